Source: an optimization exercise on an open RTL-to-GDS flow (aim: small area). Production flows keep margins and buffers that such runs may drop.
At most, simulation tests tie the RTL to the original design; equivalence was not proved.
Runs are listed by start time; runs that overlapped did not see each other's results, and the first one shown may already differ from the original design.
The series may have gaps, and a smaller design here may also do less where the tests do not look.
Function not checked in run 2: the RTL went through the layout flow alone. The clock port is modelled as an ideal driver; clocking choices that lean on that would not hold on a real chip.

==> flow/design.v <==
module avr_boot_engine (
    input  wire        clk,
    input  wire        rst,           
    output wire        link_load,     
    output reg  [7:0]  link_tx,
    output wire        link_poll,     
    input  wire        link_done,
    input  wire        link_wcol,
    input  wire [7:0]  link_rx,
    output wire        nvm_poll,      
    input  wire        nvm_busy,
    output wire        nvm_op,        
    output reg  [1:0]  nvm_cmd,       
    output reg  [16:0] nvm_addr,
    output reg  [7:0]  nvm_lo,
    output reg  [7:0]  nvm_hi,
    output wire        pm_re,
    output reg  [16:0] pm_addr,
    input  wire [7:0]  pm_data,
    output wire        aux_re,
    output wire        aux_we,
    output reg  [15:0] aux_addr,
    output reg  [7:0]  aux_wdata,
    input  wire [7:0]  aux_rdata,
    output reg         escape,
    output reg  [2:0]  esc_cause,
    output reg         irq_inhibit
);
    localparam integer C           = 256;
    localparam integer TIMEOUT_MAX = 1000;
    localparam integer ERR_MAX     = 8;
    localparam [7:0]   AUX_MARKER  = 8'h01;
    localparam [7:0]   ACK_B0 = 8'hA0, ACK_B2 = 8'hA2, ACK_B3 = 8'hA3;
    localparam [7:0]   SIG0 = 8'h5A, SIG1 = 8'h5B, SIG2 = 8'h5C;
    localparam [7:0] OP_PING = 8'h30, OP_LEAVE = 8'h51, OP_SETADDR = 8'h55,
                     OP_WRITE = 8'h64, OP_READ = 8'h74, OP_SIG = 8'h75;
    localparam [2:0] CAUSE_LEAVE = 3'd0, CAUSE_TIMEOUT = 3'd1, CAUSE_COLLISION = 3'd2,
                     CAUSE_DESYNC = 3'd3, CAUSE_OVERSIZE = 3'd4;
    localparam [1:0] NVM_ERASE = 2'd0, NVM_STAGE = 2'd1, NVM_COMMIT = 2'd2, NVM_RWW = 2'd3;
    localparam [3:0] S_LOAD     = 4'd0,    
                     S_POLL     = 4'd1,    
                     S_FDONE    = 4'd2,    
                     S_DISPATCH = 4'd3,    
                     S_CHECK    = 4'd4,    
                     S_AUXW     = 4'd5,    
                     S_NWAIT    = 4'd6,    
                     S_NOP      = 4'd7,    
                     S_RD       = 4'd8,    
                     S_RDCAP    = 4'd9,    
                     S_ESC      = 4'd10;   
    localparam [2:0] F_IDLE = 3'd0, F_ACK = 3'd1, F_LEAVE = 3'd2,
                     F_INGEST = 3'd3, F_READ = 3'd4, F_READEND = 3'd5;
    localparam [2:0] P_ERASE = 3'd0, P_STAGE = 3'd1, P_COMMIT = 3'd2,
                     P_RWW = 3'd3, P_DONE = 3'd4;
    reg [3:0]  state;
    reg [2:0]  fctx;
    reg [1:0]  bi;           
    reg [2:0]  pstep;
    reg [15:0] addr_r;       
    reg [15:0] len_r;        
    reg        auxsel;
    reg        hibank;
    reg [3:0]  errcnt;
    reg [9:0]  pollcnt;
    reg [7:0]  in0, in1, in2, in3;
    reg [7:0]  out0, out1, out2, out3;
    reg [15:0] a0;
    reg [15:0] p;
    reg [16:0] k;
    reg [15:0] l;
    reg [8*C-1:0] pb;
    reg [7:0] out_cur;
    always @(*) begin
        case (bi)
            2'd0: out_cur = out0;
            2'd1: out_cur = out1;
            2'd2: out_cur = out2;
            default: out_cur = out3;
        endcase
    end
    wire [7:0] pb_lo = pb[8*k[7:0] +: 8];
    wire [7:0] pb_hi = pb[8*{k[7:1], 1'b1} +: 8];
    wire [3:0] errcnt_inc  = errcnt + 4'd1;
    wire [9:0] pollcnt_inc = pollcnt + 10'd1;
    reg pad_bad;
    always @(*) begin
        pad_bad = 1'b0;
        if (l != 16'd0) begin
            case (l[1:0])
                2'd1: pad_bad = (in1 != 8'h00) || (in2 != 8'h00) || (in3 != 8'h00);
                2'd2: pad_bad = (in2 != 8'h00) || (in3 != 8'h00);
                2'd3: pad_bad = (in3 != 8'h00);
                default: pad_bad = 1'b0;
            endcase
        end
    end
    wire k_lt_l = (k < {1'b0, l});
    assign link_load = (state == S_LOAD);
    assign link_poll = (state == S_POLL);
    assign nvm_poll  = (state == S_NWAIT);
    assign nvm_op    = (state == S_NOP);
    assign pm_re     = (state == S_RD) && k_lt_l && !auxsel;
    assign aux_re    = (state == S_RD) && k_lt_l && auxsel;
    assign aux_we    = (state == S_AUXW) && k_lt_l;
    always @(*) begin
        link_tx   = out_cur;
        pm_addr   = {hibank, p};
        aux_addr  = p;
        aux_wdata = pb_lo;
        nvm_lo    = pb_lo;
        nvm_hi    = pb_hi;
        case (pstep)
            P_ERASE:  begin nvm_cmd = NVM_ERASE;  nvm_addr = {hibank, a0}; end
            P_STAGE:  begin nvm_cmd = NVM_STAGE;  nvm_addr = {hibank, p};  end
            P_COMMIT: begin nvm_cmd = NVM_COMMIT; nvm_addr = {hibank, a0}; end
            default:  begin nvm_cmd = NVM_RWW;    nvm_addr = {hibank, a0}; end
        endcase
    end
    always @(posedge clk) begin
        if (rst) begin
            state       <= S_LOAD;
            fctx        <= F_IDLE;
            bi          <= 2'd0;
            pstep       <= P_ERASE;
            addr_r      <= 16'h0000;
            len_r       <= 16'h0000;
            auxsel      <= 1'b0;
            hibank      <= 1'b0;
            errcnt      <= 4'd0;
            pollcnt     <= 10'd0;
            out0        <= 8'h00;
            out1        <= 8'h00;
            out2        <= 8'h00;
            out3        <= 8'h00;
            escape      <= 1'b0;
            esc_cause   <= 3'd0;
            irq_inhibit <= 1'b0;
        end else begin
            case (state)
                S_LOAD: begin
                    pollcnt   <= 10'd0;
                    state     <= S_POLL;
                end
                S_POLL: begin
                    if (link_wcol && errcnt_inc >= ERR_MAX) begin
                        errcnt    <= errcnt_inc;
                        escape    <= 1'b1;
                        esc_cause <= CAUSE_COLLISION;
                        state     <= S_ESC;
                    end else begin
                        if (link_wcol)
                            errcnt <= errcnt_inc;
                        if (link_done) begin
                            case (bi)
                                2'd0: in0 <= link_rx;
                                2'd1: in1 <= link_rx;
                                2'd2: in2 <= link_rx;
                                default: in3 <= link_rx;
                            endcase
                            bi <= bi + 2'd1;
                            state <= (bi == 2'd3) ? S_FDONE : S_LOAD;
                        end else if (pollcnt_inc > TIMEOUT_MAX) begin
                            pollcnt   <= pollcnt_inc;
                            escape    <= 1'b1;
                            esc_cause <= CAUSE_TIMEOUT;
                            state     <= S_ESC;
                        end else begin
                            pollcnt <= pollcnt_inc;
                        end
                    end
                end
                S_FDONE: begin
                    case (fctx)
                        F_IDLE:  state <= S_DISPATCH;
                        F_LEAVE: begin
                            escape    <= 1'b1;
                            esc_cause <= CAUSE_LEAVE;
                            state     <= S_ESC;
                        end
                        F_INGEST: begin
                            if (k < C)
                                pb[32*k[7:2] +: 32] <= {in3, in2, in1, in0};
                            k <= k + 17'd4;
                            if (k + 17'd4 < {1'b0, l}) begin
                                fctx  <= F_INGEST;
                                out0 <= 8'h00; out1 <= 8'h00; out2 <= 8'h00; out3 <= 8'h00;
                                state <= S_LOAD;
                            end else begin
                                state <= S_CHECK;
                            end
                        end
                        F_READ:  state <= S_RD;
                        default: begin
                            fctx  <= F_IDLE;
                            out0 <= 8'h00; out1 <= 8'h00; out2 <= 8'h00; out3 <= 8'h00;
                            state <= S_LOAD;
                        end
                    endcase
                end
                S_DISPATCH: begin
                    case (in0)
                        OP_PING, OP_LEAVE, OP_SETADDR: begin
                            if (in0 == OP_SETADDR)
                                addr_r <= {in2, in1};
                            fctx <= (in0 == OP_LEAVE) ? F_LEAVE : F_ACK;
                            out0 <= ACK_B0; out1 <= 8'h00; out2 <= ACK_B2; out3 <= ACK_B3;
                            state <= S_LOAD;
                        end
                        OP_SIG: begin
                            fctx <= F_ACK;
                            out0 <= SIG0; out1 <= SIG1; out2 <= SIG2; out3 <= 8'h00;
                            state <= S_LOAD;
                        end
                        OP_WRITE, OP_READ: begin
                            len_r  <= {in1, in2};
                            l      <= {in1, in2};
                            auxsel <= (in3 == AUX_MARKER);
                            hibank <= addr_r[15];
                            a0     <= {addr_r[14:0], 1'b0};
                            p      <= {addr_r[14:0], 1'b0};
                            k      <= 17'd0;
                            if (in0 == OP_READ) begin
                                state <= S_RD;
                            end else if ({in1, in2} == 16'd0) begin
                                state <= S_CHECK;
                            end else begin
                                fctx <= F_INGEST;
                                out0 <= 8'h00; out1 <= 8'h00; out2 <= 8'h00; out3 <= 8'h00;
                                state <= S_LOAD;
                            end
                        end
                        default: begin
                            fctx <= F_IDLE;
                            out0 <= 8'h00; out1 <= 8'h00; out2 <= 8'h00; out3 <= 8'h00;
                            state <= S_LOAD;
                        end
                    endcase
                end
                S_CHECK: begin
                    k <= 17'd0;
                    p <= a0;
                    if (pad_bad) begin
                        escape    <= 1'b1;
                        esc_cause <= CAUSE_DESYNC;
                        state     <= S_ESC;
                    end else if (l > C) begin
                        escape    <= 1'b1;
                        esc_cause <= CAUSE_OVERSIZE;
                        state     <= S_ESC;
                    end else if (auxsel) begin
                        state <= S_AUXW;
                    end else begin
                        l           <= l + {15'd0, l[0]};
                        len_r       <= l + {15'd0, l[0]};
                        irq_inhibit <= 1'b1;
                        pstep       <= P_ERASE;
                        state       <= S_NWAIT;
                    end
                end
                S_AUXW: begin
                    if (k_lt_l) begin
                        p         <= p + 16'd1;
                        k         <= k + 17'd1;
                    end else begin
                        addr_r <= p;
                        fctx   <= F_ACK;
                        out0 <= ACK_B0; out1 <= 8'h00; out2 <= ACK_B2; out3 <= ACK_B3;
                        state  <= S_LOAD;
                    end
                end
                S_NWAIT: begin
                    if (!nvm_busy) begin
                        if (pstep == P_DONE) begin
                            irq_inhibit <= 1'b0;
                            addr_r      <= p;
                            fctx        <= F_ACK;
                            out0 <= ACK_B0; out1 <= 8'h00; out2 <= ACK_B2; out3 <= ACK_B3;
                            state       <= S_LOAD;
                        end else begin
                            state <= S_NOP;
                        end
                    end
                end
                S_NOP: begin
                    state  <= S_NWAIT;
                    case (pstep)
                        P_ERASE: begin
                            pstep    <= (l != 16'd0) ? P_STAGE : P_COMMIT;
                        end
                        P_STAGE: begin
                            p        <= p + 16'd2;
                            k        <= k + 17'd2;
                            if (k + 17'd2 >= {1'b0, l})
                                pstep <= P_COMMIT;
                        end
                        P_COMMIT: begin
                            pstep    <= P_RWW;
                        end
                        default: begin
                            pstep   <= P_DONE;
                        end
                    endcase
                end
                S_RD: begin
                    if (k_lt_l) begin
                        state <= S_RDCAP;
                    end else if (k[1:0] != 2'd0) begin
                        if (k[1:0] <= 2'd1) out1 <= 8'h00;
                        if (k[1:0] <= 2'd2) out2 <= 8'h00;
                        out3  <= 8'h00;
                        fctx  <= F_READEND;
                        state <= S_LOAD;
                    end else begin
                        fctx <= F_IDLE;
                        out0 <= 8'h00; out1 <= 8'h00; out2 <= 8'h00; out3 <= 8'h00;
                        state <= S_LOAD;
                    end
                end
                S_RDCAP: begin
                    case (k[1:0])
                        2'd0: out0 <= auxsel ? aux_rdata : pm_data;
                        2'd1: out1 <= auxsel ? aux_rdata : pm_data;
                        2'd2: out2 <= auxsel ? aux_rdata : pm_data;
                        default: out3 <= auxsel ? aux_rdata : pm_data;
                    endcase
                    p <= p + 16'd1;
                    k <= k + 17'd1;
                    if (k[1:0] == 2'd3) begin
                        fctx  <= F_READ;
                        state <= S_LOAD;
                    end else begin
                        state <= S_RD;
                    end
                end
                default: begin
                    state <= S_ESC;
                end
            endcase
        end
    end
endmodule
==> flow/run.sh <==
#!/bin/bash
# synth_recipe.tcl (not shown) runs the flow's synth.tcl, then flattens the netlist and writes it again
# the make line also repeats each setting of config.mk as NAME=value (left out here)
make -C /OpenROAD-flow-scripts/flow DESIGN_CONFIG=/design/flow/config.mk WORK_HOME=/design/flow/orfs CLKGATE_MAP_FILE= SYNTH_SCRIPT=/design/flow/synth_recipe.tcl finish
==> flow/config.mk <==
export PLATFORM = sky130hd
export DESIGN_NAME = avr_boot_engine
export DESIGN_NICKNAME = avr_boot_engine
export VERILOG_FILES = /design/flow/design.v
export SDC_FILE = /design/flow/constraint.sdc
export NUM_CORES = 4
export LEC_CHECK = 0
export CAP_MARGIN = 20
export CORE_MARGIN = 2
export CORE_UTILIZATION = 30
export SLEW_MARGIN = 20
==> flow/constraint.sdc <==
create_clock -name core_clock -period 10.0 [get_ports {clk}]
set_input_delay 2.0000 -clock core_clock [delete_from_list [all_inputs] [get_ports {clk}]]
set_output_delay 2.0000 -clock core_clock [all_outputs]
set_load 0.01 [all_outputs]
==> key figures, run 1 <==
Status
  – Status: complete, no violations

Clock tree
  – Resize count post-CTS: 0
  – Clock Latency Late Sink: 0.94 ns
  – H-tree levels: 4
  – Cts hold-fix bufs: 0
  – Num CTS Buffers: 244
  – Clock slew at reported path FFs: 0.06 ns
  – CTS Buffer Depth: 4
  – Root Buffer: clkbuf_16
  – CTS tree: done
  – Clock Sinks: 2225
  – Post-CTS setup buffers: 0

GRT
  – Gr ovfl total: 0
  – Largest net degree at the start of global routing: 190
  – Initial antenna violation count: 21
  – GRT Total Usage: 16.96%
  – First-pass GRT wire length: 507600 um
  – Vias in the first global route: 71560

Yosys
  – Top_reg_cell synth: edfxtp_1
  – Mapped Nets: 7647
  – Yosys top cell area share: 54.95%
  – Post-synth top cells: edfxtp_1, mux2_2, mux4_2
  – Avg Synthesized Cell Area: 15.51 um2
  – Cell variety after synth: 88
  – Mapped Cells: 7552
  – Area leader, netlist: edfxtp_1
  – #FFs+latches synth: 2225
  – Syn Std Cell Area: 117200 um2
  – Share of the yosys chip area belonging to registers: 56.33%
  – Most frequent cell after synthesis: edfxtp_1
  – Post-synth EDFFs: 2144
  – Synthesis Warnings: 1
  – Synth top area cells: edfxtp_1, mux2_2, mux4_2, mux2i_1, dfxtp_1
  – Async S/R FF share, synth: 0%

Placement
  – Post-DP HPWL: 210900 um
  – Worst slack at placement: 2.650 ns
  – RD Place Congestion: 0.8300
  – Port bufs: 124

Min path
  – Hold_sp: addr_r[5]
  – Hold/Removal Path Class: reg2reg
  – WHS Path Cells: 0

Cells and area
  – Layout Nets: 7503
  – Layout cell share with drive strength beyond 1: 42.29%
  – Area grow syn2layout: 12.83%
  – Reg area: 66000 um2
  – Multi-input gate area: 48050 um2
  – Layout filler cell count: 37070

Detailed routing
  – Residual DRC: 0
  – Avg Vias per Cell: 5.572
  – First-pass iteration count of the detailed router: 5
  – Vias: 71410
  – Drt wl/cell: 27.20 um
  – Antenna-violating nets left: 0
  – Starting DRC count in detailed routing: 8031
  – Routed WL: 348600 um

Timing
  – Worst hold slack: 0.4589 ns
  – Post-Route Skew: 0.07531 ns
  – Post-route setup TNS: 0 ns
  – Unrepaired setup endpoints after global routing: false
  – Worst-margin pin slew: 1.240 ns
  – Final setup fails: 0
  – Post-layout worst setup margin: 1.512 ns
  – Final hold vios: 0
  – Highest clock rate: 0.1178 GHz
  – Worst rel slew slack: 17.36%
  – Max-slew violation count: 0
  – Fin crit share: 84.88%
  – Min cycle time layout: 8.488 ns

Run
  – Max-cap violations: 0

Critical path
  – Worst EP required: 8.00 ns
  – Crit path cell chain: buf_4 > inv_8 > buf_12 > o21ai_0 > a21oi_1 > o21ai_0 > a21oi_1 > o21ai_0 > o21ai_0 > clkdlybuf4s50_1
  – CP startpoint: k[0]
  – Crit end category: output pin
  – Worst r2r src: k[4]
  – Top cell family by delay on the critical path: compound AO/OA/AOI/OAI gates
  – CP max stage cell: o21ai_0
  – Crit path top cell by count: o21ai_0
  – CP peak stage delay: 0.99 ns
  – Critical Path AT: 6.49 ns
  – CP Depth: 10
  – R2R cell count: 15
  – CP Launch Type: flop
  – Worst-path fanout max: 57
  – Bufs and invs on worst path: 4
  – Crit Path Class: reg2out

Floorplan
  – Row count: 229
  – Effective utilization at floorplan: 30.13%
  – Chip height: 629.0 um
  – Core Region: 388800 um2
  – Chip Width: 629.0 um
  – Ports: 125
  – Die footprint: 395600 um2
-- per-layer routing --
metal  routed length [um]  vias up  global-route usage [%]
met1               150300    38260                   23.44
met5                    8        -                       0
met3                25910      495                   2.655
met2               160300     2865                   27.06
li1                     -    29790                       -
met4                12050        2                   5.788
-- per-stage QoR --
| step | cell area (um2) | cells | util [%] |
|---|---|---|---|
| after floorplan | 117200 | 7552 | - |
| after CTS | 132100 | 12810 | 33.97 |
| after detailed placement | 124200 | 12360 | 31.93 |
| after global routing | 132200 | 12810 | 34.00 |
| final | 132200 | 12820 | 34.00 |
| after global placement | 123900 | 12350 | 31.88 |
-- state kept, by name (all words and copies together) (netlist names), 2 cells and up --
name,cells
p,16
out2,8
in0,8
pollcnt,10
addr_r,16
state,4
pstep,3
out3,8
a0,15
bi,2
in2,8
out1,8
pb,2048
fctx,3
esc_cause,3
in3,8
out0,8
l,16
in1,8
k,17
errcnt,4
-- worst paths after layout --
kind | slack [ns] | to
worst max-delay path | 1.51 | aux_wdata[3]
worst min-delay path | 0.46 | a0[6]
worst max register to register | 3.93 | out2[7]
worst min register to register | 0.46 | a0[6]
-- logic make-up after synthesis --
logic type | share of synthesized area [%]
mux | 32.14
xor+xnor | 0.4272
simple gates | 3.147
compound gates | 4.156
buf+inv | 3.089
flops | 56.33
fa+ha+maj | 0.7048
-- layout by cell type, fill, tap and decap left out, types with 19 or more instances in the layout --
cell             count
inv_1               48
a211oi_1            29
nand2_1            267
clkinv_2            50
and3_1              22
mux4_2             474
xnor2_1             33
nor2_4              52
nand2b_1            19
mux2_1              19
a21oi_1            148
a22oi_1             71
buf_12              32
dfxtp_1             81
buf_4              198
clkinv_1            63
clkbuf_1            44
clkdlybuf4s50_1    123
nand3_1             88
clkbuf_16          246
o21ai_0            165
nand4_1             28
xor2_1              21
edfxtp_1          2144
mux2_2            2054
ha_1                66
a221oi_1           113
mux2i_1            358
nor2_1             142
nor3_1              35
bufinv_16           28
-- cell type report --
class	count	area share [%]
clock inverter	159	1.179
timing repair buffer	359	2.639
clock buffer	295	4.819
antenna	3	0.005679
multi-input combinational	4524	36.35
sequential	2225	49.93
inverter	54	0.1628
tap	5197	4.919
Power of run 1 is not shown: the default activity estimate is doubtful for this run.
==> run 2: changes to the inputs <==
==> flow/design.v (replaced) <==
module avr_boot_engine (
    input  wire        clk,
    input  wire        rst,           
    output wire        link_load,     
    output reg  [7:0]  link_tx,
    output wire        link_poll,     
    input  wire        link_done,
    input  wire        link_wcol,
    input  wire [7:0]  link_rx,
    output wire        nvm_poll,      
    input  wire        nvm_busy,
    output wire        nvm_op,        
    output reg  [1:0]  nvm_cmd,       
    output reg  [16:0] nvm_addr,
    output reg  [7:0]  nvm_lo,
    output reg  [7:0]  nvm_hi,
    output wire        pm_re,
    output reg  [16:0] pm_addr,
    input  wire [7:0]  pm_data,
    output wire        aux_re,
    output wire        aux_we,
    output reg  [15:0] aux_addr,
    output reg  [7:0]  aux_wdata,
    input  wire [7:0]  aux_rdata,
    output wire        escape,
    output reg  [2:0]  esc_cause,
    output wire        irq_inhibit
);
    localparam [7:0]   AUX_MARKER  = 8'h01;
    localparam [2:0] CAUSE_LEAVE = 3'd0, CAUSE_TIMEOUT = 3'd1, CAUSE_COLLISION = 3'd2,
                     CAUSE_DESYNC = 3'd3, CAUSE_OVERSIZE = 3'd4;
    localparam [3:0] S_LOAD  = 4'd0,    
                     S_POLL  = 4'd1,    
                     S_PWR   = 4'd2,    
                     S_FDONE = 4'd3,    
                     S_CHECK = 4'd4,    
                     S_AUXW  = 4'd5,    
                     S_NWAIT = 4'd6,    
                     S_NOP   = 4'd7,    
                     S_S2    = 4'd8,    
                     S_RDS   = 4'd9,    
                     S_RDC   = 4'd10,   
                     S_ESC   = 4'd11;   
    localparam [2:0] K_CMD = 3'd0, K_ACK = 3'd1, K_SIG = 3'd2, K_PAY = 3'd3, K_OUT = 3'd4;
    localparam [2:0] O_OTHER = 3'd0, O_PING = 3'd1, O_LEAVE = 3'd2, O_SETADDR = 3'd3,
                     O_SIG = 3'd4, O_WRITE = 3'd5, O_READ = 3'd6;
    localparam [2:0] P_ERASE = 3'd0, P_STAGE = 3'd1, P_COMMIT = 3'd2,
                     P_RWW = 3'd3, P_DONE = 3'd4;
    reg [3:0]  state;
    reg [2:0]  kind;
    reg [2:0]  op;
    reg [1:0]  bi;           
    reg [2:0]  pstep;
    reg [15:0] addr_r;       
    reg        hibank;
    reg        auxsel;
    reg [3:0]  errcnt;
    reg [9:0]  pollcnt;
    reg [15:0] p;            
    reg [15:0] r;            
    reg        l8;           
    reg [7:0]  llo;          
    reg        big;          
    reg        bad;          
    reg [7:0]  rx;           
    reg        rv;           
    reg [7:0]    ph;
    reg [2047:0] ring;
    wire [15:0] a0    = {addr_r[14:0], 1'b0};
    wire [15:0] p_inc = p + 16'd1;
    wire [15:0] r_dec = r - 16'd1;
    wire        r_nz  = (r != 16'd0);
    wire [7:0] slot  = (kind == K_OUT) ? {6'd0, bi} : p[7:0];
    wire       match = (ph == slot);
    wire [7:0] mem_rd = auxsel ? aux_rdata : pm_data;
    wire rd_issue = r_nz && ((state == S_RDS) || ((state == S_RDC) && match && (bi != 2'd3)));
    assign link_load   = (state == S_LOAD) && ((kind != K_OUT) || match);
    assign link_poll   = (state == S_POLL);
    assign nvm_poll    = (state == S_NWAIT);
    assign nvm_op      = (state == S_NOP) && ((pstep != P_STAGE) || match);
    assign pm_re       = rd_issue && !auxsel;
    assign aux_re      = rd_issue && auxsel;
    assign aux_we      = (state == S_AUXW) && r_nz && match;
    assign irq_inhibit = (state == S_NWAIT) || (state == S_NOP);
    assign escape      = (state == S_ESC);
    reg       ring_we;
    reg [7:0] ring_wd;
    always @(*) begin
        ring_we = match && ((state == S_PWR) || (state == S_RDC));
        ring_wd = (state == S_PWR) ? rx : (rv ? mem_rd : 8'h00);
    end
    wire [7:0] ring_in = ring_we ? ring_wd : ring[7:0];
    always @(*) begin
        case (kind)
            K_OUT: link_tx = ring[7:0];
            K_ACK: case (bi)
                       2'd0: link_tx = 8'hA0;
                       2'd1: link_tx = 8'h00;
                       2'd2: link_tx = 8'hA2;
                       default: link_tx = 8'hA3;
                   endcase
            K_SIG: case (bi)
                       2'd0: link_tx = 8'h5A;
                       2'd1: link_tx = 8'h5B;
                       2'd2: link_tx = 8'h5C;
                       default: link_tx = 8'h00;
                   endcase
            default: link_tx = 8'h00;
        endcase
        nvm_cmd   = pstep[1:0];
        nvm_addr  = {hibank, p};
        nvm_lo    = ring[7:0];
        nvm_hi    = ring[15:8];
        pm_addr   = {hibank, p};
        aux_addr  = p;
        aux_wdata = ring[7:0];
    end
    reg [2:0] op_dec;
    always @(*) begin
        case (link_rx)
            8'h30:   op_dec = O_PING;
            8'h51:   op_dec = O_LEAVE;
            8'h55:   op_dec = O_SETADDR;
            8'h75:   op_dec = O_SIG;
            8'h64:   op_dec = O_WRITE;
            8'h74:   op_dec = O_READ;
            default: op_dec = O_OTHER;
        endcase
    end
    always @(posedge clk) begin
        ph   <= ph + 8'd1;
        ring <= {ring_in, ring[2047:8]};
    end
    always @(posedge clk) begin
        if (rst) begin
            state  <= S_LOAD;
            kind   <= K_CMD;
            bi     <= 2'd0;
            addr_r <= 16'h0000;
            errcnt <= 4'd0;
        end else begin
            case (state)
                S_LOAD: begin
                    pollcnt <= 10'd0;
                    if (link_load)
                        state <= S_POLL;
                end
                S_POLL: begin
                    if (link_wcol)
                        errcnt <= errcnt + 4'd1;
                    if (link_wcol && errcnt == 4'd7) begin
                        esc_cause <= CAUSE_COLLISION;
                        state     <= S_ESC;
                    end else if (link_done) begin
                        if (kind == K_CMD) begin
                            case (bi)
                                2'd0: op <= op_dec;
                                2'd1: begin
                                    if (op == O_SETADDR) addr_r[7:0] <= link_rx;
                                    r[15:8] <= link_rx;
                                    l8      <= link_rx[0];
                                    big     <= (link_rx[7:1] != 7'd0);
                                end
                                2'd2: begin
                                    if (op == O_SETADDR) addr_r[15:8] <= link_rx;
                                    r[7:0] <= link_rx;
                                    llo    <= link_rx;
                                    if (l8 && link_rx != 8'd0) big <= 1'b1;
                                end
                                default: auxsel <= (link_rx == AUX_MARKER);
                            endcase
                        end
                        rx <= link_rx;
                        if (kind == K_PAY) begin
                            state <= S_PWR;
                        end else begin
                            bi    <= bi + 2'd1;
                            state <= (bi == 2'd3) ? S_FDONE : S_LOAD;
                        end
                    end else if (pollcnt == 10'd1000) begin
                        esc_cause <= CAUSE_TIMEOUT;
                        state     <= S_ESC;
                    end else begin
                        pollcnt <= pollcnt + 10'd1;
                    end
                end
                S_PWR: begin
                    if (match) begin
                        if (r_nz) begin
                            r <= r_dec;
                            p <= p_inc;
                        end else if (rx != 8'd0) begin
                            bad <= 1'b1;
                        end
                        bi    <= bi + 2'd1;
                        state <= (bi == 2'd3) ? S_FDONE : S_LOAD;
                    end
                end
                S_FDONE: begin
                    state <= S_LOAD;
                    case (kind)
                        K_CMD: begin
                            case (op)
                                O_PING, O_LEAVE, O_SETADDR: kind <= K_ACK;
                                O_SIG:  kind <= K_SIG;
                                O_WRITE: begin
                                    p      <= a0;
                                    hibank <= addr_r[15];
                                    bad    <= 1'b0;
                                    kind   <= K_PAY;
                                    if (!r_nz) state <= S_CHECK;
                                end
                                O_READ: begin
                                    p      <= a0;
                                    hibank <= addr_r[15];
                                    state  <= S_RDS;
                                end
                                default: kind <= K_CMD;
                            endcase
                        end
                        K_ACK: begin
                            kind <= K_CMD;
                            if (op == O_LEAVE) begin
                                esc_cause <= CAUSE_LEAVE;
                                state     <= S_ESC;
                            end
                        end
                        K_PAY: begin
                            if (!r_nz) state <= S_CHECK;
                        end
                        K_OUT: state <= S_RDS;
                        default: kind <= K_CMD;
                    endcase
                end
                S_CHECK: begin
                    r     <= {7'd0, l8, llo};
                    p     <= a0;
                    pstep <= P_ERASE;
                    if (bad) begin
                        esc_cause <= CAUSE_DESYNC;
                        state     <= S_ESC;
                    end else if (big) begin
                        esc_cause <= CAUSE_OVERSIZE;
                        state     <= S_ESC;
                    end else if (auxsel) begin
                        state <= S_AUXW;
                    end else begin
                        state <= S_NWAIT;
                    end
                end
                S_AUXW: begin
                    if (!r_nz) begin
                        addr_r <= p;
                        kind   <= K_ACK;
                        state  <= S_LOAD;
                    end else if (match) begin
                        r <= r_dec;
                        p <= p_inc;
                    end
                end
                S_NWAIT: begin
                    if (!nvm_busy) begin
                        if (pstep == P_DONE) begin
                            kind  <= K_ACK;
                            state <= S_LOAD;
                        end else begin
                            state <= S_NOP;
                        end
                    end
                end
                S_NOP: begin
                    case (pstep)
                        P_ERASE: begin
                            state <= S_NWAIT;
                            if (r_nz) begin
                                pstep <= P_STAGE;
                            end else begin
                                addr_r <= p;
                                pstep  <= P_COMMIT;
                            end
                        end
                        P_STAGE: begin
                            if (match) begin
                                r     <= r_dec;
                                p     <= p_inc;
                                state <= S_S2;
                            end
                        end
                        P_COMMIT: begin
                            state <= S_NWAIT;
                            pstep <= P_RWW;
                        end
                        default: begin
                            state <= S_NWAIT;
                            pstep <= P_DONE;
                        end
                    endcase
                end
                S_S2: begin
                    state <= S_NWAIT;
                    if (r_nz && r != 16'd1) begin
                        r <= r_dec;
                        p <= p_inc;
                    end else begin
                        addr_r <= p_inc;
                        p      <= a0;
                        pstep  <= P_COMMIT;
                    end
                end
                S_RDS: begin
                    if (!r_nz) begin
                        kind  <= K_CMD;
                        state <= S_LOAD;
                    end else begin
                        r     <= r_dec;
                        p     <= p_inc;
                        rv    <= 1'b1;
                        kind  <= K_OUT;
                        state <= S_RDC;
                    end
                end
                S_RDC: begin
                    if (match) begin
                        bi <= bi + 2'd1;
                        if (bi != 2'd3) begin
                            rv <= r_nz;
                            if (r_nz) begin
                                r <= r_dec;
                                p <= p_inc;
                            end
                        end else begin
                            state <= S_LOAD;
                        end
                    end
                end
                default: state <= S_ESC;
            endcase
        end
    end
endmodule
==> run 2 against run 1 <==
Count of clock-buffer cells in the layout down 26; via count down 72%; register-to-register slack better by 2.4 ns; synthesized cell count down 62%; still clean.
==> key figures, run 2 <==
Timing
  – Final hold vios: 0
  – Fin crit share: 59.27%
  – Post-route setup TNS: 0 ns
  – Worst-margin pin slew: 1.114 ns
  – Final setup fails: 0
  – Highest clock rate: 0.1687 GHz
  – Max-slew violation count: 0
  – Unrepaired setup endpoints after global routing: false
  – Min cycle time layout: 5.927 ns
  – Post-Route Skew: 0.03392 ns
  – Worst rel slew slack: 25.48%

Clock tree
  – CTS Buffer Depth: 3
  – Resize count post-CTS: 0
  – H-tree levels: 4
  – Post-CTS setup buffers: 0
  – Num CTS Buffers: 185
  – Cts hold-fix bufs: 0
  – Clock slew at reported path FFs: 0.07 ns
  – Root Buffer: clkbuf_16
  – Clock Latency Late Sink: 0.76 ns
  – Clock Sinks: 2158
  – CTS tree: done

GRT
  – GRT Total Usage: 8.170%
  – Initial antenna violation count: 2
  – Largest net degree at the start of global routing: 32
  – First-pass GRT wire length: 107500 um
  – Gr ovfl total: 0
  – Vias in the first global route: 19840

Status
  – Status: complete, no violations

Placement
  – Port bufs: 124
  – RD Place Congestion: 0.8244
  – Post-DP HPWL: 36570 um

Critical path
  – Crit Path Class: reg2out
  – Worst-path fanout max: 19
  – Bufs and invs on worst path: 1
  – CP max stage cell: dfxtp_1
  – Critical Path AT: 3.93 ns
  – CP peak stage delay: 0.83 ns
  – CP Launch Type: flop
  – Worst EP required: 8.00 ns
  – Crit end category: output pin
  – Top cell family by delay on the critical path: simple AND/OR/NAND/NOR gates
  – Crit path cell chain: nor3b_4 > o21ai_0 > nand3_1 > nor4_1 > clkdlybuf4s50_1

Yosys
  – Synthesis Warnings: 1
  – Syn Std Cell Area: 48490 um2
  – Most frequent cell after synthesis: dfxtp_1
  – Area leader, netlist: dfxtp_1
  – Yosys top cell area share: 86.09%
  – Avg Synthesized Cell Area: 16.71 um2
  – Share of the yosys chip area belonging to registers: 90.61%
  – Top_reg_cell synth: dfxtp_1
  – Post-synth EDFFs: 73
  – Async S/R FF share, synth: 0%
  – #FFs+latches synth: 2158
  – Cell variety after synth: 78
  – Mapped Cells: 2901
  – Post-synth top cells: dfxtp_1, nor2_1, nand2_1
  – Mapped Nets: 2942
  – Synth top area cells: dfxtp_1, edfxtp_1, buf_4, nor2_1, nand2_1

Floorplan
  – Chip height: 406.0 um
  – Die footprint: 164800 um2
  – Core Region: 160600 um2
  – Ports: 125
  – Row count: 147
  – Chip Width: 406.0 um
  – Effective utilization at floorplan: 30.20%

Detailed routing
  – Routed WL: 66280 um
  – Residual DRC: 0
  – Starting DRC count in detailed routing: 1113
  – Avg Vias per Cell: 3.664
  – First-pass iteration count of the detailed router: 6
  – Vias: 19860
  – Antenna-violating nets left: 0
  – Drt wl/cell: 12.23 um

Cells and area
  – Layout Nets: 3148
  – Commonest non-fill, non-tap cell in the layout: dfxtp_1
  – Max reg flops: 2048
  – Diodes inserted: 0
  – Most frequent cells in the layout: dfxtp_1, clkbuf_16, clkdlybuf4s50_1
  – Layout cell share with drive strength beyond 1: 10.19%
  – Area grow syn2layout: 20.04%

Min path
  – Hold/Removal Path Class: reg2reg

Run
  – Max-cap violations: 0
==> run 2: cell count changes in the layout (fill, tap and decap cells not counted), sizes merged, moves of 94 or more <==
| cell | previous run | this run |
|---|---|---|
| mux2 | 2077 | 2 |
| mux4 | 474 | 0 |
| dfxtp | 81 | 2085 |
| nand2 | 271 | 75 |
| a221oi | 115 | 6 |
| mux2i | 358 | 10 |
| buf | 236 | 6 |
| o21ai | 168 | 56 |
| edfxtp | 2144 | 73 |
| a21oi | 148 | 54 |
==> run 2: logic make-up (layout without fill, tap and decap cells) <==
| kind of cell | Yosys count | count (layout) | synth area share (%) |
|---|---|---|---|
| AO/OA/AOI/OAI | 208 | 208 | 2.939 |
| adder cells (fa/ha/maj) | 12 | 12 | 0.3097 |
| buffers and inverters | 131 | 489 | 1.541 |
| AND/OR/NAND/NOR | 329 | 329 | 3.427 |
| flip-flops | 2158 | 2158 | 90.61 |
| XOR/XNOR | 51 | 51 | 0.9213 |
| multiplexers | 12 | 12 | 0.2529 |
==> run 2: per-stage QoR <==
step	std cells	utilization, %	cell area, um2	setup slack [ns]	hold slack [ns]
6_report	5419	36.25	58200	4.073	0.2917
5_1_grt	5419	36.25	58200	3.784	0.2998
4_1_cts	5419	36.24	58190	4.014	0.2878
3_5_place_dp	5080	32.27	51820	4.914	0.3121
3_3_place_gp	5080	32.27	51820	4.943	0.3102
2_1_floorplan	2901	-	48490	5.965	0.3096
==> run 2: layer usage <==
layer / GRT usage [%] / vias to the layer above / part of all wire (%)
li1: - / 9811 / -
met1: 11.75 / 9386 / 52
met3: 2.303 / 177 / 5.8
met2: 10.95 / 483 / 39
met5: 0 / - / 0
met4: 4.402 / 0 / 3.4
==> run 2: area by class of cell <==
type | count | area [um2]
Timing Repair Buffer | 130 | 1286
Tap cell | 2160 | 2703
Clock buffer | 269 | 5451
Multi-Input combinational cell | 612 | 3835
Inverter | 20 | 75.07
Fill cell | 14990 | 102400
Sequential cell | 2158 | 43930
Clock inverter | 70 | 919.6
==> run 2: final timing paths <==
check                                 from    endpoint  slack (ns)  depth (start not counted)
worst min register to register  ring[1018]  ring[1010]        0.29                          0
worst min-delay path            ring[1018]  ring[1010]        0.29                          0
worst max register to register    state[0]       r[15]        6.30                          6
worst max-delay path               kind[0]      aux_we        4.07                          5
Power of run 2 is not shown: the default activity estimate is doubtful for this run.
==> run 3: changes to the inputs <==
--- a/flow/design.v
+++ b/flow/design.v
@@ -41,4 +41,5 @@
                      S_RDS   = 4'd9,    
                      S_RDC   = 4'd10,   
+                     S_SWAP  = 4'd12,   
                      S_ESC   = 4'd11;   
     localparam [2:0] K_CMD = 3'd0, K_ACK = 3'd1, K_SIG = 3'd2, K_PAY = 3'd3, K_OUT = 3'd4;
@@ -55,6 +56,6 @@
     reg        hibank;
     reg        auxsel;
-    reg [3:0]  errcnt;
-    reg [9:0]  pollcnt;
+    reg [2:0]  errcnt;
+    reg [9:0]  pollcnt;      
     reg [15:0] p;            
     reg [15:0] r;            
@@ -65,12 +66,15 @@
     reg [7:0]  rx;           
     reg        rv;           
-    reg [7:0]    ph;
+    reg [6:0]    ph;
     reg [2047:0] ring;
+    localparam [9:0] POLL0 = 10'h001, POLL1000 = 10'h3ac;
+    wire [9:0] pollcnt_nx = {pollcnt[8:0], pollcnt[9] ^ pollcnt[6]};
     wire [15:0] a0    = {addr_r[14:0], 1'b0};
     wire [15:0] p_inc = p + 16'd1;
     wire [15:0] r_dec = r - 16'd1;
     wire        r_nz  = (r != 16'd0);
-    wire [7:0] slot  = (kind == K_OUT) ? {6'd0, bi} : p[7:0];
-    wire       match = (ph == slot);
+    wire [7:0] slot  = (kind == K_OUT) ? {5'd0, bi, 1'b0} : p[7:0];
+    wire       match = (ph == slot[7:1]);
+    wire [7:0] rd_b  = slot[0] ? ring[15:8] : ring[7:0];
     wire [7:0] mem_rd = auxsel ? aux_rdata : pm_data;
     wire rd_issue = r_nz && ((state == S_RDS) || ((state == S_RDC) && match && (bi != 2'd3)));
@@ -90,8 +94,9 @@
         ring_wd = (state == S_PWR) ? rx : (rv ? mem_rd : 8'h00);
     end
-    wire [7:0] ring_in = ring_we ? ring_wd : ring[7:0];
+    wire [15:0] ring_in = {(ring_we &&  slot[0]) ? ring_wd : ring[15:8],
+                           (ring_we && !slot[0]) ? ring_wd : ring[7:0]};
     always @(*) begin
         case (kind)
-            K_OUT: link_tx = ring[7:0];
+            K_OUT: link_tx = rd_b;
             K_ACK: case (bi)
                        2'd0: link_tx = 8'hA0;
@@ -114,5 +119,5 @@
         pm_addr   = {hibank, p};
         aux_addr  = p;
-        aux_wdata = ring[7:0];
+        aux_wdata = rd_b;
     end
     reg [2:0] op_dec;
@@ -129,6 +134,6 @@
     end
     always @(posedge clk) begin
-        ph   <= ph + 8'd1;
-        ring <= {ring_in, ring[2047:8]};
+        ph   <= ph + 7'd1;
+        ring <= {ring_in, ring[2047:16]};
     end
     always @(posedge clk) begin
@@ -138,9 +143,9 @@
             bi     <= 2'd0;
             addr_r <= 16'h0000;
-            errcnt <= 4'd0;
+            errcnt <= 3'd0;
         end else begin
             case (state)
                 S_LOAD: begin
-                    pollcnt <= 10'd0;
+                    pollcnt <= POLL0;
                     if (link_load)
                         state <= S_POLL;
@@ -148,6 +153,6 @@
                 S_POLL: begin
                     if (link_wcol)
-                        errcnt <= errcnt + 4'd1;
-                    if (link_wcol && errcnt == 4'd7) begin
+                        errcnt <= errcnt + 3'd1;
+                    if (link_wcol && errcnt == 3'd7) begin
                         esc_cause <= CAUSE_COLLISION;
                         state     <= S_ESC;
@@ -178,9 +183,9 @@
                             state <= (bi == 2'd3) ? S_FDONE : S_LOAD;
                         end
-                    end else if (pollcnt == 10'd1000) begin
+                    end else if (pollcnt == POLL1000) begin
                         esc_cause <= CAUSE_TIMEOUT;
                         state     <= S_ESC;
                     end else begin
-                        pollcnt <= pollcnt + 10'd1;
+                        pollcnt <= pollcnt_nx;
                     end
                 end
@@ -298,14 +303,18 @@
                 end
                 S_S2: begin
-                    state <= S_NWAIT;
+                    p <= p_inc;
                     if (r_nz && r != 16'd1) begin
-                        r <= r_dec;
-                        p <= p_inc;
+                        r     <= r_dec;
+                        state <= S_NWAIT;
                     end else begin
-                        addr_r <= p_inc;
-                        p      <= a0;
-                        pstep  <= P_COMMIT;
+                        state <= S_SWAP;
                     end
                 end
+                S_SWAP: begin
+                    addr_r <= p;
+                    p      <= a0;
+                    pstep  <= P_COMMIT;
+                    state  <= S_NWAIT;
+                end
                 S_RDS: begin
                     if (!r_nz) begin
--- a/flow/config.mk
+++ b/flow/config.mk
@@ -9,3 +9,6 @@
 export CORE_MARGIN = 2
 export CORE_UTILIZATION = 30
+export CTS_BUF_LIST = sky130_fd_sc_hd__clkbuf_16
+export CTS_CLUSTER_DIAMETER = 60
+export CTS_CLUSTER_SIZE = 30
 export SLEW_MARGIN = 20
==> run 3 against run 2 <==
Critical path depth is 1 higher; sequential share of layout area is 4.3 points higher; register-to-register slack better by 0.14 ns; clock skew increased by 0.018 ns; setup slack improved by 0.0075 ns; area after synthesis decreased by 0.64%; cell area down 5.5%; wire length shrank 2.7%; cell count down 5.4%; die area fell by 0.63%; count of clock-buffer cells in the layout shrank 170.
==> key figures, run 3 <==
Clock tree
  – CTS Buffer Depth: 3
  – Clock slew at reported path FFs: 0.10 ns
  – Cts hold-fix bufs: 0
  – Clock Latency Late Sink: 0.73 ns
  – Post-CTS setup buffers: 0
  – Clock Sinks: 2156
  – H-tree levels: 3
  – Resize count post-CTS: 0
  – Root Buffer: clkbuf_16
  – CTS tree: done
  – Num CTS Buffers: 99

Critical path
  – CP Depth: 6
  – Crit path cell chain: or3b_1 > a21o_1 > a211oi_2 > and4_1 > and3_1 > clkdlybuf4s50_1
  – Worst r2r src: state[0]
  – CP endpoint: aux_we
  – R2R cell count: 5
  – Top cell family by delay on the critical path: simple AND/OR/NAND/NOR gates
  – RR Endpoint: llo[3]
  – CP max stage cell: clkdlybuf4s50_1
  – Crit Path Class: reg2out
  – Worst EP required: 8.00 ns
  – Crit end category: output pin
  – CP startpoint: kind[0]
  – Critical Path AT: 3.92 ns
  – CP Launch Type: flop
  – CP peak stage delay: 0.71 ns
  – Bufs and invs on worst path: 1
  – Worst-path fanout max: 18
  – R2R Setup Slk: 6.44 ns

Timing
  – Post-layout worst setup margin: 4.080 ns
  – Max-slew violation count: 0
  – Unrepaired setup endpoints after global routing: false
  – Fin crit share: 59.20%
  – Worst hold slack: 0.2963 ns
  – Final hold vios: 0
  – Post-Route Skew: 0.05229 ns
  – Final setup fails: 0
  – Highest clock rate: 0.1689 GHz
  – Post-route setup TNS: 0 ns
  – Worst-margin pin slew: 0.9671 ns
  – Min cycle time layout: 5.920 ns
  – Worst rel slew slack: 35.44%

Floorplan
  – Chip height: 404.7 um
  – Core Region: 160000 um2
  – Row count: 147
  – Die footprint: 163800 um2
  – Effective utilization at floorplan: 30.11%
  – Ports: 125
  – Chip Width: 404.7 um

Min path
  – Hold_sp: ring[121]
  – Hold/Removal Path Class: reg2reg

Yosys
  – Adder-Cell Fraction of Synth Area: 0.3117%
  – Post-synth EDFFs: 73
  – Mapped Nets: 2872
  – Synth top area cells: dfxtp_1, edfxtp_1, buf_4, nor2_1, mux2_2
  – Multiplexer share of the synthesized area: 1.234%
  – Yosys top cell area share: 86.56%
  – Share of the yosys chip area belonging to registers: 91.11%
  – Cell variety after synth: 72
  – Most frequent cell after synthesis: dfxtp_1
  – Simple-gate area share of the yosys netlist: 3.156%
  – #FFs+latches synth: 2156
  – Synthesis Warnings: 1
  – Area leader, netlist: dfxtp_1
  – Post-synthesis compound-gate area fraction: 2.148%
  – Mapped Cells: 2831
  – Syn Std Cell Area: 48180 um2
  – Post-synth top cells: dfxtp_1, nor2_1, edfxtp_1
  – Top_reg_cell synth: dfxtp_1
  – Async S/R FF share, synth: 0%
  – Avg Synthesized Cell Area: 17.02 um2
  – XOR/XNOR share of the synthesized area: 0.6908%
  – Combinational family with the most area after synthesis: simple AND/OR/NAND/NOR gates

Detailed routing
  – Drt wl/cell: 12.57 um
  – Starting DRC count in detailed routing: 1214
  – Residual DRC: 0
  – Antenna-violating nets left: 0
  – Vias: 18610
  – First-pass iteration count of the detailed router: 5
  – Routed WL: 64470 um
  – Avg Vias per Cell: 3.628

Run
  – Max-cap violations: 0

GRT
  – Gr ovfl total: 0
  – Vias in the first global route: 18010
  – Initial antenna violation count: 9
  – Largest net degree at the start of global routing: 36
  – GRT Total Usage: 7.880%
  – First-pass GRT wire length: 101400 um

Cells and area
  – Commonest non-fill, non-tap cell in the layout: dfxtp_1
  – Layout cell share with drive strength beyond 1: 7.169%
  – Area grow syn2layout: 14.21%
  – Layout Nets: 3018
  – Max reg flops: 2048
  – Most frequent cells in the layout: dfxtp_1, clkdlybuf4s50_1, nor2_1

Placement
  – RD Place Congestion: 0.7767
  – Post-DP HPWL: 38660 um
  – Port bufs: 124
  – Worst slack at placement: 4.831 ns

Status
  – Status: complete, no violations
## run 3: cell count changes after synthesis, sizes merged, moves of 11 or more
cell	previous run	this run
and2	2	13
buf	76	64
mux2i	10	29
nand2	75	62
o21ai	56	26
mux2	2	27
## run 3: worst min path at each step
stage / to / slack [ns] / depth (start not counted)
after global placement: ring[405] / 0.31 / 0
final: ring[105] / 0.30 / 0
after floorplan: ring[0] / 0.31 / 0
after detailed placement: ring[1302] / 0.31 / 0
after CTS: ring[1983] / 0.30 / 0
after global routing: ring[1959] / 0.30 / 0
## run 3: cells by family after synthesis
group / after synthesis
AO/OA/AOI/OAI: 157
XOR/XNOR: 38
adder cells (fa/ha/maj): 12
buffers and inverters: 116
flip-flops: 2156
multiplexers: 56
AND/OR/NAND/NOR: 296
## run 3: layout make-up
cell class	instances	area [um2]
Timing Repair Buffer	144	1391
Tap cell	2086	2610
Fill cell	15080	105000
Sequential cell	2156	43890
Antenna cell	2	5.005
Inverter	17	65.06
Clock buffer	99	2477
Multi-Input combinational cell	559	3660
Clock inverter	66	923.4
## run 3: metrics by stage
stage	cell area, um2	utilization [%]	instances
2_1_floorplan	48180	-	2831
3_3_place_gp	51610	32.25	4962
3_5_place_dp	51610	32.25	4962
4_1_cts	55010	34.38	5127
5_1_grt	55020	34.39	5128
6_report	55020	34.39	5129
## run 3: per-layer routing
layer  GRT usage (%)  wire [um]
met5               0         13
met4           3.686       2112
met3           2.068       3474
met2           10.38      24120
met1           11.80      34740
Power of run 3 is not shown: the default activity estimate is doubtful for this run.
==> run 4: changes to the inputs <==
--- a/flow/design.v
+++ b/flow/design.v
@@ -64,5 +64,4 @@
     reg        big;          
     reg        bad;          
-    reg [7:0]  rx;           
     reg        rv;           
     reg [6:0]    ph;
@@ -92,5 +91,5 @@
     always @(*) begin
         ring_we = match && ((state == S_PWR) || (state == S_RDC));
-        ring_wd = (state == S_PWR) ? rx : (rv ? mem_rd : 8'h00);
+        ring_wd = (state == S_PWR) ? p[15:8] : (rv ? mem_rd : 8'h00);
     end
     wire [15:0] ring_in = {(ring_we &&  slot[0]) ? ring_wd : ring[15:8],
@@ -134,5 +133,6 @@
     end
     always @(posedge clk) begin
-        ph   <= ph + 7'd1;
+        ph      <= ph + 7'd1;
+        pollcnt <= (state == S_LOAD) ? POLL0 : pollcnt_nx;
         ring <= {ring_in, ring[2047:16]};
     end
@@ -147,5 +147,4 @@
             case (state)
                 S_LOAD: begin
-                    pollcnt <= POLL0;
                     if (link_load)
                         state <= S_POLL;
@@ -176,7 +175,7 @@
                             endcase
                         end
-                        rx <= link_rx;
                         if (kind == K_PAY) begin
-                            state <= S_PWR;
+                            p[15:8] <= link_rx;
+                            state   <= S_PWR;
                         end else begin
                             bi    <= bi + 2'd1;
@@ -186,6 +185,4 @@
                         esc_cause <= CAUSE_TIMEOUT;
                         state     <= S_ESC;
-                    end else begin
-                        pollcnt <= pollcnt_nx;
                     end
                 end
@@ -195,5 +192,5 @@
                             r <= r_dec;
                             p <= p_inc;
-                        end else if (rx != 8'd0) begin
+                        end else if (p[15:8] != 8'd0) begin
                             bad <= 1'b1;
                         end
==> flow/flow/run.sh (new file) <==
#!/bin/bash
export BUFFER_PORTS_ARGS="-buffer_cell sky130_fd_sc_hd__buf_1"
export CTS_ARGS="-sink_clustering_enable -repair_clock_nets -dont_use_dummy_load -sink_clustering_size 25 -sink_clustering_max_diameter 60 -buf_list sky130_fd_sc_hd__clkbuf_16"
bash standard.sh > standard.log 2>&1
==> flow/standard.sh (new file) <==
#!/bin/bash
# synth_recipe.tcl (not shown) runs the flow's synth.tcl, then flattens the netlist and writes it again
# the make line also repeats each setting of config.mk as NAME=value (left out here)
make -C /OpenROAD-flow-scripts/flow DESIGN_CONFIG=/design/flow/config.mk WORK_HOME=/design/flow/orfs CLKGATE_MAP_FILE= SYNTH_SCRIPT=/design/flow/synth_recipe.tcl "${@:-finish}"
--- a/flow/config.mk
+++ b/flow/config.mk
@@ -9,6 +9,3 @@
 export CORE_MARGIN = 2
 export CORE_UTILIZATION = 30
-export CTS_BUF_LIST = sky130_fd_sc_hd__clkbuf_16
-export CTS_CLUSTER_DIAMETER = 60
-export CTS_CLUSTER_SIZE = 30
 export SLEW_MARGIN = 20
removed: flow/run.sh
==> run 4 against run 3 <==
Clock skew increased by 0.077 ns; die area shrank 0.37%; synthesized cell count barely moved; maximum frequency increased by 3.4%; via count rose by 0.16%; critical path type unchanged.
==> key figures, run 4 <==
Status
  – Status: complete, no violations

Yosys
  – Avg Synthesized Cell Area: 16.96 um2
  – Post-synth top cells: dfxtp_1, nor2_1, nand2_1
  – Most frequent cell after synthesis: dfxtp_1
  – Async S/R FF share, synth: 0%
  – Cell variety after synth: 77
  – Synth top area cells: dfxtp_1, edfxtp_1, buf_4, nor2_1, mux2_2
  – Share of the yosys chip area belonging to registers: 90.74%
  – Syn Std Cell Area: 48000 um2
  – Mapped Nets: 2870
  – Yosys top cell area share: 87.29%
  – Post-synth EDFFs: 55
  – Multiplexer share of the synthesized area: 1.262%
  – Area leader, netlist: dfxtp_1
  – Synthesis Warnings: 1
  – Post-synthesis compound-gate area fraction: 2.299%
  – Top_reg_cell synth: dfxtp_1
  – Adder-Cell Fraction of Synth Area: 0.2867%
  – XOR/XNOR share of the synthesized area: 0.6934%
  – Mapped Cells: 2830
  – Combinational family with the most area after synthesis: simple AND/OR/NAND/NOR gates
  – #FFs+latches synth: 2148
  – Simple-gate area share of the yosys netlist: 3.344%

Clock tree
  – Post-CTS setup buffers: 0
  – Clock Latency Late Sink: 0.75 ns
  – Resize count post-CTS: 0
  – Clock Sinks: 2148
  – H-tree levels: 3
  – CTS Buffer Depth: 3
  – CTS tree: done
  – Root Buffer: clkbuf_16
  – Cts hold-fix bufs: 0
  – Clock slew at reported path FFs: 0.09 ns
  – Num CTS Buffers: 111

Critical path
  – Worst-path fanout max: 15
  – RR Endpoint: p[1]
  – CP Launch Type: flop
  – Critical Path AT: 3.73 ns
  – CP max stage cell: nor3b_4
  – Crit path cell chain: nor3b_4 > nor2_1 > o32ai_1 > nand4_4 > o22ai_1 > nor3b_1 > buf_1
  – Worst EP required: 8.00 ns
  – CP peak stage delay: 0.61 ns
  – CP startpoint: kind[2]
  – CP endpoint: pm_re
  – Crit end category: output pin
  – Crit Path Class: reg2out
  – R2R Setup Slk: 6.49 ns
  – R2R cell count: 6
  – Worst r2r src: kind[2]

Cells and area
  – Max reg flops: 2048
  – Reg area: 43550 um2
  – Layout cell share with drive strength beyond 1: 5.971%
  – Area grow syn2layout: 11.20%
  – Multi-input gate area: 3790 um2
  – Layout filler cell count: 15120
  – Commonest non-fill, non-tap cell in the layout: dfxtp_1
  – Core Util, Final: 33.66%
  – Layout Nets: 3023
  – Most frequent cells in the layout: dfxtp_1, buf_1, clkbuf_16

Timing
  – Max-slew violation count: 0
  – Final hold vios: 0
  – Fin crit share: 57.27%
  – Final setup fails: 0
  – Highest clock rate: 0.1746 GHz
  – Post-route setup TNS: 0 ns
  – Post-Route Skew: 0.1297 ns
  – Unrepaired setup endpoints after global routing: false
  – Worst rel slew slack: 31.26%
  – Worst-margin pin slew: 1.025 ns
  – Post-layout worst setup margin: 4.273 ns
  – Worst hold slack: 0.2050 ns
  – Min cycle time layout: 5.727 ns

Placement
  – Post-DP HPWL: 40730 um
  – RD Place Congestion: 0.8245
  – Port bufs: 124
  – Worst slack at placement: 5.035 ns

Floorplan
  – Die footprint: 163200 um2
  – Chip Width: 404.0 um
  – Effective utilization at floorplan: 30.27%
  – Core Region: 158600 um2
  – Row count: 146
  – Chip height: 404.0 um
  – Ports: 125

Min path
  – Hold/Removal Path Class: reg2reg

Detailed routing
  – Starting DRC count in detailed routing: 908
  – Routed WL: 67480 um
  – Vias: 18640
  – First-pass iteration count of the detailed router: 5
  – Drt wl/cell: 13.35 um
  – Antenna-violating nets left: 0
  – Residual DRC: 0
  – Avg Vias per Cell: 3.688

GRT
  – Gr ovfl total: 0
  – First-pass GRT wire length: 105500 um
  – Largest net degree at the start of global routing: 40
  – Initial antenna violation count: 2
  – GRT Total Usage: 8.240%
  – Vias in the first global route: 18300

Run
  – Max-cap violations: 0
==> run 4: metrics by stage <==
step | cells | area (um2)
final | 5054 | 53370
after detailed placement | 4942 | 50590
after CTS | 5053 | 53360
after global placement | 4941 | 50580
after global routing | 5053 | 53370
after floorplan | 2830 | 48000
==> run 4: cell families (layout without fill, tap and decap cells) <==
family | Yosys count | after routing
compound gates | 159 | 159
flops | 2148 | 2148
mux | 57 | 57
simple gates | 301 | 301
other cells | 0 | 1
fa+ha+maj | 11 | 11
buf+inv | 116 | 267
xor+xnor | 38 | 38
==> run 4: per-layer routing <==
metal,vias to the layer above,GRT usage [%],part of all wire (%)
met5,-,0,0
met4,0,2.861,3.0
met3,139,2.490,6.0
met2,334,10.78,36
met1,8891,12.58,55
li1,9276,-,-
==> run 4: worst min-delay path by stage <==
stage,startpoint,endpoint,slack (ns),cells after the start
2_1_floorplan,ring[16],ring[0],0.31,0
6_report,ring[1381],ring[1365],0.20,0
4_1_cts,ring[1381],ring[1365],0.20,0
5_1_grt,ring[1381],ring[1365],0.19,0
3_5_place_dp,ring[1220],ring[1204],0.31,0
3_3_place_gp,ring[137],ring[121],0.31,0
==> run 4: worst max-delay path: cells and delay by family (launching register included) <==
kind / cells / cell delay [ns]
buffers and inverters: 1 / 0.21
AOI/OAI and AO/OA: 2 / 0.70
and+or+nand+nor: 4 / 1.53
DFF: 1 / 0.58
==> run 4: cell type report <==
cell class	instances	area share [%]
flip-flops and latches	2148	81.60
multi-input cells	566	7.101
clock buffers	111	5.204
well taps	2072	4.857
repair buffers	144	1.149
inverters	12	0.08439
diodes	1	0.004689
Power of run 4 is not shown: the default activity estimate is doubtful for this run.
==> run 5: changes to the inputs <==
==> flow/flow/run.sh (replaced) <==
#!/bin/bash
export BUFFER_PORTS_ARGS="-buffer_cell sky130_fd_sc_hd__buf_1"
export CTS_ARGS="-sink_clustering_enable -repair_clock_nets -dont_use_dummy_load -sink_clustering_size 30 -sink_clustering_max_diameter 100 -buf_list sky130_fd_sc_hd__clkbuf_16"
bash standard.sh > standard.log 2>&1
==> run 5 against run 4 <==
Cell area shrank 1.3%; hold slack gained 0.061 ns; setup slack gained 0.037 ns; wire length shrank 1.1%; die area is the same; synthesized cell count is the same; via count shrank 1.1%; global-route usage shrank 0.11 points; sequential share of layout area grew 1.0 points; flip-flop and latch count is the same; core utilization shrank 0.42 points; first-iteration DRC count grew 6.6%.
==> key figures, run 5 <==
Status
  – Status: complete, no violations

Cells and area
  – Area grow syn2layout: 9.794%
  – Commonest non-fill, non-tap cell in the layout: dfxtp_1
  – Layout Nets: 2996
  – Max reg flops: 2048
  – Most frequent cells in the layout: dfxtp_1, buf_1, clkbuf_16
  – Core Util, Final: 33.24%
  – Layout cell share with drive strength beyond 1: 5.112%

GRT
  – Gr ovfl total: 0
  – Met3 Track Usage GR: 2.185%
  – First-pass GRT wire length: 104200 um
  – Met1 usage: 12.59%
  – Most used routing layer: met1
  – Initial antenna violation count: 3
  – Grt met2 use: 10.73%
  – Largest net degree at the start of global routing: 40
  – GRT Total Usage: 8.132%
  – Vias in the first global route: 18030

Yosys
  – Top_reg_cell synth: dfxtp_1
  – Mapped Nets: 2870
  – Syn Std Cell Area: 48000 um2
  – Post-synth EDFFs: 55
  – Post-synth top cells: dfxtp_1, nor2_1, nand2_1
  – Async S/R FF share, synth: 0%
  – Mapped Cells: 2830
  – Most frequent cell after synthesis: dfxtp_1
  – Area leader, netlist: dfxtp_1
  – Yosys top cell area share: 87.29%
  – Avg Synthesized Cell Area: 16.96 um2
  – Cell variety after synth: 77
  – #FFs+latches synth: 2148
  – Synthesis Warnings: 1
  – Synth top area cells: dfxtp_1, edfxtp_1, buf_4, nor2_1, mux2_2
  – Share of the yosys chip area belonging to registers: 90.74%

Min path
  – Hold/Removal Path Class: reg2reg
  – Worst Hold End: ring[1731]
  – Hold_sp: ring[1747]
  – WHS Path Cells: 0

Clock tree
  – CTS Buffer Depth: 3
  – Root Buffer: clkbuf_16
  – Post-CTS setup buffers: 0
  – Clock slew at reported path FFs: 0.10 ns
  – Cts hold-fix bufs: 0
  – Clock Sinks: 2148
  – CTS tree: done
  – Clock Latency Late Sink: 0.70 ns
  – H-tree levels: 3
  – Num CTS Buffers: 84
  – Resize count post-CTS: 0

Floorplan
  – Row count: 146
  – Core Region: 158600 um2
  – Chip height: 404.0 um
  – Effective utilization at floorplan: 30.27%
  – Ports: 125
  – Die footprint: 163200 um2
  – Chip Width: 404.0 um

Timing
  – Post-route setup TNS: 0 ns
  – Worst rel slew slack: 28.82%
  – Min cycle time layout: 5.691 ns
  – Final hold vios: 0
  – Final setup fails: 0
  – Highest clock rate: 0.1757 GHz
  – Fin crit share: 56.91%
  – Post-Route Skew: 0.07785 ns
  – Unrepaired setup endpoints after global routing: false
  – Worst-margin pin slew: 1.062 ns
  – Worst hold slack: 0.2656 ns
  – Max-slew violation count: 0

Critical path
  – Worst-path fanout max: 15
  – CP max stage cell: nor3b_4
  – Crit end category: output pin
  – Critical Path AT: 3.69 ns
  – Worst r2r src: kind[2]
  – Crit Path Class: reg2out
  – CP Launch Type: flop
  – CP peak stage delay: 0.61 ns
  – R2R Setup Slk: 6.48 ns
  – R2R cell count: 7
  – RR Endpoint: r[13]
  – Crit path cell chain: nor3b_4 > nor2_1 > o32ai_1 > nand4_4 > o22ai_1 > nor3b_1 > buf_1
  – Worst EP required: 8.00 ns

Detailed routing
  – Antenna-violating nets left: 0
  – Avg Vias per Cell: 3.665
  – Drt wl/cell: 13.27 um
  – Residual DRC: 0
  – First-pass iteration count of the detailed router: 4
  – Starting DRC count in detailed routing: 968
  – Vias: 18430
  – Routed WL: 66710 um

Run
  – Max-cap violations: 0

Placement
  – Post-DP HPWL: 40730 um
  – RD Place Congestion: 0.8245
  – Port bufs: 124
## run 5: cell counts after synthesis
Identical to the previous run, type by type.
## run 5: logic make-up after synthesis
family,count (synthesis),synth area share (%)
adders and majority gates,11,0.2867
AOI/OAI and AO/OA,159,2.299
xor gates and xnor gates,38,0.6934
and+or+nand+nor,301,3.344
muxes,57,1.262
buffers and inverters,116,1.379
DFF,2148,90.74
## run 5: metal layers
layer	up-vias	part of all wire (%)
li1	9216	-
met1	8856	56
met2	254	37
met3	104	4.8
met4	0	2.6
met5	-	0
## run 5: per-stage QoR
stage / setup slack, ns / area, um2 / std cells
after detailed placement: 5.035 / 50590 / 4942
after CTS: 4.275 / 52690 / 5026
after floorplan: 5.965 / 48000 / 2830
after global placement: 5.051 / 50580 / 4941
after global routing: 4.024 / 52690 / 5026
final: 4.309 / 52700 / 5028
## run 5: worst max path at each step
| stage | start | to | slack (ns) | depth (start not counted) |
|---|---|---|---|---|
| 5_1_grt | kind[2] | pm_re | 4.02 | 7 |
| 6_report | kind[2] | pm_re | 4.31 | 7 |
| 3_3_place_gp | kind[2] | pm_re | 5.05 | 7 |
| 2_1_floorplan | kind[0] | pm_re | 5.97 | 9 |
| 4_1_cts | kind[2] | pm_re | 4.27 | 7 |
| 3_5_place_dp | kind[2] | pm_re | 5.04 | 7 |
## run 5: final cells by class
cell class	instances	area [um2]
Fill cell	15170	105900
Timing Repair Buffer	144	613.1
Sequential cell	2148	43550
Antenna cell	2	5.005
Clock buffer	84	2102
Multi-Input combinational cell	566	3790
Tap cell	2072	2592
Inverter	12	45.04
## run 5: worst max-delay path, delay by kind of cell (launching register included)
family	cells	cell delay, ns
and+or+nand+nor	4	1.51
AOI/OAI and AO/OA	2	0.70
DFF	1	0.59
buffers and inverters	1	0.21
Power of run 5 is not shown: the default activity estimate is doubtful for this run.
==> run 6: changes to the inputs <==
--- a/flow/design.v
+++ b/flow/design.v
@@ -24,5 +24,5 @@
     input  wire [7:0]  aux_rdata,
     output wire        escape,
-    output reg  [2:0]  esc_cause,
+    output wire [2:0]  esc_cause,
     output wire        irq_inhibit
 );
@@ -44,5 +44,5 @@
                      S_ESC   = 4'd11;   
     localparam [2:0] K_CMD = 3'd0, K_ACK = 3'd1, K_SIG = 3'd2, K_PAY = 3'd3, K_OUT = 3'd4;
-    localparam [2:0] O_OTHER = 3'd0, O_PING = 3'd1, O_LEAVE = 3'd2, O_SETADDR = 3'd3,
+    localparam [2:0] O_OTHER = 3'd7, O_PING = 3'd1, O_LEAVE = 3'd2, O_SETADDR = 3'd3,
                      O_SIG = 3'd4, O_WRITE = 3'd5, O_READ = 3'd6;
     localparam [2:0] P_ERASE = 3'd0, P_STAGE = 3'd1, P_COMMIT = 3'd2,
@@ -87,4 +87,5 @@
     assign irq_inhibit = (state == S_NWAIT) || (state == S_NOP);
     assign escape      = (state == S_ESC);
+    assign esc_cause   = op;
     reg       ring_we;
     reg [7:0] ring_wd;
@@ -154,5 +155,5 @@
                         errcnt <= errcnt + 3'd1;
                     if (link_wcol && errcnt == 3'd7) begin
-                        esc_cause <= CAUSE_COLLISION;
+                        op <= CAUSE_COLLISION;
                         state     <= S_ESC;
                     end else if (link_done) begin
@@ -183,5 +184,5 @@
                         end
                     end else if (pollcnt == POLL1000) begin
-                        esc_cause <= CAUSE_TIMEOUT;
+                        op <= CAUSE_TIMEOUT;
                         state     <= S_ESC;
                     end
@@ -224,5 +225,5 @@
                             kind <= K_CMD;
                             if (op == O_LEAVE) begin
-                                esc_cause <= CAUSE_LEAVE;
+                                op <= CAUSE_LEAVE;
                                 state     <= S_ESC;
                             end
@@ -240,8 +241,8 @@
                     pstep <= P_ERASE;
                     if (bad) begin
-                        esc_cause <= CAUSE_DESYNC;
+                        op <= CAUSE_DESYNC;
                         state     <= S_ESC;
                     end else if (big) begin
-                        esc_cause <= CAUSE_OVERSIZE;
+                        op <= CAUSE_OVERSIZE;
                         state     <= S_ESC;
                     end else if (auxsel) begin
==> run 6 against run 5 <==
Flip-flop and latch count fell by 3; setup slack improved by 0.20 ns; register-to-register slack improved by 0.05 ns; area after synthesis fell by 0.32%; maximum frequency rose by 3.7%; die area fell by 0.32%; via count rose by 0.11%; critical path type unchanged; highest routed layer unchanged.
==> key figures, run 6 <==
Run
  – Max-cap violations: 0

GRT
  – Gr ovfl total: 0
  – Vias in the first global route: 17710
  – Initial antenna violation count: 2
  – GRT Total Usage: 8.101%
  – Largest net degree at the start of global routing: 42
  – First-pass GRT wire length: 103300 um

Detailed routing
  – Vias: 18450
  – Antenna-violating nets left: 0
  – Avg Vias per Cell: 3.669
  – Routed WL: 66080 um
  – Drt wl/cell: 13.14 um
  – Starting DRC count in detailed routing: 1180
  – Residual DRC: 0
  – First-pass iteration count of the detailed router: 5

Floorplan
  – Row count: 146
  – Effective utilization at floorplan: 30.21%
  – Chip Width: 403.4 um
  – Chip height: 403.4 um
  – Ports: 125
  – Core Region: 158400 um2
  – Die footprint: 162700 um2

Clock tree
  – CTS Buffer Depth: 3
  – Clock Sinks: 2145
  – Clock slew at reported path FFs: 0.11 ns
  – Clock Latency Late Sink: 0.71 ns
  – Root Buffer: clkbuf_16
  – CTS tree: done
  – Resize count post-CTS: 0
  – Cts hold-fix bufs: 0
  – Num CTS Buffers: 85
  – Post-CTS setup buffers: 0
  – H-tree levels: 3

Cells and area
  – Layout filler cell count: 15050
  – Layout cell share with drive strength beyond 1: 4.707%
  – Commonest non-fill, non-tap cell in the layout: dfxtp_1
  – Multi-input gate area: 3761 um2
  – Area grow syn2layout: 9.861%
  – Design Area, Final: 52560 um2
  – Reg area: 43460 um2
  – Fin cells: 5029
  – Max reg flops: 2048
  – Layout Nets: 2996
  – Most frequent cells in the layout: dfxtp_1, buf_1, nor2_1

Yosys
  – Post-synth top cells: dfxtp_1, nor2_1, nand2_1
  – Avg Synthesized Cell Area: 16.89 um2
  – Area leader, netlist: dfxtp_1
  – Yosys top cell area share: 87.57%
  – Syn Std Cell Area: 47850 um2
  – Synthesis Warnings: 1
  – Mapped Nets: 2874
  – Share of the yosys chip area belonging to registers: 90.84%
  – Most frequent cell after synthesis: dfxtp_1
  – Async S/R FF share, synth: 0%
  – Post-synth EDFFs: 52
  – Synth top area cells: dfxtp_1, edfxtp_1, buf_4, nor2_1, mux2i_1
  – Top_reg_cell synth: dfxtp_1
  – Cell variety after synth: 68
  – Mapped Cells: 2833
  – #FFs+latches synth: 2145

Placement
  – RD Place Congestion: 0.7707
  – Post-DP HPWL: 39880 um
  – Port bufs: 124
  – Cell area after placement: 50430 um2
  – Placed Cells: 4940

Critical path
  – CP max stage cell: dfxtp_1
  – Crit path cell chain: nor3b_2 > buf_4 > nor2_1 > o32ai_1 > nand4_2 > o22a_1 > nor3b_1 > buf_1
  – Critical Path AT: 3.49 ns
  – Worst-path fanout max: 16
  – Crit Path Class: reg2out
  – R2R cell count: 7
  – CP Launch Type: flop
  – RR Endpoint: ring[2041]
  – CP peak stage delay: 0.58 ns
  – Crit end category: output pin
  – R2R Setup Slk: 6.53 ns
  – Worst EP required: 8.00 ns
  – Worst r2r src: kind[2]

Timing
  – Min cycle time layout: 5.486 ns
  – Fin crit share: 54.86%
  – Final hold vios: 0
  – Unrepaired setup endpoints after global routing: false
  – Post-Route Skew: 0.1084 ns
  – Final setup fails: 0
  – Worst hold slack: 0.2752 ns
  – Worst rel slew slack: 28.20%
  – Post-route setup TNS: 0 ns
  – Worst-margin pin slew: 1.077 ns
  – Highest clock rate: 0.1823 GHz
  – Max-slew violation count: 0

Status
  – Status: complete, no violations

Min path
  – WHS Path Cells: 0
  – Hold/Removal Path Class: reg2reg
  – Worst Hold End: ring[325]
  – Hold_sp: ring[341]
## run 6: logic make-up (layout without fill, tap and decap cells)
logic type	after synthesis	in the layout	synth area share [%]
adder cells (fa/ha/maj)	12	12	0.3138
XOR/XNOR	42	42	0.7688
other	0	4	0
AND/OR/NAND/NOR	304	304	3.298
buffers and inverters	115	235	1.339
flip-flops	2145	2145	90.84
AO/OA/AOI/OAI	159	159	2.205
multiplexers	56	56	1.240
## run 6: through the flow
stage / util (%) / worst slack, ns
global placement: 31.84 / 5.287
global route: 33.18 / 4.226
floorplan: - / 5.961
finish: 33.19 / 4.514
CTS: 33.18 / 4.424
detailed placement: 31.84 / 5.213
## run 6: per-layer routing
layer | track usage [%] | vias to the layer above | wire length (um)
met2 | 11.06 | 297 | 25560
met1 | 12.57 | 8848 | 36380
li1 | - | 9209 | -
met3 | 1.499 | 97 | 2633
met4 | 2.865 | 0 | 1502
met5 | 0 | - | 0
## run 6: cell type report
class                   count  area share [%]
well taps                2072           4.932
diodes                      4         0.01904
multi-input cells         573           7.155
inverters                  13         0.09283
clock buffers              85           4.047
repair buffers            137           1.071
flip-flops and latches   2145           82.68
## run 6: how the worst max path moves through the flow
stage          startpoint  depth (start not counted)  endpoint
5_1_grt           kind[2]                          8    aux_re
2_1_floorplan     kind[0]                          8    aux_re
3_5_place_dp      kind[2]                          8    aux_re
3_3_place_gp      kind[2]                          8    aux_re
6_report          kind[2]                          8    aux_re
4_1_cts           kind[2]                          8    aux_re
## run 6: critical path: cells and delay by family (launching register included)
| kind | cells | cell delay, ns |
|---|---|---|
| and+or+nand+nor | 4 | 1.13 |
| AOI/OAI and AO/OA | 2 | 0.67 |
| DFF | 1 | 0.58 |
| buffers and inverters | 2 | 0.43 |
Power of run 6 is not shown: the default activity estimate is doubtful for this run.
==> run 7: changes to the inputs <==
--- a/flow/config.mk
+++ b/flow/config.mk
@@ -9,3 +9,4 @@
 export CORE_MARGIN = 2
 export CORE_UTILIZATION = 30
+export GPL_TIMING_DRIVEN = 0
 export SLEW_MARGIN = 20
==> run 7 against run 6 <==
Still clean; wire length up 0.58%; die area unchanged; via count rose by 0.98%; cell area increased by 0.87%; hold slack got worse by 0.040 ns; flip-flop and latch count did not move; global-route usage about the same; cell count increased by 1.7%; first-iteration DRC count decreased by 1.4%; non-clock buffer count rose by 91; critical path depth did not move; register-to-register slack lost 0.07 ns; critical endpoint unchanged; largest cell class unchanged; highest routed layer unchanged.
==> key figures, run 7 <==
Yosys
  – Combinational family with the most area after synthesis: simple AND/OR/NAND/NOR gates
  – Post-synth EDFFs: 52
  – Adder-Cell Fraction of Synth Area: 0.3138%
  – Simple-gate area share of the yosys netlist: 3.298%
  – Mapped Cells: 2833
  – Post-synth top cells: dfxtp_1, nor2_1, nand2_1
  – Post-synthesis compound-gate area fraction: 2.204%
  – Synth top area cells: dfxtp_1, edfxtp_1, buf_4, nor2_1, mux2i_1
  – Multiplexer share of the synthesized area: 1.240%
  – Yosys top cell area share: 87.57%
  – Async S/R FF share, synth: 0%
  – Most frequent cell after synthesis: dfxtp_1
  – Top_reg_cell synth: dfxtp_1
  – XOR/XNOR share of the synthesized area: 0.7688%
  – Syn Std Cell Area: 47850 um2
  – Synthesis Warnings: 1
  – Mapped Nets: 2874
  – Area leader, netlist: dfxtp_1
  – #FFs+latches synth: 2145
  – Cell variety after synth: 68
  – Avg Synthesized Cell Area: 16.89 um2
  – Share of the yosys chip area belonging to registers: 90.84%

Clock tree
  – CTS Buffer Depth: 3
  – Num CTS Buffers: 83
  – Root Buffer: clkbuf_16
  – Clock Sinks: 2145
  – Clock slew at reported path FFs: 0.10 ns
  – Post-CTS setup buffers: 0
  – Cts hold-fix bufs: 0
  – CTS tree: done
  – Resize count post-CTS: 0
  – H-tree levels: 3
  – Clock Latency Late Sink: 0.71 ns

Timing
  – Final setup fails: 0
  – Min cycle time layout: 5.607 ns
  – Post-route setup TNS: 0 ns
  – Highest clock rate: 0.1784 GHz
  – Max-slew violation count: 0
  – Unrepaired setup endpoints after global routing: false
  – Worst-margin pin slew: 1.003 ns
  – Final hold vios: 0
  – Post-Route Skew: 0.1156 ns
  – Fin crit share: 56.07%
  – Worst rel slew slack: 33.11%

Cells and area
  – Reg area: 43460 um2
  – Area grow syn2layout: 10.82%
  – Layout cell share with drive strength beyond 1: 6.016%
  – Most frequent cells in the layout: dfxtp_1, buf_1, nor2_1
  – Layout Nets: 3085
  – Fin cells: 5117
  – Multi-input gate area: 3765 um2
  – Layout filler cell count: 15070
  – Design Area, Final: 53020 um2
  – Max reg flops: 2048
  – Commonest non-fill, non-tap cell in the layout: dfxtp_1

Placement
  – Post-DP HPWL: 40540 um
  – RD Place Congestion: 0.8086
  – Port bufs: 124
  – Placed Cells: 5031
  – Cell area after placement: 50930 um2

Floorplan
  – Core Region: 158400 um2
  – Ports: 125
  – Effective utilization at floorplan: 30.21%
  – Chip Width: 403.4 um
  – Chip height: 403.4 um
  – Die footprint: 162700 um2
  – Row count: 146

Critical path
  – R2R cell count: 7
  – Crit Path Class: reg2out
  – CP peak stage delay: 0.65 ns
  – Worst EP required: 8.00 ns
  – Critical Path AT: 3.61 ns
  – Worst-path fanout max: 9
  – CP Launch Type: flop
  – Crit end category: output pin
  – CP max stage cell: nor3b_4
  – Crit path cell chain: buf_2 > nor3b_4 > nor2_1 > o32ai_1 > nand4_2 > o22a_1 > nor3b_1 > buf_1

Detailed routing
  – Residual DRC: 0
  – Avg Vias per Cell: 3.641
  – Antenna-violating nets left: 0
  – Drt wl/cell: 12.99 um
  – Vias: 18630
  – First-pass iteration count of the detailed router: 5
  – Starting DRC count in detailed routing: 1164
  – Routed WL: 66460 um

GRT
  – Gr ovfl total: 0
  – Initial antenna violation count: 4
  – Largest net degree at the start of global routing: 31
  – GRT Total Usage: 8.114%
  – First-pass GRT wire length: 103300 um
  – Vias in the first global route: 17880

Run
  – Max-cap violations: 0

Min path
  – WHS Path Cells: 0
  – Hold/Removal Path Class: reg2reg

Status
  – Status: complete, no violations
-- run 7: changes by cell type in the layout (fill, tap and decap cells not counted), sizes merged --
| cell | previous run | this run |
|---|---|---|
| buf | 137 | 190 |
| clkbuf | 85 | 121 |
| diode | 4 | 3 |
-- run 7: logic make-up (layout without fill, tap and decap cells) --
logic type	after synthesis	in the layout
xor gates and xnor gates	42	42
muxes	56	56
DFF	2145	2145
and+or+nand+nor	304	304
other	0	3
buffers and inverters	115	324
adders and majority gates	12	12
AOI/OAI and AO/OA	159	159
-- run 7: metrics by stage --
| step | setup slack [ns] | utilization (%) | hold WS, ns |
|---|---|---|---|
| final | 4.393 | 33.48 | 0.2347 |
| after global routing | 4.149 | 33.47 | 0.2454 |
| after CTS | 3.998 | 33.47 | 0.2324 |
| after detailed placement | 4.706 | 32.16 | 0.3121 |
| after global placement | 4.648 | 32.14 | 0.3098 |
| after floorplan | 5.961 | - | 0.3096 |
-- run 7: worst paths after layout --
kind                                 from         to  slack (ns)
worst max register to register   state[0]       r[1]        6.46
worst min-delay path            ring[192]  ring[176]        0.23
worst max-delay path              kind[1]     aux_re        4.39
worst min register to register  ring[192]  ring[176]        0.23
-- run 7: per-layer routing --
| layer | global-route usage (%) | wire [um] |
|---|---|---|
| met1 | 12.35 | 35530 |
| met2 | 10.80 | 25210 |
| met3 | 2.006 | 3805 |
| met4 | 3.246 | 1909 |
| met5 | 0 | 0 |
-- run 7: layout make-up --
class / count / area share (%)
sequential: 2145 / 81.97
timing repair buffer: 126 / 0.9014
buffer: 102 / 1.116
multi-input combinational: 573 / 7.101
antenna: 3 / 0.01416
tap: 2072 / 4.889
inverter: 13 / 0.09203
clock buffer: 83 / 3.917
-- run 7: worst max-delay path: cells and delay by family (launching register included) --
kind | cells | cell delay (ns)
flip-flops | 1 | 0.30
AO/OA/AOI/OAI | 2 | 0.77
AND/OR/NAND/NOR | 4 | 1.54
buffers and inverters | 2 | 0.40
Power of run 7 is not shown: the default activity estimate is doubtful for this run.
==> run 8: changes to the inputs <==
--- a/flow/design.v
+++ b/flow/design.v
@@ -73,9 +73,9 @@
     wire [15:0] r_dec = r - 16'd1;
     wire        r_nz  = (r != 16'd0);
-    wire [7:0] slot  = (kind == K_OUT) ? {5'd0, bi, 1'b0} : p[7:0];
+    wire [7:0] slot  = (kind == K_OUT) ? {4'd0, bi, 2'b00} : p[7:0];
     wire       match = (ph == slot[7:1]);
     wire [7:0] rd_b  = slot[0] ? ring[15:8] : ring[7:0];
     wire [7:0] mem_rd = auxsel ? aux_rdata : pm_data;
-    wire rd_issue = r_nz && ((state == S_RDS) || ((state == S_RDC) && match && (bi != 2'd3)));
+    wire rd_issue = r_nz && (state == S_RDS);
     assign link_load   = (state == S_LOAD) && ((kind != K_OUT) || match);
     assign link_poll   = (state == S_POLL);
@@ -316,11 +316,13 @@
                 end
                 S_RDS: begin
-                    if (!r_nz) begin
+                    rv <= r_nz;
+                    if (r_nz) begin
+                        r <= r_dec;
+                        p <= p_inc;
+                    end
+                    if (!r_nz && bi == 2'd0) begin
                         kind  <= K_CMD;
                         state <= S_LOAD;
                     end else begin
-                        r     <= r_dec;
-                        p     <= p_inc;
-                        rv    <= 1'b1;
                         kind  <= K_OUT;
                         state <= S_RDC;
@@ -329,14 +331,6 @@
                 S_RDC: begin
                     if (match) begin
-                        bi <= bi + 2'd1;
-                        if (bi != 2'd3) begin
-                            rv <= r_nz;
-                            if (r_nz) begin
-                                r <= r_dec;
-                                p <= p_inc;
-                            end
-                        end else begin
-                            state <= S_LOAD;
-                        end
+                        bi    <= bi + 2'd1;
+                        state <= (bi == 2'd3) ? S_LOAD : S_RDS;
                     end
                 end
--- a/flow/config.mk
+++ b/flow/config.mk
@@ -6,7 +6,6 @@
 export NUM_CORES = 4
 export LEC_CHECK = 0
-export CAP_MARGIN = 20
+export CAP_MARGIN = 0
 export CORE_MARGIN = 2
 export CORE_UTILIZATION = 30
-export GPL_TIMING_DRIVEN = 0
-export SLEW_MARGIN = 20
+export SLEW_MARGIN = 0
==> run 8 against run 7 <==
Still clean; maximum frequency rose by 2.1%; via count shrank 1.1%; first-iteration DRC count down 15%; core utilization decreased by 0.31 points; hold slack better by 0.027 ns; die area fell by 0.18%; critical path type unchanged.
==> key figures, run 8 <==
Critical path
  – R2R Setup Slk: 6.50 ns
  – CP endpoint: aux_we
  – Crit Path Class: reg2out
  – CP Launch Type: flop
  – Worst-path fanout max: 19
  – R2R cell count: 6
  – RR Endpoint: ring[2033]
  – Crit end category: output pin
  – Critical Path AT: 3.49 ns
  – Worst EP required: 8.00 ns
  – Worst r2r src: kind[0]
  – CP startpoint: kind[0]

Clock tree
  – Num CTS Buffers: 85
  – Resize count post-CTS: 0
  – Clock Sinks: 2145
  – Post-CTS setup buffers: 0
  – Root Buffer: clkbuf_16
  – H-tree levels: 3
  – Clock slew at reported path FFs: 0.10 ns
  – CTS tree: done
  – Cts hold-fix bufs: 0
  – CTS Buffer Depth: 3
  – Clock Latency Late Sink: 0.69 ns

Yosys
  – Cell variety after synth: 65
  – Mapped Nets: 2870
  – Synthesis Warnings: 1
  – Avg Synthesized Cell Area: 16.88 um2
  – Post-synth top cells: dfxtp_1, nor2_1, nand2_1
  – Syn Std Cell Area: 47760 um2
  – Top_reg_cell synth: dfxtp_1
  – Share of the yosys chip area belonging to registers: 91.00%
  – Mapped Cells: 2830
  – Async S/R FF share, synth: 0%
  – Most frequent cell after synthesis: dfxtp_1
  – Yosys top cell area share: 87.73%
  – Area leader, netlist: dfxtp_1
  – Post-synth EDFFs: 52
  – Synth top area cells: dfxtp_1, edfxtp_1, buf_4, nor2_1, nand2_1
  – #FFs+latches synth: 2145

Cells and area
  – Reg area: 43460 um2
  – Layout cell share with drive strength beyond 1: 4.775%
  – Multi-input gate area: 3660 um2
  – Core Util, Final: 33.17%
  – Layout Nets: 2995
  – Layout filler cell count: 15250
  – Commonest non-fill, non-tap cell in the layout: dfxtp_1
  – Most frequent cells in the layout: dfxtp_1, buf_1, nor2_1
  – Area grow syn2layout: 9.855%
  – Max reg flops: 2048

GRT
  – GRT Total Usage: 8.065%
  – Vias in the first global route: 17500
  – Gr ovfl total: 0
  – First-pass GRT wire length: 101300 um
  – Initial antenna violation count: 12
  – Largest net degree at the start of global routing: 38

Timing
  – Worst-margin pin slew: 1.069 ns
  – Fin crit share: 54.94%
  – Min cycle time layout: 5.494 ns
  – Final hold vios: 0
  – Worst rel slew slack: 28.58%
  – Max-slew violation count: 0
  – Highest clock rate: 0.1820 GHz
  – Post-layout worst setup margin: 4.506 ns
  – Post-Route Skew: 0.08006 ns
  – Unrepaired setup endpoints after global routing: false
  – Post-route setup TNS: 0 ns
  – Final setup fails: 0

Floorplan
  – Effective utilization at floorplan: 30.19%
  – Chip height: 403 um
  – Ports: 125
  – Row count: 146
  – Core Region: 158200 um2
  – Chip Width: 403 um
  – Die footprint: 162400 um2

Placement
  – Port bufs: 124
  – RD Place Congestion: 0.7941
  – Post-DP HPWL: 41000 um
  – Worst slack at placement: 5.204 ns

Detailed routing
  – Routed WL: 65750 um
  – Residual DRC: 0
  – Top sig layer: met4
  – Vias: 18420
  – Starting DRC count in detailed routing: 984
  – Antenna-violating nets left: 0
  – Avg Vias per Cell: 3.665
  – First-pass iteration count of the detailed router: 6
  – DR WL met2: 24990 um
  – WL met1: 35870 um
  – Met3 wire len: 3084 um
  – Drt wl/cell: 13.08 um

Run
  – Max-cap violations: 0

Min path
  – WHS Path Cells: 0
  – Hold/Removal Path Class: reg2reg

Status
  – Status: complete, no violations
## run 8: through the flow
step	instances	hold WS [ns]	area [um2]
2_1_floorplan	2830	0.3096	47760
3_3_place_gp	4940	0.3096	50340
3_5_place_dp	4940	0.3121	50340
4_1_cts	5025	0.2655	52470
5_1_grt	5025	0.2590	52470
6_report	5026	0.2622	52470
## run 8: layout make-up
type / instances / area share (%)
sequential: 2145 / 82.83
multi-input combinational: 571 / 6.975
tap: 2072 / 4.941
clock buffer: 85 / 4.054
timing repair buffer: 138 / 1.090
inverter: 14 / 0.1002
antenna: 1 / 0.004769
## run 8: worst min path at each step
stage / startpoint / to / slack [ns]
after floorplan: ring[16] / ring[0] / 0.31
after CTS: ring[1392] / ring[1376] / 0.27
after global routing: ring[1296] / ring[1280] / 0.26
final: ring[1392] / ring[1376] / 0.26
after detailed placement: ring[1362] / ring[1346] / 0.31
after global placement: ring[1818] / ring[1802] / 0.31
## run 8: critical path: stages, from the launching register on
cell     delay, ns
dfxtp_1       0.71
or3b_1        0.46
o221a_2       0.27
nor3_1        0.07
nor3_1        0.67
and2_1        0.40
buf_1         0.24
## run 8: per-layer routing
metal	global-route usage [%]	vias to the layer above
met1	12.43	8860
met4	2.641	0
li1	-	9183
met5	0	-
met3	1.872	111
met2	10.92	265
## run 8: cells by family (layout without fill, tap and decap cells)
kind of cell             count (synthesis)  in the layout  synth area share, %
buffers and inverters                  114            237                1.347
AO/OA/AOI/OAI                          161            161                2.206
flip-flops                            2145           2145                91.00
other                                    0              1                    0
multiplexers                            50             50                1.176
XOR/XNOR                                41             41               0.7519
AND/OR/NAND/NOR                        308            308                3.233
adder cells (fa/ha/maj)                 11             11               0.2882
Power of run 8 is not shown: the default activity estimate is doubtful for this run.
==> run 9: changes to the inputs <==
--- a/flow/config.mk
+++ b/flow/config.mk
@@ -6,6 +6,6 @@
 export NUM_CORES = 4
 export LEC_CHECK = 0
-export CAP_MARGIN = 0
+export CAP_MARGIN = 20
 export CORE_MARGIN = 2
 export CORE_UTILIZATION = 30
-export SLEW_MARGIN = 0
+export SLEW_MARGIN = 20
==> run 9 against run 8 <==
Core utilization unchanged; count of clock-buffer cells in the layout did not move; maximum frequency did not move; area after synthesis is the same; hold slack stayed put; first-iteration DRC count unchanged; flip-flop and latch count unchanged; global-route usage unchanged; via count unchanged; setup slack unchanged; still clean on timing, DRC and antenna; register-to-register slack is essentially flat; non-clock buffer count did not move.
==> key figures, run 9 <==
Status
  – Status: complete, no violations

Clock tree
  – Root Buffer: clkbuf_16
  – Clock slew at reported path FFs: 0.10 ns
  – CTS Buffer Depth: 3
  – H-tree levels: 3
  – Num CTS Buffers: 85
  – Cts hold-fix bufs: 0
  – CTS tree: done
  – Post-CTS setup buffers: 0
  – Resize count post-CTS: 0
  – Clock Latency Late Sink: 0.69 ns
  – Clock Sinks: 2145

Yosys
  – XOR/XNOR share of the synthesized area: 0.7519%
  – Post-synth top cells: dfxtp_1, nor2_1, nand2_1
  – Share of the yosys chip area belonging to registers: 91.00%
  – Post-synth EDFFs: 52
  – Syn Std Cell Area: 47760 um2
  – Combinational family with the most area after synthesis: simple AND/OR/NAND/NOR gates
  – Avg Synthesized Cell Area: 16.88 um2
  – Mapped Nets: 2870
  – #FFs+latches synth: 2145
  – Adder-Cell Fraction of Synth Area: 0.2882%
  – Multiplexer share of the synthesized area: 1.176%
  – Synth top area cells: dfxtp_1, edfxtp_1, buf_4, nor2_1, nand2_1
  – Synthesis Warnings: 1
  – Yosys top cell area share: 87.73%
  – Mapped Cells: 2830
  – Async S/R FF share, synth: 0%
  – Simple-gate area share of the yosys netlist: 3.233%
  – Area leader, netlist: dfxtp_1
  – Most frequent cell after synthesis: dfxtp_1
  – Top_reg_cell synth: dfxtp_1
  – Post-synthesis compound-gate area fraction: 2.206%
  – Cell variety after synth: 65

Timing
  – Max-slew violation count: 0
  – Unrepaired setup endpoints after global routing: false
  – Min cycle time layout: 5.494 ns
  – Highest clock rate: 0.1820 GHz
  – Final setup fails: 0
  – Worst-margin pin slew: 1.069 ns
  – Post-route setup TNS: 0 ns
  – Final hold vios: 0
  – Worst rel slew slack: 28.58%
  – Post-Route Skew: 0.08006 ns
  – Fin crit share: 54.94%

GRT
  – GRT Total Usage: 8.065%
  – Gr ovfl total: 0
  – Largest net degree at the start of global routing: 38
  – Initial antenna violation count: 12
  – First-pass GRT wire length: 101300 um
  – Vias in the first global route: 17500

Detailed routing
  – Starting DRC count in detailed routing: 984
  – Routed WL: 65750 um
  – Avg Vias per Cell: 3.665
  – Vias: 18420
  – Residual DRC: 0
  – Antenna-violating nets left: 0
  – Drt wl/cell: 13.08 um
  – First-pass iteration count of the detailed router: 6

Critical path
  – RR Endpoint: ring[2033]
  – Crit end category: output pin
  – CP startpoint: kind[0]
  – Worst-path fanout max: 19
  – Crit Path Class: reg2out
  – CP Launch Type: flop
  – R2R cell count: 6
  – Worst r2r src: kind[0]
  – Critical Path AT: 3.49 ns
  – R2R Setup Slk: 6.50 ns
  – CP endpoint: aux_we
  – Worst EP required: 8.00 ns

Run
  – Max-cap violations: 0

Placement
  – Post-DP HPWL: 41000 um
  – RD Place Congestion: 0.7941
  – Port bufs: 124
  – Cell area after placement: 50340 um2

Cells and area
  – Most frequent cells in the layout: dfxtp_1, buf_1, nor2_1
  – Area grow syn2layout: 9.855%
  – Commonest non-fill, non-tap cell in the layout: dfxtp_1
  – Design Area, Final: 52470 um2
  – Layout Nets: 2995
  – Max reg flops: 2048
  – Layout cell share with drive strength beyond 1: 4.775%
  – Layout filler cell count: 15250

Floorplan
  – Ports: 125
  – Chip Width: 403 um
  – Die footprint: 162400 um2
  – Core Region: 158200 um2
  – Chip height: 403 um
  – Row count: 146
  – Effective utilization at floorplan: 30.19%

Min path
  – Hold/Removal Path Class: reg2reg
## run 9: cell counts in the layout (fill, tap and decap cells not counted)
No cell type changed its count.
## run 9: cell type report
cell class                 instances  area, um2  area share, %
antenna                            1      2.502       0.004769
multi-input combinational        571       3660          6.975
timing repair buffer             138      571.8          1.090
tap                             2072       2592          4.941
sequential                      2145      43460          82.83
clock buffer                      85       2127          4.054
inverter                          14      52.55         0.1002
## run 9: cell families (layout without fill, tap and decap cells)
logic type               Yosys count  in the layout
flip-flops                      2145           2145
AO/OA/AOI/OAI                    161            161
other                              0              1
adder cells (fa/ha/maj)           11             11
multiplexers                      50             50
AND/OR/NAND/NOR                  308            308
XOR/XNOR                          41             41
buffers and inverters            114            237
## run 9: stage by stage
stage          hold WS [ns]  instances  utilization (%)  setup WS (ns)
2_1_floorplan        0.3096       2830                -          6.190
4_1_cts              0.2655       5025            33.16          4.434
3_5_place_dp         0.3121       4940            31.82          5.204
6_report             0.2622       5026            33.17          4.506
3_3_place_gp         0.3096       4940            31.82          5.243
5_1_grt              0.2590       5025            33.16          4.207
## run 9: worst min-delay path by stage
stage | start | to | slack [ns] | cells past startpoint
after floorplan | ring[16] | ring[0] | 0.31 | 0
after global placement | ring[1818] | ring[1802] | 0.31 | 0
after detailed placement | ring[1362] | ring[1346] | 0.31 | 0
after CTS | ring[1392] | ring[1376] | 0.27 | 0
after global routing | ring[1296] | ring[1280] | 0.26 | 0
final | ring[1392] | ring[1376] | 0.26 | 0
## run 9: worst max-delay path, stage by stage (launching register included)
cell,delay (ns)
dfxtp_1,0.71
or3b_1,0.46
o221a_2,0.27
nor3_1,0.07
nor3_1,0.67
and2_1,0.40
buf_1,0.24
## run 9: per-layer routing
| layer | global-route usage [%] | share of wire (%) | vias to the layer above |
|---|---|---|---|
| met5 | 0 | 0 | - |
| met1 | 12.43 | 55 | 8860 |
| met3 | 1.872 | 4.7 | 111 |
| met4 | 2.641 | 2.8 | 0 |
| li1 | - | - | 9183 |
| met2 | 10.92 | 38 | 265 |
Power of run 9 is not shown: the default activity estimate is doubtful for this run.
==> run 10: changes to the inputs <==
--- a/flow/design.v
+++ b/flow/design.v
@@ -42,8 +42,9 @@
                      S_RDC   = 4'd10,   
                      S_SWAP  = 4'd12,   
+                     S_RDZ   = 4'd13,   
                      S_ESC   = 4'd11;   
     localparam [2:0] K_CMD = 3'd0, K_ACK = 3'd1, K_SIG = 3'd2, K_PAY = 3'd3, K_OUT = 3'd4;
-    localparam [2:0] O_OTHER = 3'd7, O_PING = 3'd1, O_LEAVE = 3'd2, O_SETADDR = 3'd3,
-                     O_SIG = 3'd4, O_WRITE = 3'd5, O_READ = 3'd6;
+    localparam [2:0] O_LEAVE = 3'd0, O_PING = 3'd1, O_SETADDR = 3'd2, O_OTHER = 3'd4,
+                     O_SIG = 3'd5, O_WRITE = 3'd6, O_READ = 3'd7;
     localparam [2:0] P_ERASE = 3'd0, P_STAGE = 3'd1, P_COMMIT = 3'd2,
                      P_RWW = 3'd3, P_DONE = 3'd4;
@@ -63,6 +64,4 @@
     reg [7:0]  llo;          
     reg        big;          
-    reg        bad;          
-    reg        rv;           
     reg [6:0]    ph;
     reg [2047:0] ring;
@@ -91,6 +90,6 @@
     reg [7:0] ring_wd;
     always @(*) begin
-        ring_we = match && ((state == S_PWR) || (state == S_RDC));
-        ring_wd = (state == S_PWR) ? p[15:8] : (rv ? mem_rd : 8'h00);
+        ring_we = match && ((state == S_PWR) || (state == S_RDC) || (state == S_RDZ));
+        ring_wd = (state == S_PWR) ? p[15:8] : ((state == S_RDC) ? mem_rd : 8'h00);
     end
     wire [15:0] ring_in = {(ring_we &&  slot[0]) ? ring_wd : ring[15:8],
@@ -194,5 +193,5 @@
                             p <= p_inc;
                         end else if (p[15:8] != 8'd0) begin
-                            bad <= 1'b1;
+                            op <= CAUSE_DESYNC;
                         end
                         bi    <= bi + 2'd1;
@@ -210,5 +209,4 @@
                                     p      <= a0;
                                     hibank <= addr_r[15];
-                                    bad    <= 1'b0;
                                     kind   <= K_PAY;
                                     if (!r_nz) state <= S_CHECK;
@@ -224,8 +222,6 @@
                         K_ACK: begin
                             kind <= K_CMD;
-                            if (op == O_LEAVE) begin
-                                op <= CAUSE_LEAVE;
-                                state     <= S_ESC;
-                            end
+                            if (op == O_LEAVE)       
+                                state <= S_ESC;
                         end
                         K_PAY: begin
@@ -240,6 +236,5 @@
                     p     <= a0;
                     pstep <= P_ERASE;
-                    if (bad) begin
-                        op <= CAUSE_DESYNC;
+                    if (op == CAUSE_DESYNC) begin
                         state     <= S_ESC;
                     end else if (big) begin
@@ -316,18 +311,17 @@
                 end
                 S_RDS: begin
-                    rv <= r_nz;
+                    kind <= K_OUT;
                     if (r_nz) begin
-                        r <= r_dec;
-                        p <= p_inc;
-                    end
-                    if (!r_nz && bi == 2'd0) begin
+                        r     <= r_dec;
+                        p     <= p_inc;
+                        state <= S_RDC;
+                    end else if (bi == 2'd0) begin
                         kind  <= K_CMD;
                         state <= S_LOAD;
                     end else begin
-                        kind  <= K_OUT;
-                        state <= S_RDC;
+                        state <= S_RDZ;
                     end
                 end
-                S_RDC: begin
+                S_RDC, S_RDZ: begin
                     if (match) begin
                         bi    <= bi + 2'd1;
==> run 10 against run 9 <==
The layout now fails its checks (antenna violations); area after synthesis is 0.34% lower; wire length up 6.9%; count of clock-buffer cells in the layout decreased by 2; sequential share of layout area grew 0.059 points; setup slack better by 0.13 ns; first-iteration DRC count is 20% higher; cell count fell by 0.36%; register-to-register slack got worse by 0.35 ns; global-route usage grew 0.52 points; largest cell class unchanged; core utilization about the same; synthesized cell count shrank 1.2%; non-clock buffer count up 4.
==> key figures, run 10 <==
Status
  – Status: failed layout checks
  – Fail Reasons: antenna violations

Placement
  – Placed Cells: 4917
  – Port bufs: 124
  – Post-DP HPWL: 45170 um
  – RD Place Congestion: 0.7957

Timing
  – Fin crit share: 53.62%
  – Worst-margin pin slew: 1.089 ns
  – Max-slew violation count: 0
  – Final setup fails: 0
  – Final hold vios: 0
  – Min cycle time layout: 5.362 ns
  – Highest clock rate: 0.1865 GHz
  – Post-Route Skew: 0.07595 ns
  – Post-route setup TNS: 0 ns
  – Unrepaired setup endpoints after global routing: false
  – Worst rel slew slack: 26.82%

Floorplan
  – Die footprint: 161900 um2
  – Core Region: 158000 um2
  – Chip Width: 402.3 um
  – Ports: 125
  – Effective utilization at floorplan: 30.12%
  – Row count: 146
  – Chip height: 402.3 um

Yosys
  – Avg Synthesized Cell Area: 17.02 um2
  – Mapped Cells: 2796
  – Area leader, netlist: dfxtp_1
  – #FFs+latches synth: 2143
  – Async S/R FF share, synth: 0%
  – Share of the yosys chip area belonging to registers: 91.18%
  – Yosys top cell area share: 88.03%
  – Syn Std Cell Area: 47600 um2
  – Top_reg_cell synth: dfxtp_1
  – Post-synth top cells: dfxtp_1, nand2_1, nor2_1
  – Synth top area cells: dfxtp_1, edfxtp_1, mux2_2, buf_4, mux2i_1
  – Mapped Nets: 2837
  – Synthesis Warnings: 1
  – Most frequent cell after synthesis: dfxtp_1
  – Post-synth EDFFs: 50
  – Cell variety after synth: 70

Detailed routing
  – Vias: 18420
  – First-pass iteration count of the detailed router: 5
  – Drt wl/cell: 14.03 um
  – Antenna-violating nets left: 1
  – Routed WL: 70270 um
  – Starting DRC count in detailed routing: 1184
  – Residual DRC: 0
  – Avg Vias per Cell: 3.677

Clock tree
  – Clock slew at reported path FFs: 0.11 ns
  – Resize count post-CTS: 0
  – Cts hold-fix bufs: 0
  – Clock Sinks: 2143
  – Root Buffer: clkbuf_16
  – CTS Buffer Depth: 3
  – Num CTS Buffers: 83
  – H-tree levels: 3
  – Clock Latency Late Sink: 0.72 ns
  – CTS tree: done
  – Post-CTS setup buffers: 0

GRT
  – Largest net degree at the start of global routing: 35
  – Vias in the first global route: 17440
  – First-pass GRT wire length: 106100 um
  – Gr ovfl total: 0
  – GRT Total Usage: 8.588%
  – Initial antenna violation count: 12

Min path
  – Hold_sp: ring[1248]
  – Hold/Removal Path Class: reg2reg

Critical path
  – CP Launch Type: flop
  – Crit Path Class: reg2out
  – Critical Path AT: 3.36 ns
  – Crit end category: output pin
  – CP peak stage delay: 0.79 ns
  – CP max stage cell: nor3b_1
  – CP startpoint: kind[2]
  – Worst r2r src: kind[2]
  – Worst EP required: 8.00 ns
  – Worst-path fanout max: 15
  – Crit path cell chain: nor3b_1 > o211ai_1 > nor4_4 > buf_4 > inv_1 > a21oi_1 > buf_1

Cells and area
  – Area grow syn2layout: 9.997%
  – Max reg flops: 2048
  – Most frequent cells in the layout: dfxtp_1, buf_1, clkbuf_16
  – Layout cell share with drive strength beyond 1: 5.055%
  – Layout Nets: 2971
  – Commonest non-fill, non-tap cell in the layout: dfxtp_1
  – Fin cells: 5008
  – Layout filler cell count: 15050

Run
  – Max-cap violations: 0
run 10: final cells by class:
type	instances	area (um2)	area share, %
inverters	23	86.33	0.1649
clock buffers	83	2077	3.967
multi-input cells	537	3580	6.837
diodes	8	20.02	0.03824
well taps	2072	2592	4.951
repair buffers	142	600.6	1.147
flip-flops and latches	2143	43400	82.89
run 10: kinds of logic after synthesis:
kind of cell | share of synthesized area [%]
DFF | 91.18
and+or+nand+nor | 2.939
AOI/OAI and AO/OA | 2.058
buffers and inverters | 1.346
muxes | 1.462
xor gates and xnor gates | 0.6992
adders and majority gates | 0.3154
run 10: path summary, 6_finish.rpt:
check	endpoint	slack [ns]	depth (start not counted)
worst max register to register	p[11]	6.15	6
worst max-delay path	nvm_op	4.64	7
worst min register to register	ring[1232]	0.26	0
worst min-delay path	ring[1232]	0.26	0
run 10: metrics by stage:
| stage | instance area (um2) | worst slack (ns) | utilization (%) | hold slack [ns] |
|---|---|---|---|---|
| 3_3_place_gp | 50260 | 5.418 | 31.80 | 0.3097 |
| 3_5_place_dp | 50260 | 5.379 | 31.80 | 0.3121 |
| 2_1_floorplan | 47600 | 5.918 | - | 0.3096 |
| 6_report | 52360 | 4.638 | 33.13 | 0.2551 |
| 4_1_cts | 52330 | 4.526 | 33.12 | 0.2560 |
| 5_1_grt | 52340 | 4.370 | 33.12 | 0.2423 |
run 10: layer usage:
layer	vias to the layer above	wire [um]	track usage [%]
met2	392	25740	11.11
met5	-	88	0.3271
met1	8814	37620	13.45
li1	9098	-	-
met4	4	1762	3.100
met3	108	5055	2.114
run 10: critical path, delay by kind of cell, from the launching register on:
| kind | cells | cell delay, ns |
|---|---|---|
| DFF | 1 | 0.57 |
| buffers and inverters | 3 | 0.50 |
| AOI/OAI and AO/OA | 2 | 0.47 |
| and+or+nand+nor | 2 | 1.11 |
Power of run 10 is not shown: the default activity estimate is doubtful for this run.
==> run 11: changes to the inputs <==
--- a/flow/flow/run.sh
+++ b/flow/flow/run.sh
@@ -3,2 +3,11 @@
 export CTS_ARGS="-sink_clustering_enable -repair_clock_nets -dont_use_dummy_load -sink_clustering_size 30 -sink_clustering_max_diameter 100 -buf_list sky130_fd_sc_hd__clkbuf_16"
 bash standard.sh > standard.log 2>&1
+ANT=orfs/reports/sky130hd/avr_boot_engine/base/drt_antennas.log
+for seed in 11 23 37; do
+  if [[ -f $ANT ]] && ! grep -q VIOLATED $ANT; then
+    break
+  fi
+  cp $ANT antennas_before_seed_$seed.log 2>/dev/null
+  bash standard.sh clean_route > standard_clean_$seed.log 2>&1
+  OR_SEED=$seed MAX_REPAIR_ANTENNAS_ITER_DRT=10 bash standard.sh > standard_seed_$seed.log 2>&1
+done
==> run 11 against run 10 <==
Still fails the layout checks on antenna violations; critical path type unchanged; largest cell class unchanged; global-route usage did not move; critical endpoint unchanged; wire length barely moved; via count barely moved; first-iteration DRC count did not move.
==> key figures, run 11 <==
Status
  – Status: failed layout checks
  – Fail Reasons: antenna violations

Timing
  – Worst-margin pin slew: 1.089 ns
  – Post-layout worst setup margin: 4.638 ns
  – Highest clock rate: 0.1865 GHz
  – Worst rel slew slack: 26.82%
  – Min cycle time layout: 5.362 ns
  – Fin crit share: 53.62%
  – Unrepaired setup endpoints after global routing: false
  – Post-Route Skew: 0.07630 ns
  – Final setup fails: 0
  – Post-route setup TNS: 0 ns
  – Final hold vios: 0
  – Max-slew violation count: 0

Clock tree
  – Clock Sinks: 2143
  – Cts hold-fix bufs: 0
  – CTS tree: done
  – Num CTS Buffers: 83
  – Clock slew at reported path FFs: 0.11 ns
  – Clock Latency Late Sink: 0.72 ns
  – Post-CTS setup buffers: 0
  – H-tree levels: 3
  – Root Buffer: clkbuf_16
  – Resize count post-CTS: 0
  – CTS Buffer Depth: 3

Placement
  – RD Place Congestion: 0.7957
  – Worst slack at placement: 5.379 ns
  – Post-DP HPWL: 45170 um
  – Port bufs: 124

Min path
  – Worst Hold End: ring[1232]
  – WHS Path Cells: 0
  – Hold_sp: ring[1248]
  – Hold/Removal Path Class: reg2reg

Detailed routing
  – Avg Vias per Cell: 3.677
  – Antenna-violating nets left: 1
  – Drt wl/cell: 14.02 um
  – Vias: 18430
  – First-pass iteration count of the detailed router: 5
  – Residual DRC: 0
  – Routed WL: 70290 um
  – Starting DRC count in detailed routing: 1184

Critical path
  – Crit Path Class: reg2out
  – Bufs and invs on worst path: 3
  – Worst EP required: 8.00 ns
  – CP startpoint: kind[2]
  – CP Launch Type: flop
  – CP max stage cell: nor3b_1
  – R2R cell count: 6
  – RR Endpoint: p[11]
  – Worst-path fanout max: 15
  – Crit end category: output pin
  – CP peak stage delay: 0.79 ns
  – Top cell family by delay on the critical path: simple AND/OR/NAND/NOR gates
  – Worst r2r src: kind[2]
  – R2R Setup Slk: 6.15 ns
  – Crit path cell chain: nor3b_1 > o211ai_1 > nor4_4 > buf_4 > inv_1 > a21oi_1 > buf_1
  – Critical Path AT: 3.36 ns

Floorplan
  – Chip height: 402.3 um
  – Core Region: 158000 um2
  – Ports: 125
  – Effective utilization at floorplan: 30.12%
  – Chip Width: 402.3 um
  – Row count: 146
  – Die footprint: 161900 um2

Yosys
  – Synth top area cells: dfxtp_1, edfxtp_1, mux2_2, buf_4, mux2i_1
  – Async S/R FF share, synth: 0%
  – #FFs+latches synth: 2143
  – Synthesis Warnings: 1
  – Mapped Nets: 2837
  – Post-synth top cells: dfxtp_1, nand2_1, nor2_1
  – Most frequent cell after synthesis: dfxtp_1
  – Post-synth EDFFs: 50
  – Top_reg_cell synth: dfxtp_1
  – Mapped Cells: 2796
  – Yosys top cell area share: 88.03%
  – Cell variety after synth: 70
  – Avg Synthesized Cell Area: 17.02 um2
  – Area leader, netlist: dfxtp_1
  – Share of the yosys chip area belonging to registers: 91.18%
  – Syn Std Cell Area: 47600 um2

GRT
  – GRT Total Usage: 8.588%
  – Largest net degree at the start of global routing: 35
  – Initial antenna violation count: 12
  – First-pass GRT wire length: 106100 um
  – Vias in the first global route: 17440
  – Gr ovfl total: 0

Cells and area
  – Commonest non-fill, non-tap cell in the layout: dfxtp_1
  – Most frequent cells in the layout: dfxtp_1, buf_1, clkbuf_16
  – Layout Nets: 2971
  – Layout cell share with drive strength beyond 1: 5.055%
  – Layout filler cell count: 15040
  – Multi-input gate area: 3580 um2
  – Max reg flops: 2048
  – Reg area: 43400 um2
  – Area grow syn2layout: 10.02%

Run
  – Max-cap violations: 0
-- run 11: routing by layer --
metal / GRT usage [%] / part of all wire, % / wire, um / up-vias
li1: - / - / - / 9103
met1: 13.45 / 54 / 37690 / 8823
met2: 11.11 / 37 / 25760 / 393
met3: 2.114 / 7.1 / 4996 / 108
met4: 3.100 / 2.5 / 1760 / 4
met5: 0.3271 / 0.13 / 88 / -
-- run 11: logic make-up (layout without fill, tap and decap cells) --
| group | Yosys count | count (layout) | synth area share, % |
|---|---|---|---|
| xor+xnor | 38 | 38 | 0.6992 |
| simple gates | 269 | 269 | 2.939 |
| compound gates | 153 | 153 | 2.058 |
| other cells | 0 | 13 | 0 |
| mux | 65 | 65 | 1.462 |
| buf+inv | 116 | 248 | 1.346 |
| fa+ha+maj | 12 | 12 | 0.3154 |
| flops | 2143 | 2143 | 91.18 |
-- run 11: worst max-delay path by stage --
stage                  end  slack [ns]  cells past startpoint
global route        nvm_op        4.37                      7
finish              nvm_op        4.64                      7
CTS                 nvm_op        4.53                      7
global placement    nvm_op        5.42                      7
detailed placement  nvm_op        5.38                      7
floorplan           nvm_op        5.92                      8
-- run 11: through the flow --
stage          cells  area (um2)  utilization, %  hold slack [ns]
6_report        5013       52370           33.14           0.2551
5_1_grt         5000       52340           33.12           0.2423
4_1_cts         5000       52330           33.12           0.2560
3_5_place_dp    4917       50260           31.80           0.3121
3_3_place_gp    4917       50260           31.80           0.3097
2_1_floorplan   2796       47600               -           0.3096
-- run 11: area by class of cell --
cell class | count | area share, %
sequential | 2143 | 82.87
antenna | 13 | 0.06212
timing repair buffer | 142 | 1.147
clock buffer | 83 | 3.966
inverter | 23 | 0.1649
tap | 2072 | 4.950
multi-input combinational | 537 | 6.835
Power of run 11 is not shown: the default activity estimate is doubtful for this run.
==> run 12: changes to the inputs <==
--- a/flow/flow/run.sh
+++ b/flow/flow/run.sh
@@ -1,5 +1,5 @@
 #!/bin/bash
 export BUFFER_PORTS_ARGS="-buffer_cell sky130_fd_sc_hd__buf_1"
-export CTS_ARGS="-sink_clustering_enable -repair_clock_nets -dont_use_dummy_load -sink_clustering_size 30 -sink_clustering_max_diameter 100 -buf_list sky130_fd_sc_hd__clkbuf_16"
+export CTS_ARGS="-sink_clustering_enable -repair_clock_nets -dont_use_dummy_load -sink_clustering_size 30 -sink_clustering_max_diameter 100 -tree_buf sky130_fd_sc_hd__clkbuf_8 -buf_list sky130_fd_sc_hd__clkbuf_16"
 bash standard.sh > standard.log 2>&1
 ANT=orfs/reports/sky130hd/avr_boot_engine/base/drt_antennas.log
==> run 12 against run 11 <==
The layout still fails its checks (antenna violations); via count did not move; non-clock buffer count did not move; setup slack did not move; first-iteration DRC count did not move; cell count did not move; wire length did not move; cell area did not move; hold slack did not move.
==> key figures, run 12 <==
Status
  – Status: failed layout checks
  – Fail Reasons: antenna violations

Timing
  – Final setup fails: 0
  – Unrepaired setup endpoints after global routing: false
  – Fin crit share: 53.62%
  – Post-Route Skew: 0.07630 ns
  – Worst hold slack: 0.2551 ns
  – Worst-margin pin slew: 1.089 ns
  – Post-route setup TNS: 0 ns
  – Final hold vios: 0
  – Min cycle time layout: 5.362 ns
  – Post-layout worst setup margin: 4.638 ns
  – Worst rel slew slack: 26.82%
  – Highest clock rate: 0.1865 GHz
  – Max-slew violation count: 0

Critical path
  – CP peak stage delay: 0.79 ns
  – Critical Path AT: 3.36 ns
  – CP Launch Type: flop
  – CP max stage cell: nor3b_1
  – Bufs and invs on worst path: 3
  – Crit end category: output pin
  – Crit path cell chain: nor3b_1 > o211ai_1 > nor4_4 > buf_4 > inv_1 > a21oi_1 > buf_1
  – Worst-path fanout max: 15
  – Worst EP required: 8.00 ns
  – Top cell family by delay on the critical path: simple AND/OR/NAND/NOR gates
  – Crit Path Class: reg2out

Run
  – Max-cap violations: 0

Detailed routing
  – Starting DRC count in detailed routing: 1184
  – Routed WL: 70290 um
  – Drt wl/cell: 14.02 um
  – Antenna-violating nets left: 1
  – First-pass iteration count of the detailed router: 5
  – Vias: 18430
  – Residual DRC: 0
  – Avg Vias per Cell: 3.677

Placement
  – RD Place Congestion: 0.7957
  – Cell area after placement: 50260 um2
  – Port bufs: 124
  – Post-DP HPWL: 45170 um
  – Worst slack at placement: 5.379 ns

Yosys
  – Post-synth EDFFs: 50
  – Post-synth top cells: dfxtp_1, nand2_1, nor2_1
  – Area leader, netlist: dfxtp_1
  – Avg Synthesized Cell Area: 17.02 um2
  – Cell variety after synth: 70
  – Syn Std Cell Area: 47600 um2
  – Most frequent cell after synthesis: dfxtp_1
  – Synth top area cells: dfxtp_1, edfxtp_1, mux2_2, buf_4, mux2i_1
  – Top_reg_cell synth: dfxtp_1
  – Synthesis Warnings: 1
  – Share of the yosys chip area belonging to registers: 91.18%
  – Yosys top cell area share: 88.03%
  – Mapped Nets: 2837
  – #FFs+latches synth: 2143
  – Async S/R FF share, synth: 0%
  – Mapped Cells: 2796

Clock tree
  – CTS Buffer Depth: 3
  – Root Buffer: clkbuf_16
  – H-tree levels: 3
  – CTS tree: done
  – Clock slew at reported path FFs: 0.11 ns
  – Clock Latency Late Sink: 0.72 ns
  – Cts hold-fix bufs: 0
  – Clock Sinks: 2143
  – Post-CTS setup buffers: 0
  – Resize count post-CTS: 0
  – Num CTS Buffers: 83

Cells and area
  – Area grow syn2layout: 10.02%
  – Layout cell share with drive strength beyond 1: 5.055%
  – Max reg flops: 2048
  – Design Area, Final: 52370 um2
  – Most frequent cells in the layout: dfxtp_1, buf_1, clkbuf_16
  – Commonest non-fill, non-tap cell in the layout: dfxtp_1
  – Layout Nets: 2971

GRT
  – Vias in the first global route: 17440
  – Gr ovfl total: 0
  – First-pass GRT wire length: 106100 um
  – Initial antenna violation count: 12
  – GRT Total Usage: 8.588%
  – Largest net degree at the start of global routing: 35

Floorplan
  – Chip height: 402.3 um
  – Effective utilization at floorplan: 30.12%
  – Ports: 125
  – Chip Width: 402.3 um
  – Die footprint: 161900 um2
  – Core Region: 158000 um2
  – Row count: 146

Min path
  – Hold/Removal Path Class: reg2reg
## run 12: layout make-up
cell class	count	area, um2
Inverter	23	86.33
Fill cell	15040	105600
Timing Repair Buffer	142	600.6
Sequential cell	2143	43400
Clock buffer	83	2077
Multi-Input combinational cell	537	3580
Antenna cell	13	32.53
Tap cell	2072	2592
## run 12: cells by family (layout without fill, tap and decap cells)
kind of cell / Yosys count / after routing / synth area share (%)
AOI/OAI and AO/OA: 153 / 153 / 2.058
xor gates and xnor gates: 38 / 38 / 0.6992
adders and majority gates: 12 / 12 / 0.3154
buffers and inverters: 116 / 248 / 1.346
DFF: 2143 / 2143 / 91.18
muxes: 65 / 65 / 1.462
other: 0 / 13 / 0
and+or+nand+nor: 269 / 269 / 2.939
## run 12: final timing paths
check	to	startpoint	slack, ns	cells past startpoint
setup reg to reg	p[11]	kind[2]	6.15	6
hold reg to reg	ring[1232]	ring[1248]	0.26	0
hold / removal	ring[1232]	ring[1248]	0.26	0
setup / recovery	nvm_op	kind[2]	4.64	7
## run 12: worst reg2reg max path, stage by stage, from the launching register on
cell      delay, ns
dfxtp_1        0.57
nor3b_1        0.79
o211ai_1       0.34
nor4_4         0.32
buf_4          0.27
o211ai_1       0.17
nor4_2         0.97
## run 12: layer usage
metal,track usage [%],vias up,wire length (um)
met1,13.45,8823,37690
met3,2.114,108,4996
met5,0.3271,-,88
met4,3.100,4,1760
li1,-,9103,-
met2,11.11,393,25760
## run 12: stage by stage
stage	instances	util, %
2_1_floorplan	2796	-
3_3_place_gp	4917	31.80
3_5_place_dp	4917	31.80
4_1_cts	5000	33.12
5_1_grt	5000	33.12
6_report	5013	33.14
Power of run 12 is not shown: the default activity estimate is doubtful for this run.
==> run 13: changes to the inputs <==
--- a/flow/flow/run.sh
+++ b/flow/flow/run.sh
@@ -1,5 +1,5 @@
 #!/bin/bash
 export BUFFER_PORTS_ARGS="-buffer_cell sky130_fd_sc_hd__buf_1"
-export CTS_ARGS="-sink_clustering_enable -repair_clock_nets -dont_use_dummy_load -sink_clustering_size 30 -sink_clustering_max_diameter 100 -tree_buf sky130_fd_sc_hd__clkbuf_8 -buf_list sky130_fd_sc_hd__clkbuf_16"
+export CTS_ARGS="-sink_clustering_enable -repair_clock_nets -dont_use_dummy_load -sink_clustering_size 26 -sink_clustering_max_diameter 100 -buf_list sky130_fd_sc_hd__clkbuf_16"
 bash standard.sh > standard.log 2>&1
 ANT=orfs/reports/sky130hd/avr_boot_engine/base/drt_antennas.log
--- a/flow/config.mk
+++ b/flow/config.mk
@@ -9,3 +9,4 @@
 export CORE_MARGIN = 2
 export CORE_UTILIZATION = 30
+export MIN_ROUTING_LAYER = met2
 export SLEW_MARGIN = 20
==> run 13 against run 12 <==
The run now finishes clean; register-to-register slack better by 0.29 ns; global-route usage is 4.8 points higher; hold slack better by 0.014 ns; first-iteration DRC count is 40% higher; sequential share of layout area is 0.44 points lower; wire length is 2.9% higher; critical path type unchanged; critical endpoint unchanged; largest cell class unchanged.
==> key figures, run 13 <==
Yosys
  – Syn Std Cell Area: 47600 um2
  – Cell variety after synth: 70
  – Async S/R FF share, synth: 0%
  – Most frequent cell after synthesis: dfxtp_1
  – Yosys top cell area share: 88.03%
  – Top_reg_cell synth: dfxtp_1
  – Area leader, netlist: dfxtp_1
  – Mapped Cells: 2796
  – Share of the yosys chip area belonging to registers: 91.18%
  – Avg Synthesized Cell Area: 17.02 um2
  – Mapped Nets: 2837
  – Post-synth top cells: dfxtp_1, nand2_1, nor2_1
  – Synthesis Warnings: 1
  – Synth top area cells: dfxtp_1, edfxtp_1, mux2_2, buf_4, mux2i_1
  – #FFs+latches synth: 2143
  – Post-synth EDFFs: 50

Clock tree
  – Resize count post-CTS: 0
  – CTS tree: done
  – Clock Sinks: 2143
  – Root Buffer: clkbuf_16
  – Cts hold-fix bufs: 0
  – Post-CTS setup buffers: 0
  – H-tree levels: 3
  – Clock slew at reported path FFs: 0.09 ns
  – Num CTS Buffers: 94
  – Clock Latency Late Sink: 0.70 ns
  – CTS Buffer Depth: 3

GRT
  – Gr ovfl total: 0
  – Vias in the first global route: 27960
  – Largest net degree at the start of global routing: 35
  – Initial antenna violation count: 0
  – GRT Total Usage: 13.42%
  – First-pass GRT wire length: 110400 um

Floorplan
  – Core Region: 158000 um2
  – Die footprint: 161900 um2
  – Row count: 146
  – Chip Width: 402.3 um
  – Effective utilization at floorplan: 30.12%
  – Chip height: 402.3 um
  – Ports: 125

Run
  – Max-cap violations: 0

Timing
  – Post-Route Skew: 0.05885 ns
  – Post-route setup TNS: 0 ns
  – Min cycle time layout: 5.268 ns
  – Worst rel slew slack: 38.47%
  – Unrepaired setup endpoints after global routing: false
  – Worst-margin pin slew: 0.9159 ns
  – Max-slew violation count: 0
  – Highest clock rate: 0.1898 GHz
  – Final hold vios: 0
  – Final setup fails: 0
  – Fin crit share: 52.68%

Detailed routing
  – Antenna-violating nets left: 0
  – Residual DRC: 0
  – Vias: 24200
  – Starting DRC count in detailed routing: 1653
  – DR WL met2: 35430 um
  – First-pass iteration count of the detailed router: 6
  – Drt wl/cell: 14.41 um
  – WL met1: 0 um
  – Met3 wire len: 33650 um
  – Avg Vias per Cell: 4.824
  – Routed WL: 72300 um
  – Top sig layer: met5

Cells and area
  – Max reg flops: 2048
  – Most frequent cells in the layout: dfxtp_1, buf_1, clkbuf_16
  – Area grow syn2layout: 10.61%
  – Layout Nets: 2983
  – Layout cell share with drive strength beyond 1: 5.476%
  – Layout filler cell count: 15110
  – Commonest non-fill, non-tap cell in the layout: dfxtp_1

Critical path
  – CP peak stage delay: 0.72 ns
  – Crit end category: output pin
  – CP max stage cell: dfxtp_1
  – R2R Setup Slk: 6.44 ns
  – Critical Path AT: 3.27 ns
  – Worst-path fanout max: 19
  – Crit path cell chain: or3b_1 > mux2i_1 > xnor2_1 > nor4_4 > buf_4 > inv_1 > a21oi_1 > buf_1
  – Bufs and invs on worst path: 3
  – Crit Path Class: reg2out
  – Top cell family by delay on the critical path: simple AND/OR/NAND/NOR gates
  – CP Launch Type: flop
  – Worst EP required: 8.00 ns

Placement
  – RD Place Congestion: 0.8341
  – Port bufs: 124
  – Post-DP HPWL: 45830 um

Min path
  – Hold/Removal Path Class: reg2reg

Status
  – Status: complete, no violations
[run 13: cell types whose count changed in the layout (fill, tap and decap cells not counted), sizes merged]
cell    previous run  this run
clkbuf            83        94
diode             13         5
buf              142       143
[run 13: worst paths after layout]
path                            startpoint    endpoint  cells past startpoint
worst max-delay path               kind[0]      nvm_op                      8
worst min register to register  ring[1272]  ring[1256]                      0
worst min-delay path            ring[1272]  ring[1256]                      0
worst max register to register        r[0]   addr_r[5]                      8
[run 13: cell type report]
class	count	area, um2	share of cell area, %
diodes	5	12.51	0.02377
clock buffers	94	2352	4.468
inverters	23	86.33	0.1640
multi-input cells	537	3595	6.828
flip-flops and latches	2143	43400	82.44
well taps	2072	2592	4.924
repair buffers	143	608.1	1.155
[run 13: cell families (layout without fill, tap and decap cells)]
| kind of cell | count (synthesis) | in the layout | synth area share, % |
|---|---|---|---|
| XOR/XNOR | 38 | 38 | 0.6992 |
| other | 0 | 5 | 0 |
| buffers and inverters | 116 | 260 | 1.346 |
| multiplexers | 65 | 65 | 1.462 |
| adder cells (fa/ha/maj) | 12 | 12 | 0.3154 |
| AO/OA/AOI/OAI | 153 | 153 | 2.058 |
| AND/OR/NAND/NOR | 269 | 269 | 2.939 |
| flip-flops | 2143 | 2143 | 91.18 |
[run 13: metal layers]
layer	vias up	GRT usage, %
met5	-	3.092
met4	16	3.113
met3	259	20.87
met2	5727	13.54
met1	9101	-
li1	9101	-
[run 13: through the flow]
step	util [%]	hold slack (ns)	instances	setup WS, ns	area [um2]
finish	33.32	0.2693	5017	4.732	52650
CTS	33.30	0.2840	5012	4.434	52620
detailed placement	31.81	0.3121	4918	5.235	50260
global route	33.31	0.2899	5012	4.431	52640
global placement	31.81	0.3095	4918	5.247	50260
floorplan	-	0.3096	2796	5.918	47600
Power of run 13 is not shown: the default activity estimate is doubtful for this run.
==> run 14: changes to the inputs <==
--- a/flow/flow/run.sh
+++ b/flow/flow/run.sh
@@ -1,5 +1,5 @@
 #!/bin/bash
 export BUFFER_PORTS_ARGS="-buffer_cell sky130_fd_sc_hd__buf_1"
-export CTS_ARGS="-sink_clustering_enable -repair_clock_nets -dont_use_dummy_load -sink_clustering_size 26 -sink_clustering_max_diameter 100 -buf_list sky130_fd_sc_hd__clkbuf_16"
+export CTS_ARGS="-sink_clustering_enable -repair_clock_nets -dont_use_dummy_load -sink_clustering_size 30 -sink_clustering_max_diameter 100 -buf_list sky130_fd_sc_hd__clkbuf_16"
 bash standard.sh > standard.log 2>&1
 ANT=orfs/reports/sky130hd/avr_boot_engine/base/drt_antennas.log
==> run 14 against run 13 <==
Core utilization is 0.14 points lower; first-iteration DRC count increased by 9.9%; non-clock buffer count is the same; count of clock-buffer cells in the layout down 10; register-to-register slack lost 0.03 ns; critical path depth is 4 lower; hold slack got worse by 0.0076 ns; cell area fell by 0.42%; synthesized cell count stayed put; setup slack worse by 0.11 ns; global-route usage shrank 0.096 points; clock skew decreased by 0.00076 ns; largest cell class unchanged.
==> key figures, run 14 <==
Status
  – Status: complete, no violations

Floorplan
  – Core Region: 158000 um2
  – Ports: 125
  – Die footprint: 161900 um2
  – Row count: 146
  – Chip Width: 402.3 um
  – Chip height: 402.3 um
  – Effective utilization at floorplan: 30.12%

Yosys
  – Synth top area cells: dfxtp_1, edfxtp_1, mux2_2, buf_4, mux2i_1
  – Multiplexer share of the synthesized area: 1.462%
  – Post-synthesis compound-gate area fraction: 2.058%
  – Mapped Cells: 2796
  – Post-synth EDFFs: 50
  – #FFs+latches synth: 2143
  – Syn Std Cell Area: 47600 um2
  – XOR/XNOR share of the synthesized area: 0.6992%
  – Synthesis Warnings: 1
  – Top_reg_cell synth: dfxtp_1
  – Most frequent cell after synthesis: dfxtp_1
  – Combinational family with the most area after synthesis: simple AND/OR/NAND/NOR gates
  – Simple-gate area share of the yosys netlist: 2.939%
  – Area leader, netlist: dfxtp_1
  – Avg Synthesized Cell Area: 17.02 um2
  – Post-synth top cells: dfxtp_1, nand2_1, nor2_1
  – Adder-Cell Fraction of Synth Area: 0.3154%
  – Share of the yosys chip area belonging to registers: 91.18%
  – Cell variety after synth: 70
  – Mapped Nets: 2837
  – Async S/R FF share, synth: 0%
  – Yosys top cell area share: 88.03%

Detailed routing
  – Routed WL: 72110 um
  – First-pass iteration count of the detailed router: 6
  – Met3 wire len: 33280 um
  – Vias: 24220
  – Drt wl/cell: 14.37 um
  – WL met1: 0 um
  – Avg Vias per Cell: 4.827
  – Residual DRC: 0
  – DR WL met2: 35420 um
  – Starting DRC count in detailed routing: 1817
  – Top sig layer: met5
  – Antenna-violating nets left: 0

GRT
  – Vias in the first global route: 27820
  – Initial antenna violation count: 0
  – GRT Total Usage: 13.33%
  – First-pass GRT wire length: 109500 um
  – Largest net degree at the start of global routing: 35
  – Gr ovfl total: 0

Run
  – Max-cap violations: 0

Clock tree
  – Clock Latency Late Sink: 0.71 ns
  – Num CTS Buffers: 84
  – Clock slew at reported path FFs: 0.10 ns
  – Resize count post-CTS: 0
  – Post-CTS setup buffers: 0
  – CTS Buffer Depth: 3
  – Cts hold-fix bufs: 0
  – Clock Sinks: 2143
  – CTS tree: done
  – H-tree levels: 3
  – Root Buffer: clkbuf_16

Timing
  – Worst rel slew slack: 38.15%
  – Unrepaired setup endpoints after global routing: false
  – Worst-margin pin slew: 0.9181 ns
  – Min cycle time layout: 5.373 ns
  – Final hold vios: 0
  – Fin crit share: 53.73%
  – Final setup fails: 0
  – Max-slew violation count: 0
  – Highest clock rate: 0.1861 GHz
  – Post-route setup TNS: 0 ns
  – Post-Route Skew: 0.05809 ns

Placement
  – Port bufs: 124
  – Cell area after placement: 50260 um2
  – RD Place Congestion: 0.8341
  – Post-DP HPWL: 45830 um

Critical path
  – Crit end category: output pin
  – CP Launch Type: flop
  – Crit Path Class: reg2out
  – Worst-path fanout max: 19
  – Critical Path AT: 3.37 ns
  – R2R cell count: 7
  – Worst EP required: 8.00 ns

Cells and area
  – Layout Nets: 2973
  – Area grow syn2layout: 10.14%
  – Commonest non-fill, non-tap cell in the layout: dfxtp_1
  – Max reg flops: 2048
  – Design Area, Final: 52430 um2
  – Most frequent cells in the layout: dfxtp_1, buf_1, clkbuf_16
  – Layout cell share with drive strength beyond 1: 5.154%

Min path
  – Hold/Removal Path Class: reg2reg
  – WHS Path Cells: 0
[run 14: cell types whose count changed in the layout (fill, tap and decap cells not counted), sizes merged]
cell | previous run | this run
clkbuf | 94 | 84
diode | 5 | 16
[run 14: critical path: stages, from the launching register on]
cell     delay (ns)
dfxtp_1        0.71
or3b_1         0.53
nand2_1        0.68
mux2_2         0.57
buf_1          0.16
[run 14: cell type report]
cell class	instances	area [um2]
antenna	16	40.04
clock buffer	84	2102
fill	15130	105600
inverter	23	86.33
multi-input combinational	537	3595
sequential	2143	43400
tap	2072	2592
timing repair buffer	143	608.1
[run 14: path summary, 6_finish.rpt]
path	startpoint	to	slack (ns)
hold reg to reg	ring[1272]	ring[1256]	0.26
setup / recovery	kind[0]	aux_wdata[0]	4.63
hold / removal	ring[1272]	ring[1256]	0.26
setup reg to reg	kind[0]	p[15]	6.41
[run 14: cells by family after synthesis]
group / count (synthesis)
xor+xnor: 38
simple gates: 269
flops: 2143
compound gates: 153
fa+ha+maj: 12
mux: 65
buf+inv: 116
[run 14: per-layer routing]
metal / up-vias / global-route usage [%]
li1: 9089 / -
met3: 242 / 20.54
met5: - / 6.096
met4: 24 / 2.869
met1: 9089 / -
met2: 5780 / 13.37
[run 14: stage by stage]
step | utilization (%) | instances | setup WS, ns | hold WS, ns
after floorplan | - | 2796 | 5.918 | 0.3096
after global placement | 31.81 | 4918 | 5.247 | 0.3095
after detailed placement | 31.81 | 4918 | 5.235 | 0.3121
after CTS | 33.14 | 5002 | 4.410 | 0.2581
after global routing | 33.15 | 5002 | 4.403 | 0.2486
final | 33.18 | 5018 | 4.627 | 0.2618
Power of run 14 is not shown: the default activity estimate is doubtful for this run.
==> run 15: changes to the inputs <==
--- a/flow/flow/run.sh
+++ b/flow/flow/run.sh
@@ -1,5 +1,5 @@
 #!/bin/bash
 export BUFFER_PORTS_ARGS="-buffer_cell sky130_fd_sc_hd__buf_1"
-export CTS_ARGS="-sink_clustering_enable -repair_clock_nets -dont_use_dummy_load -sink_clustering_size 30 -sink_clustering_max_diameter 100 -buf_list sky130_fd_sc_hd__clkbuf_16"
+export CTS_ARGS="-sink_clustering_enable -repair_clock_nets -dont_use_dummy_load -sink_clustering_size 33 -sink_clustering_max_diameter 100 -buf_list sky130_fd_sc_hd__clkbuf_16"
 bash standard.sh > standard.log 2>&1
 ANT=orfs/reports/sky130hd/avr_boot_engine/base/drt_antennas.log
==> run 15 against run 14 <==
Register-to-register slack got worse by 0.02 ns; die area unchanged; core utilization decreased by 0.11 points; global-route usage decreased by 0.063 points; critical path depth unchanged; synthesized cell count unchanged; largest cell class unchanged; highest routed layer unchanged.
==> key figures, run 15 <==
Timing
  – Unrepaired setup endpoints after global routing: false
  – Worst rel slew slack: 34.40%
  – Post-Route Skew: 0.07460 ns
  – Worst-margin pin slew: 0.9827 ns
  – Highest clock rate: 0.1876 GHz
  – Post-route setup TNS: 0 ns
  – Final setup fails: 0
  – Max-slew violation count: 0
  – Final hold vios: 0
  – Min cycle time layout: 5.330 ns
  – Post-layout worst setup margin: 4.670 ns
  – Fin crit share: 53.30%

Critical path
  – Worst-path fanout max: 19
  – Critical Path AT: 3.33 ns
  – Worst EP required: 8.00 ns
  – CP max stage cell: dfxtp_1
  – Worst r2r src: kind[0]
  – RR Endpoint: p[15]
  – Crit path cell chain: or3b_1 > nand2_1 > mux2_2 > buf_1
  – R2R Setup Slk: 6.39 ns
  – Crit Path Class: reg2out
  – CP peak stage delay: 0.72 ns
  – R2R cell count: 7
  – CP Launch Type: flop
  – Crit end category: output pin

Detailed routing
  – Antenna-violating nets left: 0
  – First-pass iteration count of the detailed router: 8
  – Starting DRC count in detailed routing: 1697
  – Vias: 24070
  – Routed WL: 71740 um
  – Drt wl/cell: 14.31 um
  – Residual DRC: 0
  – Avg Vias per Cell: 4.801

Run
  – Max-cap violations: 0

Yosys
  – Avg Synthesized Cell Area: 17.02 um2
  – XOR/XNOR share of the synthesized area: 0.6992%
  – Top_reg_cell synth: dfxtp_1
  – Adder-Cell Fraction of Synth Area: 0.3154%
  – Syn Std Cell Area: 47600 um2
  – Post-synth top cells: dfxtp_1, nand2_1, nor2_1
  – Cell variety after synth: 70
  – #FFs+latches synth: 2143
  – Post-synth EDFFs: 50
  – Async S/R FF share, synth: 0%
  – Mapped Nets: 2837
  – Simple-gate area share of the yosys netlist: 2.939%
  – Post-synthesis compound-gate area fraction: 2.058%
  – Most frequent cell after synthesis: dfxtp_1
  – Share of the yosys chip area belonging to registers: 91.18%
  – Synth top area cells: dfxtp_1, edfxtp_1, mux2_2, buf_4, mux2i_1
  – Synthesis Warnings: 1
  – Combinational family with the most area after synthesis: simple AND/OR/NAND/NOR gates
  – Yosys top cell area share: 88.03%
  – Mapped Cells: 2796
  – Area leader, netlist: dfxtp_1
  – Multiplexer share of the synthesized area: 1.462%

GRT
  – Initial antenna violation count: 0
  – Largest net degree at the start of global routing: 35
  – Gr ovfl total: 0
  – Vias in the first global route: 27660
  – First-pass GRT wire length: 109100 um
  – GRT Total Usage: 13.27%

Floorplan
  – Effective utilization at floorplan: 30.12%
  – Die footprint: 161900 um2
  – Chip height: 402.3 um
  – Core Region: 158000 um2
  – Ports: 125
  – Row count: 146
  – Chip Width: 402.3 um

Placement
  – Worst slack at placement: 5.235 ns
  – Placed Cells: 4918
  – Port bufs: 124
  – Post-DP HPWL: 45830 um
  – RD Place Congestion: 0.8341

Cells and area
  – Area grow syn2layout: 9.781%
  – Max reg flops: 2048
  – Layout filler cell count: 15140
  – Most frequent cells in the layout: dfxtp_1, buf_1, clkbuf_16
  – Reg area: 43400 um2
  – Layout cell share with drive strength beyond 1: 4.926%
  – Layout Nets: 2966
  – Multi-input gate area: 3595 um2
  – Fin cells: 5013
  – Commonest non-fill, non-tap cell in the layout: dfxtp_1

Clock tree
  – Resize count post-CTS: 0
  – H-tree levels: 3
  – CTS tree: done
  – CTS Buffer Depth: 3
  – Root Buffer: clkbuf_16
  – Cts hold-fix bufs: 0
  – Clock Latency Late Sink: 0.69 ns
  – Num CTS Buffers: 77
  – Clock Sinks: 2143
  – Post-CTS setup buffers: 0
  – Clock slew at reported path FFs: 0.11 ns

Min path
  – WHS Path Cells: 0
  – Worst Hold End: ring[128]
  – Hold_sp: ring[144]
  – Hold/Removal Path Class: reg2reg

Status
  – Status: complete, no violations
-- run 15: critical path, delay by kind of cell (launching register included) --
kind | cells | cell delay (ns)
buffers and inverters | 1 | 0.16
flip-flops | 1 | 0.72
multiplexers | 1 | 0.57
AND/OR/NAND/NOR | 2 | 1.18
-- run 15: layout make-up --
cell class / instances / share of cell area, %
Inverter: 23 / 0.1652
Clock buffer: 77 / 3.687
Multi-Input combinational cell: 537 / 6.879
Antenna cell: 18 / 0.08620
Timing Repair Buffer: 143 / 1.164
Sequential cell: 2143 / 83.06
Tap cell: 2072 / 4.961
-- run 15: how the worst max path moves through the flow --
stage,end,start,slack [ns]
finish,aux_wdata[0],kind[0],4.67
global route,nvm_op,kind[0],4.42
CTS,nvm_op,kind[2],4.43
detailed placement,nvm_op,kind[2],5.23
global placement,nvm_op,kind[2],5.25
floorplan,nvm_op,kind[0],5.92
-- run 15: layer usage --
metal / vias up / wire [um] / track usage, %
met5: - / 1392 / 7.315
met4: 23 / 2826 / 3.113
met3: 279 / 32670 / 20.13
met2: 5616 / 34850 / 13.30
met1: 9074 / 0 / -
li1: 9074 / - / -
-- run 15: logic make-up (layout without fill, tap and decap cells) --
family / after synthesis / in the layout
flip-flops: 2143 / 2143
AND/OR/NAND/NOR: 269 / 269
AO/OA/AOI/OAI: 153 / 153
buffers and inverters: 116 / 243
multiplexers: 65 / 65
XOR/XNOR: 38 / 38
adder cells (fa/ha/maj): 12 / 12
other: 0 / 18
-- run 15: metrics by stage --
step | util [%] | instance area [um2] | hold WS, ns
after floorplan | - | 47600 | 0.3096
final | 33.07 | 52260 | 0.2844
after global placement | 31.81 | 50260 | 0.3095
after global routing | 33.04 | 52210 | 0.2710
after CTS | 33.03 | 52190 | 0.2833
after detailed placement | 31.81 | 50260 | 0.3121
Power of run 15 is not shown: the default activity estimate is doubtful for this run.
==> run 16: changes to the inputs <==
--- a/flow/flow/run.sh
+++ b/flow/flow/run.sh
@@ -1,5 +1,5 @@
 #!/bin/bash
 export BUFFER_PORTS_ARGS="-buffer_cell sky130_fd_sc_hd__buf_1"
-export CTS_ARGS="-sink_clustering_enable -repair_clock_nets -dont_use_dummy_load -sink_clustering_size 33 -sink_clustering_max_diameter 100 -buf_list sky130_fd_sc_hd__clkbuf_16"
+export CTS_ARGS="-sink_clustering_enable -repair_clock_nets -dont_use_dummy_load -sink_clustering_size 33 -sink_clustering_max_diameter 80 -buf_list sky130_fd_sc_hd__clkbuf_16"
 bash standard.sh > standard.log 2>&1
 ANT=orfs/reports/sky130hd/avr_boot_engine/base/drt_antennas.log
==> run 16 against run 15 <==
Still clean on timing, DRC and antenna; synthesized cell count is the same; area after synthesis unchanged; die area did not move; maximum frequency grew 0.54%; first-iteration DRC count is 0.41% higher; core utilization about the same; global-route usage is essentially flat.
==> key figures, run 16 <==
Status
  – Status: complete, no violations

Yosys
  – Share of the yosys chip area belonging to registers: 91.18%
  – Avg Synthesized Cell Area: 17.02 um2
  – Mapped Cells: 2796
  – Mapped Nets: 2837
  – Post-synth EDFFs: 50
  – Synth top area cells: dfxtp_1, edfxtp_1, mux2_2, buf_4, mux2i_1
  – Async S/R FF share, synth: 0%
  – #FFs+latches synth: 2143
  – Syn Std Cell Area: 47600 um2
  – Top_reg_cell synth: dfxtp_1
  – Yosys top cell area share: 88.03%
  – Most frequent cell after synthesis: dfxtp_1
  – Area leader, netlist: dfxtp_1
  – Post-synth top cells: dfxtp_1, nand2_1, nor2_1
  – Synthesis Warnings: 1
  – Cell variety after synth: 70

GRT
  – Gr ovfl total: 0
  – Vias in the first global route: 27720
  – Largest net degree at the start of global routing: 35
  – First-pass GRT wire length: 109400 um
  – GRT Total Usage: 13.27%
  – Initial antenna violation count: 0

Floorplan
  – Ports: 125
  – Chip Width: 402.3 um
  – Chip height: 402.3 um
  – Core Region: 158000 um2
  – Row count: 146
  – Die footprint: 161900 um2
  – Effective utilization at floorplan: 30.12%

Timing
  – Post-Route Skew: 0.08680 ns
  – Min cycle time layout: 5.301 ns
  – Post-route setup TNS: 0 ns
  – Worst rel slew slack: 31.18%
  – Worst hold slack: 0.2811 ns
  – Unrepaired setup endpoints after global routing: false
  – Worst-margin pin slew: 1.022 ns
  – Fin crit share: 53.01%
  – Highest clock rate: 0.1886 GHz
  – Final hold vios: 0
  – Max-slew violation count: 0
  – Final setup fails: 0
  – Post-layout worst setup margin: 4.699 ns

Clock tree
  – Clock Latency Late Sink: 0.70 ns
  – Root Buffer: clkbuf_16
  – Cts hold-fix bufs: 0
  – Clock slew at reported path FFs: 0.10 ns
  – CTS Buffer Depth: 3
  – H-tree levels: 3
  – Num CTS Buffers: 80
  – Post-CTS setup buffers: 0
  – Resize count post-CTS: 0
  – CTS tree: done
  – Clock Sinks: 2143

Detailed routing
  – Antenna-violating nets left: 0
  – First-pass iteration count of the detailed router: 8
  – Starting DRC count in detailed routing: 1704
  – Residual DRC: 0
  – Vias: 24080
  – Avg Vias per Cell: 4.808
  – Drt wl/cell: 14.30 um
  – Routed WL: 71610 um

Cells and area
  – Commonest non-fill, non-tap cell in the layout: dfxtp_1
  – Layout Nets: 2969
  – Most frequent cells in the layout: dfxtp_1, buf_1, clkbuf_16
  – Design Area, Final: 52310 um2
  – Max reg flops: 2048
  – Area grow syn2layout: 9.902%
  – Layout cell share with drive strength beyond 1: 5.024%

Critical path
  – R2R cell count: 7
  – RR Endpoint: p[15]
  – Worst-path fanout max: 18
  – Critical Path AT: 3.30 ns
  – Crit Path Class: reg2out
  – CP Launch Type: flop
  – Crit end category: output pin
  – Worst EP required: 8.00 ns
  – R2R Setup Slk: 6.41 ns
  – Worst r2r src: kind[1]

Min path
  – WHS Path Cells: 0
  – Hold_sp: ring[36]
  – Worst Hold End: ring[20]
  – Hold/Removal Path Class: reg2reg

Placement
  – RD Place Congestion: 0.8341
  – Cell area after placement: 50260 um2
  – Post-DP HPWL: 45830 um
  – Port bufs: 124
  – Worst slack at placement: 5.235 ns

Run
  – Max-cap violations: 0
## run 16: cell counts after synthesis
No cell type changed its count.
## run 16: through the flow
stage,util (%),instances
after detailed placement,31.81,4918
after floorplan,-,2796
after global routing,33.09,4998
after CTS,33.08,4998
after global placement,31.81,4918
final,33.11,5009
## run 16: area by class of cell
class	instances	area, um2
antenna	11	27.53
clock buffer	80	2002
multi-input combinational	537	3595
tap	2072	2592
inverter	23	86.33
fill	15130	105700
sequential	2143	43400
timing repair buffer	143	608.1
## run 16: per-layer routing
metal | track usage (%) | vias up | share of wire, %
met4 | 2.988 | 22 | 3.4
li1 | - | 9066 | -
met2 | 13.38 | 5710 | 49
met3 | 20.31 | 220 | 47
met5 | 5.828 | - | 0.92
met1 | - | 9066 | 0
## run 16: cell families (layout without fill, tap and decap cells)
| group | after synthesis | count (layout) | share of synthesized area [%] |
|---|---|---|---|
| adders and majority gates | 12 | 12 | 0.3154 |
| xor gates and xnor gates | 38 | 38 | 0.6992 |
| DFF | 2143 | 2143 | 91.18 |
| and+or+nand+nor | 269 | 269 | 2.939 |
| AOI/OAI and AO/OA | 153 | 153 | 2.058 |
| other | 0 | 11 | 0 |
| buffers and inverters | 116 | 246 | 1.346 |
| muxes | 65 | 65 | 1.462 |
## run 16: worst max-delay path, stage by stage, from the launching register on
cell and delay [ns]:
dfxtp_1 0.72, or3b_1 0.53, nand2_1 0.63, mux2_2 0.56, buf_1 0.16
## run 16: worst max-delay path by stage
stage | from | slack, ns | depth (start not counted) | to
after floorplan | kind[0] | 5.92 | 8 | nvm_op
after global placement | kind[2] | 5.25 | 7 | nvm_op
after detailed placement | kind[2] | 5.23 | 7 | nvm_op
after CTS | kind[2] | 4.43 | 7 | nvm_op
after global routing | kind[0] | 4.42 | 8 | nvm_op
final | kind[1] | 4.70 | 4 | aux_wdata[0]
Power of run 16 is not shown: the default activity estimate is doubtful for this run.
==> run 17: changes to the inputs <==
--- a/flow/flow/run.sh
+++ b/flow/flow/run.sh
@@ -1,5 +1,5 @@
 #!/bin/bash
 export BUFFER_PORTS_ARGS="-buffer_cell sky130_fd_sc_hd__buf_1"
-export CTS_ARGS="-sink_clustering_enable -repair_clock_nets -dont_use_dummy_load -sink_clustering_size 33 -sink_clustering_max_diameter 80 -buf_list sky130_fd_sc_hd__clkbuf_16"
+export CTS_ARGS="-sink_clustering_enable -repair_clock_nets -dont_use_dummy_load -sink_clustering_size 36 -sink_clustering_max_diameter 100 -buf_list sky130_fd_sc_hd__clkbuf_16"
 bash standard.sh > standard.log 2>&1
 ANT=orfs/reports/sky130hd/avr_boot_engine/base/drt_antennas.log
==> run 17 against run 16 <==
Wire length fell by 0.24%; cell count is the same; still clean; flip-flop and latch count is the same; sequential share of layout area grew 0.25 points; cell area is 0.30% lower; synthesized cell count is the same; maximum frequency barely moved; global-route usage about the same.
==> key figures, run 17 <==
Clock tree
  – CTS tree: done
  – Post-CTS setup buffers: 0
  – Root Buffer: clkbuf_16
  – Clock slew at reported path FFs: 0.11 ns
  – H-tree levels: 3
  – Clock Latency Late Sink: 0.70 ns
  – CTS Buffer Depth: 3
  – Resize count post-CTS: 0
  – Clock Sinks: 2143
  – Num CTS Buffers: 73
  – Cts hold-fix bufs: 0

Floorplan
  – Effective utilization at floorplan: 30.12%
  – Core Region: 158000 um2
  – Chip Width: 402.3 um
  – Chip height: 402.3 um
  – Row count: 146
  – Ports: 125
  – Die footprint: 161900 um2

GRT
  – GRT Total Usage: 13.22%
  – Gr ovfl total: 0
  – Initial antenna violation count: 0
  – First-pass GRT wire length: 108700 um
  – Vias in the first global route: 27510
  – Largest net degree at the start of global routing: 37

Timing
  – Worst-margin pin slew: 0.9530 ns
  – Unrepaired setup endpoints after global routing: false
  – Worst hold slack: 0.2084 ns
  – Post-route setup TNS: 0 ns
  – Fin crit share: 52.96%
  – Max-slew violation count: 0
  – Worst rel slew slack: 35.98%
  – Final hold vios: 0
  – Final setup fails: 0
  – Min cycle time layout: 5.296 ns
  – Post-Route Skew: 0.1082 ns
  – Highest clock rate: 0.1888 GHz

Detailed routing
  – Met3 wire len: 33220 um
  – DR WL met2: 34710 um
  – Starting DRC count in detailed routing: 1719
  – Routed WL: 71430 um
  – Vias: 24070
  – Drt wl/cell: 14.26 um
  – Top sig layer: met5
  – WL met1: 0 um
  – Antenna-violating nets left: 0
  – Residual DRC: 0
  – Avg Vias per Cell: 4.804
  – First-pass iteration count of the detailed router: 6

Placement
  – Cell area after placement: 50260 um2
  – Post-DP HPWL: 45830 um
  – RD Place Congestion: 0.8341
  – Port bufs: 124

Yosys
  – Avg Synthesized Cell Area: 17.02 um2
  – Cell variety after synth: 70
  – Synth top area cells: dfxtp_1, edfxtp_1, mux2_2, buf_4, mux2i_1
  – Share of the yosys chip area belonging to registers: 91.18%
  – Area leader, netlist: dfxtp_1
  – Mapped Cells: 2796
  – Syn Std Cell Area: 47600 um2
  – #FFs+latches synth: 2143
  – Synthesis Warnings: 1
  – Post-synth EDFFs: 50
  – Yosys top cell area share: 88.03%
  – Post-synth top cells: dfxtp_1, nand2_1, nor2_1
  – Mapped Nets: 2837
  – Most frequent cell after synthesis: dfxtp_1
  – Async S/R FF share, synth: 0%
  – Top_reg_cell synth: dfxtp_1

Critical path
  – CP Launch Type: flop
  – Crit end category: output pin
  – CP startpoint: kind[0]
  – R2R Setup Slk: 6.42 ns
  – Worst EP required: 8.00 ns
  – Critical Path AT: 3.30 ns
  – Crit Path Class: reg2out
  – Worst-path fanout max: 19
  – Worst r2r src: kind[0]

Min path
  – Hold/Removal Path Class: reg2reg
  – Hold_sp: ring[1272]

Run
  – Max-cap violations: 0

Cells and area
  – Most frequent cells in the layout: dfxtp_1, buf_1, nand2_1
  – Max reg flops: 2048
  – Layout cell share with drive strength beyond 1: 4.796%
  – Area grow syn2layout: 9.571%
  – Design Area, Final: 52160 um2
  – Layout Nets: 2962
  – Commonest non-fill, non-tap cell in the layout: dfxtp_1

Status
  – Status: complete, no violations
run 17: per-stage QoR:
| step | utilization (%) | setup slack, ns | instances |
|---|---|---|---|
| after global placement | 31.81 | 5.247 | 4918 |
| after CTS | 32.97 | 4.432 | 4991 |
| after detailed placement | 31.81 | 5.235 | 4918 |
| after global routing | 32.98 | 4.419 | 4991 |
| final | 33.01 | 4.704 | 5009 |
| after floorplan | - | 5.918 | 2796 |
run 17: logic make-up (layout without fill, tap and decap cells):
group | Yosys count | after routing | share of synthesized area [%]
xor+xnor | 38 | 38 | 0.6992
other cells | 0 | 18 | 0
flops | 2143 | 2143 | 91.18
simple gates | 269 | 269 | 2.939
mux | 65 | 65 | 1.462
fa+ha+maj | 12 | 12 | 0.3154
buf+inv | 116 | 239 | 1.346
compound gates | 153 | 153 | 2.058
run 17: path summary, 6_finish.rpt:
check | end | cells past startpoint
worst min register to register | ring[1256] | 0
worst min-delay path | ring[1256] | 0
worst max register to register | p[15] | 7
worst max-delay path | aux_wdata[0] | 4
run 17: area by class of cell:
| cell class | count | area [um2] |
|---|---|---|
| clock buffers | 73 | 1827 |
| inverters | 23 | 86.33 |
| well taps | 2072 | 2592 |
| diodes | 18 | 45.04 |
| fillers | 15150 | 105900 |
| multi-input cells | 537 | 3595 |
| repair buffers | 143 | 608.1 |
| flip-flops and latches | 2143 | 43400 |
run 17: layer usage:
layer  vias to the layer above  track usage (%)
li1                       9062                -
met4                        22            2.856
met3                       265            20.65
met1                      9062                -
met2                      5654            13.25
met5                         -            4.193
run 17: critical path, stage by stage, from the launching register on:
cell and delay [ns]:
dfxtp_1 0.73, or3b_1 0.54, nand2_1 0.62, mux2_2 0.56, buf_1 0.16
Power of run 17 is not shown: the default activity estimate is doubtful for this run.

[what the ideal ports hide]
Ports are ideal in the flow. The routed layouts listed here were re-timed in OpenROAD. Step 1, drivers: a clkbuf_16 drives clk and a buf_2 each remaining input, both assumed. Step 2 times the ports against the registers' clock, not the clock port: input delays grow and output delays shrink by t, the midpoint of the rising clock arrivals with the driver on. a / b / c = ideal / step 1 / step 2; a / b = the first two.
| run | t, ns | setup WS [ns] | worst hold slack (ns) | worst register clock-pin slew, ns |
|---|---|---|---|---|
| run 1 | 0.996 | 1.512 / 1.415 / 2.412 | 0.459 / 0.459 / 0.459 | 0.07 / 0.07 |
| run 2 | 0.816 | 4.073 / 4.007 / 4.822 | 0.292 / 0.292 / 0.292 | 0.07 / 0.07 |
| run 3 | 0.791 | 4.080 / 4.001 / 4.792 | 0.296 / 0.296 / 0.296 | 0.10 / 0.10 |
| run 4 | 0.726 | 4.273 / 4.206 / 4.932 | 0.205 / 0.205 / 0.205 | 0.09 / 0.09 |
| run 5 | 0.724 | 4.309 / 4.238 / 4.961 | 0.266 / 0.266 / 0.266 | 0.11 / 0.11 |
| run 6 | 0.724 | 4.514 / 4.441 / 5.165 | 0.275 / 0.275 / 0.275 | 0.12 / 0.12 |
| run 7 | 0.727 | 4.393 / 4.316 / 5.043 | 0.235 / 0.235 / 0.235 | 0.10 / 0.10 |
| run 8 | 0.716 | 4.506 / 4.438 / 5.154 | 0.262 / 0.262 / 0.262 | 0.11 / 0.11 |
| run 9 | 0.716 | 4.506 / 4.438 / 5.154 | 0.262 / 0.262 / 0.262 | 0.11 / 0.11 |
| run 10 | 0.731 | 4.638 / 4.569 / 5.300 | 0.255 / 0.255 / 0.255 | 0.12 / 0.12 |
| run 11 | 0.731 | 4.638 / 4.569 / 5.299 | 0.255 / 0.255 / 0.255 | 0.12 / 0.12 |
| run 12 | 0.731 | 4.638 / 4.569 / 5.299 | 0.255 / 0.255 / 0.255 | 0.12 / 0.12 |
| run 13 | 0.732 | 4.732 / 4.665 / 5.397 | 0.269 / 0.269 / 0.269 | 0.11 / 0.11 |
| run 14 | 0.728 | 4.627 / 4.561 / 5.289 | 0.262 / 0.262 / 0.262 | 0.11 / 0.11 |
| run 15 | 0.725 | 4.670 / 4.601 / 5.325 | 0.284 / 0.284 / 0.284 | 0.11 / 0.11 |
| run 16 | 0.727 | 4.699 / 4.629 / 5.356 | 0.281 / 0.281 / 0.281 | 0.11 / 0.11 |
| run 17 | 0.705 | 4.704 / 4.638 / 5.343 | 0.208 / 0.208 / 0.208 | 0.12 / 0.12 |
